Source: an optimization exercise on an open RTL-to-GDS flow (aim: small area, a short achievable clock period and few clock cycles per item). Production flows keep margins and buffers that such runs may drop.
At most, simulation tests tie the RTL to the original design; equivalence was not proved.
Order is by start time. A run may have started before the one above it ended, and the first run may already hold edits.
The series may have gaps, and a smaller design here may also do less where the tests do not look.
Only the layout flow was run in runs 1 to 9, 11, 12 and 21; the RTL was not checked for function there.
No activity file was given, so power comes from the tool's default toggle rates.

File: flow/config.mk
export PLATFORM = sky130hd
export DESIGN_NAME = dds_freq_scaler
export DESIGN_NICKNAME = dds_freq_scaler
export VERILOG_FILES = /design/flow/design.v
export SDC_FILE = /design/flow/constraint.sdc
export NUM_CORES = 4
export LEC_CHECK = 0
export CAP_MARGIN = 20
export CORE_MARGIN = 2
export CORE_UTILIZATION = 40
export SLEW_MARGIN = 20
File: flow/design.v
module dds_freq_scaler (
    input  wire        clk,
    input  wire        rst,                 
    input  wire        in_valid,
    output wire        in_ready,
    input  wire [47:0] in_q,
    input  wire [31:0] in_ref,
    output wire        out_valid,
    input  wire        out_ready,
    output reg  [27:0] out_word,
    output reg  [1:0]  out_err
);
    localparam DIV_N = 61;                  
    localparam [1:0] S_IDLE = 2'd0,
                     S_DIV  = 2'd1,
                     S_CHK  = 2'd2,
                     S_OUT  = 2'd3;
    reg [1:0]       state;
    reg [31:0]      ref_r;
    reg [DIV_N-1:0] quo;                    
    reg [32:0]      rem;
    reg [5:0]       div_cnt;
    wire [33:0] rem_sh  = {rem, quo[DIV_N-1]};
    wire [33:0] divisor = {1'b0, ref_r, 1'b0};
    wire [33:0] rem_sub = rem_sh - divisor;
    wire        q_bit   = (rem_sh >= divisor);
    assign in_ready  = (state == S_IDLE);
    assign out_valid = (state == S_OUT);
    always @(posedge clk) begin
        if (rst) begin
            state    <= S_IDLE;
            div_cnt  <= 6'd0;
            out_word <= 28'd0;
            out_err  <= 2'd0;
        end else begin
            case (state)
                S_IDLE: begin
                    if (in_valid) begin
                        ref_r <= in_ref;
                        if (in_ref == 32'd0) begin
                            out_word <= 28'd0;
                            out_err  <= 2'd2;
                            state    <= S_OUT;
                        end else if (in_q[47]) begin
                            out_word <= 28'd0;
                            out_err  <= 2'd1;
                            state    <= S_OUT;
                        end else begin
                            quo     <= {in_q[46:0], 13'd0} + {29'd0, in_ref};
                            rem     <= 33'd0;
                            div_cnt <= 6'd0;
                            state   <= S_DIV;
                        end
                    end
                end
                S_DIV: begin
                    if (q_bit)
                        rem <= rem_sub[32:0];
                    else
                        rem <= rem_sh[32:0];
                    quo     <= {quo[DIV_N-2:0], q_bit};
                    div_cnt <= div_cnt + 6'd1;
                    if (div_cnt == DIV_N - 1)
                        state <= S_CHK;
                end
                S_CHK: begin
                    if (quo[DIV_N-1:28] != 33'd0) begin
                        out_word <= 28'd0;
                        out_err  <= 2'd1;
                    end else begin
                        out_word <= quo[27:0];
                        out_err  <= 2'd0;
                    end
                    state <= S_OUT;
                end
                default: begin              
                    if (out_ready)
                        state <= S_IDLE;
                end
            endcase
        end
    end
endmodule
File: flow/run.sh
#!/bin/bash
# synth_recipe.tcl (not shown) runs the flow's synth.tcl, then flattens the netlist and writes it again
# the make line also repeats each setting of config.mk as NAME=value (left out here)
make -C /OpenROAD-flow-scripts/flow DESIGN_CONFIG=/design/flow/config.mk WORK_HOME=/design/flow/orfs CLKGATE_MAP_FILE= SYNTH_SCRIPT=/design/flow/synth_recipe.tcl finish
File: flow/constraint.sdc
create_clock -name core_clock -period 10.0 [get_ports {clk}]
set_input_delay 2.0000 -clock core_clock [delete_from_list [all_inputs] [get_ports {clk}]]
set_output_delay 2.0000 -clock core_clock [all_outputs]
set_load 0.01 [all_outputs]
==> flow_summary_export.csv, run 1 <==
group,metric,value,unit
critical_path,startpoint_type,"primary input",
grt,grt_antenna_before_repair,0,
floorplanning,start_util,0.4034,
critical_path,critical_path.max_fanout,12,
critical_path,critical_path.top_delay_family,"compound AO/OA/AOI/OAI gates",
drt,remaining_number_of_nets_flagged_by_the_antenna_check_after_routing,0,
grt,grt_pass1_vias,8257,
timing,maxSlewViolCount,0,
synthesis,synthCells,1126,
critical_path,crit_path_top_delay_cell,"a2111oi_1",
floorplanning,pin_count,116,
synthesis,synth_compound_area_frac,0.1774,
synthesis,yosys.cell_types.count,66,
synthesis,ys_async_sr_fraction,0,
timing,top_achievable_clock_speed,194.1,MHz
clock_tree,post_cts_buffers,0,
place,placed_cell_area,11890,sq um
floorplanning,rows,59,
pwr,power_frac_clock,0.269,
critical_path,worstSetupPathType,"in -> reg",
clock_tree,cts_buffers,17,
synthesis,synth_simple_gate_area_share,0.1855,
timing,fin_crit_sh,0.5153,
pwr,power.share.sequential,0.380,
finish,number_of_antenna_repair_diodes,0,
drt,drt_first_pass_iters,5,
critical_path,critPathArrivalTime,5.29,ns
synthesis,synth.mux.area_fraction,0.04321,
pwr,netSwitchingPower,0.8554,mW
floorplanning,floorplan.core_area,25840,sq um
synthesis,netlist.area_leader.share,0.3630,
finish,postLayoutCellArea,12480,sq um
synthesis,ys.warnings.count,1,
grt,overflow,0,
synthesis,synth_fp_nets,1270,
critical_path,chain_of_cells_forming_the_critical_path,"clkdlybuf4s50_1 > ha_1 > inv_1 > fa_1 > nor2b_1 > o21a_1 > o21ai_1 > a31oi_1 > o21ai_0 > buf_4 > a2111oi_1 > a31o_2 > a31oi_1",
pwr,internal_power,1.587,mW
min_path,timing.hold.worst.class,"reg -> reg",
timing,fin_crit,5.153,ns
clock_tree,ctsLongestPathBuffers,2,
drt,routedWlPerCell,17.92,um
clock_tree,cts.reportedPaths.clkPinSlew,0.06,ns
synthesis,yosysTopAreaCell,"edfxtp_1",
drt,wirelength,28120,um
drt,drtIter0Drc,573,
synthesis,syn_area,10420,sq um
drt,routed_via_density,5.526,
critical_path,critPathRequiredTime,10.14,ns
grt,global_route_wire_length_before_repair,43860,um
synthesis,postSynthRegisterBits,164,
timing,worst_slew_pin_slew,0.9648,ns
timing,finalSetupViolCount,0,
synthesis,synthXorXnorAreaFrac,0.04285,
synthesis,synth_sequential_area_ratio,0.4360,
timing,grt_setup_unrepaired,"false",
pwr,power_switching_share,0.3501,
place,placement.io_buffers,115,
floorplanning,die_w,165.4,um
clock_tree,clock-sinks,164,
outcome,run_status,"no timing/DRC/antenna violations",
finish,num-nets-final,1365,
pwr,cellPowerDensity,195.8,nW/um^2
floorplanning,dieHeight,165.4,um
grt,grt_start_max_net_pins,95,
finish,drive_gt1_frac,0.06321,
job,cap_violations,0,
clock_tree,ctsResizeCount,0,
synthesis,synth_comb_area_leader,"simple AND/OR/NAND/NOR gates",
drt,vias,8671,
grt,total_global_route_track_usage,0.2082,
clock_tree,clock-root-buffer,"clkbuf_16",
clock_tree,tritoncts,"built",
synthesis,synth-edff-count,126,
timing,slew_headroom,0.3538,
critical_path,cp_num_buf_inv,3,
synthesis,post_synth_most_frequent_cells,"148 x nand2_1, 126 x edfxtp_1, 89 x a21oi_1, 73 x nor2_1, 61 x o21ai_0",
synthesis,synth_adder_area_share,0.07346,
timing,final_hold_viol_count,0,
synthesis,post_synth.cell_area_avg,9.257,sq um
place,last_weighted_congestion_value_of_the_routability_driven_placer,0.9230,
critical_path,cp-end-kind,"flip-flop",
clock_tree,clock_insertion_delay_worst_skew,0.43,ns
synthesis,flip_flop_cell_with_the_highest_count_after_synthesis,"edfxtp_1",
timing,hold-worst-slack,0.4488,ns
critical_path,ff2ff_setup_slack,5.97,ns
place,dp.final_hpwl,20810,um
clock_tree,h-tree-depth,4,
finish,area_growth,19.69,%
timing,total_negative_slack,0,ns
drt,detail_route.drc_violations,0,
clock_tree,postCtsHoldBufs,0,
floorplanning,fp.dieArea,27370,sq um
synthesis,synth_area_leaders,"edfxtp_1 36%, dfxtp_1 7.3%, ha_1 7.0%, nand2_1 5.3%, a21oi_1 4.3%",
pwr,cellLeakagePower,4.613,nW
critical_path,crit_top_cell,"a31oi_1",
pwr,vdd.ir_drop.worst,0.1375,mV
timing,skew,0.01116,ns
critical_path,critPathMaxStageDelay,0.67,ns
pwr,combinationalPowerShare,0.352,
synthesis,yosysMostFrequentCell,"nand2_1",
## logic make-up after synthesis
kind of cell / count (synthesis)
compound gates: 294
fa+ha+maj: 60
xor+xnor: 51
simple gates: 405
buf+inv: 109
mux: 43
flops: 164
## cell type report
cell class,count,area [sq um]
multi-input cells,853,5480
well taps,335,419.2
flip-flops and latches,164,4544
inverters,60,225.2
clock inverters,14,151.4
clock buffers,18,429.2
repair buffers,125,1226
fillers,2473,13360
## power groups by stage
stage	clock [mW]	combinational (mW)	sequential [mW]
floorplan	0	0.635	0.929
global placement	0	0.850	0.939
CTS	0.668	0.862	0.927
detailed placement	0	0.858	0.941
finish	0.656	0.859	0.927
global route	0.691	0.957	0.936
## cells in the final DEF (no fill, tap or decap), types with 18 or more instances in the layout
| cell | n |
|---|---|
| a21o_1 | 27 |
| a21oi_1 | 89 |
| clkdlybuf4s50_1 | 115 |
| dfxtp_1 | 38 |
| edfxtp_1 | 126 |
| ha_1 | 57 |
| inv_1 | 60 |
| mux2i_1 | 27 |
| nand2_1 | 148 |
| nand3_1 | 53 |
| nor2_1 | 72 |
| nor3_1 | 18 |
| nor4_1 | 19 |
| o21ai_0 | 61 |
| xnor2_1 | 37 |
## per-stage QoR
stage	setup WS, ns	utilization	power [mW]	instances
4_1_cts	4.693	0.4828	2.457	1569
3_5_place_dp	4.238	0.4603	1.798	1537
6_report	4.847	0.4829	2.443	1569
2_1_floorplan	2.356	-	1.564	1126
3_3_place_gp	4.377	0.4603	1.790	1537
5_1_grt	4.559	0.4829	2.583	1569
## worst paths after layout
check	depth (start not counted)	to	start
max reg2reg	10	rem[31]	rem[11]
max	13	quo[59]	in_ref[13]
min reg2reg	2	out_word[5]	out_word[5]
min	2	out_word[5]	out_word[5]
## worst register-to-register path, cell delays in order (launching register included)
cell and delay (ns):
edfxtp_1 0.40, ha_1 0.47, nand2_2 0.09, or4_4 0.59
a311oi_2 0.36, nor4b_1 0.16, or3_1 0.42, o211ai_1 0.41
buf_4 0.51, nand2_1 0.21, o22ai_1 0.24
## sequential cells by signal (all words and copies together), names as in the netlist
| name | flops |
|---|---|
| div_cnt | 6 |
| out_err | 2 |
| out_word | 28 |
| quo | 61 |
| ref_r | 32 |
| rem | 33 |
| state | 2 |
## metal layers
layer | share of wire | global-route usage | vias to the layer above
met1 | 0.46 | 0.2867 | 4109
met5 | 0 | 0 | -
met2 | 0.48 | 0.3436 | 193
li1 | - | - | 4335
met3 | 0.044 | 0.03222 | 34
met4 | 0.016 | 0.05329 | 0
==> inputs of run 2 (changes only) <==
==> flow/design.v (replaced) <==
module dds_freq_scaler (
    input  wire        clk,
    input  wire        rst,                 
    input  wire        in_valid,
    output wire        in_ready,
    input  wire [47:0] in_q,
    input  wire [31:0] in_ref,
    output wire        out_valid,
    input  wire        out_ready,
    output wire [27:0] out_word,
    output reg  [1:0]  out_err
);
    reg         idle;                       
    reg         busy;                       
    reg         fin;                        
    reg         outv;                       
    reg  [4:0]  cnt;
    reg  [31:0] r;                          
    reg  [32:0] rem;                        
    reg  [29:0] sr;                         
    reg         neg;
    wire [32:0] t     = {rem[31:0], sr[29]};
    wire [32:0] rnew  = rem[32] ? (t + {1'b0, r}) : (t - {1'b0, r});
    wire        q_bit = ~rnew[32];
    wire        ovf   = sr[29];
    wire [27:0] a     = sr[28:1];
    wire        rnd   = sr[0];
    wire [27:0] w     = a + {27'd0, rnd};
    wire        ref0  = (r == 32'd0);
    wire        kill  = ref0 | neg | ovf;
    assign in_ready  = idle;
    assign out_valid = outv;
    assign out_word  = sr[27:0];
    always @(posedge clk) begin
        if (rst) begin
            idle <= 1'b1;
            busy <= 1'b0;
            fin  <= 1'b0;
            outv <= 1'b0;
        end else begin
            if (idle && in_valid) begin
                idle <= 1'b0;
                busy <= 1'b1;
            end
            if (busy && cnt == 5'd29) begin
                busy <= 1'b0;
                fin  <= 1'b1;
            end
            if (fin) begin
                fin  <= 1'b0;
                outv <= 1'b1;
            end
            if (outv && out_ready) begin
                outv <= 1'b0;
                idle <= 1'b1;
            end
        end
    end
    always @(posedge clk) begin
        if (idle) begin
            r   <= in_ref;
            rem <= {3'b000, in_q[46:17]};
            sr  <= {in_q[16:0], 13'd0};
            neg <= in_q[47];
            cnt <= 5'd0;
        end else if (busy) begin
            rem <= rnew;
            sr  <= {sr[28:0], q_bit};
            cnt <= cnt + 5'd1;
        end else if (fin) begin
            sr[27:0] <= kill ? 28'd0 : w;
            if (ref0)
                out_err <= 2'd2;
            else if (neg | ovf | (&a & rnd))
                out_err <= 2'd1;
            else
                out_err <= 2'd0;
        end
    end
endmodule
==> run 2 against run 1 <==
Clock skew is 0.0066 ns lower. Sequential cell count decreased by 57. Total power fell by 35%. Global-route usage is 2.7 points lower. Largest cell class unchanged. Highest routed layer unchanged. Register-to-register slack got worse by 0.20 ns.
==> flow_summary_export.csv, run 2 <==
group,metric,value,unit
timing,total_negative_slack,0,ns
clock_tree,clock-root-buffer,"clkbuf_16",
synthesis,yosys.cell_types.count,61,
timing,skew,0.004526,ns
timing,grt_setup_unrepaired,"false",
critical_path,critPathArrivalTime,4.49,ns
critical_path,cp-end-kind,"flip-flop",
timing,final_hold_viol_count,0,
critical_path,critPathMaxStageDelay,0.57,ns
timing,fin_crit_sh,0.4226,
grt,grt_pass1_vias,5366,
timing,maxSlewViolCount,0,
synthesis,yosysMostFrequentCell,"edfxtp_1",
finish,area_growth,19.15,%
timing,top_achievable_clock_speed,236.7,MHz
finish,biggestRegsByFlops,"rem (33), r (32), sr (30)",
drt,routed_via_density,5.444,
clock_tree,cts.reportedPaths.clkPinSlew,0.07,ns
synthesis,postSynthRegisterBits,107,
critical_path,critical_path.max_fanout,9,
critical_path,worstSetupPathType,"reg -> reg",
pwr,total_power,1.585,mW
critical_path,startpoint_type,"flip-flop",
synthesis,synth_sequential_area_ratio,0.4062,
synthesis,flip_flop_cell_with_the_highest_count_after_synthesis,"edfxtp_1",
floorplanning,start_util,0.4074,
timing,worst_slew_pin_slew,1.070,ns
synthesis,syn_area,7293,sq um
place,dp.final_hpwl,13090,um
floorplanning,floorplan.core_area,17900,sq um
finish,largest_register_ffs,33,
clock_tree,ctsResizeCount,0,
finish,num-nets-final,974,
pwr,vdd.ir_drop.worst,0.09609,mV
place,place_worst_setup_slack,5.811,ns
clock_tree,ctsLongestPathBuffers,2,
drt,wirelength,17910,um
synthesis,ys.warnings.count,1,
clock_tree,tritoncts,"built",
outcome,run_status,"no timing/DRC/antenna violations",
synthesis,synthCells,786,
timing,postLayoutSetupSlackWorst,5.774,ns
synthesis,yosysTopAreaCell,"edfxtp_1",
clock_tree,clock_insertion_delay_worst_skew,0.36,ns
clock_tree,post_cts_buffers,0,
drt,routedWlPerCell,16.50,um
finish,drive_gt1_frac,0.04784,
drt,remaining_number_of_nets_flagged_by_the_antenna_check_after_routing,0,
drt,drtIter0Drc,603,
synthesis,netlist.area_leader.share,0.3376,
job,cap_violations,0,
critical_path,crit_top_cell,"xnor2_1",
place,placement.io_buffers,115,
place,last_weighted_congestion_value_of_the_routability_driven_placer,0.8905,
synthesis,synth-edff-count,82,
finish,max_flop_register,"rem",
pwr,cellLeakagePower,3.221,nW
drt,vias,5912,
critical_path,chain_of_cells_forming_the_critical_path,"or4_1 > nor4_1 > and3_1 > a21oi_1 > xor2_1 > ha_1 > nand4_1 > or2_2 > o221a_2 > o31ai_1 > xnor2_1 > xnor2_1 > a221oi_1",
timing,slew_headroom,0.2804,
grt,total_global_route_track_usage,0.1812,
floorplanning,fp.dieArea,19330,sq um
critical_path,critPathRequiredTime,10.27,ns
timing,finalSetupViolCount,0,
synthesis,synth_fp_nets,908,
clock_tree,cts_buffers,9,
floorplanning,die_w,139.0,um
drt,detail_route.drc_violations,0,
grt,grt_antenna_before_repair,0,
grt,global_route_wire_length_before_repair,28260,um
grt,grt_start_max_net_pins,94,
min_path,timing.hold.worst.class,"reg -> reg",
clock_tree,clock-sinks,107,
finish,layout.cells.most_common,"clkdlybuf4s50_1",
synthesis,ys_async_sr_fraction,0,
grt,overflow,0,
pwr,cellPowerDensity,182.4,nW/um^2
drt,drt_first_pass_iters,7,
clock_tree,h-tree-depth,3,
clock_tree,postCtsHoldBufs,0,
floorplanning,pin_count,116,
timing,fin_crit,4.226,ns
synthesis,post_synth.cell_area_avg,9.279,sq um
floorplanning,rows,49,
finish,filler_cell_count,1730,
finish,most-common-layout-cells,"115 x clkdlybuf4s50_1, 82 x edfxtp_1, 76 x nand2_1, 68 x nor2_1, 63 x a21oi_1",
critical_path,crit_path_top_delay_cell,"or4_1",
synthesis,post_synth_most_frequent_cells,"82 x edfxtp_1, 76 x nand2_1, 68 x nor2_1, 63 x a21oi_1",
floorplanning,dieHeight,139.0,um
synthesis,synth_area_leaders,"edfxtp_1 34%, dfxtp_1 6.9%, ha_1 6.3%, xor2_1 5.9%, xnor2_1 4.7%",
finish,number_of_antenna_repair_diodes,0,
run 2: cell types whose count changed after synthesis, sizes merged, moves of 16 or more:
| cell | previous run | this run |
|---|---|---|
| o21ai | 67 | 49 |
| edfxtp | 126 | 82 |
| mux2i | 27 | 4 |
| nand2 | 149 | 76 |
| xor2 | 14 | 49 |
| a211oi | 17 | 1 |
| buf | 7 | 34 |
| a21oi | 90 | 63 |
| inv | 60 | 25 |
| ha | 58 | 37 |
| nand3 | 53 | 23 |
run 2: final cells by class:
class / instances / area, sq um / area share
Sequential cell: 107 / 2967 / 0.3414
Tap cell: 229 / 286.5 / 0.03297
Clock inverter: 6 / 43.79 / 0.005040
Timing Repair Buffer: 120 / 1189 / 0.1368
Inverter: 26 / 97.59 / 0.01123
Clock buffer: 10 / 239.0 / 0.02750
Multi-Input combinational cell: 588 / 3867 / 0.4451
run 2: kinds of logic after synthesis:
group | count (synthesis) | share of synthesized area
XOR/XNOR | 88 | 0.1057
AO/OA/AOI/OAI | 193 | 0.1697
multiplexers | 11 | 0.01630
buffers and inverters | 91 | 0.06348
flip-flops | 107 | 0.4062
adder cells (fa/ha/maj) | 38 | 0.06622
AND/OR/NAND/NOR | 258 | 0.1724
run 2: per-stage QoR:
step	instances	hold WS, ns	area [sq um]	util
finish	1086	0.4967	8690	0.4854
global placement	1070	0.4767	8407	0.4696
CTS	1086	0.5036	8690	0.4854
floorplan	786	0.4563	7293	-
global route	1086	0.5074	8690	0.4854
detailed placement	1070	0.4808	8407	0.4696
run 2: metal layers:
layer	wire length, um	vias up	track usage
li1	-	2982	-
met1	8857	2748	0.2710
met2	7864	165	0.2681
met3	954	17	0.03211
met4	239	0	0.05157
met5	0	-	0
run 2: power by group:
group	total, mW	internal [mW]	switching, mW
Sequential	0.592	0.548	0.0431
Clock	0.353	0.179	0.175
Combinational	0.640	0.279	0.361
Total	1.59	1.01	0.579
run 2: worst max-delay path: cells and delay by family, from the launching register on:
| kind | cells | cell delay (ns) |
|---|---|---|
| flops | 1 | 0.42 |
| fa+ha+maj | 1 | 0.44 |
| xor+xnor | 3 | 0.46 |
| compound gates | 4 | 0.73 |
| simple gates | 5 | 2.07 |
run 2: worst paths after layout:
check,from,to,slack [ns],depth (start not counted)
worst max-delay path,r[19],sr[0],5.77,13
worst min-delay path,rem[30],rem[30],0.50,1
worst max register to register,r[19],sr[0],5.77,13
worst min register to register,rem[30],rem[30],0.50,1
==> inputs of run 3 (changes only) <==
--- a/flow/design.v
+++ b/flow/design.v
@@ -17,17 +17,18 @@
     reg  [4:0]  cnt;
     reg  [31:0] r;                          
     reg  [32:0] rem;                        
-    reg  [29:0] sr;                         
-    reg         neg;
-    wire [32:0] t     = {rem[31:0], sr[29]};
-    wire [32:0] rnew  = rem[32] ? (t + {1'b0, r}) : (t - {1'b0, r});
+    reg  [28:0] sr;                         
+    reg         bad;                        
+    wire        sub   = ~rem[32];
+    wire [32:0] t     = {rem[31:0], sr[28]};
+    wire [32:0] rnew  = t + ({33{sub}} ^ {1'b0, r}) + {32'd0, sub};
     wire        q_bit = ~rnew[32];
-    wire        ovf   = sr[29];
+    wire        first = (cnt == 5'd0);
+    wire        last  = (cnt == 5'd29);
     wire [27:0] a     = sr[28:1];
     wire        rnd   = sr[0];
     wire [27:0] w     = a + {27'd0, rnd};
     wire        ref0  = (r == 32'd0);
-    wire        kill  = ref0 | neg | ovf;
     assign in_ready  = idle;
     assign out_valid = outv;
     assign out_word  = sr[27:0];
@@ -42,7 +43,7 @@
                 idle <= 1'b0;
                 busy <= 1'b1;
             end
-            if (busy && cnt == 5'd29) begin
+            if (busy && (last || (first && (bad || q_bit)))) begin
                 busy <= 1'b0;
                 fin  <= 1'b1;
             end
@@ -57,21 +58,23 @@
         end
     end
     always @(posedge clk) begin
+        cnt <= idle ? 5'd0 : cnt + 5'd1;
+        rem <= idle ? {3'b000, in_q[46:17]} : rnew;
         if (idle) begin
             r   <= in_ref;
-            rem <= {3'b000, in_q[46:17]};
-            sr  <= {in_q[16:0], 13'd0};
-            neg <= in_q[47];
-            cnt <= 5'd0;
-        end else if (busy) begin
-            rem <= rnew;
-            sr  <= {sr[28:0], q_bit};
-            cnt <= cnt + 5'd1;
-        end else if (fin) begin
-            sr[27:0] <= kill ? 28'd0 : w;
+            bad <= in_q[47];
+        end else if (busy && first) begin
+            bad <= bad | q_bit;
+        end
+        if (idle)
+            sr <= {in_q[16:0], 12'd0};
+        else if (busy)
+            sr <= {sr[27:0], q_bit};
+        else if (fin) begin
+            sr[27:0] <= bad ? 28'd0 : w;
             if (ref0)
                 out_err <= 2'd2;
-            else if (neg | ovf | (&a & rnd))
+            else if (bad | (&a & rnd))
                 out_err <= 2'd1;
             else
                 out_err <= 2'd0;
==> run 3 against run 2 <==
Via count is 5.2% lower. First-iteration DRC count is 46% lower. Critical path depth is 12 lower. Critical endpoint is now in_ready. Largest power group unchanged. Highest routed layer unchanged.
==> flow_summary_export.csv, run 3 <==
group,metric,value,unit
grt,grt_antenna_before_repair,0,
clock_tree,clock_insertion_delay_worst_skew,0.36,ns
drt,wirelength,16360,um
outcome,run_status,"no timing/DRC/antenna violations",
finish,most-common-layout-cells,"115 x clkdlybuf4s50_1, 83 x nand2_1, 62 x xnor2_1, 56 x nor2_1",
critical_path,startpoint_type,"flip-flop",
finish,layout.cells.most_common,"clkdlybuf4s50_1",
timing,grt_setup_unrepaired,"false",
grt,global_route_wire_length_before_repair,27120,um
synthesis,ys.warnings.count,1,
clock_tree,postCtsHoldBufs,0,
drt,drtIter0Drc,327,
critical_path,timing.rr.end,"bad",
critical_path,chain_of_cells_forming_the_critical_path,"clkdlybuf4s50_1",
finish,max_flop_register,"rem",
timing,fin_crit_sh,0.3823,
synthesis,synthCells,743,
floorplanning,fp.dieArea,17810,sq um
timing,worst_slew_pin_slew,1.031,ns
synthesis,yosysMostFrequentCell,"nand2_1",
critical_path,worstSetupPathType,"reg -> out",
synthesis,ys_async_sr_fraction,0,
job,cap_violations,0,
min_path,hold_path_startpoint,"cnt[0]",
timing,maxSlewViolCount,0,
place,last_weighted_congestion_value_of_the_routability_driven_placer,0.9021,
synthesis,flip_flop_cell_with_the_highest_count_after_synthesis,"dfxtp_1",
place,placed_cells,1016,
timing,slew_headroom,0.3128,
clock_tree,cts.reportedPaths.clkPinSlew,0.07,ns
drt,m1WireLength,7412,um
clock_tree,tritoncts,"built",
finish,number_of_antenna_repair_diodes,0,
synthesis,yosysTopAreaCell,"edfxtp_1",
critical_path,critPathArrivalTime,1.82,ns
timing,top_achievable_clock_speed,261.6,MHz
critical_path,ff2ff_setup_slack,6.31,ns
drt,met2WireLength,7777,um
timing,skew,0.008054,ns
critical_path,cp-end-kind,"primary output",
drt,remaining_number_of_nets_flagged_by_the_antenna_check_after_routing,0,
critical_path,critPathRequiredTime,8.00,ns
floorplanning,rows,47,
synthesis,synth-edff-count,52,
drt,routed_via_density,5.433,
pwr,cellPowerDensity,275.6,nW/um^2
synthesis,synth_sequential_area_ratio,0.3941,
floorplanning,dieHeight,133.5,um
timing,total_negative_slack,0,ns
finish,num-nets-final,928,
drt,drt_first_pass_iters,5,
synthesis,synth_area_leaders,"edfxtp_1 23%, dfxtp_1 16%, xnor2_1 8.1%, ha_1 6.7%, nand2_1 4.6%",
floorplanning,die_w,133.5,um
finish,largest_register_ffs,33,
floorplanning,start_util,0.4072,
synthesis,postSynthRegisterBits,106,
drt,vias,5607,
pwr,vdd.ir_drop.worst,0.1062,mV
grt,grt_start_max_net_pins,79,
min_path,timing.hold.worst.class,"reg -> reg",
finish,filler_cell_count,1590,
synthesis,synth_fp_nets,864,
drt,routedWlPerCell,15.86,um
drt,detail_route.drc_violations,0,
finish,area_growth,20.60,%
place,dp.final_hpwl,11930,um
place,placement.io_buffers,115,
synthesis,post_synth.cell_area_avg,9.024,sq um
critical_path,critical_path.top_delay_family,"flip-flops",
finish,biggestRegsByFlops,"rem (33), r (32), sr (29)",
drt,wl_met3,871,um
min_path,holdPathStages,1,
finish,drive_gt1_frac,0.03448,
clock_tree,h-tree-depth,3,
timing,final_hold_viol_count,0,
clock_tree,ctsResizeCount,0,
critical_path,crit_path_top_delay_cell,"dfxtp_4",
finish,final_cells,1032,
clock_tree,ctsLongestPathBuffers,2,
critical_path,cp_num_buf_inv,1,
critical_path,regToRegStartpoint,"rem[32]",
clock_tree,clock-root-buffer,"clkbuf_16",
grt,total_global_route_track_usage,0.1875,
floorplanning,floorplan.core_area,16470,sq um
pwr,cellLeakagePower,2.997,nW
synthesis,post_synth_most_frequent_cells,"83 x nand2_1, 62 x xnor2_1, 56 x nor2_1, 54 x dfxtp_1, 52 x edfxtp_1",
critical_path,critPathMaxStageDelay,0.77,ns
clock_tree,post_cts_buffers,0,
grt,overflow,0,
timing,fin_crit,3.823,ns
critical_path,rr_worst_depth,9,
grt,grt_pass1_vias,5531,
critical_path,critical_path.max_fanout,64,
min_path,hold-path-endpoint,"cnt[0]",
clock_tree,cts_buffers,9,
synthesis,netlist.area_leader.share,0.2329,
timing,finalSetupViolCount,0,
floorplanning,pin_count,116,
synthesis,yosys.cell_types.count,62,
drt,maxUsedRoutingLayer,"met4",
clock_tree,clock-sinks,106,
synthesis,syn_area,6705,sq um
## run 3: worst reg2reg max path, stage by stage (launching register included)
cell      delay, ns
dfxtp_2        1.01
xnor2_1        0.19
ha_1           0.40
nor2b_4        0.16
o311a_1        0.31
o21a_1         0.23
o41a_1         0.52
a21oi_1        0.22
o211ai_2       0.15
o31a_1         0.25
## run 3: cell type report
class,instances,area [sq um],area share
sequential,106,2648,0.3274
timing repair buffer,117,1166,0.1442
inverter,23,86.33,0.01068
multi-input combinational,550,3631,0.4490
tap,220,275.3,0.03404
clock buffer,13,240.2,0.02971
clock inverter,3,40.04,0.004951
## run 3: cells by family after synthesis
family                   Yosys count  synth area share
buffers and inverters             87           0.06438
multiplexers                       5          0.007837
XOR/XNOR                          79            0.1032
adder cells (fa/ha/maj)           37           0.07016
AND/OR/NAND/NOR                  243            0.1748
AO/OA/AOI/OAI                    186            0.1855
flip-flops                       106            0.3941
## run 3: routing by layer
| metal | vias to the layer above | global-route usage |
|---|---|---|
| met1 | 2628 | 0.2537 |
| met5 | - | 0 |
| met3 | 21 | 0.02778 |
| li1 | 2793 | - |
| met4 | 0 | 0.06501 |
| met2 | 165 | 0.3076 |
## run 3: where the power goes
| group | internal, mW | switching (mW) | leakage (nW) |
|---|---|---|---|
| Clock | 0.194 | 0.159 | 0.138 |
| Sequential | 0.561 | 0.0902 | 0.974 |
| Combinational | 0.531 | 0.693 | 1.89 |
| Total | 1.29 | 0.942 | 3.00 |
## run 3: worst max path at each step
stage / start / endpoint / slack [ns] / cells after the start
after floorplan: rem[32] / bad / 6.62 / 11
after global placement: rem[32] / bad / 6.45 / 9
after detailed placement: rem[32] / bad / 6.33 / 9
after CTS: idle / in_ready / 6.16 / 1
after global routing: rem[32] / rem[30] / 6.07 / 9
final: idle / in_ready / 6.18 / 1
## run 3: stage by stage
step	hold WS (ns)	total power [mW]	util	cell area, sq um	setup WS, ns
after floorplan	0.4299	1.574	-	6705	6.623
final	0.4783	2.228	0.4911	8087	6.177
after CTS	0.4858	2.226	0.4911	8087	6.159
after global routing	0.5104	2.410	0.4911	8087	6.068
after detailed placement	0.4701	1.854	0.4741	7806	6.334
after global placement	0.4532	1.831	0.4741	7806	6.448
==> inputs of run 4 (changes only) <==
==> flow/flow/run.sh (new file) <==
#!/bin/bash
# Standard ORFS layout (standard.sh), with two flow knobs changed:
#  - port buffers are buf_1 cells instead of the resizer's default pick;
set -euo pipefail
export BUFFER_PORTS_ARGS="-buffer_cell sky130_fd_sc_hd__buf_1"
export SETUP_SLACK_MARGIN="${SETUP_SLACK_MARGIN_OVERRIDE:-6}"
bash standard.sh > standard_flow.log 2>&1
==> flow/standard.sh (new file) <==
#!/bin/bash
# synth_recipe.tcl (not shown) runs the flow's synth.tcl, then flattens the netlist and writes it again
# the make line also repeats each setting of config.mk as NAME=value (left out here)
make -C /OpenROAD-flow-scripts/flow DESIGN_CONFIG=/design/flow/config.mk WORK_HOME=/design/flow/orfs CLKGATE_MAP_FILE= SYNTH_SCRIPT=/design/flow/synth_recipe.tcl "${@:-finish}"
removed: flow/run.sh
==> run 4 against run 3 <==
Still clean on timing, DRC and antenna. Via count shrank 3.2%. Setup slack improved by 0.15 ns. Synthesized cell count unchanged. Sequential share of layout area increased by 3.2 points. Sequential cell count stayed put. Combinational power fell by 5%. Critical path type is now reg -> reg. Critical endpoint is now bad. Largest cell class unchanged. Highest routed layer unchanged.
==> flow_summary_export.csv, run 4 <==
group,metric,value,unit
floorplanning,start_util,0.4072,
clock_tree,clock_insertion_delay_worst_skew,0.36,ns
pwr,combinationalPowerShare,0.538,
synthesis,synth_sequential_area_ratio,0.3941,
critical_path,crit_path_top_delay_cell,"dfxtp_2",
place,dp.final_hpwl,11330,um
clock_tree,tritoncts,"built",
place,placement.io_buffers,115,
critical_path,critPathMaxStageDelay,0.98,ns
finish,drive_gt1_frac,0.03818,
critical_path,cp-end-kind,"flip-flop",
floorplanning,pin_count,116,
pwr,cellPowerDensity,292.9,nW/um^2
drt,detail_route.drc_violations,0,
pwr,vdd.ir_drop.worst,0.1360,mV
timing,fin_crit_sh,0.3669,
floorplanning,fp.dieArea,17810,sq um
grt,overflow,0,
timing,total_negative_slack,0,ns
pwr,power_frac_clock,0.161,
outcome,run_status,"no timing/DRC/antenna violations",
grt,grt_pass1_vias,5231,
finish,most-common-layout-cells,"115 x buf_1, 83 x nand2_1, 62 x xnor2_1, 56 x nor2_1",
finish,layout.cells.most_common,"buf_1",
timing,fin_crit,3.669,ns
synthesis,yosys.cell_types.count,62,
critical_path,worstSetupPathType,"reg -> reg",
clock_tree,h-tree-depth,3,
synthesis,synth_fp_nets,864,
finish,biggestRegsByFlops,"rem (33), r (32), sr (29)",
finish,area_growth,9.890,%
critical_path,critPathRequiredTime,10.12,ns
critical_path,chain_of_cells_forming_the_critical_path,"xnor2_1 > ha_1 > nor2b_4 > o311a_1 > o21a_1 > o41a_1 > a21oi_1 > o211ai_2 > o31a_1",
timing,top_achievable_clock_speed,272.5,MHz
clock_tree,ctsResizeCount,0,
synthesis,ys.warnings.count,1,
floorplanning,floorplan.core_area,16470,sq um
grt,grt_antenna_before_repair,0,
timing,skew,0.005938,ns
clock_tree,clock-root-buffer,"clkbuf_16",
finish,number_of_antenna_repair_diodes,0,
clock_tree,postCtsHoldBufs,0,
finish,filler_cell_count,1687,
synthesis,post_synth.cell_area_avg,9.024,sq um
synthesis,netlist.area_leader.share,0.2329,
critical_path,cp_num_buf_inv,0,
place,last_weighted_congestion_value_of_the_routability_driven_placer,0.8120,
pwr,power.share.sequential,0.301,
timing,postLayoutSetupSlackWorst,6.331,ns
critical_path,critical_path.top_delay_family,"compound AO/OA/AOI/OAI gates",
timing,grt_setup_unrepaired,"false",
synthesis,syn_area,6705,sq um
pwr,cellLeakagePower,2.695,nW
pwr,netSwitchingPower,0.9246,mW
job,cap_violations,0,
floorplanning,die_w,133.5,um
synthesis,synthCells,743,
timing,slew_headroom,0.3481,
floorplanning,rows,47,
clock_tree,ctsLongestPathBuffers,2,
drt,vias,5427,
place,placed_cell_area,7087,sq um
clock_tree,clock-sinks,106,
drt,routedWlPerCell,15.06,um
drt,remaining_number_of_nets_flagged_by_the_antenna_check_after_routing,0,
pwr,internal_power,1.234,mW
finish,largest_register_ffs,33,
clock_tree,cts.reportedPaths.clkPinSlew,0.07,ns
drt,wirelength,15550,um
synthesis,ys_async_sr_fraction,0,
critical_path,critical_path.max_fanout,33,
grt,global_route_wire_length_before_repair,25730,um
synthesis,synth-edff-count,52,
grt,grt_start_max_net_pins,77,
finish,postLayoutCellArea,7368,sq um
clock_tree,post_cts_buffers,0,
synthesis,yosysMostFrequentCell,"nand2_1",
floorplanning,dieHeight,133.5,um
min_path,timing.hold.worst.class,"reg -> reg",
timing,finalSetupViolCount,0,
critical_path,critPathArrivalTime,3.79,ns
drt,drtIter0Drc,291,
synthesis,flip_flop_cell_with_the_highest_count_after_synthesis,"dfxtp_1",
synthesis,postSynthRegisterBits,106,
timing,worst_slew_pin_slew,0.9778,ns
drt,routed_via_density,5.259,
clock_tree,cts_buffers,9,
critical_path,startpoint_type,"flip-flop",
synthesis,yosysTopAreaCell,"edfxtp_1",
place,place_worst_setup_slack,6.302,ns
timing,maxSlewViolCount,0,
pwr,total_power,2.158,mW
timing,final_hold_viol_count,0,
finish,num-nets-final,928,
synthesis,synth_area_leaders,"edfxtp_1 23%, dfxtp_1 16%, xnor2_1 8.1%, ha_1 6.7%, nand2_1 4.6%",
synthesis,post_synth_most_frequent_cells,"83 x nand2_1, 62 x xnor2_1, 56 x nor2_1, 54 x dfxtp_1, 52 x edfxtp_1",
finish,max_flop_register,"rem",
pwr,power_switching_share,0.4284,
drt,drt_first_pass_iters,5,
grt,total_global_route_track_usage,0.1794,
run 4: final timing paths:
path | startpoint | slack [ns] | to | depth (start not counted)
hold / removal | cnt[0] | 0.48 | cnt[0] | 1
hold reg to reg | cnt[0] | 0.48 | cnt[0] | 1
setup reg to reg | rem[32] | 6.33 | bad | 9
setup / recovery | rem[32] | 6.33 | bad | 9
run 4: layer usage:
layer	GRT usage	part of all wire	wire (um)
met1	0.2429	0.49	7585
met2	0.2921	0.46	7077
met3	0.02854	0.041	642
met4	0.06265	0.015	240
met5	0	0	0
run 4: worst reg2reg max path, delay by kind of cell, from the launching register on:
family,cells,cell delay (ns)
flops,1,0.98
simple gates,1,0.16
xor+xnor,1,0.17
fa+ha+maj,1,0.39
compound gates,6,1.74
run 4: final cells by class:
class / instances / area [sq um] / area share
Timing Repair Buffer: 117 / 446.7 / 0.06062
Sequential cell: 106 / 2648 / 0.3593
Tap cell: 220 / 275.3 / 0.03736
Clock inverter: 4 / 25.02 / 0.003396
Clock buffer: 12 / 256.5 / 0.03481
Multi-Input combinational cell: 550 / 3631 / 0.4928
Inverter: 23 / 86.33 / 0.01172
run 4: kinds of logic after synthesis:
group           share of synthesized area
fa+ha+maj                         0.07016
compound gates                     0.1855
xor+xnor                           0.1032
simple gates                       0.1748
flops                              0.3941
buf+inv                           0.06438
mux                              0.007837
run 4: power groups by stage:
stage	registers [mW]	clock network, mW	logic [mW]
final	0.650	0.348	1.16
after global routing	0.663	0.375	1.31
after CTS	0.650	0.359	1.16
after detailed placement	0.658	0	1.15
after global placement	0.658	0	1.15
after floorplan	0.613	0	0.961
run 4: through the flow:
step / hold WS [ns] / utilization / cells
after global placement: 0.4526 / 0.4304 / 1016
after CTS: 0.4880 / 0.4475 / 1032
after floorplan: 0.4299 / - / 743
after detailed placement: 0.4705 / 0.4304 / 1016
after global routing: 0.5207 / 0.4475 / 1032
final: 0.4797 / 0.4475 / 1032
==> inputs of run 5 (changes only) <==
==> flow/flow/run.sh (replaced) <==
#!/bin/bash
# Standard ORFS layout (standard.sh), with two flow knobs changed:
#  - port buffers are buf_1 cells instead of the resizer's default pick;
set -euo pipefail
export BUFFER_PORTS_ARGS="-buffer_cell sky130_fd_sc_hd__buf_1"
export SETUP_SLACK_MARGIN="${SETUP_SLACK_MARGIN_OVERRIDE:-7.2}"
bash standard.sh > standard_flow.log 2>&1
==> run 5 against run 4 <==
Sequential share of layout area shrank 3.6 points. Worst hold slack got worse by 0.010 ns. Maximum frequency up 24%. Final cell count is 6.3% higher. Total power is 12% higher. Sequential power down 5.5%. Count of clock-buffer cells in the layout down 2. Critical path depth grew 2. Clock skew rose by 0.0058 ns. Critical endpoint is now rem[28].
==> flow_summary_export.csv, run 5 <==
group,metric,value,unit
outcome,run_status,"no timing/DRC/antenna violations",
finish,postLayoutCellArea,8322,sq um
place,dp.final_hpwl,11380,um
drt,detail_route.drc_violations,0,
clock_tree,h-tree-depth,3,
pwr,netSwitchingPower,1.021,mW
critical_path,critPathMaxStageDelay,0.49,ns
critical_path,rr_worst_depth,11,
finish,num-nets-final,993,
timing,postLayoutSetupSlackWorst,7.047,ns
drt,drtIter0Drc,515,
synthesis,synth_fp_nets,864,
synthesis,post_synth_most_frequent_cells,"83 x nand2_1, 62 x xnor2_1, 56 x nor2_1, 54 x dfxtp_1, 52 x edfxtp_1",
min_path,hold_path_startpoint,"cnt[0]",
critical_path,critPathRequiredTime,10.24,ns
floorplanning,pin_count,116,
critical_path,crit_path_top_delay_cell,"o41a_1",
drt,vias,5776,
critical_path,setup.worst_path.start,"rem[32]",
timing,fin_crit_sh,0.2953,
pwr,power_frac_clock,0.149,
critical_path,startpoint_type,"flip-flop",
synthesis,synth_simple_gate_area_share,0.1748,
pwr,total_power,2.422,mW
grt,grt_pass1_vias,5422,
place,placed_cell_area,7118,sq um
synthesis,flip_flop_cell_with_the_highest_count_after_synthesis,"dfxtp_1",
floorplanning,start_util,0.4072,
timing,fin_crit,2.953,ns
synthesis,synth_sequential_area_ratio,0.3941,
pwr,power.share.sequential,0.254,
synthesis,synth_adder_area_share,0.07016,
critical_path,crit_path_end,"rem[28]",
grt,grt_antenna_before_repair,0,
synthesis,ys.warnings.count,1,
floorplanning,die_w,133.5,um
finish,area_growth,24.11,%
timing,finalSetupViolCount,0,
synthesis,synth-edff-count,52,
floorplanning,fp.dieArea,17810,sq um
synthesis,synth_comb_area_leader,"compound AO/OA/AOI/OAI gates",
timing,total_negative_slack,0,ns
grt,total_global_route_track_usage,0.1926,
drt,remaining_number_of_nets_flagged_by_the_antenna_check_after_routing,0,
drt,wirelength,17310,um
timing,grt_setup_unrepaired,"true",
finish,final_cells,1097,
pwr,internal_power,1.401,mW
drt,routedWlPerCell,15.78,um
clock_tree,clock-sinks,106,
synthesis,syn_area,6705,sq um
grt,grt_start_max_net_pins,90,
place,placement.io_buffers,115,
synthesis,netlist.area_leader.share,0.2329,
critical_path,critical_path.max_fanout,6,
pwr,combinationalPowerShare,0.597,
grt,overflow,0,
critical_path,cp-end-kind,"flip-flop",
synthesis,post_synth.cell_area_avg,9.024,sq um
timing,final_hold_viol_count,0,
critical_path,critPathArrivalTime,3.20,ns
grt,global_route_wire_length_before_repair,27370,um
critical_path,ff2ff_setup_slack,7.05,ns
pwr,vdd.ir_drop.worst,0.1371,mV
synthesis,postSynthRegisterBits,106,
clock_tree,cts_buffers,9,
critical_path,chain_of_cells_forming_the_critical_path,"buf_12 > xnor2_4 > ha_4 > nor2b_4 > o311a_1 > o21a_1 > o41a_1 > buf_4 > a21o_1 > a311o_1 > o221a_2",
synthesis,yosysMostFrequentCell,"nand2_1",
critical_path,timing.rr.end,"rem[28]",
clock_tree,ctsLongestPathBuffers,2,
timing,hold-worst-slack,0.4693,ns
timing,maxSlewViolCount,0,
floorplanning,dieHeight,133.5,um
synthesis,synth_compound_area_frac,0.1855,
synthesis,synthCells,743,
synthesis,ys_async_sr_fraction,0,
timing,worst_slew_pin_slew,0.9406,ns
clock_tree,clock-root-buffer,"clkbuf_16",
place,placed_cells,1016,
pwr,cellLeakagePower,3.219,nW
floorplanning,floorplan.core_area,16470,sq um
timing,skew,0.01173,ns
finish,layout.cells.most_common,"buf_1",
synthesis,yosysTopAreaCell,"edfxtp_1",
critical_path,regToRegStartpoint,"rem[32]",
finish,biggestRegsByFlops,"rem (33), r (32), sr (29)",
pwr,power_switching_share,0.4214,
synthesis,synth_area_leaders,"edfxtp_1 23%, dfxtp_1 16%, xnor2_1 8.1%, ha_1 6.7%, nand2_1 4.6%",
finish,most-common-layout-cells,"86 x buf_1, 82 x nand2_1, 59 x buf_4, 56 x nor2_1, 56 x xnor2_1",
clock_tree,cts.reportedPaths.clkPinSlew,0.08,ns
finish,number_of_antenna_repair_diodes,0,
finish,filler_cell_count,1591,
min_path,timing.hold.worst.class,"reg -> reg",
place,last_weighted_congestion_value_of_the_routability_driven_placer,0.8256,
pwr,cellPowerDensity,291.0,nW/um^2
synthesis,synth.mux.area_fraction,0.007837,
finish,largest_register_ffs,33,
finish,max_flop_register,"rem",
synthesis,synthXorXnorAreaFrac,0.1032,
job,cap_violations,0,
finish,final_core_utilization,0.5054,
drt,drt_first_pass_iters,5,
timing,top_achievable_clock_speed,338.6,MHz
place,place_worst_setup_slack,6.386,ns
finish,drive_gt1_frac,0.1950,
clock_tree,tritoncts,"built",
clock_tree,postCtsHoldBufs,0,
synthesis,yosys.cell_types.count,62,
clock_tree,clock_insertion_delay_worst_skew,0.36,ns
floorplanning,rows,47,
drt,routed_via_density,5.265,
critical_path,worstSetupPathType,"reg -> reg",
timing,slew_headroom,0.3729,
run 5: kinds of logic (layout without fill, tap and decap cells):
group | Yosys count | after routing
buffers and inverters | 87 | 221
xor gates and xnor gates | 79 | 79
muxes | 5 | 5
DFF | 106 | 106
adders and majority gates | 37 | 37
and+or+nand+nor | 243 | 243
AOI/OAI and AO/OA | 186 | 186
run 5: repair_timing:
action                     4_1_cts  5_1_grt
pin swaps                       10       20
setup endpoints to repair       61       54
setup buffers                   49       16
gates resized for setup         73       42
run 5: how the worst min path moves through the flow:
stage             end  slack [ns]  cells after the start
6_report       cnt[0]        0.47                      1
4_1_cts        cnt[0]        0.48                      1
5_1_grt        cnt[0]        0.52                      1
3_3_place_gp   cnt[0]        0.45                      1
3_5_place_dp   cnt[0]        0.46                      1
2_1_floorplan  cnt[0]        0.43                      1
run 5: final cells by class:
class	instances	area (sq um)	area share
Clock buffer	10	229.0	0.02751
Clock inverter	6	65.06	0.007818
Inverter	23	86.33	0.01037
Multi-Input combinational cell	550	3851	0.4628
Sequential cell	106	2689	0.3231
Tap cell	220	275.3	0.03308
Timing Repair Buffer	182	1126	0.1353
run 5: worst max-delay path: cells and delay by family, from the launching register on:
kind	cells	cell delay (ns)
adder cells (fa/ha/maj)	1	0.22
flip-flops	1	0.39
XOR/XNOR	1	0.16
AO/OA/AOI/OAI	6	1.64
AND/OR/NAND/NOR	1	0.12
buffers and inverters	2	0.30
run 5: power by group through the flow:
stage | registers (mW) | logic (mW) | clock network (mW)
final | 0.614 | 1.45 | 0.361
after floorplan | 0.614 | 0.978 | 0
after detailed placement | 0.662 | 1.16 | 0
after global routing | 0.624 | 1.60 | 0.390
after CTS | 0.615 | 1.33 | 0.371
after global placement | 0.662 | 1.15 | 0
run 5: routing by layer:
layer  track usage  up-vias  wire length, um
met5             0        -                0
met4       0.05142        0              282
met3       0.04718       19              882
met2        0.3027      137             8042
met1        0.2661     2687             8101
li1              -     2933                -
==> inputs of run 6 (changes only) <==
--- a/flow/design.v
+++ b/flow/design.v
@@ -21,7 +21,8 @@
     reg         bad;                        
     wire        sub   = ~rem[32];
     wire [32:0] t     = {rem[31:0], sr[28]};
-    wire [32:0] rnew  = t + ({33{sub}} ^ {1'b0, r}) + {32'd0, sub};
+    wire [33:0] sum   = {t, 1'b1} + {{33{sub}} ^ {1'b0, r}, sub};
+    wire [32:0] rnew  = sum[33:1];
     wire        q_bit = ~rnew[32];
     wire        first = (cnt == 5'd0);
     wire        last  = (cnt == 5'd29);
==> flow/flow/run.sh (replaced) <==
#!/bin/bash
# Standard ORFS layout (standard.sh), with two flow knobs changed:
#  - port buffers are buf_1 cells instead of the resizer's default pick;
set -euo pipefail
export BUFFER_PORTS_ARGS="-buffer_cell sky130_fd_sc_hd__buf_1"
export SETUP_SLACK_MARGIN="${SETUP_SLACK_MARGIN_OVERRIDE:-7.0}"
bash standard.sh > standard_flow.log 2>&1
==> run 6 against run 5 <==
Combinational power is 3% lower. Maximum frequency is 0.73% lower. Highest routed layer unchanged. Critical path type is now reg -> out. Design area is 4.1% lower. Clock skew is 0.0036 ns lower.
==> flow_summary_export.csv, run 6 <==
group,metric,value,unit
critical_path,chain_of_cells_forming_the_critical_path,"clkbuf_2",
pwr,cellLeakagePower,2.957,nW
synthesis,yosys.cell_types.count,75,
timing,slew_headroom,0.3583,
grt,global_route_wire_length_before_repair,26090,um
timing,fin_crit,2.975,ns
place,last_weighted_congestion_value_of_the_routability_driven_placer,0.8640,
finish,number_of_antenna_repair_diodes,0,
timing,finalSetupViolCount,0,
synthesis,postSynthRegisterBits,106,
timing,total_negative_slack,0,ns
finish,max_flop_register,"rem",
timing,postLayoutSetupSlackWorst,7.025,ns
min_path,hold-path-endpoint,"cnt[0]",
outcome,run_status,"no timing/DRC/antenna violations",
place,dp.final_hpwl,11130,um
synthesis,synth_sequential_area_ratio,0.4003,
critical_path,cp-end-kind,"primary output",
place,placement.io_buffers,115,
critical_path,critical_path.top_delay_family,"flip-flops",
finish,drive_gt1_frac,0.1641,
timing,worst_slew_pin_slew,0.9626,ns
clock_tree,clock_insertion_delay_worst_skew,0.36,ns
critical_path,timing.rr.end,"bad",
grt,grt_pass1_vias,5349,
clock_tree,cts.reportedPaths.clkPinSlew,0.08,ns
job,cap_violations,0,
synthesis,synth_area_leaders,"edfxtp_1 24%, dfxtp_1 16%, xnor2_1 8.5%, ha_1 7.0%, nand2_1 4.4%",
synthesis,post_synth_most_frequent_cells,"77 x nand2_1, 64 x xnor2_1, 54 x dfxtp_1, 52 x edfxtp_1, 48 x o21ai_0",
clock_tree,tritoncts,"built",
clock_tree,cts_buffers,9,
grt,overflow,0,
finish,final_cells,1051,
drt,drtIter0Drc,346,
floorplanning,start_util,0.4126,
place,placed_cells,981,
drt,vias,5628,
finish,area_growth,20.93,%
clock_tree,clock-root-buffer,"clkbuf_16",
timing,maxSlewViolCount,0,
floorplanning,pin_count,116,
drt,remaining_number_of_nets_flagged_by_the_antenna_check_after_routing,0,
grt,grt_antenna_before_repair,0,
critical_path,regToRegStartpoint,"rem[32]",
floorplanning,die_w,132.5,um
synthesis,ys_async_sr_fraction,0,
synthesis,ys.warnings.count,1,
critical_path,ff2ff_setup_slack,7.03,ns
finish,layout.cells.most_common,"buf_1",
drt,drt_first_pass_iters,5,
critical_path,worstSetupPathType,"reg -> out",
critical_path,critPathArrivalTime,0.97,ns
critical_path,cp_num_buf_inv,1,
min_path,hold_path_startpoint,"cnt[0]",
timing,skew,0.008097,ns
pwr,cellPowerDensity,296.6,nW/um^2
pwr,vdd.ir_drop.worst,0.1487,mV
critical_path,critical_path.max_fanout,4,
timing,fin_crit_sh,0.2975,
clock_tree,ctsLongestPathBuffers,2,
synthesis,flip_flop_cell_with_the_highest_count_after_synthesis,"dfxtp_1",
finish,largest_register_ffs,33,
finish,final_core_utilization,0.4989,
critical_path,crit_path_top_delay_cell,"edfxtp_1",
timing,grt_setup_unrepaired,"true",
min_path,holdPathStages,1,
critical_path,rr_worst_depth,14,
finish,num-nets-final,951,
synthesis,netlist.area_leader.share,0.2365,
grt,total_global_route_track_usage,0.1834,
critical_path,critPathMaxStageDelay,0.45,ns
timing,top_achievable_clock_speed,336.1,MHz
clock_tree,clock-sinks,106,
floorplanning,fp.dieArea,17550,sq um
synthesis,post_synth.cell_area_avg,9.377,sq um
synthesis,synthCells,704,
finish,most-common-layout-cells,"114 x buf_1, 71 x nand2_1, 60 x xnor2_1, 52 x edfxtp_1, 50 x buf_4",
finish,filler_cell_count,1550,
clock_tree,postCtsHoldBufs,0,
drt,detail_route.drc_violations,0,
drt,routedWlPerCell,15.63,um
floorplanning,rows,46,
min_path,timing.hold.worst.class,"reg -> reg",
pwr,total_power,2.368,mW
timing,final_hold_viol_count,0,
drt,routed_via_density,5.355,
finish,biggestRegsByFlops,"rem (33), r (32), sr (29)",
synthesis,yosysMostFrequentCell,"nand2_1",
grt,grt_start_max_net_pins,98,
synthesis,syn_area,6601,sq um
synthesis,synth-edff-count,52,
place,place_worst_setup_slack,6.437,ns
floorplanning,floorplan.core_area,16000,sq um
clock_tree,h-tree-depth,3,
drt,wirelength,16420,um
critical_path,startpoint_type,"flip-flop",
synthesis,synth_fp_nets,825,
critical_path,critPathRequiredTime,8.00,ns
synthesis,yosysTopAreaCell,"edfxtp_1",
floorplanning,dieHeight,132.5,um
## run 6: cell count changes after synthesis, sizes merged, moves of 5 or more
cell / previous run / this run
a21o: 14 / 6
nor2: 56 / 47
nor3: 18 / 8
clkbuf: 29 / 17
nand2b: 10 / 4
o21ai: 50 / 56
buf: 35 / 40
nand2: 83 / 77
## run 6: per-stage QoR
step	area [sq um]	hold WS (ns)
floorplan	6605	0.4299
global placement	6994	0.4500
detailed placement	6994	0.4700
CTS	7462	0.4845
global route	7983	0.4936
finish	7983	0.4741
## run 6: area by class of cell
type                            count  area, sq um  share of cell area
Clock buffer                       10        229.0             0.02868
Tap cell                          216        270.3             0.03386
Sequential cell                   106         2661              0.3334
Multi-Input combinational cell    520         3755              0.4704
Timing Repair Buffer              172        920.9              0.1154
Inverter                           21        78.83            0.009875
Clock inverter                      6        67.56            0.008464
## run 6: worst max-delay path by stage
| stage | slack [ns] | depth (start not counted) | startpoint | to |
|---|---|---|---|---|
| after floorplan | 7.02 | 13 | rem[32] | bad |
| after global placement | 6.54 | 10 | rem[32] | bad |
| after detailed placement | 6.44 | 10 | rem[32] | bad |
| after CTS | 7.00 | 1 | sr[26] | out_word[26] |
| after global routing | 6.89 | 13 | rem[32] | rem[29] |
| final | 7.03 | 1 | sr[26] | out_word[26] |
## run 6: repair_timing
| action | in CTS | in global routing |
|---|---|---|
| pin swaps | 0 | 30 |
| setup buffers | 15 | 39 |
| endpoints found under the setup margin | 43 | 20 |
| resized for setup | 7 | 55 |
## run 6: logic make-up after synthesis
logic type               synth area share
flip-flops                         0.4003
multiplexers                      0.01232
adder cells (fa/ha/maj)           0.07013
AND/OR/NAND/NOR                    0.1653
XOR/XNOR                           0.1088
AO/OA/AOI/OAI                      0.1803
buffers and inverters             0.06293
## run 6: layer usage
layer	track usage	routed length (um)
met3	0.02950	725
met1	0.2375	7287
met2	0.3066	8071
met5	0	0
met4	0.07288	338
## run 6: power by group
part | internal, mW | switching (mW)
clock | 0.194 | 0.167
sequential | 0.552 | 0.0520
combinational | 0.648 | 0.754
total | 1.39 | 0.974
==> inputs of run 7 (changes only) <==
--- a/flow/config.mk
+++ b/flow/config.mk
@@ -7,5 +7,6 @@
 export LEC_CHECK = 0
 export CAP_MARGIN = 20
 export CORE_MARGIN = 2
-export CORE_UTILIZATION = 40
+export CORE_UTILIZATION = 60
+export CTS_BUF_LIST = sky130_fd_sc_hd__clkbuf_4 sky130_fd_sc_hd__clkbuf_8
 export SLEW_MARGIN = 20
==> run 7 against run 6 <==
Sequential cell count unchanged. Highest routed layer unchanged. Register-to-register slack hardly changed. Sequential power barely moved. Area after synthesis did not move. Critical endpoint is now out_word[20]. Utilization is 21 points higher.
==> flow_summary_export.csv, run 7 <==
group,metric,value,unit
drt,wirelength,15390,um
job,cap_violations,0,
synthesis,syn_area,6601,sq um
synthesis,flip_flop_cell_with_the_highest_count_after_synthesis,"dfxtp_1",
timing,final_hold_viol_count,0,
synthesis,ys.warnings.count,1,
clock_tree,ctsLongestPathBuffers,2,
pwr,cellPowerDensity,288.4,nW/um^2
critical_path,crit_path_top_delay_cell,"edfxtp_1",
clock_tree,clock_insertion_delay_worst_skew,0.39,ns
finish,final_cells,957,
critical_path,rr_worst_depth,11,
synthesis,synth_area_leaders,"edfxtp_1 24%, dfxtp_1 16%, xnor2_1 8.5%, ha_1 7.0%, nand2_1 4.4%",
synthesis,synth_sequential_area_ratio,0.4003,
clock_tree,cts_buffers,9,
timing,grt_setup_unrepaired,"true",
floorplanning,fp.dieArea,11860,sq um
critical_path,critical_path.max_fanout,2,
synthesis,synthCells,704,
drt,detail_route.drc_violations,0,
critical_path,critPathRequiredTime,8.00,ns
critical_path,cp-end-kind,"primary output",
drt,remaining_number_of_nets_flagged_by_the_antenna_check_after_routing,0,
pwr,vdd.ir_drop.worst,0.1894,mV
drt,vias,5499,
clock_tree,cts.reportedPaths.clkPinSlew,0.10,ns
outcome,run_status,"no timing/DRC/antenna violations",
synthesis,ys_async_sr_fraction,0,
synthesis,yosys.cell_types.count,75,
critical_path,timing.rr.end,"bad",
critical_path,cp_num_buf_inv,1,
finish,most-common-layout-cells,"112 x buf_1, 75 x nand2_1, 58 x xnor2_1, 52 x edfxtp_1, 46 x o21ai_0",
timing,maxSlewViolCount,0,
clock_tree,postCtsHoldBufs,0,
timing,worst_slew_pin_slew,0.8501,ns
finish,num-nets-final,933,
synthesis,post_synth_most_frequent_cells,"77 x nand2_1, 64 x xnor2_1, 54 x dfxtp_1, 52 x edfxtp_1, 48 x o21ai_0",
grt,overflow,0,
clock_tree,tritoncts,"built",
place,dp.final_hpwl,10550,um
synthesis,yosysTopAreaCell,"edfxtp_1",
min_path,hold_path_startpoint,"cnt[0]",
floorplanning,start_util,0.6116,
finish,biggestRegsByFlops,"rem (33), r (32), sr (29)",
timing,top_achievable_clock_speed,334.8,MHz
place,place_worst_setup_slack,6.469,ns
critical_path,startpoint_type,"flip-flop",
timing,hold-worst-slack,0.4769,ns
floorplanning,pin_count,116,
critical_path,cp.depth,1,
floorplanning,dieHeight,108.9,um
drt,drtIter0Drc,400,
floorplanning,die_w,108.9,um
synthesis,yosysMostFrequentCell,"nand2_1",
pwr,cellLeakagePower,2.857,nW
synthesis,netlist.area_leader.share,0.2365,
grt,grt_pass1_vias,5122,
place,placement.io_buffers,115,
grt,grt_antenna_before_repair,0,
synthesis,synth-edff-count,52,
timing,fin_crit_sh,0.2987,
critical_path,ff2ff_setup_slack,7.04,ns
finish,layout.cells.most_common,"buf_1",
critical_path,chain_of_cells_forming_the_critical_path,"buf_1",
critical_path,worstSetupPathType,"reg -> out",
clock_tree,h-tree-depth,3,
finish,max_flop_register,"rem",
clock_tree,clock-root-buffer,"clkbuf_8",
grt,global_route_wire_length_before_repair,23600,um
critical_path,crit_path_end,"out_word[20]",
finish,drive_gt1_frac,0.1481,
place,last_weighted_congestion_value_of_the_routability_driven_placer,0.8261,
timing,slew_headroom,0.4312,
min_path,timing.hold.worst.class,"reg -> reg",
timing,fin_crit,2.987,ns
timing,finalSetupViolCount,0,
critical_path,critical_path.top_delay_family,"flip-flops",
floorplanning,rows,38,
floorplanning,floorplan.core_area,10790,sq um
grt,total_global_route_track_usage,0.2563,
place,placed_cells,905,
synthesis,post_synth.cell_area_avg,9.377,sq um
timing,postLayoutSetupSlackWorst,7.013,ns
drt,routedWlPerCell,16.09,um
timing,skew,0.009130,ns
grt,grt_start_max_net_pins,82,
finish,area_growth,15.62,%
synthesis,postSynthRegisterBits,106,
clock_tree,clock-sinks,106,
critical_path,regToRegStartpoint,"rem[32]",
drt,routed_via_density,5.746,
finish,largest_register_ffs,33,
critical_path,setup.worst_path.start,"sr[20]",
critical_path,critPathMaxStageDelay,0.43,ns
drt,drt_first_pass_iters,6,
finish,number_of_antenna_repair_diodes,0,
timing,total_negative_slack,0,ns
synthesis,synth_fp_nets,825,
critical_path,critPathArrivalTime,0.99,ns
run 7: per-layer routing:
metal  vias to the layer above  GRT usage  share of wire
met5                         -          0              0
met4                         0    0.09982          0.016
met3                        18    0.03228          0.041
met2                       128     0.4627           0.51
met1                      2603     0.3084           0.43
li1                       2750          -              -
run 7: report_power, final:
part           internal, mW  switching (mW)  total [mW]
combinational         0.582           0.731        1.31
clock                 0.131           0.152       0.283
sequential            0.551          0.0536       0.604
total                  1.26           0.937        2.20
run 7: cell families (layout without fill, tap and decap cells):
family,after synthesis,count (layout),share of synthesized area
AO/OA/AOI/OAI,175,175,0.1803
buffers and inverters,78,191,0.06293
adder cells (fa/ha/maj),37,37,0.07013
multiplexers,7,7,0.01232
AND/OR/NAND/NOR,219,219,0.1653
flip-flops,106,106,0.4003
XOR/XNOR,82,82,0.1088
run 7: how the worst min path moves through the flow:
stage / depth (start not counted) / to / slack (ns)
global placement: 1 / cnt[0] / 0.44
detailed placement: 1 / cnt[0] / 0.46
floorplan: 1 / cnt[0] / 0.43
CTS: 1 / cnt[0] / 0.49
global route: 1 / cnt[0] / 0.55
finish: 1 / cnt[0] / 0.48
run 7: final cells by class:
type / count / area (sq um)
clock buffer: 11 / 151.4
clock inverter: 5 / 61.31
fill: 872 / 3161
inverter: 21 / 78.83
multi-input combinational: 520 / 3744
sequential: 106 / 2675
tap: 140 / 175.2
timing repair buffer: 154 / 747.0
run 7: metrics by stage:
step / util / cell area [sq um] / power [mW]
finish: 0.7072 / 7632 / 2.201
global route: 0.7072 / 7632 / 2.366
CTS: 0.6781 / 7318 / 2.042
detailed placement: 0.6392 / 6899 / 1.717
global placement: 0.6392 / 6899 / 1.696
floorplan: - / 6605 / 1.525
run 7: repair_timing:
item                       4_1_cts  5_1_grt
pin swaps                        0       20
resized for setup               11       53
setup buffers                   24       12
setup endpoints to repair       53       23
==> inputs of run 8 (changes only) <==
--- a/flow/config.mk
+++ b/flow/config.mk
@@ -7,6 +7,6 @@
 export LEC_CHECK = 0
 export CAP_MARGIN = 20
 export CORE_MARGIN = 2
-export CORE_UTILIZATION = 60
-export CTS_BUF_LIST = sky130_fd_sc_hd__clkbuf_4 sky130_fd_sc_hd__clkbuf_8
+export CORE_UTILIZATION = 70
+export CTS_BUF_LIST = sky130_fd_sc_hd__clkbuf_2 sky130_fd_sc_hd__clkbuf_4 sky130_fd_sc_hd__clkbuf_8
 export SLEW_MARGIN = 20
==> run 8 against run 7 <==
Maximum frequency shrank 0.76%. Synthesized cell count unchanged. Area after synthesis unchanged. Sequential cell count is the same. Final cell count fell by 3.2%. Global-route usage is 3.1 points higher.
==> flow_summary_export.csv, run 8 <==
group,metric,value,unit
min_path,timing.hold.worst.class,"reg -> reg",
floorplanning,rows,35,
timing,maxSlewViolCount,0,
drt,wirelength,15940,um
grt,total_global_route_track_usage,0.2868,
clock_tree,tritoncts,"built",
grt,global_route_wire_length_before_repair,23390,um
floorplanning,dieHeight,101.1,um
drt,m1WireLength,6317,um
drt,detail_route.drc_violations,0,
synthesis,synth_comb_area_leader,"compound AO/OA/AOI/OAI gates",
synthesis,synth-edff-count,52,
synthesis,yosys.cell_types.count,75,
critical_path,cp-end-kind,"flip-flop",
floorplanning,die_w,101.1,um
timing,total_negative_slack,0,ns
floorplanning,floorplan.core_area,9196,sq um
grt,overflow,0,
finish,seq_area,2668,sq um
synthesis,synth_compound_area_frac,0.1803,
timing,final_hold_viol_count,0,
synthesis,synth.mux.area_fraction,0.01232,
finish,largest_register_ffs,33,
synthesis,yosysTopAreaCell,"edfxtp_1",
synthesis,synth_simple_gate_area_share,0.1653,
timing,grt_setup_unrepaired,"true",
timing,skew,0.01660,ns
clock_tree,ctsLongestPathBuffers,2,
finish,multi_input_comb_area,3657,sq um
min_path,hold_path_startpoint,"cnt[0]",
timing,finalSetupViolCount,0,
finish,area_growth,13.48,%
finish,layout.cells.most_common,"buf_1",
critical_path,chain_of_cells_forming_the_critical_path,"buf_12 > xnor2_1 > ha_1 > o21ai_0 > o21ai_2 > a2111oi_4 > nand2_2 > a31oi_4 > a311oi_4 > xnor2_2 > o31a_1",
place,placement.io_buffers,115,
timing,fin_crit,3.009,ns
synthesis,postSynthRegisterBits,106,
job,cap_violations,0,
synthesis,yosysMostFrequentCell,"nand2_1",
drt,remaining_number_of_nets_flagged_by_the_antenna_check_after_routing,0,
critical_path,critPathRequiredTime,10.13,ns
synthesis,ys.warnings.count,1,
grt,grt_pass1_vias,5186,
synthesis,netlist.area_leader.share,0.2365,
finish,filler_cell_count,579,
clock_tree,cts_buffers,9,
clock_tree,clock-root-buffer,"clkbuf_8",
critical_path,worstSetupPathType,"reg -> reg",
synthesis,post_synth_most_frequent_cells,"77 x nand2_1, 64 x xnor2_1, 54 x dfxtp_1, 52 x edfxtp_1, 48 x o21ai_0",
drt,wl_met3,868,um
critical_path,critPathArrivalTime,3.14,ns
pwr,cellLeakagePower,2.804,nW
timing,hold-worst-slack,0.4881,ns
synthesis,synth_sequential_area_ratio,0.4003,
grt,grt_antenna_before_repair,0,
place,last_weighted_congestion_value_of_the_routability_driven_placer,0.8392,
finish,number_of_antenna_repair_diodes,0,
pwr,cellPowerDensity,292.5,nW/um^2
critical_path,cp_num_buf_inv,1,
synthesis,synth_area_leaders,"edfxtp_1 24%, dfxtp_1 16%, xnor2_1 8.5%, ha_1 7.0%, nand2_1 4.4%",
drt,drt_first_pass_iters,5,
drt,maxUsedRoutingLayer,"met4",
drt,drtIter0Drc,273,
synthesis,synthXorXnorAreaFrac,0.1088,
timing,worst_slew_pin_slew,0.8846,ns
floorplanning,pin_count,116,
pwr,vdd.ir_drop.worst,0.2208,mV
finish,drive_gt1_frac,0.1301,
synthesis,post_synth.cell_area_avg,9.377,sq um
synthesis,syn_area,6601,sq um
floorplanning,start_util,0.7178,
clock_tree,postCtsHoldBufs,0,
grt,grt_start_max_net_pins,86,
place,dp.final_hpwl,10330,um
clock_tree,cts.reportedPaths.clkPinSlew,0.11,ns
synthesis,synth_adder_area_share,0.07013,
clock_tree,clock-sinks,106,
critical_path,regToRegStartpoint,"rem[32]",
critical_path,startpoint_type,"flip-flop",
finish,max_flop_register,"rem",
critical_path,critPathMaxStageDelay,0.39,ns
critical_path,critical_path.top_delay_family,"compound AO/OA/AOI/OAI gates",
drt,routed_via_density,6.134,
clock_tree,h-tree-depth,3,
floorplanning,fp.dieArea,10220,sq um
drt,met2WireLength,8304,um
outcome,run_status,"no timing/DRC/antenna violations",
synthesis,synthCells,704,
synthesis,flip_flop_cell_with_the_highest_count_after_synthesis,"dfxtp_1",
synthesis,synth_fp_nets,825,
timing,top_achievable_clock_speed,332.3,MHz
synthesis,ys_async_sr_fraction,0,
critical_path,crit_path_top_delay_cell,"dfxtp_4",
drt,vias,5680,
timing,slew_headroom,0.4081,
finish,biggestRegsByFlops,"rem (33), r (32), sr (29)",
clock_tree,clock_insertion_delay_worst_skew,0.36,ns
finish,most-common-layout-cells,"113 x buf_1, 74 x nand2_1, 62 x xnor2_1, 52 x edfxtp_1, 47 x o21ai_0",
timing,fin_crit_sh,0.3009,
finish,num-nets-final,931,
critical_path,critical_path.max_fanout,10,
critical_path,setup.worst_path.start,"rem[32]",
drt,routedWlPerCell,17.21,um
-- run 8: cell counts after synthesis --
Identical to the previous run, type by type.
-- run 8: metal layers --
| metal | up-vias | global-route usage |
|---|---|---|
| li1 | 2745 | - |
| met1 | 2670 | 0.3479 |
| met2 | 230 | 0.5211 |
| met3 | 35 | 0.03953 |
| met4 | 0 | 0.09875 |
| met5 | - | 0 |
-- run 8: per-stage QoR --
| step | util | instances | setup WS (ns) | power, mW | cell area [sq um] |
|---|---|---|---|---|---|
| 6_report | 0.8146 | 926 | 6.991 | 2.191 | 7491 |
| 5_1_grt | 0.8146 | 926 | 6.948 | 2.334 | 7491 |
| 4_1_cts | 0.7838 | 905 | 7.004 | 2.004 | 7208 |
| 3_5_place_dp | 0.7454 | 875 | 6.468 | 1.713 | 6855 |
| 3_3_place_gp | 0.7454 | 875 | 6.593 | 1.683 | 6855 |
| 2_1_floorplan | - | 704 | 7.021 | 1.525 | 6605 |
-- run 8: area by class of cell --
class	instances	area share
multi-input combinational	520	0.4882
timing repair buffer	152	0.1032
sequential	106	0.3561
tap	111	0.01854
inverter	21	0.01052
clock inverter	7	0.006848
clock buffer	9	0.01654
-- run 8: power breakdown --
| part | total, mW | switching [mW] | leakage [nW] | internal, mW |
|---|---|---|---|---|
| registers | 0.605 | 0.0539 | 0.984 | 0.551 |
| clock network | 0.245 | 0.153 | 0.0880 | 0.0927 |
| logic | 1.34 | 0.757 | 1.73 | 0.584 |
| total | 2.19 | 0.964 | 2.80 | 1.23 |
-- run 8: worst paths after layout --
kind	to	slack [ns]	depth (start not counted)
max	bad	6.99	11
min	cnt[0]	0.49	1
max reg2reg	bad	6.99	11
min reg2reg	cnt[0]	0.49	1
-- run 8: repair_timing --
action                                  CTS  global route
setup buffers                            14            21
pin swaps                                 0            20
endpoints found under the setup margin   42            24
gates resized for setup                   8            35
-- run 8: kinds of logic after synthesis --
kind of cell	count (synthesis)
flops	106
mux	7
fa+ha+maj	37
simple gates	219
xor+xnor	82
buf+inv	78
compound gates	175
==> inputs of run 9 (changes only) <==
--- a/flow/design.v
+++ b/flow/design.v
@@ -21,18 +21,184 @@
     reg         bad;                        
     wire        sub   = ~rem[32];
     wire [32:0] t     = {rem[31:0], sr[28]};
-    wire [33:0] sum   = {t, 1'b1} + {{33{sub}} ^ {1'b0, r}, sub};
-    wire [32:0] rnew  = sum[33:1];
+    wire [32:0] a_b   = {33{sub}} ^ {1'b0, r};
+    wire [32:0] a_p   = t ^ a_b;
+    wire [32:0] a_g   = {t[32:1] & a_b[32:1], (t[0] & a_b[0]) | (a_p[0] & sub)};
+    wire [33:0] a_c;
+    assign a_c[0] = sub;
+    wire a_G0_1 = a_g[1] | (a_p[1] & a_g[0]);
+    wire a_G0_3 = a_g[3] | (a_p[3] & a_g[2]);
+    wire a_P0_3 = a_p[3] & a_p[2];
+    wire a_G0_5 = a_g[5] | (a_p[5] & a_g[4]);
+    wire a_P0_5 = a_p[5] & a_p[4];
+    wire a_G0_7 = a_g[7] | (a_p[7] & a_g[6]);
+    wire a_P0_7 = a_p[7] & a_p[6];
+    wire a_G0_9 = a_g[9] | (a_p[9] & a_g[8]);
+    wire a_P0_9 = a_p[9] & a_p[8];
+    wire a_G0_11 = a_g[11] | (a_p[11] & a_g[10]);
+    wire a_P0_11 = a_p[11] & a_p[10];
+    wire a_G0_13 = a_g[13] | (a_p[13] & a_g[12]);
+    wire a_P0_13 = a_p[13] & a_p[12];
+    wire a_G0_15 = a_g[15] | (a_p[15] & a_g[14]);
+    wire a_P0_15 = a_p[15] & a_p[14];
+    wire a_G0_17 = a_g[17] | (a_p[17] & a_g[16]);
+    wire a_P0_17 = a_p[17] & a_p[16];
+    wire a_G0_19 = a_g[19] | (a_p[19] & a_g[18]);
+    wire a_P0_19 = a_p[19] & a_p[18];
+    wire a_G0_21 = a_g[21] | (a_p[21] & a_g[20]);
+    wire a_P0_21 = a_p[21] & a_p[20];
+    wire a_G0_23 = a_g[23] | (a_p[23] & a_g[22]);
+    wire a_P0_23 = a_p[23] & a_p[22];
+    wire a_G0_25 = a_g[25] | (a_p[25] & a_g[24]);
+    wire a_P0_25 = a_p[25] & a_p[24];
+    wire a_G0_27 = a_g[27] | (a_p[27] & a_g[26]);
+    wire a_P0_27 = a_p[27] & a_p[26];
+    wire a_G0_29 = a_g[29] | (a_p[29] & a_g[28]);
+    wire a_P0_29 = a_p[29] & a_p[28];
+    wire a_G0_31 = a_g[31] | (a_p[31] & a_g[30]);
+    wire a_P0_31 = a_p[31] & a_p[30];
+    wire a_G1_2 = a_g[2] | (a_p[2] & a_G0_1);
+    wire a_G1_3 = a_G0_3 | (a_P0_3 & a_G0_1);
+    wire a_G1_6 = a_g[6] | (a_p[6] & a_G0_5);
+    wire a_P1_6 = a_p[6] & a_P0_5;
+    wire a_G1_7 = a_G0_7 | (a_P0_7 & a_G0_5);
+    wire a_P1_7 = a_P0_7 & a_P0_5;
+    wire a_G1_10 = a_g[10] | (a_p[10] & a_G0_9);
+    wire a_P1_10 = a_p[10] & a_P0_9;
+    wire a_G1_11 = a_G0_11 | (a_P0_11 & a_G0_9);
+    wire a_P1_11 = a_P0_11 & a_P0_9;
+    wire a_G1_14 = a_g[14] | (a_p[14] & a_G0_13);
+    wire a_P1_14 = a_p[14] & a_P0_13;
+    wire a_G1_15 = a_G0_15 | (a_P0_15 & a_G0_13);
+    wire a_P1_15 = a_P0_15 & a_P0_13;
+    wire a_G1_18 = a_g[18] | (a_p[18] & a_G0_17);
+    wire a_P1_18 = a_p[18] & a_P0_17;
+    wire a_G1_19 = a_G0_19 | (a_P0_19 & a_G0_17);
+    wire a_P1_19 = a_P0_19 & a_P0_17;
+    wire a_G1_22 = a_g[22] | (a_p[22] & a_G0_21);
+    wire a_P1_22 = a_p[22] & a_P0_21;
+    wire a_G1_23 = a_G0_23 | (a_P0_23 & a_G0_21);
+    wire a_P1_23 = a_P0_23 & a_P0_21;
+    wire a_G1_26 = a_g[26] | (a_p[26] & a_G0_25);
+    wire a_P1_26 = a_p[26] & a_P0_25;
+    wire a_G1_27 = a_G0_27 | (a_P0_27 & a_G0_25);
+    wire a_P1_27 = a_P0_27 & a_P0_25;
+    wire a_G1_30 = a_g[30] | (a_p[30] & a_G0_29);
+    wire a_P1_30 = a_p[30] & a_P0_29;
+    wire a_G1_31 = a_G0_31 | (a_P0_31 & a_G0_29);
+    wire a_P1_31 = a_P0_31 & a_P0_29;
+    wire a_G2_4 = a_g[4] | (a_p[4] & a_G1_3);
+    wire a_G2_5 = a_G0_5 | (a_P0_5 & a_G1_3);
+    wire a_G2_6 = a_G1_6 | (a_P1_6 & a_G1_3);
+    wire a_G2_7 = a_G1_7 | (a_P1_7 & a_G1_3);
+    wire a_G2_12 = a_g[12] | (a_p[12] & a_G1_11);
+    wire a_P2_12 = a_p[12] & a_P1_11;
+    wire a_G2_13 = a_G0_13 | (a_P0_13 & a_G1_11);
+    wire a_P2_13 = a_P0_13 & a_P1_11;
+    wire a_G2_14 = a_G1_14 | (a_P1_14 & a_G1_11);
+    wire a_P2_14 = a_P1_14 & a_P1_11;
+    wire a_G2_15 = a_G1_15 | (a_P1_15 & a_G1_11);
+    wire a_P2_15 = a_P1_15 & a_P1_11;
+    wire a_G2_20 = a_g[20] | (a_p[20] & a_G1_19);
+    wire a_P2_20 = a_p[20] & a_P1_19;
+    wire a_G2_21 = a_G0_21 | (a_P0_21 & a_G1_19);
+    wire a_P2_21 = a_P0_21 & a_P1_19;
+    wire a_G2_22 = a_G1_22 | (a_P1_22 & a_G1_19);
+    wire a_P2_22 = a_P1_22 & a_P1_19;
+    wire a_G2_23 = a_G1_23 | (a_P1_23 & a_G1_19);
+    wire a_P2_23 = a_P1_23 & a_P1_19;
+    wire a_G2_28 = a_g[28] | (a_p[28] & a_G1_27);
+    wire a_P2_28 = a_p[28] & a_P1_27;
+    wire a_G2_29 = a_G0_29 | (a_P0_29 & a_G1_27);
+    wire a_P2_29 = a_P0_29 & a_P1_27;
+    wire a_G2_30 = a_G1_30 | (a_P1_30 & a_G1_27);
+    wire a_P2_30 = a_P1_30 & a_P1_27;
+    wire a_G2_31 = a_G1_31 | (a_P1_31 & a_G1_27);
+    wire a_P2_31 = a_P1_31 & a_P1_27;
+    wire a_G3_8 = a_g[8] | (a_p[8] & a_G2_7);
+    wire a_G3_9 = a_G0_9 | (a_P0_9 & a_G2_7);
+    wire a_G3_10 = a_G1_10 | (a_P1_10 & a_G2_7);
+    wire a_G3_11 = a_G1_11 | (a_P1_11 & a_G2_7);
+    wire a_G3_12 = a_G2_12 | (a_P2_12 & a_G2_7);
+    wire a_G3_13 = a_G2_13 | (a_P2_13 & a_G2_7);
+    wire a_G3_14 = a_G2_14 | (a_P2_14 & a_G2_7);
+    wire a_G3_15 = a_G2_15 | (a_P2_15 & a_G2_7);
+    wire a_G3_24 = a_g[24] | (a_p[24] & a_G2_23);
+    wire a_P3_24 = a_p[24] & a_P2_23;
+    wire a_G3_25 = a_G0_25 | (a_P0_25 & a_G2_23);
+    wire a_P3_25 = a_P0_25 & a_P2_23;
+    wire a_G3_26 = a_G1_26 | (a_P1_26 & a_G2_23);
+    wire a_P3_26 = a_P1_26 & a_P2_23;
+    wire a_G3_27 = a_G1_27 | (a_P1_27 & a_G2_23);
+    wire a_P3_27 = a_P1_27 & a_P2_23;
+    wire a_G3_28 = a_G2_28 | (a_P2_28 & a_G2_23);
+    wire a_P3_28 = a_P2_28 & a_P2_23;
+    wire a_G3_29 = a_G2_29 | (a_P2_29 & a_G2_23);
+    wire a_P3_29 = a_P2_29 & a_P2_23;
+    wire a_G3_30 = a_G2_30 | (a_P2_30 & a_G2_23);
+    wire a_P3_30 = a_P2_30 & a_P2_23;
+    wire a_G3_31 = a_G2_31 | (a_P2_31 & a_G2_23);
+    wire a_P3_31 = a_P2_31 & a_P2_23;
+    wire a_G4_16 = a_g[16] | (a_p[16] & a_G3_15);
+    wire a_G4_17 = a_G0_17 | (a_P0_17 & a_G3_15);
+    wire a_G4_18 = a_G1_18 | (a_P1_18 & a_G3_15);
+    wire a_G4_19 = a_G1_19 | (a_P1_19 & a_G3_15);
+    wire a_G4_20 = a_G2_20 | (a_P2_20 & a_G3_15);
+    wire a_G4_21 = a_G2_21 | (a_P2_21 & a_G3_15);
+    wire a_G4_22 = a_G2_22 | (a_P2_22 & a_G3_15);
+    wire a_G4_23 = a_G2_23 | (a_P2_23 & a_G3_15);
+    wire a_G4_24 = a_G3_24 | (a_P3_24 & a_G3_15);
+    wire a_G4_25 = a_G3_25 | (a_P3_25 & a_G3_15);
+    wire a_G4_26 = a_G3_26 | (a_P3_26 & a_G3_15);
+    wire a_G4_27 = a_G3_27 | (a_P3_27 & a_G3_15);
+    wire a_G4_28 = a_G3_28 | (a_P3_28 & a_G3_15);
+    wire a_G4_29 = a_G3_29 | (a_P3_29 & a_G3_15);
+    wire a_G4_30 = a_G3_30 | (a_P3_30 & a_G3_15);
+    wire a_G4_31 = a_G3_31 | (a_P3_31 & a_G3_15);
+    wire a_G5_32 = a_g[32] | (a_p[32] & a_G4_31);
+    assign a_c[1] = a_g[0];
+    assign a_c[2] = a_G0_1;
+    assign a_c[3] = a_G1_2;
+    assign a_c[4] = a_G1_3;
+    assign a_c[5] = a_G2_4;
+    assign a_c[6] = a_G2_5;
+    assign a_c[7] = a_G2_6;
+    assign a_c[8] = a_G2_7;
+    assign a_c[9] = a_G3_8;
+    assign a_c[10] = a_G3_9;
+    assign a_c[11] = a_G3_10;
+    assign a_c[12] = a_G3_11;
+    assign a_c[13] = a_G3_12;
+    assign a_c[14] = a_G3_13;
+    assign a_c[15] = a_G3_14;
+    assign a_c[16] = a_G3_15;
+    assign a_c[17] = a_G4_16;
+    assign a_c[18] = a_G4_17;
+    assign a_c[19] = a_G4_18;
+    assign a_c[20] = a_G4_19;
+    assign a_c[21] = a_G4_20;
+    assign a_c[22] = a_G4_21;
+    assign a_c[23] = a_G4_22;
+    assign a_c[24] = a_G4_23;
+    assign a_c[25] = a_G4_24;
+    assign a_c[26] = a_G4_25;
+    assign a_c[27] = a_G4_26;
+    assign a_c[28] = a_G4_27;
+    assign a_c[29] = a_G4_28;
+    assign a_c[30] = a_G4_29;
+    assign a_c[31] = a_G4_30;
+    assign a_c[32] = a_G4_31;
+    assign a_c[33] = a_G5_32;
+    wire [32:0] rnew  = a_p ^ a_c[32:0];
     wire        q_bit = ~rnew[32];
     wire        first = (cnt == 5'd0);
     wire        last  = (cnt == 5'd29);
     wire [27:0] a     = sr[28:1];
     wire        rnd   = sr[0];
-    wire [27:0] w     = a + {27'd0, rnd};
     wire        ref0  = (r == 32'd0);
     assign in_ready  = idle;
     assign out_valid = outv;
-    assign out_word  = sr[27:0];
+    assign out_word  = sr[28:1];
     always @(posedge clk) begin
         if (rst) begin
             idle <= 1'b1;
@@ -71,8 +237,9 @@
             sr <= {in_q[16:0], 12'd0};
         else if (busy)
             sr <= {sr[27:0], q_bit};
-        else if (fin) begin
-            sr[27:0] <= bad ? 28'd0 : w;
+        else                                
+            sr[28:1] <= (fin & bad) ? 28'd0 : a + {27'd0, fin & rnd};
+        if (fin) begin
             if (ref0)
                 out_err <= 2'd2;
             else if (bad | (&a & rnd))
--- a/flow/config.mk
+++ b/flow/config.mk
@@ -7,6 +7,6 @@
 export LEC_CHECK = 0
 export CAP_MARGIN = 20
 export CORE_MARGIN = 2
-export CORE_UTILIZATION = 70
-export CTS_BUF_LIST = sky130_fd_sc_hd__clkbuf_2 sky130_fd_sc_hd__clkbuf_4 sky130_fd_sc_hd__clkbuf_8
+export CORE_UTILIZATION = 60
+export CTS_BUF_LIST = sky130_fd_sc_hd__clkbuf_4 sky130_fd_sc_hd__clkbuf_8
 export SLEW_MARGIN = 20
==> run 9 against run 8 <==
Maximum frequency decreased by 1.4%. First-iteration DRC count decreased by 12%. Count of clock-buffer cells in the layout increased by 1. Area after synthesis decreased by 12%. Final cell count decreased by 4.4%. Utilization decreased by 5.5 points. Global-route usage decreased by 3.4 points. Sequential power increased by 6.9%. Highest routed layer unchanged. Design area decreased by 5.4%. Setup slack got worse by 0.042 ns. Die area increased by 2.4%.
==> flow_summary_export.csv, run 9 <==
group,metric,value,unit
synthesis,synth-edff-count,35,
timing,total_negative_slack,0,ns
timing,top_achievable_clock_speed,327.7,MHz
drt,drt_first_pass_iters,5,
floorplanning,fp.dieArea,10470,sq um
floorplanning,start_util,0.6220,
finish,max_flop_register,"rem",
finish,multi_input_comb_area,3368,sq um
synthesis,synth_adder_area_share,0.09273,
clock_tree,clock-sinks,106,
pwr,vdd.ir_drop.worst,0.2317,mV
pwr,cellPowerDensity,311.1,nW/um^2
floorplanning,die_w,102.3,um
finish,num-nets-final,875,
min_path,holdPathStages,1,
grt,grt_start_max_net_pins,87,
place,dp.final_hpwl,9287,um
synthesis,ys.warnings.count,1,
finish,drive_gt1_frac,0.1521,
place,placed_cells,843,
synthesis,synth_sequential_area_ratio,0.4261,
synthesis,flip_flop_cell_with_the_highest_count_after_synthesis,"dfxtp_1",
synthesis,netlist.area_leader.share,0.2450,
finish,area_growth,22.13,%
finish,number_of_antenna_repair_diodes,0,
synthesis,synth.mux.area_fraction,0.003882,
grt,grt_pass1_vias,4436,
place,placement.io_buffers,115,
synthesis,synth_area_leaders,"dfxtp_1 24%, edfxtp_1 18%, ha_1 7.5%, xnor2_1 7.4%, nand2_1 4.8%",
clock_tree,cts.reportedPaths.clkPinSlew,0.11,ns
synthesis,post_synth.cell_area_avg,9.373,sq um
critical_path,critical_path.max_fanout,7,
drt,remaining_number_of_nets_flagged_by_the_antenna_check_after_routing,0,
drt,drtIter0Drc,241,
floorplanning,floorplan.core_area,9328,sq um
synthesis,synth_fp_nets,743,
min_path,timing.hold.worst.class,"reg -> reg",
clock_tree,clock-root-buffer,"clkbuf_8",
clock_tree,cts_buffers,9,
clock_tree,clock_insertion_delay_worst_skew,0.38,ns
critical_path,worstSetupPathType,"reg -> reg",
synthesis,yosysTopAreaCell,"dfxtp_1",
synthesis,ys_async_sr_fraction,0,
timing,fin_crit_sh,0.3052,
synthesis,syn_area,5802,sq um
job,cap_violations,0,
synthesis,synthCells,619,
finish,filler_cell_count,694,
finish,biggestRegsByFlops,"rem (33), r (32), sr (29)",
outcome,run_status,"no timing/DRC/antenna violations",
clock_tree,postCtsHoldBufs,0,
finish,largest_register_ffs,33,
finish,final_cells,885,
clock_tree,h-tree-depth,3,
timing,grt_setup_unrepaired,"true",
timing,maxSlewViolCount,0,
synthesis,synth_compound_area_frac,0.1777,
critical_path,startpoint_type,"flip-flop",
place,last_weighted_congestion_value_of_the_routability_driven_placer,0.8417,
clock_tree,ctsLongestPathBuffers,2,
floorplanning,pin_count,116,
timing,final_hold_viol_count,0,
timing,fin_crit,3.052,ns
synthesis,synthXorXnorAreaFrac,0.09812,
synthesis,postSynthRegisterBits,106,
timing,finalSetupViolCount,0,
drt,wirelength,14300,um
synthesis,synth_comb_area_leader,"compound AO/OA/AOI/OAI gates",
finish,most-common-layout-cells,"113 x buf_1, 72 x nand2_1, 45 x xnor2_1, 44 x nor2_1, 43 x dfxtp_1",
critical_path,critPathRequiredTime,10.25,ns
grt,global_route_wire_length_before_repair,20600,um
synthesis,yosys.cell_types.count,59,
floorplanning,dieHeight,102.3,um
grt,total_global_route_track_usage,0.2524,
grt,overflow,0,
timing,skew,0.01525,ns
pwr,cellLeakagePower,2.695,nW
clock_tree,tritoncts,"built",
drt,routed_via_density,5.742,
critical_path,critPathArrivalTime,3.30,ns
drt,vias,5082,
synthesis,post_synth_most_frequent_cells,"74 x nand2_1, 71 x dfxtp_1, 49 x xnor2_1, 46 x nor2_1, 39 x o21ai_0",
timing,slew_headroom,0.4185,
synthesis,synth_simple_gate_area_share,0.1732,
finish,seq_area,2522,sq um
grt,grt_antenna_before_repair,0,
drt,routedWlPerCell,16.16,um
synthesis,yosysMostFrequentCell,"nand2_1",
critical_path,rr_worst_depth,15,
pwr,total_power,2.204,mW
timing,worst_slew_pin_slew,0.8723,ns
finish,layout.cells.most_common,"buf_1",
critical_path,cp-end-kind,"flip-flop",
drt,detail_route.drc_violations,0,
floorplanning,rows,35,
==> run 9: area by class of cell <==
cell class	count	area share
repair buffers	145	0.1065
well taps	129	0.02278
clock buffers	10	0.01942
flip-flops and latches	106	0.3560
clock inverters	6	0.009889
multi-input cells	470	0.4754
inverters	19	0.01007
==> run 9: metrics by stage <==
step	utilization	hold WS [ns]	instance area, sq um	setup slack, ns
4_1_cts	0.7109	0.4819	6631	6.968
5_1_grt	0.7596	0.5137	7086	6.839
6_report	0.7596	0.4824	7086	6.948
3_5_place_dp	0.6798	0.4573	6341	6.631
3_3_place_gp	0.6798	0.4489	6341	6.697
2_1_floorplan	-	0.4299	5807	7.000
==> run 9: kinds of logic after synthesis <==
family / Yosys count
AND/OR/NAND/NOR: 212
AO/OA/AOI/OAI: 151
flip-flops: 106
buffers and inverters: 43
multiplexers: 2
adder cells (fa/ha/maj): 40
XOR/XNOR: 65
==> run 9: routing by layer <==
metal	track usage	up-vias	part of all wire	wire length [um]
li1	-	2508	-	-
met3	0.04720	17	0.048	686
met5	0	-	0	0
met4	0.1015	0	0.020	286
met1	0.3278	2394	0.44	6308
met2	0.4175	163	0.49	7023
==> run 9: what timing repair did <==
item	4_1_cts	5_1_grt
setup buffers	3	21
setup endpoints to repair	35	39
pin swaps	0	21
cloned	0	2
gates resized for setup	17	60
==> run 9: path summary, 6_finish.rpt <==
path	from	end	slack, ns
setup reg to reg	rem[32]	rem[23]	6.95
hold reg to reg	cnt[0]	cnt[0]	0.48
setup / recovery	rem[32]	rem[23]	6.95
hold / removal	cnt[0]	cnt[0]	0.48
==> run 9: critical path, stage by stage (launching register included) <==
cell and delay (ns):
dfxtp_4 0.39, buf_12 0.15, buf_6 0.12, nor2_4 0.09, a21oi_2 0.04, fa_2 0.34
nand2b_4 0.17, a211oi_4 0.29, buf_4 0.17, o2111ai_4 0.14, a21oi_4 0.27, buf_6 0.13
o21ai_2 0.07, a21boi_2 0.23, o21a_1 0.20, o211ai_1 0.12
==> run 9: report_power, final <==
group / switching, mW / total, mW / internal, mW
clock: 0.154 / 0.279 / 0.125
combinational: 0.708 / 1.28 / 0.570
sequential: 0.0869 / 0.647 / 0.560
total: 0.948 / 2.20 / 1.26
==> inputs of run 10 (changes only) <==
--- a/flow/design.v
+++ b/flow/design.v
@@ -195,10 +195,11 @@
     wire        last  = (cnt == 5'd29);
     wire [27:0] a     = sr[28:1];
     wire        rnd   = sr[0];
+    wire [27:0] w     = a + {27'd0, rnd};
     wire        ref0  = (r == 32'd0);
     assign in_ready  = idle;
     assign out_valid = outv;
-    assign out_word  = sr[28:1];
+    assign out_word  = sr[27:0];
     always @(posedge clk) begin
         if (rst) begin
             idle <= 1'b1;
@@ -237,9 +238,8 @@
             sr <= {in_q[16:0], 12'd0};
         else if (busy)
             sr <= {sr[27:0], q_bit};
-        else                                
-            sr[28:1] <= (fin & bad) ? 28'd0 : a + {27'd0, fin & rnd};
-        if (fin) begin
+        else if (fin) begin
+            sr[27:0] <= bad ? 28'd0 : w;
             if (ref0)
                 out_err <= 2'd2;
             else if (bad | (&a & rnd))
==> run 10 against run 9 <==
Still clean. Routed wire length decreased by 4.8%. Combinational power decreased by 23%. Sequential power decreased by 4.3%. Clock power increased by 13%. Setup slack improved by 0.089 ns. Via count decreased by 2.5%. Critical path type is now reg -> out.
==> flow_summary_export.csv, run 10 <==
group,metric,value,unit
clock_tree,cts.reportedPaths.clkPinSlew,0.10,ns
timing,top_achievable_clock_speed,337.5,MHz
clock_tree,h-tree-depth,3,
synthesis,flip_flop_cell_with_the_highest_count_after_synthesis,"dfxtp_1",
synthesis,syn_area,6255,sq um
clock_tree,postCtsHoldBufs,0,
finish,seq_area,2673,sq um
grt,grt_antenna_before_repair,0,
synthesis,post_synth_most_frequent_cells,"68 x nand2_1, 54 x dfxtp_1, 54 x xnor2_1, 52 x edfxtp_1, 44 x nor2_1",
floorplanning,start_util,0.6113,
critical_path,cp-end-kind,"primary output",
place,last_weighted_congestion_value_of_the_routability_driven_placer,0.8952,
critical_path,chain_of_cells_forming_the_critical_path,"buf_1",
grt,total_global_route_track_usage,0.2438,
critical_path,startpoint_type,"flip-flop",
critical_path,critical_path.max_fanout,2,
critical_path,critPathArrivalTime,0.96,ns
pwr,vdd.ir_drop.worst,0.1911,mV
synthesis,netlist.area_leader.share,0.2496,
synthesis,ys_async_sr_fraction,0,
place,place_worst_setup_slack,6.387,ns
finish,num-nets-final,884,
timing,fin_crit,2.963,ns
timing,total_negative_slack,0,ns
finish,multi_input_comb_area,3248,sq um
grt,grt_pass1_vias,4758,
finish,biggestRegsByFlops,"rem (33), r (32), sr (29)",
synthesis,yosysMostFrequentCell,"nand2_1",
pwr,total_power,1.918,mW
min_path,timing.hold.worst.class,"reg -> reg",
critical_path,worstSetupPathType,"reg -> out",
grt,global_route_wire_length_before_repair,21870,um
synthesis,ys.warnings.count,1,
timing,maxSlewViolCount,0,
clock_tree,cts_buffers,9,
outcome,run_status,"no timing/DRC/antenna violations",
timing,slew_headroom,0.4114,
finish,layout.cells.most_common,"buf_1",
synthesis,synth_fp_nets,785,
drt,drt_first_pass_iters,4,
drt,routedWlPerCell,15.12,um
finish,number_of_antenna_repair_diodes,0,
drt,remaining_number_of_nets_flagged_by_the_antenna_check_after_routing,0,
synthesis,postSynthRegisterBits,106,
drt,drtIter0Drc,286,
floorplanning,rows,37,
clock_tree,clock-sinks,106,
place,dp.final_hpwl,9440,um
timing,final_hold_viol_count,0,
floorplanning,dieHeight,106.1,um
timing,grt_setup_unrepaired,"true",
pwr,cellLeakagePower,2.765,nW
timing,postLayoutSetupSlackWorst,7.037,ns
grt,overflow,0,
place,placement.io_buffers,115,
place,placed_cells,859,
synthesis,synth_area_leaders,"edfxtp_1 25%, dfxtp_1 17%, xnor2_1 7.6%, ha_1 7.0%, nand2_1 4.1%",
clock_tree,clock-root-buffer,"clkbuf_8",
grt,grt_start_max_net_pins,95,
job,cap_violations,0,
drt,vias,4957,
floorplanning,pin_count,116,
timing,finalSetupViolCount,0,
finish,postLayoutCellArea,7092,sq um
finish,most-common-layout-cells,"115 x buf_1, 68 x nand2_1, 54 x xnor2_1, 52 x edfxtp_1, 44 x nor2_1",
timing,skew,0.01137,ns
drt,detail_route.drc_violations,0,
critical_path,critPathRequiredTime,8.00,ns
synthesis,synthCells,661,
clock_tree,ctsLongestPathBuffers,2,
finish,max_flop_register,"rem",
synthesis,synth-edff-count,52,
finish,filler_cell_count,846,
clock_tree,tritoncts,"built",
synthesis,post_synth.cell_area_avg,9.463,sq um
critical_path,critPathMaxStageDelay,0.44,ns
finish,drive_gt1_frac,0.09935,
floorplanning,fp.dieArea,11260,sq um
critical_path,critical_path.top_delay_family,"flip-flops",
finish,largest_register_ffs,33,
floorplanning,die_w,106.1,um
synthesis,synth_sequential_area_ratio,0.4225,
drt,routed_via_density,5.502,
synthesis,yosys.cell_types.count,59,
timing,fin_crit_sh,0.2963,
pwr,cellPowerDensity,270.5,nW/um^2
finish,final_cells,901,
drt,wirelength,13620,um
clock_tree,clock_insertion_delay_worst_skew,0.37,ns
critical_path,crit_path_top_delay_cell,"edfxtp_1",
floorplanning,floorplan.core_area,10230,sq um
timing,worst_slew_pin_slew,0.8830,ns
synthesis,yosysTopAreaCell,"edfxtp_1",
critical_path,cp_num_buf_inv,1,
finish,area_growth,13.38,%
place,placed_cell_area,6558,sq um
run 10: changes by cell type after synthesis, sizes merged, moves of 9 or more:
cell	before	now
edfxtp	35	52
buf	3	34
a21oi	29	42
o21ai	42	52
dfxtp	71	54
a221oi	4	13
and3	5	17
a22oi	19	1
run 10: per-stage QoR:
step	util	hold slack, ns
floorplan	-	0.4299
global placement	0.6409	0.4454
detailed placement	0.6409	0.4624
CTS	0.6872	0.4844
global route	0.6932	0.5040
finish	0.6932	0.4763
run 10: worst paths after layout:
path | start | to | slack [ns] | cells after the start
max reg2reg | rem[32] | rem[30] | 7.15 | 12
max | sr[27] | out_word[27] | 7.04 | 1
min reg2reg | cnt[0] | cnt[0] | 0.48 | 1
min | cnt[0] | cnt[0] | 0.48 | 1
run 10: area by class of cell:
cell class	instances	share of cell area
well taps	136	0.02399
clock buffers	9	0.01747
repair buffers	143	0.09615
flip-flops and latches	106	0.3769
inverters	21	0.01112
clock inverters	7	0.01641
multi-input cells	479	0.4580
run 10: where the power goes:
part / switching, mW / internal [mW] / total, mW
logic: 0.553 / 0.432 / 0.986
registers: 0.0588 / 0.560 / 0.619
clock network: 0.147 / 0.166 / 0.314
run 10: metal layers:
layer	track usage	vias to the layer above	wire, um
met5	0	-	0
li1	-	2527	-
met3	0.02759	24	462
met4	0.09774	0	281
met1	0.3067	2290	6086
met2	0.4272	116	6789
run 10: timing repair:
item,4_1_cts,5_1_grt
resized for setup,9,16
setup buffers,24,2
pin swaps,0,3
setup endpoints to repair,51,14
run 10: cell families (layout without fill, tap and decap cells):
logic type / after synthesis / after routing / synth area share
AND/OR/NAND/NOR: 205 / 205 / 0.1606
multiplexers: 5 / 5 / 0.009001
XOR/XNOR: 78 / 78 / 0.1092
buffers and inverters: 76 / 180 / 0.06361
flip-flops: 106 / 106 / 0.4225
adder cells (fa/ha/maj): 40 / 40 / 0.08602
AO/OA/AOI/OAI: 151 / 151 / 0.1490
Testbench counts for the RTL of run 10, summed over its fixed seeds: cycles 77,025, items 2,400.
==> inputs of run 11 (changes only) <==
--- a/flow/design.v
+++ b/flow/design.v
@@ -195,11 +195,10 @@
     wire        last  = (cnt == 5'd29);
     wire [27:0] a     = sr[28:1];
     wire        rnd   = sr[0];
-    wire [27:0] w     = a + {27'd0, rnd};
     wire        ref0  = (r == 32'd0);
     assign in_ready  = idle;
     assign out_valid = outv;
-    assign out_word  = sr[27:0];
+    assign out_word  = sr[28:1];
     always @(posedge clk) begin
         if (rst) begin
             idle <= 1'b1;
@@ -238,8 +237,9 @@
             sr <= {in_q[16:0], 12'd0};
         else if (busy)
             sr <= {sr[27:0], q_bit};
-        else if (fin) begin
-            sr[27:0] <= bad ? 28'd0 : w;
+        else                                
+            sr[28:1] <= (fin & bad) ? 28'd0 : a + {27'd0, fin & rnd};
+        if (fin) begin
             if (ref0)
                 out_err <= 2'd2;
             else if (bad | (&a & rnd))
==> flow/flow/run.sh (replaced) <==
#!/bin/bash
# Standard ORFS layout (standard.sh), with two flow knobs changed:
#  - port buffers are buf_1 cells instead of the resizer's default pick;
set -euo pipefail
export BUFFER_PORTS_ARGS="-buffer_cell sky130_fd_sc_hd__buf_1"
export SETUP_SLACK_MARGIN="${SETUP_SLACK_MARGIN_OVERRIDE:-6.8}"
bash standard.sh > standard_flow.log 2>&1
==> run 11 against run 10 <==
Design area is 6.5% lower. Routed wire length is 5.2% lower. Final cell count fell by 4.2%. Still clean on timing, DRC and antenna. Count of clock-buffer cells in the layout up 1. Total power up 2.8%. Critical endpoint is now in_ready. Non-clock buffer count fell by 20. Sequential power is 4.5% higher. Clock power is 11% lower. Highest routed layer unchanged.
==> flow_summary_export.csv, run 11 <==
group,metric,value,unit
outcome,run_status,"no timing/DRC/antenna violations",
drt,remaining_number_of_nets_flagged_by_the_antenna_check_after_routing,0,
synthesis,yosysTopAreaCell,"dfxtp_1",
finish,num-nets-final,853,
synthesis,synthCells,619,
floorplanning,dieHeight,102.3,um
critical_path,worstSetupPathType,"reg -> out",
floorplanning,rows,35,
pwr,total_power,1.971,mW
critical_path,crit_path_top_delay_cell,"dfxtp_4",
floorplanning,pin_count,116,
grt,grt_pass1_vias,4452,
finish,drive_gt1_frac,0.05858,
grt,global_route_wire_length_before_repair,20510,um
synthesis,synth_fp_nets,743,
timing,skew,0.01368,ns
finish,max_flop_register,"rem",
grt,grt_start_max_net_pins,87,
synthesis,synth_area_leaders,"dfxtp_1 24%, edfxtp_1 18%, ha_1 7.5%, xnor2_1 7.4%, nand2_1 4.8%",
floorplanning,die_w,102.3,um
drt,wirelength,12910,um
synthesis,yosysMostFrequentCell,"nand2_1",
critical_path,critical_path.top_delay_family,"flip-flops",
clock_tree,ctsLongestPathBuffers,2,
pwr,combinationalPowerShare,0.529,
drt,drt_first_pass_iters,5,
clock_tree,clock_insertion_delay_worst_skew,0.38,ns
synthesis,post_synth_most_frequent_cells,"74 x nand2_1, 71 x dfxtp_1, 49 x xnor2_1, 46 x nor2_1, 39 x o21ai_0",
timing,top_achievable_clock_speed,321.4,MHz
finish,area_growth,14.23,%
timing,fin_crit_sh,0.3111,
drt,drtIter0Drc,194,
synthesis,ys.warnings.count,1,
drt,routedWlPerCell,14.96,um
drt,routed_via_density,5.561,
drt,vias,4799,
critical_path,startpoint_type,"flip-flop",
critical_path,cp-end-kind,"primary output",
place,last_weighted_congestion_value_of_the_routability_driven_placer,0.8476,
synthesis,netlist.area_leader.share,0.2450,
synthesis,flip_flop_cell_with_the_highest_count_after_synthesis,"dfxtp_1",
grt,grt_antenna_before_repair,0,
synthesis,syn_area,5802,sq um
timing,maxSlewViolCount,0,
critical_path,critPathMaxStageDelay,0.55,ns
min_path,timing.hold.worst.class,"reg -> reg",
pwr,power.share.sequential,0.328,
finish,largest_register_ffs,33,
clock_tree,clock-root-buffer,"clkbuf_8",
grt,overflow,0,
timing,worst_slew_pin_slew,0.8420,ns
synthesis,yosys.cell_types.count,59,
finish,filler_cell_count,801,
pwr,cellLeakagePower,2.525,nW
critical_path,critPathArrivalTime,1.11,ns
synthesis,post_synth.cell_area_avg,9.373,sq um
timing,total_negative_slack,0,ns
floorplanning,fp.dieArea,10470,sq um
place,dp.final_hpwl,9063,um
floorplanning,floorplan.core_area,9328,sq um
pwr,power_switching_share,0.4246,
finish,number_of_antenna_repair_diodes,0,
grt,total_global_route_track_usage,0.2487,
clock_tree,cts_buffers,9,
clock_tree,postCtsHoldBufs,0,
pwr,internal_power,1.134,mW
synthesis,ys_async_sr_fraction,0,
timing,fin_crit,3.111,ns
clock_tree,clock-sinks,106,
floorplanning,start_util,0.6220,
clock_tree,h-tree-depth,3,
synthesis,postSynthRegisterBits,106,
finish,biggestRegsByFlops,"rem (33), r (32), sr (29)",
critical_path,critical_path.max_fanout,17,
job,cap_violations,0,
critical_path,cp_num_buf_inv,1,
clock_tree,cts.reportedPaths.clkPinSlew,0.11,ns
critical_path,chain_of_cells_forming_the_critical_path,"buf_1",
place,placement.io_buffers,115,
pwr,power_frac_clock,0.142,
synthesis,synth_sequential_area_ratio,0.4261,
clock_tree,tritoncts,"built",
finish,most-common-layout-cells,"115 x buf_1, 74 x nand2_1, 69 x dfxtp_1, 49 x xnor2_1, 46 x nor2_1",
critical_path,critPathRequiredTime,8.00,ns
timing,final_hold_viol_count,0,
pwr,vdd.ir_drop.worst,0.2320,mV
pwr,netSwitchingPower,0.8370,mW
finish,layout.cells.most_common,"buf_1",
synthesis,synth-edff-count,35,
timing,slew_headroom,0.4386,
pwr,cellPowerDensity,297.4,nW/um^2
drt,detail_route.drc_violations,0,
timing,grt_setup_unrepaired,"false",
timing,finalSetupViolCount,0,
## run 11: cell types whose count changed after synthesis, sizes merged, moves of 6 or more
cell and change:
buf -31, a22oi +18, dfxtp +17, edfxtp -17, a21oi -13, and3 -12, o21ai -10, a221oi -9
xor2 -8, o21a +7, o31ai +7, nand2 +6
## run 11: what timing repair did
item	CTS	global route
resized for setup	1	1
setup buffers	3	3
endpoints found under the setup margin	25	17
## run 11: cell families after synthesis
family,after synthesis,share of synthesized area
and+or+nand+nor,212,0.1732
adders and majority gates,40,0.09273
DFF,106,0.4261
AOI/OAI and AO/OA,151,0.1777
buffers and inverters,43,0.02825
muxes,2,0.003882
xor gates and xnor gates,65,0.09812
## run 11: stage by stage
step | setup WS, ns | utilization | instances | area (sq um) | hold slack (ns)
final | 6.889 | 0.7105 | 863 | 6628 | 0.5108
after global routing | 6.794 | 0.7105 | 863 | 6628 | 0.5211
after CTS | 6.827 | 0.7076 | 860 | 6600 | 0.5101
after detailed placement | 6.321 | 0.6790 | 841 | 6334 | 0.4851
after global placement | 6.437 | 0.6782 | 841 | 6326 | 0.4488
after floorplan | 6.805 | - | 619 | 5802 | 0.4299
## run 11: layout make-up
cell class | count | area [sq um] | share of cell area
clock inverter | 6 | 72.57 | 0.01095
clock buffer | 10 | 137.6 | 0.02077
sequential | 106 | 2480 | 0.3742
timing repair buffer | 123 | 523.0 | 0.07891
inverter | 19 | 71.32 | 0.01076
tap | 129 | 161.4 | 0.02435
multi-input combinational | 470 | 3182 | 0.4801
## run 11: final timing paths
path,start,to,slack [ns],cells after the start
worst max register to register,rem[32],busy,6.99,11
worst min-delay path,outv,outv,0.51,1
worst min register to register,outv,outv,0.51,1
worst max-delay path,idle,in_ready,6.89,1
## run 11: power by group through the flow
stage	registers (mW)	clock network [mW]	logic (mW)
finish	0.647	0.281	1.04
global route	0.660	0.300	1.17
CTS	0.650	0.286	1.03
detailed placement	0.672	0	0.990
global placement	0.666	0	0.956
floorplan	0.632	0	0.814
## run 11: metal layers
metal | GRT usage | vias up | part of all wire
met4 | 0.06769 | 0 | 0.011
met5 | 0 | - | 0
met1 | 0.3294 | 2218 | 0.46
met3 | 0.04583 | 13 | 0.041
li1 | - | 2455 | -
met2 | 0.4200 | 113 | 0.48
==> inputs of run 12 (changes only) <==
--- a/flow/design.v
+++ b/flow/design.v
@@ -17,11 +17,13 @@
     reg  [4:0]  cnt;
     reg  [31:0] r;                          
     reg  [32:0] rem;                        
+    reg         rem_sg;                     
     reg  [28:0] sr;                         
     reg         bad;                        
     wire        sub   = ~rem[32];
+    wire        sub_h = ~rem_sg;
     wire [32:0] t     = {rem[31:0], sr[28]};
-    wire [32:0] a_b   = {33{sub}} ^ {1'b0, r};
+    wire [32:0] a_b   = {{17{sub_h}}, {16{sub}}} ^ {1'b0, r};
     wire [32:0] a_p   = t ^ a_b;
     wire [32:0] a_g   = {t[32:1] & a_b[32:1], (t[0] & a_b[0]) | (a_p[0] & sub)};
     wire [33:0] a_c;
@@ -191,8 +193,9 @@
     assign a_c[33] = a_G5_32;
     wire [32:0] rnew  = a_p ^ a_c[32:0];
     wire        q_bit = ~rnew[32];
-    wire        first = (cnt == 5'd0);
+    wire        second = (cnt == 5'd1);
     wire        last  = (cnt == 5'd29);
+    wire        stop  = bad | sr[0];        
     wire [27:0] a     = sr[28:1];
     wire        rnd   = sr[0];
     wire        ref0  = (r == 32'd0);
@@ -210,7 +213,7 @@
                 idle <= 1'b0;
                 busy <= 1'b1;
             end
-            if (busy && (last || (first && (bad || q_bit)))) begin
+            if (busy && (last || (second && stop))) begin
                 busy <= 1'b0;
                 fin  <= 1'b1;
             end
@@ -225,13 +228,14 @@
         end
     end
     always @(posedge clk) begin
-        cnt <= idle ? 5'd0 : cnt + 5'd1;
-        rem <= idle ? {3'b000, in_q[46:17]} : rnew;
+        cnt    <= idle ? 5'd0 : cnt + 5'd1;
+        rem    <= idle ? {3'b000, in_q[46:17]} : rnew;
+        rem_sg <= idle ? in_q[47] : rnew[32];
         if (idle) begin
             r   <= in_ref;
             bad <= in_q[47];
-        end else if (busy && first) begin
-            bad <= bad | q_bit;
+        end else if (busy && second) begin
+            bad <= stop;
         end
         if (idle)
             sr <= {in_q[16:0], 12'd0};
==> run 12 against run 11 <==
Final cell count fell by 1.5%. Total power shrank 11%. Worst hold slack got worse by 0.035 ns. Utilization down 0.31 points. Critical path type unchanged. Clock skew shrank 0.0053 ns. Non-clock buffer count up 1. Register-to-register slack about the same. Still clean on timing, DRC and antenna. Combinational power decreased by 16%. First-iteration DRC count shrank 27%. Critical endpoint unchanged. Area after synthesis shrank 1.1%.
==> flow_summary_export.csv, run 12 <==
group,metric,value,unit
synthesis,yosys.cell_types.count,56,
floorplanning,start_util,0.6213,
grt,grt_pass1_vias,4532,
timing,hold-worst-slack,0.4762,ns
finish,filler_cell_count,767,
finish,biggestRegsByFlops,"rem (33), r (32), sr (29)",
place,last_weighted_congestion_value_of_the_routability_driven_placer,0.8212,
synthesis,yosysMostFrequentCell,"dfxtp_1",
critical_path,cp_num_buf_inv,1,
clock_tree,tritoncts,"built",
synthesis,synth_fp_nets,730,
floorplanning,fp.dieArea,10370,sq um
min_path,hold_path_startpoint,"cnt[0]",
synthesis,postSynthRegisterBits,107,
clock_tree,clock-sinks,107,
place,dp.final_hpwl,9062,um
grt,grt_antenna_before_repair,0,
drt,routed_via_density,5.611,
finish,number_of_antenna_repair_diodes,0,
place,placement.io_buffers,115,
drt,drtIter0Drc,141,
finish,drive_gt1_frac,0.06241,
synthesis,synth-edff-count,35,
timing,skew,0.008415,ns
clock_tree,ctsLongestPathBuffers,2,
floorplanning,floorplan.core_area,9240,sq um
finish,area_growth,13.86,%
floorplanning,die_w,101.8,um
drt,drt_first_pass_iters,4,
drt,vias,4769,
clock_tree,cts.reportedPaths.clkPinSlew,0.10,ns
pwr,cellLeakagePower,2.462,nW
synthesis,synthCells,607,
clock_tree,clock_insertion_delay_worst_skew,0.37,ns
critical_path,worstSetupPathType,"reg -> out",
floorplanning,rows,35,
pwr,vdd.ir_drop.worst,0.1875,mV
grt,total_global_route_track_usage,0.2490,
timing,maxSlewViolCount,0,
timing,total_negative_slack,0,ns
synthesis,post_synth.cell_area_avg,9.457,sq um
clock_tree,h-tree-depth,3,
critical_path,critical_path.top_delay_family,"flip-flops",
synthesis,flip_flop_cell_with_the_highest_count_after_synthesis,"dfxtp_1",
job,cap_violations,0,
synthesis,synth_area_leaders,"dfxtp_1 25%, edfxtp_1 18%, ha_1 7.4%, xnor2_1 7.3%, nand2_1 4.3%",
finish,most-common-layout-cells,"115 x buf_1, 68 x dfxtp_1, 66 x nand2_1, 48 x xnor2_1, 40 x o21ai_0",
critical_path,ff2ff_setup_slack,6.99,ns
finish,largest_register_ffs,33,
drt,detail_route.drc_violations,0,
floorplanning,dieHeight,101.8,um
critical_path,critPathArrivalTime,1.06,ns
critical_path,rr_worst_depth,10,
critical_path,critPathRequiredTime,8.00,ns
timing,final_hold_viol_count,0,
clock_tree,cts_buffers,9,
critical_path,timing.rr.end,"rem_sg",
outcome,run_status,"no timing/DRC/antenna violations",
finish,layout.cells.most_common,"buf_1",
min_path,hold-path-endpoint,"cnt[0]",
synthesis,ys_async_sr_fraction,0,
timing,fin_crit,3.064,ns
critical_path,chain_of_cells_forming_the_critical_path,"buf_1",
drt,remaining_number_of_nets_flagged_by_the_antenna_check_after_routing,0,
synthesis,ys.warnings.count,1,
timing,slew_headroom,0.4160,
min_path,holdPathStages,1,
timing,worst_slew_pin_slew,0.8760,ns
grt,grt_start_max_net_pins,89,
critical_path,critPathMaxStageDelay,0.51,ns
finish,max_flop_register,"rem",
critical_path,startpoint_type,"flip-flop",
synthesis,yosysTopAreaCell,"dfxtp_1",
timing,fin_crit_sh,0.3064,
timing,grt_setup_unrepaired,"true",
synthesis,syn_area,5741,sq um
drt,routedWlPerCell,14.83,um
critical_path,critical_path.max_fanout,16,
timing,top_achievable_clock_speed,326.4,MHz
clock_tree,clock-root-buffer,"clkbuf_8",
floorplanning,pin_count,116,
synthesis,post_synth_most_frequent_cells,"72 x dfxtp_1, 66 x nand2_1, 48 x xnor2_1, 40 x o21ai_0, 36 x nor2_1",
grt,global_route_wire_length_before_repair,20770,um
synthesis,synth_sequential_area_ratio,0.4342,
synthesis,netlist.area_leader.share,0.2511,
critical_path,crit_path_top_delay_cell,"dfxtp_4",
pwr,cellPowerDensity,268.3,nW/um^2
critical_path,regToRegStartpoint,"rem[32]",
critical_path,cp-end-kind,"primary output",
drt,wirelength,12610,um
grt,overflow,0,
timing,finalSetupViolCount,0,
finish,num-nets-final,839,
min_path,timing.hold.worst.class,"reg -> reg",
[run 12: area by class of cell]
cell class / instances / area [sq um] / share of cell area
well taps: 129 / 161.4 / 0.02469
clock buffers: 9 / 123.9 / 0.01895
clock inverters: 7 / 72.57 / 0.01110
inverters: 22 / 82.58 / 0.01263
multi-input cells: 452 / 3077 / 0.4707
flip-flops and latches: 107 / 2505 / 0.3832
repair buffers: 124 / 514.2 / 0.07868
[run 12: worst max-delay path by stage]
stage	cells past startpoint	to	start	slack, ns
floorplan	12	rem_sg	rem[32]	6.83
global route	11	rem[26]	r[0]	6.72
CTS	1	in_ready	idle	6.81
finish	1	in_ready	idle	6.94
detailed placement	10	rem[26]	rem[32]	6.56
global placement	10	rem[32]	rem[32]	6.65
[run 12: cell families after synthesis]
family	synth area share
XOR/XNOR	0.09764
flip-flops	0.4342
AO/OA/AOI/OAI	0.1687
multiplexers	0.005667
adder cells (fa/ha/maj)	0.09154
buffers and inverters	0.03160
AND/OR/NAND/NOR	0.1707
[run 12: what timing repair did]
item,CTS,global route
hold buffers,0,0
endpoints found under the setup margin,18,21
resized for setup,2,4
pin swaps,0,0
setup buffers,1,5
[run 12: where the power goes]
| group | switching, mW | total (mW) | internal [mW] |
|---|---|---|---|
| clock | 0.161 | 0.259 | 0.0976 |
| sequential | 0.0789 | 0.617 | 0.538 |
| combinational | 0.482 | 0.878 | 0.396 |
[run 12: metrics by stage]
step | worst slack [ns] | power (mW) | utilization | cells | cell area [sq um]
6_report | 6.936 | 1.754 | 0.7074 | 850 | 6536
5_1_grt | 6.722 | 1.907 | 0.7074 | 850 | 6536
4_1_cts | 6.813 | 1.742 | 0.7012 | 845 | 6479
3_5_place_dp | 6.559 | 1.476 | 0.6780 | 828 | 6265
3_3_place_gp | 6.653 | 1.439 | 0.6780 | 828 | 6265
2_1_floorplan | 6.828 | 1.295 | - | 607 | 5742
[run 12: worst register-to-register path, stage by stage, from the launching register on]
cell and delay [ns]:
dfxtp_4 0.43, xor2_1 0.20, fa_1 0.42, nand2b_1 0.20, a211oi_2 0.32, o2111ai_2 0.24, a211oi_2 0.37, o2111ai_4 0.20
a31oi_4 0.22, nor3_1 0.09, o31ai_2 0.22
[run 12: layer usage]
metal | vias to the layer above | track usage | wire length (um)
met5 | - | 0 | 0
met4 | 0 | 0.08821 | 248
met3 | 23 | 0.04378 | 650
met2 | 133 | 0.4018 | 6008
met1 | 2212 | 0.3399 | 5698
li1 | 2401 | - | -
==> inputs of run 13 (changes only) <==
--- a/flow/design.v
+++ b/flow/design.v
@@ -199,6 +199,7 @@
     wire [27:0] a     = sr[28:1];
     wire        rnd   = sr[0];
     wire        ref0  = (r == 32'd0);
+    wire        ld    = ~(busy | fin | outv);    
     assign in_ready  = idle;
     assign out_valid = outv;
     assign out_word  = sr[28:1];
@@ -228,16 +229,16 @@
         end
     end
     always @(posedge clk) begin
-        cnt    <= idle ? 5'd0 : cnt + 5'd1;
-        rem    <= idle ? {3'b000, in_q[46:17]} : rnew;
-        rem_sg <= idle ? in_q[47] : rnew[32];
-        if (idle) begin
-            r   <= in_ref;
+        cnt    <= busy ? cnt + 5'd1 : 5'd0;
+        rem    <= busy ? rnew : {3'b000, in_q[46:17]};
+        rem_sg <= busy ? rnew[32] : in_q[47];
+        if (!busy)
+            r  <= in_ref;
+        if (ld)
             bad <= in_q[47];
-        end else if (busy && second) begin
+        else if (busy && second)
             bad <= stop;
-        end
-        if (idle)
+        if (ld)
             sr <= {in_q[16:0], 12'd0};
         else if (busy)
             sr <= {sr[27:0], q_bit};
==> run 13 against run 12 <==
Register-to-register slack worse by 0.07 ns. Utilization decreased by 0.96 points. Routed wire length fell by 8.7%. Area after synthesis down 2.7%. Design area fell by 2.3%. Sequential power is 1% lower. Clock skew grew 0.0080 ns. Synthesized cell count is 8.4% lower. Setup slack worse by 0.018 ns. Combinational power is 14% higher.
==> flow_summary_export.csv, run 13 <==
group,metric,value,unit
pwr,cellPowerDensity,298.7,nW/um^2
drt,wirelength,11510,um
grt,grt_antenna_before_repair,0,
critical_path,rr_worst_depth,11,
floorplanning,dieHeight,100.5,um
place,placed_cells,767,
finish,layout.cells.most_common,"buf_1",
outcome,run_status,"no timing/DRC/antenna violations",
synthesis,synth_area_leaders,"dfxtp_1 26%, edfxtp_1 19%, xnor2_1 8.9%, ha_1 7.6%, o21ai_0 4.1%",
job,cap_violations,0,
critical_path,chain_of_cells_forming_the_critical_path,"buf_4 > xnor2_1 > ha_1 > a21oi_1 > o21ai_0 > a211oi_2 > a211oi_1 > o21ai_1 > a21boi_1 > or3_1 > a31o_2",
drt,drtIter0Drc,177,
pwr,vdd.ir_drop.worst,0.1953,mV
critical_path,crit_path_top_delay_cell,"dfxtp_4",
clock_tree,tritoncts,"built",
finish,drive_gt1_frac,0.08702,
drt,drt_first_pass_iters,5,
floorplanning,pin_count,116,
finish,final_cells,789,
clock_tree,clock_insertion_delay_worst_skew,0.39,ns
floorplanning,rows,35,
place,last_weighted_congestion_value_of_the_routability_driven_placer,0.8359,
finish,number_of_antenna_repair_diodes,0,
synthesis,synth_comb_area_leader,"simple AND/OR/NAND/NOR gates",
drt,routedWlPerCell,14.59,um
drt,remaining_number_of_nets_flagged_by_the_antenna_check_after_routing,0,
finish,largest_register_ffs,33,
grt,grt_pass1_vias,4123,
synthesis,synth_adder_area_share,0.09406,
synthesis,synth-edff-count,35,
timing,skew,0.01645,ns
synthesis,yosysMostFrequentCell,"dfxtp_1",
timing,top_achievable_clock_speed,324.5,MHz
critical_path,cp-end-kind,"flip-flop",
critical_path,cp_num_buf_inv,1,
timing,worst_slew_pin_slew,0.8606,ns
pwr,total_power,1.908,mW
clock_tree,postCtsHoldBufs,0,
floorplanning,die_w,100.5,um
finish,most-common-layout-cells,"115 x buf_1, 70 x dfxtp_1, 57 x xnor2_1, 46 x o21ai_0, 43 x nand2_1",
finish,final_core_utilization,0.6977,
critical_path,critPathMaxStageDelay,0.49,ns
timing,grt_setup_unrepaired,"false",
synthesis,ys_async_sr_fraction,0,
timing,finalSetupViolCount,0,
synthesis,synth.mux.area_fraction,0.03695,
critical_path,critPathArrivalTime,3.36,ns
clock_tree,cts.reportedPaths.clkPinSlew,0.11,ns
synthesis,synth_simple_gate_area_share,0.1384,
synthesis,synth_compound_area_frac,0.1353,
finish,area_growth,14.31,%
floorplanning,fp.dieArea,10100,sq um
synthesis,postSynthRegisterBits,107,
clock_tree,cts_buffers,9,
finish,max_flop_register,"rem",
drt,detail_route.drc_violations,0,
drt,vias,4365,
grt,grt_start_max_net_pins,66,
place,dp.final_hpwl,8380,um
clock_tree,ctsLongestPathBuffers,2,
timing,final_hold_viol_count,0,
critical_path,timing.rr.end,"rem[22]",
pwr,cellLeakagePower,2.368,nW
clock_tree,clock-root-buffer,"clkbuf_8",
finish,biggestRegsByFlops,"rem (33), r (32), sr (29)",
synthesis,post_synth_most_frequent_cells,"72 x dfxtp_1, 57 x xnor2_1, 46 x o21ai_0, 43 x nand2_1, 35 x edfxtp_1",
timing,slew_headroom,0.4249,
critical_path,startpoint_type,"flip-flop",
min_path,timing.hold.worst.class,"reg -> reg",
grt,global_route_wire_length_before_repair,19150,um
timing,total_negative_slack,0,ns
synthesis,synthXorXnorAreaFrac,0.1223,
grt,total_global_route_track_usage,0.2389,
critical_path,regToRegStartpoint,"rem[32]",
critical_path,critPathRequiredTime,10.28,ns
synthesis,ys.warnings.count,1,
min_path,hold_path_startpoint,"cnt[0]",
place,placed_cell_area,6113,sq um
critical_path,critical_path.max_fanout,15,
finish,postLayoutCellArea,6386,sq um
critical_path,worstSetupPathType,"reg -> reg",
synthesis,synth_fp_nets,679,
synthesis,flip_flop_cell_with_the_highest_count_after_synthesis,"dfxtp_1",
timing,fin_crit_sh,0.3082,
timing,maxSlewViolCount,0,
place,placement.io_buffers,115,
synthesis,syn_area,5587,sq um
grt,overflow,0,
critical_path,critical_path.top_delay_family,"compound AO/OA/AOI/OAI gates",
clock_tree,h-tree-depth,3,
synthesis,synthCells,556,
synthesis,post_synth.cell_area_avg,10.05,sq um
critical_path,ff2ff_setup_slack,6.92,ns
drt,routed_via_density,5.532,
floorplanning,start_util,0.6104,
timing,fin_crit,3.082,ns
synthesis,netlist.area_leader.share,0.2580,
min_path,hold-path-endpoint,"cnt[0]",
floorplanning,floorplan.core_area,9153,sq um
synthesis,yosys.cell_types.count,55,
min_path,holdPathStages,1,
finish,filler_cell_count,782,
finish,num-nets-final,796,
clock_tree,clock-sinks,107,
synthesis,synth_sequential_area_ratio,0.4461,
synthesis,yosysTopAreaCell,"dfxtp_1",
-- run 13: changes by cell type after synthesis, moves of 4 or more --
cell | previous run | this run
buf_1 | 8 | 4
nand3_1 | 27 | 22
nand2_1 | 66 | 43
o31ai_1 | 12 | 3
a22oi_1 | 19 | 15
a21oi_1 | 28 | 23
xnor2_1 | 48 | 57
nor3_1 | 22 | 8
mux2_2 | 2 | 17
o21ai_0 | 40 | 46
xor2_1 | 16 | 21
o21a_1 | 13 | 0
-- run 13: area by class of cell --
type / instances / area (sq um) / area share
Clock buffer: 9 / 123.9 / 0.01940
Tap cell: 111 / 138.9 / 0.02175
Multi-Input combinational cell: 409 / 2944 / 0.4610
Timing Repair Buffer: 124 / 499.2 / 0.07817
Sequential cell: 107 / 2497 / 0.3911
Inverter: 22 / 83.83 / 0.01313
Clock inverter: 7 / 98.84 / 0.01548
-- run 13: per-stage QoR --
stage	hold WS, ns	worst slack (ns)
floorplan	0.4334	6.936
global placement	0.4537	6.622
detailed placement	0.4538	6.512
CTS	0.4762	6.915
global route	0.5159	6.795
finish	0.4697	6.918
-- run 13: cell families (layout without fill, tap and decap cells) --
kind of cell    after synthesis  in the layout
xor+xnor                     78             78
simple gates                157            157
compound gates              117            117
mux                          18             18
fa+ha+maj                    39             39
flops                       107            107
buf+inv                      40            162
-- run 13: power breakdown --
| part | switching [mW] | total (mW) | internal [mW] | leakage, nW |
|---|---|---|---|---|
| Combinational | 0.527 | 1.00 | 0.477 | 1.30 |
| Sequential | 0.0649 | 0.609 | 0.544 | 0.953 |
| Clock | 0.151 | 0.295 | 0.143 | 0.114 |
| Total | 0.743 | 1.91 | 1.16 | 2.37 |
-- run 13: worst max-delay path by stage --
stage                 start           end  cells after the start
global placement    rem[32]        rem_sg                     10
floorplan            rem_sg        rem_sg                     12
finish              rem[32]       rem[22]                     11
global route        rem[32]       rem[15]                     11
detailed placement  rem[32]        rem_sg                     10
CTS                  sr[28]  out_word[27]                      1
-- run 13: layer usage --
metal / global-route usage / wire (um) / vias up
met5: 0 / 0 / -
li1: - / - / 2215
met2: 0.3795 / 5390 / 110
met4: 0.08008 / 179 / 0
met1: 0.3294 / 5401 / 2025
met3: 0.04716 / 537 / 15
-- run 13: repair_timing --
item                                    in CTS  in global routing
endpoints found under the setup margin      19                  4
pin swaps                                    0                  1
setup buffers                                0                  6
resized for setup                            2                  0
Testbench counts for the RTL of run 13, summed over its fixed seeds: cycles 77,100, items 2,400.
==> inputs of run 14 (changes only) <==
--- a/flow/config.mk
+++ b/flow/config.mk
@@ -8,5 +8,7 @@
 export CAP_MARGIN = 20
 export CORE_MARGIN = 2
 export CORE_UTILIZATION = 60
-export CTS_BUF_LIST = sky130_fd_sc_hd__clkbuf_4 sky130_fd_sc_hd__clkbuf_8
+export CTS_BUF_LIST = sky130_fd_sc_hd__clkbuf_8 sky130_fd_sc_hd__clkbuf_16
+export CTS_CLUSTER_DIAMETER = 200
+export CTS_CLUSTER_SIZE = 40
 export SLEW_MARGIN = 20
==> run 14 against run 13 <==
Still clean on timing, DRC and antenna. Sequential cell count unchanged. Area after synthesis unchanged. Maximum frequency is essentially flat.
==> flow_summary_export.csv, run 14 <==
group,metric,value,unit
critical_path,worstSetupPathType,"reg -> reg",
min_path,timing.hold.worst.class,"reg -> reg",
synthesis,postSynthRegisterBits,107,
synthesis,flip_flop_cell_with_the_highest_count_after_synthesis,"dfxtp_1",
timing,slew_headroom,0.4260,
grt,global_route_wire_length_before_repair,19150,um
floorplanning,start_util,0.6104,
clock_tree,clock-root-buffer,"clkbuf_8",
critical_path,crit_path_top_delay_cell,"dfxtp_4",
critical_path,critPathRequiredTime,10.28,ns
grt,grt_pass1_vias,4123,
finish,max_flop_register,"rem",
grt,total_global_route_track_usage,0.2389,
synthesis,ys_async_sr_fraction,0,
timing,skew,0.01699,ns
finish,drive_gt1_frac,0.08702,
critical_path,cp.depth,11,
place,dp.final_hpwl,8380,um
synthesis,syn_area,5587,sq um
drt,routed_via_density,5.548,
critical_path,cp-end-kind,"flip-flop",
synthesis,synth_sequential_area_ratio,0.4461,
grt,overflow,0,
critical_path,rr_worst_depth,11,
pwr,cellPowerDensity,297.4,nW/um^2
timing,fin_crit,3.082,ns
timing,top_achievable_clock_speed,324.5,MHz
finish,area_growth,14.22,%
synthesis,yosysTopAreaCell,"dfxtp_1",
pwr,vdd.ir_drop.worst,0.1937,mV
timing,total_negative_slack,0,ns
critical_path,startpoint_type,"flip-flop",
synthesis,post_synth.cell_area_avg,10.05,sq um
floorplanning,die_w,100.5,um
place,last_weighted_congestion_value_of_the_routability_driven_placer,0.8359,
clock_tree,postCtsHoldBufs,0,
drt,routedWlPerCell,14.57,um
finish,biggestRegsByFlops,"rem (33), r (32), sr (29)",
critical_path,critical_path.max_fanout,15,
grt,grt_antenna_before_repair,0,
synthesis,synth_fp_nets,679,
critical_path,timing.rr.end,"rem[22]",
place,placement.io_buffers,115,
synthesis,synthCells,556,
timing,fin_crit_sh,0.3082,
floorplanning,fp.dieArea,10100,sq um
synthesis,netlist.area_leader.share,0.2580,
finish,layout.cells.most_common,"buf_1",
job,cap_violations,0,
critical_path,regToRegStartpoint,"rem[32]",
clock_tree,clock-sinks,107,
synthesis,synth-edff-count,35,
drt,drt_first_pass_iters,5,
finish,largest_register_ffs,33,
finish,most-common-layout-cells,"115 x buf_1, 70 x dfxtp_1, 57 x xnor2_1, 46 x o21ai_0, 43 x nand2_1",
synthesis,ys.warnings.count,1,
critical_path,ff2ff_setup_slack,6.92,ns
timing,grt_setup_unrepaired,"false",
critical_path,critPathMaxStageDelay,0.49,ns
synthesis,synth_area_leaders,"dfxtp_1 26%, edfxtp_1 19%, xnor2_1 8.9%, ha_1 7.6%, o21ai_0 4.1%",
critical_path,cp_num_buf_inv,1,
clock_tree,h-tree-depth,3,
drt,drtIter0Drc,177,
timing,finalSetupViolCount,0,
clock_tree,clock_insertion_delay_worst_skew,0.38,ns
pwr,cellLeakagePower,2.367,nW
grt,grt_start_max_net_pins,66,
critical_path,setup.worst_path.start,"rem[32]",
drt,vias,4377,
floorplanning,pin_count,116,
drt,detail_route.drc_violations,0,
clock_tree,cts_buffers,9,
timing,worst_slew_pin_slew,0.8590,ns
critical_path,critPathArrivalTime,3.36,ns
drt,remaining_number_of_nets_flagged_by_the_antenna_check_after_routing,0,
critical_path,crit_path_end,"rem[22]",
clock_tree,tritoncts,"built",
finish,final_core_utilization,0.6972,
floorplanning,floorplan.core_area,9153,sq um
outcome,run_status,"no timing/DRC/antenna violations",
timing,maxSlewViolCount,0,
finish,num-nets-final,796,
clock_tree,cts.reportedPaths.clkPinSlew,0.11,ns
floorplanning,rows,35,
critical_path,critical_path.top_delay_family,"compound AO/OA/AOI/OAI gates",
floorplanning,dieHeight,100.5,um
clock_tree,ctsLongestPathBuffers,2,
min_path,hold_path_startpoint,"cnt[0]",
synthesis,yosys.cell_types.count,55,
drt,wirelength,11500,um
synthesis,yosysMostFrequentCell,"dfxtp_1",
timing,final_hold_viol_count,0,
finish,number_of_antenna_repair_diodes,0,
critical_path,chain_of_cells_forming_the_critical_path,"buf_4 > xnor2_1 > ha_1 > a21oi_1 > o21ai_0 > a211oi_2 > a211oi_1 > o21ai_1 > a21boi_1 > or3_1 > a31o_2",
synthesis,post_synth_most_frequent_cells,"72 x dfxtp_1, 57 x xnor2_1, 46 x o21ai_0, 43 x nand2_1, 35 x edfxtp_1",
[run 14: where the power goes]
| group | switching [mW] | internal [mW] |
|---|---|---|
| Clock | 0.151 | 0.133 |
| Sequential | 0.0648 | 0.544 |
| Combinational | 0.527 | 0.477 |
[run 14: kinds of logic after synthesis]
| group | after synthesis | share of synthesized area |
|---|---|---|
| and+or+nand+nor | 157 | 0.1384 |
| AOI/OAI and AO/OA | 117 | 0.1353 |
| DFF | 107 | 0.4461 |
| xor gates and xnor gates | 78 | 0.1223 |
| buffers and inverters | 40 | 0.02687 |
| adders and majority gates | 39 | 0.09407 |
| muxes | 18 | 0.03695 |
[run 14: through the flow]
stage | worst slack (ns) | std cells | power (mW) | hold slack, ns | area (sq um)
2_1_floorplan | 6.936 | 556 | 1.410 | 0.4334 | 5589
3_3_place_gp | 6.622 | 767 | 1.570 | 0.4537 | 6113
3_5_place_dp | 6.512 | 767 | 1.603 | 0.4538 | 6113
4_1_cts | 6.915 | 783 | 1.894 | 0.4762 | 6335
5_1_grt | 6.795 | 789 | 2.066 | 0.5159 | 6381
6_report | 6.918 | 789 | 1.898 | 0.4697 | 6381
[run 14: routing by layer]
| layer | vias to the layer above | track usage | wire, um |
|---|---|---|---|
| met3 | 16 | 0.04716 | 491 |
| met1 | 2045 | 0.3294 | 5391 |
| met5 | - | 0 | 0 |
| li1 | 2213 | - | - |
| met2 | 103 | 0.3795 | 5418 |
| met4 | 0 | 0.08008 | 195 |
[run 14: how the worst min path moves through the flow]
stage	end	slack, ns	cells past startpoint
finish	cnt[0]	0.47	1
global route	idle	0.52	2
CTS	cnt[0]	0.48	1
detailed placement	cnt[0]	0.45	1
global placement	cnt[0]	0.45	1
floorplan	cnt[0]	0.43	1
[run 14: cell type report]
cell class	instances	area [sq um]
timing repair buffer	124	499.2
sequential	107	2497
multi-input combinational	409	2944
inverter	22	83.83
clock buffer	10	148.9
clock inverter	6	68.82
tap	111	138.9
fill	783	2771
[run 14: repair_timing]
action,in CTS,in global routing
setup buffers,0,6
resized for setup,2,0
pin swaps,0,1
endpoints found under the setup margin,19,4
[run 14: worst reg2reg max path, stage by stage, from the launching register on]
cell,delay [ns]
dfxtp_4,0.49
buf_4,0.16
xnor2_1,0.11
ha_1,0.30
a21oi_1,0.17
o21ai_0,0.13
a211oi_2,0.45
a211oi_1,0.17
o21ai_1,0.28
a21boi_1,0.15
or3_1,0.33
a31o_2,0.23
==> inputs of run 15 (changes only) <==
==> flow/flow/run.sh (replaced) <==
#!/bin/bash
# Standard ORFS layout (standard.sh), with two flow knobs changed:
#  - port buffers are buf_1 cells instead of the resizer's default pick;
set -euo pipefail
export BUFFER_PORTS_ARGS="-buffer_cell sky130_fd_sc_hd__buf_1"
export SETUP_SLACK_MARGIN="${SETUP_SLACK_MARGIN_OVERRIDE:-6.9}"
bash standard.sh > standard_flow.log 2>&1
--- a/flow/config.mk
+++ b/flow/config.mk
@@ -8,7 +8,5 @@
 export CAP_MARGIN = 20
 export CORE_MARGIN = 2
 export CORE_UTILIZATION = 60
-export CTS_BUF_LIST = sky130_fd_sc_hd__clkbuf_8 sky130_fd_sc_hd__clkbuf_16
-export CTS_CLUSTER_DIAMETER = 200
-export CTS_CLUSTER_SIZE = 40
+export CTS_BUF_LIST = sky130_fd_sc_hd__clkbuf_4 sky130_fd_sc_hd__clkbuf_8
 export SLEW_MARGIN = 20
==> run 15 against run 14 <==
Still clean on timing, DRC and antenna. Utilization up 0.46 points. Maximum frequency grew 0.97%. Clock power up 4%. Global-route usage did not move. Clock skew about the same. Setup slack gained 0.030 ns. Via count grew 0.85%. Highest routed layer unchanged.
==> flow_summary_export.csv, run 15 <==
group,metric,value,unit
synthesis,synthCells,556,
pwr,cellPowerDensity,299.6,nW/um^2
floorplanning,pin_count,116,
synthesis,netlist.area_leader.share,0.2580,
timing,worst_slew_pin_slew,0.8596,ns
place,last_weighted_congestion_value_of_the_routability_driven_placer,0.8359,
finish,biggestRegsByFlops,"rem (33), r (32), sr (29)",
grt,grt_start_max_net_pins,66,
finish,number_of_antenna_repair_diodes,0,
critical_path,critical_path.top_delay_family,"flip-flops",
drt,remaining_number_of_nets_flagged_by_the_antenna_check_after_routing,0,
clock_tree,clock-sinks,107,
timing,total_negative_slack,0,ns
synthesis,post_synth_most_frequent_cells,"72 x dfxtp_1, 57 x xnor2_1, 46 x o21ai_0, 43 x nand2_1, 35 x edfxtp_1",
timing,finalSetupViolCount,0,
timing,final_hold_viol_count,0,
critical_path,chain_of_cells_forming_the_critical_path,"buf_1",
floorplanning,start_util,0.6104,
job,cap_violations,0,
grt,grt_antenna_before_repair,0,
synthesis,synth_area_leaders,"dfxtp_1 26%, edfxtp_1 19%, xnor2_1 8.9%, ha_1 7.6%, o21ai_0 4.1%",
synthesis,yosysTopAreaCell,"dfxtp_1",
clock_tree,clock-root-buffer,"clkbuf_8",
synthesis,synth-edff-count,35,
critical_path,critPathArrivalTime,1.05,ns
clock_tree,cts_buffers,9,
clock_tree,h-tree-depth,3,
pwr,total_power,1.924,mW
clock_tree,cts.reportedPaths.clkPinSlew,0.11,ns
timing,fin_crit_sh,0.3052,
place,placed_cell_area,6113,sq um
floorplanning,floorplan.core_area,9153,sq um
finish,postLayoutCellArea,6424,sq um
critical_path,critPathMaxStageDelay,0.46,ns
synthesis,post_synth.cell_area_avg,10.05,sq um
grt,grt_pass1_vias,4123,
synthesis,ys.warnings.count,1,
synthesis,synth_fp_nets,679,
finish,final_cells,792,
critical_path,worstSetupPathType,"reg -> out",
min_path,timing.hold.worst.class,"reg -> reg",
pwr,cellLeakagePower,2.383,nW
critical_path,cp_num_buf_inv,1,
critical_path,critPathRequiredTime,8.00,ns
grt,total_global_route_track_usage,0.2389,
synthesis,postSynthRegisterBits,107,
drt,routedWlPerCell,14.62,um
critical_path,critical_path.max_fanout,7,
finish,largest_register_ffs,33,
synthesis,syn_area,5587,sq um
synthesis,synth_sequential_area_ratio,0.4461,
place,placement.io_buffers,115,
timing,grt_setup_unrepaired,"true",
timing,hold-worst-slack,0.4696,ns
timing,maxSlewViolCount,0,
drt,drt_first_pass_iters,5,
floorplanning,die_w,100.5,um
timing,slew_headroom,0.4263,
critical_path,startpoint_type,"flip-flop",
floorplanning,fp.dieArea,10100,sq um
synthesis,yosysMostFrequentCell,"dfxtp_1",
drt,drtIter0Drc,172,
synthesis,flip_flop_cell_with_the_highest_count_after_synthesis,"dfxtp_1",
timing,skew,0.01680,ns
drt,vias,4414,
clock_tree,ctsLongestPathBuffers,2,
critical_path,crit_path_top_delay_cell,"dfxtp_1",
floorplanning,rows,35,
clock_tree,tritoncts,"built",
finish,layout.cells.most_common,"buf_1",
place,dp.final_hpwl,8380,um
grt,global_route_wire_length_before_repair,19150,um
outcome,run_status,"no timing/DRC/antenna violations",
finish,most-common-layout-cells,"115 x buf_1, 68 x dfxtp_1, 57 x xnor2_1, 46 x o21ai_0, 43 x nand2_1",
clock_tree,clock_insertion_delay_worst_skew,0.38,ns
place,placed_cells,767,
timing,top_achievable_clock_speed,327.7,MHz
finish,drive_gt1_frac,0.09692,
synthesis,ys_async_sr_fraction,0,
drt,detail_route.drc_violations,0,
critical_path,cp-end-kind,"primary output",
drt,wirelength,11580,um
drt,routed_via_density,5.573,
pwr,vdd.ir_drop.worst,0.1947,mV
finish,area_growth,14.98,%
clock_tree,postCtsHoldBufs,0,
finish,max_flop_register,"rem",
synthesis,yosys.cell_types.count,55,
finish,num-nets-final,799,
timing,fin_crit,3.052,ns
floorplanning,dieHeight,100.5,um
grt,overflow,0,
[run 15: cell counts after synthesis]
Identical to the previous run, type by type.
[run 15: kinds of logic (layout without fill, tap and decap cells)]
logic type      count (synthesis)  count (layout)  share of synthesized area
compound gates                117             117                     0.1353
xor+xnor                       78              78                     0.1223
fa+ha+maj                      39              39                    0.09407
buf+inv                        40             165                    0.02687
flops                         107             107                     0.4461
mux                            18              18                    0.03695
simple gates                  157             157                     0.1384
[run 15: worst paths after layout]
check        depth (start not counted)     from          end  slack [ns]
max reg2reg                         11  rem[32]      rem[15]        7.00
max                                  1    sr[4]  out_word[3]        6.95
min reg2reg                          1   cnt[0]       cnt[0]        0.47
min                                  1   cnt[0]       cnt[0]        0.47
[run 15: cell type report]
type | instances | area [sq um]
Clock inverter | 7 | 98.84
Fill cell | 780 | 2729
Sequential cell | 107 | 2500
Clock buffer | 9 | 123.9
Multi-Input combinational cell | 409 | 2953
Tap cell | 111 | 138.9
Inverter | 22 | 83.83
Timing Repair Buffer | 127 | 525.5
[run 15: per-stage QoR]
stage / utilization / worst slack, ns
global route: 0.7018 / 6.797
floorplan: - / 6.936
global placement: 0.6679 / 6.622
CTS: 0.6927 / 6.915
finish: 0.7018 / 6.948
detailed placement: 0.6679 / 6.512
[run 15: timing repair]
action / in CTS / in global routing
setup endpoints to repair: 21 / 14
pin swaps: 0 / 4
setup buffers: 0 / 9
resized for setup: 2 / 5
gates cloned: 0 / 0
[run 15: layer usage]
| metal | GRT usage | routed length [um] | up-vias | share of wire |
|---|---|---|---|---|
| met1 | 0.3294 | 5431 | 2053 | 0.47 |
| met5 | 0 | 0 | - | 0 |
| met3 | 0.04716 | 523 | 22 | 0.045 |
| li1 | - | - | 2220 | - |
| met4 | 0.08008 | 211 | 0 | 0.018 |
| met2 | 0.3795 | 5415 | 119 | 0.47 |
[run 15: power breakdown]
group / switching [mW] / total (mW) / internal (mW)
clock: 0.151 / 0.294 / 0.143
sequential: 0.0655 / 0.610 / 0.544
combinational: 0.533 / 1.02 / 0.488
==> inputs of run 16 (changes only) <==
--- a/flow/config.mk
+++ b/flow/config.mk
@@ -7,6 +7,6 @@
 export LEC_CHECK = 0
 export CAP_MARGIN = 20
 export CORE_MARGIN = 2
-export CORE_UTILIZATION = 60
+export CORE_UTILIZATION = 50
 export CTS_BUF_LIST = sky130_fd_sc_hd__clkbuf_4 sky130_fd_sc_hd__clkbuf_8
 export SLEW_MARGIN = 20
==> run 16 against run 15 <==
Critical path depth stayed put. Sequential cell count stayed put. Still clean. Area after synthesis stayed put.
==> flow_summary_export.csv, run 16 <==
group,metric,value,unit
drt,routedWlPerCell,14.65,um
place,place_worst_setup_slack,6.495,ns
timing,slew_headroom,0.4265,
clock_tree,cts.reportedPaths.clkPinSlew,0.09,ns
synthesis,flip_flop_cell_with_the_highest_count_after_synthesis,"dfxtp_1",
finish,largest_register_ffs,33,
clock_tree,h-tree-depth,3,
timing,fin_crit_sh,0.3023,
critical_path,critPathMaxStageDelay,0.45,ns
floorplanning,die_w,109.7,um
critical_path,critPathArrivalTime,1.02,ns
drt,wirelength,12030,um
synthesis,synthCells,556,
critical_path,rr_worst_depth,10,
synthesis,post_synth_most_frequent_cells,"72 x dfxtp_1, 57 x xnor2_1, 46 x o21ai_0, 43 x nand2_1, 35 x edfxtp_1",
grt,grt_antenna_before_repair,0,
synthesis,ys.warnings.count,1,
critical_path,crit_path_end,"out_word[16]",
timing,postLayoutSetupSlackWorst,6.977,ns
critical_path,startpoint_type,"flip-flop",
pwr,power_switching_share,0.3898,
pwr,vdd.ir_drop.worst,0.1649,mV
critical_path,ff2ff_setup_slack,7.07,ns
critical_path,critPathRequiredTime,8.00,ns
synthesis,synth_fp_nets,679,
critical_path,timing.rr.end,"rem_sg",
min_path,timing.hold.worst.class,"reg -> reg",
outcome,run_status,"no timing/DRC/antenna violations",
drt,drtIter0Drc,273,
synthesis,yosysTopAreaCell,"dfxtp_1",
critical_path,cp.depth,1,
grt,grt_pass1_vias,4133,
clock_tree,tritoncts,"built",
pwr,combinationalPowerShare,0.536,
floorplanning,fp.dieArea,12040,sq um
finish,biggestRegsByFlops,"rem (33), r (32), sr (29)",
job,cap_violations,0,
synthesis,synth-edff-count,35,
finish,layout.cells.most_common,"buf_1",
drt,remaining_number_of_nets_flagged_by_the_antenna_check_after_routing,0,
timing,maxSlewViolCount,0,
pwr,total_power,1.965,mW
clock_tree,clock-sinks,107,
finish,drive_gt1_frac,0.1101,
timing,skew,0.01383,ns
critical_path,chain_of_cells_forming_the_critical_path,"buf_1",
timing,final_hold_viol_count,0,
drt,detail_route.drc_violations,0,
grt,global_route_wire_length_before_repair,19230,um
pwr,power.share.sequential,0.313,
synthesis,yosysMostFrequentCell,"dfxtp_1",
critical_path,setup.worst_path.start,"sr[17]",
drt,vias,4382,
clock_tree,clock-root-buffer,"clkbuf_8",
synthesis,syn_area,5587,sq um
timing,finalSetupViolCount,0,
clock_tree,clock_insertion_delay_worst_skew,0.38,ns
synthesis,yosys.cell_types.count,55,
timing,total_negative_slack,0,ns
critical_path,cp_num_buf_inv,1,
pwr,netSwitchingPower,0.7660,mW
critical_path,regToRegStartpoint,"r[1]",
floorplanning,pin_count,116,
synthesis,ys_async_sr_fraction,0,
finish,num-nets-final,799,
grt,grt_start_max_net_pins,56,
clock_tree,ctsLongestPathBuffers,2,
synthesis,post_synth.cell_area_avg,10.05,sq um
critical_path,critical_path.top_delay_family,"flip-flops",
finish,max_flop_register,"rem",
drt,routed_via_density,5.337,
finish,area_growth,16.73,%
pwr,internal_power,1.199,mW
synthesis,synth_area_leaders,"dfxtp_1 26%, edfxtp_1 19%, xnor2_1 8.9%, ha_1 7.6%, o21ai_0 4.1%",
timing,fin_crit,3.023,ns
timing,top_achievable_clock_speed,330.8,MHz
clock_tree,cts_buffers,9,
pwr,cellLeakagePower,2.398,nW
critical_path,worstSetupPathType,"reg -> out",
finish,filler_cell_count,975,
floorplanning,start_util,0.5131,
timing,grt_setup_unrepaired,"false",
synthesis,synth_sequential_area_ratio,0.4461,
pwr,cellPowerDensity,301.3,nW/um^2
grt,overflow,0,
floorplanning,dieHeight,109.7,um
timing,worst_slew_pin_slew,0.8603,ns
min_path,hold_path_startpoint,"cnt[0]",
floorplanning,floorplan.core_area,10890,sq um
drt,drt_first_pass_iters,4,
floorplanning,rows,38,
place,dp.final_hpwl,8647,um
finish,most-common-layout-cells,"115 x buf_1, 64 x dfxtp_1, 56 x xnor2_1, 46 x o21ai_0, 43 x nand2_1",
grt,total_global_route_track_usage,0.2078,
pwr,power_frac_clock,0.151,
place,last_weighted_congestion_value_of_the_routability_driven_placer,0.8450,
critical_path,crit_path_top_delay_cell,"dfxtp_1",
finish,number_of_antenna_repair_diodes,0,
synthesis,netlist.area_leader.share,0.2580,
synthesis,postSynthRegisterBits,107,
critical_path,cp-end-kind,"primary output",
critical_path,critical_path.max_fanout,7,
place,placement.io_buffers,115,
[run 16: worst min path at each step]
stage | end | slack, ns | cells after the start
floorplan | cnt[0] | 0.43 | 1
global placement | cnt[0] | 0.45 | 1
detailed placement | cnt[0] | 0.47 | 1
CTS | idle | 0.49 | 2
global route | idle | 0.51 | 2
finish | cnt[0] | 0.49 | 1
[run 16: power groups by stage]
stage	Sequential, mW	Clock, mW	Combinational, mW
after detailed placement	0.638	0	0.960
after global routing	0.626	0.322	1.19
after CTS	0.631	0.306	0.972
final	0.615	0.296	1.05
after floorplan	0.596	0	0.814
after global placement	0.639	0	0.945
[run 16: final cells by class]
class,count,area [sq um],area share
tap,140,175.2,0.02686
multi-input combinational,409,2994,0.4591
sequential,107,2507,0.3845
inverter,22,83.83,0.01285
clock buffer,12,146.4,0.02245
timing repair buffer,127,540.5,0.08289
clock inverter,4,73.82,0.01132
[run 16: timing repair]
item | CTS | global route
hold buffers | 0 | 0
gates resized for setup | 3 | 13
endpoints found under the setup margin | 22 | 19
pin swaps | 0 | 6
setup buffers | 0 | 10
[run 16: kinds of logic (layout without fill, tap and decap cells)]
group	count (synthesis)	count (layout)	share of synthesized area
buf+inv	40	165	0.02687
simple gates	157	157	0.1384
flops	107	107	0.4461
fa+ha+maj	39	39	0.09407
xor+xnor	78	78	0.1223
mux	18	18	0.03695
compound gates	117	117	0.1353
[run 16: layer usage]
| layer | track usage | wire length, um | vias to the layer above |
|---|---|---|---|
| li1 | - | - | 2221 |
| met1 | 0.2682 | 5409 | 2026 |
| met2 | 0.3417 | 5690 | 117 |
| met3 | 0.05335 | 715 | 18 |
| met4 | 0.06510 | 212 | 0 |
| met5 | 0 | 0 | - |
[run 16: per-stage QoR]
step / cells / hold WS (ns) / utilization / instance area, sq um
final: 821 / 0.4899 / 0.5989 / 6521
after global routing: 821 / 0.5135 / 0.5989 / 6521
after CTS: 810 / 0.4926 / 0.5846 / 6365
after detailed placement: 794 / 0.4738 / 0.5639 / 6140
after global placement: 794 / 0.4461 / 0.5639 / 6140
after floorplan: 556 / 0.4334 / - / 5589
==> inputs of run 17 (changes only) <==
--- a/flow/config.mk
+++ b/flow/config.mk
@@ -7,6 +7,7 @@
 export LEC_CHECK = 0
 export CAP_MARGIN = 20
 export CORE_MARGIN = 2
-export CORE_UTILIZATION = 50
+export CORE_UTILIZATION = 60
 export CTS_BUF_LIST = sky130_fd_sc_hd__clkbuf_4 sky130_fd_sc_hd__clkbuf_8
+export GPL_ROUTABILITY_DRIVEN = 0
 export SLEW_MARGIN = 20
==> run 17 against run 16 <==
Final cell count fell by 3.5%. Combinational power hardly changed. Clock skew up 0.0030 ns. Largest cell class unchanged. Register-to-register slack got worse by 0.07 ns. Die area down 16%. Non-clock buffer count is the same. Still clean. First-iteration DRC count is 37% lower. Worst hold slack got worse by 0.020 ns. Global-route usage rose by 3.1 points. Critical path depth is the same.
==> flow_summary_export.csv, run 17 <==
group,metric,value,unit
drt,routedWlPerCell,14.62,um
critical_path,ff2ff_setup_slack,7.00,ns
timing,postLayoutSetupSlackWorst,6.948,ns
finish,number_of_antenna_repair_diodes,0,
min_path,timing.hold.worst.class,"reg -> reg",
clock_tree,ctsLongestPathBuffers,2,
synthesis,post_synth.cell_area_avg,10.05,sq um
synthesis,synth_area_leaders,"dfxtp_1 26%, edfxtp_1 19%, xnor2_1 8.9%, ha_1 7.6%, o21ai_0 4.1%",
critical_path,crit_path_top_delay_cell,"dfxtp_1",
pwr,cellPowerDensity,299.6,nW/um^2
critical_path,regToRegStartpoint,"rem[32]",
timing,top_achievable_clock_speed,327.7,MHz
job,cap_violations,0,
floorplanning,start_util,0.6104,
drt,routed_via_density,5.573,
synthesis,synth-edff-count,35,
place,placed_cells,767,
floorplanning,fp.dieArea,10100,sq um
finish,final_core_utilization,0.7018,
clock_tree,clock-sinks,107,
synthesis,postSynthRegisterBits,107,
critical_path,rr_worst_depth,11,
place,dp.final_hpwl,8380,um
floorplanning,dieHeight,100.5,um
floorplanning,floorplan.core_area,9153,sq um
critical_path,cp-end-kind,"primary output",
synthesis,yosysTopAreaCell,"dfxtp_1",
synthesis,synth_fp_nets,679,
drt,maxUsedRoutingLayer,"met4",
timing,fin_crit_sh,0.3052,
grt,grt_pass1_vias,4123,
timing,total_negative_slack,0,ns
finish,num-nets-final,799,
synthesis,ys_async_sr_fraction,0,
pwr,vdd.ir_drop.worst,0.1947,mV
synthesis,ys.warnings.count,1,
clock_tree,cts_buffers,9,
critical_path,cp.depth,1,
synthesis,post_synth_most_frequent_cells,"72 x dfxtp_1, 57 x xnor2_1, 46 x o21ai_0, 43 x nand2_1, 35 x edfxtp_1",
grt,global_route_wire_length_before_repair,19150,um
finish,most-common-layout-cells,"115 x buf_1, 68 x dfxtp_1, 57 x xnor2_1, 46 x o21ai_0, 43 x nand2_1",
drt,wl_met3,523,um
place,placement.io_buffers,115,
clock_tree,tritoncts,"built",
timing,grt_setup_unrepaired,"true",
finish,drive_gt1_frac,0.09692,
clock_tree,clock_insertion_delay_worst_skew,0.38,ns
clock_tree,clock-root-buffer,"clkbuf_8",
synthesis,flip_flop_cell_with_the_highest_count_after_synthesis,"dfxtp_1",
finish,layout.cells.most_common,"buf_1",
floorplanning,pin_count,116,
critical_path,crit_path_end,"out_word[3]",
critical_path,timing.rr.end,"rem[15]",
floorplanning,die_w,100.5,um
grt,grt_antenna_before_repair,0,
place,place_worst_setup_slack,6.512,ns
timing,finalSetupViolCount,0,
critical_path,startpoint_type,"flip-flop",
timing,final_hold_viol_count,0,
timing,hold-worst-slack,0.4696,ns
clock_tree,h-tree-depth,3,
timing,skew,0.01680,ns
drt,wirelength,11580,um
critical_path,cp_num_buf_inv,1,
finish,final_cells,792,
grt,overflow,0,
synthesis,synthCells,556,
timing,slew_headroom,0.4263,
critical_path,critical_path.max_fanout,7,
floorplanning,rows,35,
drt,drtIter0Drc,172,
outcome,run_status,"no timing/DRC/antenna violations",
clock_tree,cts.reportedPaths.clkPinSlew,0.11,ns
drt,remaining_number_of_nets_flagged_by_the_antenna_check_after_routing,0,
drt,detail_route.drc_violations,0,
timing,fin_crit,3.052,ns
pwr,cellLeakagePower,2.383,nW
critical_path,critical_path.top_delay_family,"flip-flops",
finish,biggestRegsByFlops,"rem (33), r (32), sr (29)",
synthesis,netlist.area_leader.share,0.2580,
drt,vias,4414,
synthesis,yosysMostFrequentCell,"dfxtp_1",
finish,largest_register_ffs,33,
critical_path,worstSetupPathType,"reg -> out",
grt,grt_start_max_net_pins,66,
drt,drt_first_pass_iters,5,
critical_path,critPathArrivalTime,1.05,ns
finish,max_flop_register,"rem",
critical_path,critPathMaxStageDelay,0.46,ns
critical_path,chain_of_cells_forming_the_critical_path,"buf_1",
finish,area_growth,14.98,%
critical_path,critPathRequiredTime,8.00,ns
grt,total_global_route_track_usage,0.2389,
timing,maxSlewViolCount,0,
synthesis,yosys.cell_types.count,55,
timing,worst_slew_pin_slew,0.8596,ns
drt,met2WireLength,5415,um
synthesis,synth_sequential_area_ratio,0.4461,
synthesis,syn_area,5587,sq um
critical_path,setup.worst_path.start,"sr[4]",
drt,m1WireLength,5431,um
## run 17: cell count changes in the layout (fill, tap and decap cells not counted), sizes merged
cell,change
clkinv,+2
clkinvlp,-1
inv,+2
buf,+1
clkbuf,-4
## run 17: final cells by class
| class | instances | area, sq um |
|---|---|---|
| clock inverter | 7 | 98.84 |
| clock buffer | 9 | 123.9 |
| tap | 111 | 138.9 |
| inverter | 22 | 83.83 |
| timing repair buffer | 127 | 525.5 |
| fill | 780 | 2729 |
| sequential | 107 | 2500 |
| multi-input combinational | 409 | 2953 |
## run 17: routing by layer
metal	track usage	vias up
li1	-	2220
met1	0.3294	2053
met2	0.3795	119
met3	0.04716	22
met4	0.08008	0
met5	0	-
## run 17: cell families (layout without fill, tap and decap cells)
| kind of cell | Yosys count | count (layout) | share of synthesized area |
|---|---|---|---|
| AO/OA/AOI/OAI | 117 | 117 | 0.1353 |
| flip-flops | 107 | 107 | 0.4461 |
| XOR/XNOR | 78 | 78 | 0.1223 |
| buffers and inverters | 40 | 165 | 0.02687 |
| AND/OR/NAND/NOR | 157 | 157 | 0.1384 |
| multiplexers | 18 | 18 | 0.03695 |
| adder cells (fa/ha/maj) | 39 | 39 | 0.09407 |
## run 17: power by group
part / switching (mW) / internal [mW]
logic: 0.533 / 0.488
registers: 0.0655 / 0.544
clock network: 0.151 / 0.143
## run 17: worst min-delay path by stage
| stage | from | end | slack [ns] | depth (start not counted) |
|---|---|---|---|---|
| finish | cnt[0] | cnt[0] | 0.47 | 1 |
| global route | idle | idle | 0.52 | 2 |
| CTS | cnt[0] | cnt[0] | 0.48 | 1 |
| detailed placement | cnt[0] | cnt[0] | 0.45 | 1 |
| global placement | cnt[0] | cnt[0] | 0.45 | 1 |
| floorplan | cnt[0] | cnt[0] | 0.43 | 1 |
## run 17: timing repair
| item | CTS | global route |
|---|---|---|
| pin swaps | 0 | 4 |
| endpoints found under the setup margin | 21 | 14 |
| setup buffers | 0 | 9 |
| gates resized for setup | 2 | 5 |
| endpoints found under the hold margin | 0 | 0 |
| hold buffers | 0 | 0 |
## run 17: metrics by stage
stage | area, sq um | power [mW]
finish | 6424 | 1.924
global route | 6424 | 2.095
CTS | 6340 | 1.904
detailed placement | 6113 | 1.603
global placement | 6113 | 1.570
floorplan | 5589 | 1.410
==> inputs of run 18 (changes only) <==
--- a/flow/design.v
+++ b/flow/design.v
@@ -8,7 +8,7 @@
     output wire        out_valid,
     input  wire        out_ready,
     output wire [27:0] out_word,
-    output reg  [1:0]  out_err
+    output wire [1:0]  out_err
 );
     reg         idle;                       
     reg         busy;                       
@@ -20,6 +20,7 @@
     reg         rem_sg;                     
     reg  [28:0] sr;                         
     reg         bad;                        
+    reg         err2;                       
     wire        sub   = ~rem[32];
     wire        sub_h = ~rem_sg;
     wire [32:0] t     = {rem[31:0], sr[28]};
@@ -203,6 +204,7 @@
     assign in_ready  = idle;
     assign out_valid = outv;
     assign out_word  = sr[28:1];
+    assign out_err   = {err2, bad};
     always @(posedge clk) begin
         if (rst) begin
             idle <= 1'b1;
@@ -238,19 +240,15 @@
             bad <= in_q[47];
         else if (busy && second)
             bad <= stop;
+        else if (fin)
+            bad <= ~ref0 & (bad | (&a & rnd));
         if (ld)
             sr <= {in_q[16:0], 12'd0};
         else if (busy)
             sr <= {sr[27:0], q_bit};
         else                                
             sr[28:1] <= (fin & bad) ? 28'd0 : a + {27'd0, fin & rnd};
-        if (fin) begin
-            if (ref0)
-                out_err <= 2'd2;
-            else if (bad | (&a & rnd))
-                out_err <= 2'd1;
-            else
-                out_err <= 2'd0;
-        end
+        if (fin)
+            err2 <= ref0;
     end
 endmodule
--- a/flow/config.mk
+++ b/flow/config.mk
@@ -7,7 +7,6 @@
 export LEC_CHECK = 0
 export CAP_MARGIN = 20
 export CORE_MARGIN = 2
-export CORE_UTILIZATION = 60
+export CORE_UTILIZATION = 50
 export CTS_BUF_LIST = sky130_fd_sc_hd__clkbuf_4 sky130_fd_sc_hd__clkbuf_8
-export GPL_ROUTABILITY_DRIVEN = 0
 export SLEW_MARGIN = 20
==> run 18 against run 17 <==
Count of clock-buffer cells in the layout rose by 1. Still clean. Synthesized cell count up 0.18%. Die area is 18% higher. Register-to-register slack better by 0.02 ns. Combinational power about the same. First-iteration DRC count increased by 0.58%. Sequential share of layout area down 0.72 points. Setup slack improved by 0.027 ns. Critical path type unchanged. Largest power group unchanged. Clock power rose by 16%.
==> flow_summary_export.csv, run 18 <==
group,metric,value,unit
critical_path,critical_path.max_fanout,7,
synthesis,yosysMostFrequentCell,"dfxtp_1",
min_path,timing.hold.worst.class,"reg -> reg",
floorplanning,start_util,0.5114,
synthesis,ys_async_sr_fraction,0,
min_path,holdPathStages,2,
timing,total_negative_slack,0,ns
outcome,run_status,"no timing/DRC/antenna violations",
clock_tree,ctsLongestPathBuffers,2,
clock_tree,clock-root-buffer,"clkbuf_8",
drt,drtIter0Drc,173,
finish,drive_gt1_frac,0.1004,
critical_path,crit_path_top_delay_cell,"dfxtp_1",
critical_path,startpoint_type,"flip-flop",
grt,overflow,0,
finish,number_of_antenna_repair_diodes,0,
synthesis,post_synth_most_frequent_cells,"72 x dfxtp_1, 54 x xnor2_1, 44 x o21ai_0, 43 x nand2_1",
finish,most-common-layout-cells,"115 x buf_1, 64 x dfxtp_1, 53 x xnor2_1, 43 x nand2_1, 43 x o21ai_0",
drt,wirelength,12660,um
pwr,cellPowerDensity,306.8,nW/um^2
drt,routedWlPerCell,15.50,um
place,placement.io_buffers,115,
synthesis,synth_fp_nets,680,
clock_tree,cts.reportedPaths.clkPinSlew,0.10,ns
grt,global_route_wire_length_before_repair,20370,um
critical_path,cp.depth,1,
pwr,total_power,1.989,mW
clock_tree,postCtsHoldBufs,0,
clock_tree,clock-sinks,106,
critical_path,chain_of_cells_forming_the_critical_path,"buf_1",
timing,top_achievable_clock_speed,330.6,MHz
timing,fin_crit,3.025,ns
drt,routed_via_density,5.414,
floorplanning,fp.dieArea,11950,sq um
finish,seq_area,2477,sq um
critical_path,critPathRequiredTime,8.00,ns
grt,grt_start_max_net_pins,57,
critical_path,worstSetupPathType,"reg -> out",
grt,grt_antenna_before_repair,0,
timing,fin_crit_sh,0.3025,
clock_tree,h-tree-depth,3,
synthesis,postSynthRegisterBits,106,
timing,finalSetupViolCount,0,
synthesis,syn_area,5544,sq um
drt,detail_route.drc_violations,0,
floorplanning,floorplan.core_area,10840,sq um
finish,layout.cells.most_common,"buf_1",
finish,postLayoutCellArea,6485,sq um
grt,total_global_route_track_usage,0.2197,
synthesis,synth-edff-count,34,
timing,skew,0.01282,ns
finish,area_growth,16.97,%
synthesis,ys.warnings.count,1,
finish,biggestRegsByFlops,"rem (33), r (32), sr (29)",
critical_path,rr_worst_depth,10,
finish,multi_input_comb_area,2987,sq um
floorplanning,dieHeight,109.3,um
floorplanning,pin_count,116,
timing,slew_headroom,0.4031,
place,placed_cell_area,6090,sq um
synthesis,flip_flop_cell_with_the_highest_count_after_synthesis,"dfxtp_1",
floorplanning,die_w,109.3,um
pwr,vdd.ir_drop.worst,0.1820,mV
finish,final_core_utilization,0.5982,
timing,grt_setup_unrepaired,"false",
place,dp.final_hpwl,9035,um
finish,filler_cell_count,996,
place,placed_cells,794,
synthesis,synthCells,557,
critical_path,critical_path.top_delay_family,"flip-flops",
synthesis,yosysTopAreaCell,"dfxtp_1",
drt,vias,4423,
drt,drt_first_pass_iters,5,
timing,final_hold_viol_count,0,
clock_tree,tritoncts,"built",
place,last_weighted_congestion_value_of_the_routability_driven_placer,0.8209,
grt,grt_pass1_vias,4379,
synthesis,synth_sequential_area_ratio,0.4441,
critical_path,critPathMaxStageDelay,0.46,ns
synthesis,netlist.area_leader.share,0.2600,
synthesis,yosys.cell_types.count,48,
timing,maxSlewViolCount,0,
critical_path,cp_num_buf_inv,1,
clock_tree,clock_insertion_delay_worst_skew,0.39,ns
finish,num-nets-final,795,
timing,worst_slew_pin_slew,0.8942,ns
job,cap_violations,0,
floorplanning,rows,38,
synthesis,post_synth.cell_area_avg,9.953,sq um
finish,final_cells,817,
drt,remaining_number_of_nets_flagged_by_the_antenna_check_after_routing,0,
finish,max_flop_register,"rem",
synthesis,synth_area_leaders,"dfxtp_1 26%, edfxtp_1 18%, xnor2_1 8.5%, ha_1 7.7%, o21ai_0 4.0%",
critical_path,cp-end-kind,"primary output",
pwr,cellLeakagePower,2.399,nW
finish,largest_register_ffs,33,
clock_tree,cts_buffers,9,
critical_path,critPathArrivalTime,1.02,ns
run 18: cell count changes in the layout (fill, tap and decap cells not counted), sizes merged, moves of 3 or more:
cell,change
nor2b,-3
a21oi,+4
a2111oi,+3
xnor2,-3
nor3,+3
or3,-3
nor2,-4
inv,-6
a21o,+4
buf,-3
run 18: cell families after synthesis:
kind of cell / count (synthesis) / share of synthesized area
AOI/OAI and AO/OA: 125 / 0.1413
xor gates and xnor gates: 77 / 0.1216
adders and majority gates: 39 / 0.09479
buffers and inverters: 39 / 0.02776
DFF: 106 / 0.4441
muxes: 19 / 0.03837
and+or+nand+nor: 152 / 0.1320
run 18: area by class of cell:
type | count | area share
clock inverters | 6 | 0.02007
multi-input cells | 412 | 0.4605
clock buffers | 10 | 0.02026
well taps | 140 | 0.02701
repair buffers | 124 | 0.07891
flip-flops and latches | 106 | 0.3820
inverters | 19 | 0.01119
run 18: path summary, 6_finish.rpt:
| kind | from | endpoint | slack (ns) |
|---|---|---|---|
| setup / recovery | sr[3] | out_word[2] | 6.98 |
| hold / removal | idle | idle | 0.48 |
| setup reg to reg | r[5] | rem[29] | 7.02 |
| hold reg to reg | idle | idle | 0.48 |
run 18: power by group:
| part | leakage (nW) | total (mW) | internal [mW] | switching [mW] |
|---|---|---|---|---|
| combinational | 1.32 | 1.02 | 0.485 | 0.539 |
| sequential | 0.948 | 0.623 | 0.543 | 0.0804 |
| clock | 0.134 | 0.342 | 0.193 | 0.148 |
| total | 2.40 | 1.99 | 1.22 | 0.768 |
run 18: per-layer routing:
layer  wire length (um)  vias up  GRT usage
met1               5611     2074     0.2648
met2               6098      108     0.3753
met5                  0        -          0
met4                163        0    0.06058
met3                788       12    0.07410
li1                   -     2229          -
run 18: what timing repair did:
action | 4_1_cts | 5_1_grt
resized for setup | 5 | 16
pin swaps | 0 | 5
setup buffers | 1 | 6
setup endpoints to repair | 23 | 18
run 18: stage by stage:
step                hold WS (ns)  setup WS (ns)
global route              0.5235          6.855
floorplan                 0.4334          6.908
global placement          0.4455          6.378
CTS                       0.4782          6.898
finish                    0.4778          6.975
detailed placement        0.4549          6.296
Testbench counts for the RTL of run 18, summed over its fixed seeds: cycles 77,100, items 2,400.
==> inputs of run 19 (changes only) <==
--- a/flow/config.mk
+++ b/flow/config.mk
@@ -7,6 +7,6 @@
 export LEC_CHECK = 0
 export CAP_MARGIN = 20
 export CORE_MARGIN = 2
-export CORE_UTILIZATION = 50
+export CORE_UTILIZATION = 60
 export CTS_BUF_LIST = sky130_fd_sc_hd__clkbuf_4 sky130_fd_sc_hd__clkbuf_8
 export SLEW_MARGIN = 20
==> run 19 against run 18 <==
Still clean. Count of clock-buffer cells in the layout fell by 1. Critical path depth stayed put. Non-clock buffer count unchanged. Utilization is 10 points higher. Synthesized cell count stayed put. Global-route usage up 3.5 points. Combinational power about the same. Routed wire length fell by 1.5%. Clock power is 24% lower. Total power is 3.4% lower. Worst hold slack improved by 0.0032 ns. Die area is 16% lower. Largest cell class unchanged. Largest power group unchanged.
==> flow_summary_export.csv, run 19 <==
group,metric,value,unit
synthesis,synth_area_leaders,"dfxtp_1 26%, edfxtp_1 18%, xnor2_1 8.5%, ha_1 7.7%, o21ai_0 4.0%",
drt,wirelength,12470,um
synthesis,post_synth_most_frequent_cells,"72 x dfxtp_1, 54 x xnor2_1, 44 x o21ai_0, 43 x nand2_1",
finish,drive_gt1_frac,0.09601,
drt,remaining_number_of_nets_flagged_by_the_antenna_check_after_routing,0,
timing,grt_setup_unrepaired,"true",
pwr,cellLeakagePower,2.360,nW
clock_tree,h-tree-depth,3,
finish,area_growth,14.67,%
synthesis,syn_area,5544,sq um
pwr,combinationalPowerShare,0.540,
clock_tree,clock_insertion_delay_worst_skew,0.37,ns
timing,final_hold_viol_count,0,
pwr,internal_power,1.123,mW
min_path,holdPathStages,2,
synthesis,synth_sequential_area_ratio,0.4441,
synthesis,postSynthRegisterBits,106,
grt,gr-max-usage-layer,"met2",
drt,drt_first_pass_iters,4,
finish,largest_register_ffs,33,
timing,fin_crit_sh,0.3037,
clock_tree,cts.reportedPaths.clkPinSlew,0.11,ns
timing,total_negative_slack,0,ns
critical_path,critPathMaxStageDelay,0.45,ns
synthesis,netlist.area_leader.share,0.2600,
grt,total_global_route_track_usage,0.2548,
grt,globalRouteMet1Util,0.3399,
pwr,power_frac_clock,0.135,
clock_tree,clock-root-buffer,"clkbuf_8",
synthesis,synth-edff-count,34,
place,placement.io_buffers,115,
floorplanning,dieHeight,100.1,um
timing,fin_crit,3.037,ns
synthesis,ys_async_sr_fraction,0,
synthesis,yosysTopAreaCell,"dfxtp_1",
critical_path,critical_path.top_delay_family,"flip-flops",
pwr,netSwitchingPower,0.7981,mW
critical_path,crit_path_end,"out_word[3]",
critical_path,critical_path.max_fanout,7,
drt,vias,4496,
grt,global_route_wire_length_before_repair,20330,um
clock_tree,cts_buffers,9,
pwr,cellPowerDensity,302.3,nW/um^2
pwr,total_power,1.922,mW
pwr,vdd.ir_drop.worst,0.1384,mV
timing,slew_headroom,0.4125,
synthesis,post_synth.cell_area_avg,9.953,sq um
grt,overflow,0,
clock_tree,clock-sinks,106,
finish,num-nets-final,795,
drt,detail_route.drc_violations,0,
critical_path,chain_of_cells_forming_the_critical_path,"buf_1",
clock_tree,tritoncts,"built",
critical_path,cp.depth,1,
job,cap_violations,0,
timing,top_achievable_clock_speed,329.3,MHz
place,place_worst_setup_slack,6.283,ns
floorplanning,start_util,0.6087,
finish,layout.cells.most_common,"buf_1",
drt,routedWlPerCell,15.82,um
finish,max_flop_register,"rem",
floorplanning,pin_count,116,
pwr,power.share.sequential,0.325,
grt,met2_usage,0.4156,
drt,routed_via_density,5.706,
critical_path,startpoint_type,"flip-flop",
floorplanning,rows,35,
timing,postLayoutSetupSlackWorst,6.963,ns
critical_path,timing.rr.end,"rem_sg",
drt,drtIter0Drc,200,
critical_path,setup.worst_path.start,"sr[4]",
finish,number_of_antenna_repair_diodes,0,
timing,maxSlewViolCount,0,
critical_path,worstSetupPathType,"reg -> out",
synthesis,flip_flop_cell_with_the_highest_count_after_synthesis,"dfxtp_1",
grt,grt_pass1_vias,4334,
synthesis,ys.warnings.count,1,
critical_path,ff2ff_setup_slack,6.98,ns
timing,worst_slew_pin_slew,0.8813,ns
synthesis,synth_fp_nets,680,
critical_path,rr_worst_depth,10,
finish,biggestRegsByFlops,"rem (33), r (32), sr (29)",
critical_path,critPathRequiredTime,8.00,ns
grt,grt_antenna_before_repair,0,
finish,most-common-layout-cells,"115 x buf_1, 67 x dfxtp_1, 54 x xnor2_1, 43 x nand2_1, 43 x o21ai_0",
critical_path,cp_num_buf_inv,1,
synthesis,yosysMostFrequentCell,"dfxtp_1",
grt,grt_start_max_net_pins,57,
synthesis,yosys.cell_types.count,48,
critical_path,cp-end-kind,"primary output",
timing,skew,0.008639,ns
floorplanning,die_w,100.1,um
pwr,power_switching_share,0.4154,
critical_path,regToRegStartpoint,"r[1]",
timing,finalSetupViolCount,0,
min_path,timing.hold.worst.class,"reg -> reg",
outcome,run_status,"no timing/DRC/antenna violations",
critical_path,crit_path_top_delay_cell,"dfxtp_1",
floorplanning,fp.dieArea,10030,sq um
synthesis,synthCells,557,
grt,met3_grt_util,0.06128,
place,last_weighted_congestion_value_of_the_routability_driven_placer,0.8359,
floorplanning,floorplan.core_area,9109,sq um
place,dp.final_hpwl,8749,um
clock_tree,ctsLongestPathBuffers,2,
critical_path,critPathArrivalTime,1.04,ns
clock_tree,postCtsHoldBufs,0,
run 19: cell count changes in the layout (fill, tap and decap cells not counted), sizes merged:
cell	before	now
inv	18	25
bufinv	4	0
clkinv	3	1
clkbuf	10	9
run 19: how the worst min path moves through the flow:
| stage | startpoint | to | slack [ns] |
|---|---|---|---|
| 3_3_place_gp | cnt[0] | cnt[0] | 0.46 |
| 5_1_grt | cnt[0] | cnt[0] | 0.51 |
| 2_1_floorplan | cnt[0] | cnt[0] | 0.43 |
| 4_1_cts | idle | idle | 0.49 |
| 6_report | idle | idle | 0.48 |
| 3_5_place_dp | idle | idle | 0.46 |
run 19: area by class of cell:
cell class	instances	area, sq um
fillers	770	2751
inverters	19	72.57
flip-flops and latches	106	2474
repair buffers	124	499.2
well taps	111	138.9
clock inverters	7	63.81
clock buffers	9	123.9
multi-input cells	412	2985
run 19: routing by layer:
layer  part of all wire  wire length (um)
met1               0.45              5603
met2               0.48              5950
met3              0.055               691
met4              0.018               221
met5                  0                 0
run 19: power by group through the flow:
stage	combinational (mW)	sequential, mW	clock (mW)
floorplan	0.803	0.593	0
global route	1.16	0.637	0.284
CTS	0.990	0.622	0.267
global placement	0.928	0.635	0
detailed placement	0.949	0.637	0
finish	1.04	0.624	0.260
run 19: cells by family after synthesis:
family | count (synthesis) | share of synthesized area
simple gates | 152 | 0.1320
fa+ha+maj | 39 | 0.09479
mux | 19 | 0.03837
buf+inv | 39 | 0.02776
flops | 106 | 0.4441
compound gates | 125 | 0.1413
xor+xnor | 77 | 0.1216
run 19: stage by stage:
stage | utilization | cells | cell area (sq um) | hold WS, ns
2_1_floorplan | - | 557 | 5547 | 0.4334
3_3_place_gp | 0.6646 | 765 | 6053 | 0.4557
3_5_place_dp | 0.6646 | 765 | 6053 | 0.4624
4_1_cts | 0.6904 | 785 | 6289 | 0.4899
5_1_grt | 0.6979 | 788 | 6357 | 0.5091
6_report | 0.6979 | 788 | 6357 | 0.4810
run 19: tightest hold or removal path: cells and delay by family (launching register included):
kind                   cells  cell delay (ns)
buffers and inverters      1             0.05
AOI/OAI and AO/OA          1             0.06
DFF                        1             0.34
run 19: repair_timing:
item                                    4_1_cts  5_1_grt
pin swaps                                     0        4
endpoints found under the setup margin       23       12
gates resized for setup                       4       15
setup buffers                                 4        3
endpoints found under the hold margin         0        0
==> inputs of run 20 (changes only) <==
--- a/flow/design.v
+++ b/flow/design.v
@@ -8,22 +8,24 @@
     output wire        out_valid,
     input  wire        out_ready,
     output wire [27:0] out_word,
-    output wire [1:0]  out_err
+    output reg  [1:0]  out_err
 );
-    reg         idle;                       
+    reg         zst;                        
     reg         busy;                       
     reg         fin;                        
     reg         outv;                       
+    reg         ldv;                        
+    reg         inr;                        
     reg  [4:0]  cnt;
     reg  [31:0] r;                          
     reg  [32:0] rem;                        
     reg         rem_sg;                     
     reg  [28:0] sr;                         
+    reg         xr;                         
     reg         bad;                        
-    reg         err2;                       
     wire        sub   = ~rem[32];
     wire        sub_h = ~rem_sg;
-    wire [32:0] t     = {rem[31:0], sr[28]};
+    wire [32:0] t     = {rem[31:0], xr};
     wire [32:0] a_b   = {{17{sub_h}}, {16{sub}}} ^ {1'b0, r};
     wire [32:0] a_p   = t ^ a_b;
     wire [32:0] a_g   = {t[32:1] & a_b[32:1], (t[0] & a_b[0]) | (a_p[0] & sub)};
@@ -194,61 +196,70 @@
     assign a_c[33] = a_G5_32;
     wire [32:0] rnew  = a_p ^ a_c[32:0];
     wire        q_bit = ~rnew[32];
-    wire        second = (cnt == 5'd1);
+    wire        first = (cnt == 5'd1);
     wire        last  = (cnt == 5'd29);
-    wire        stop  = bad | sr[0];        
+    wire        free  = ~outv | out_ready;
+    wire        go    = zst & ldv & free;
+    wire        load  = ~busy & ~go;        
     wire [27:0] a     = sr[28:1];
     wire        rnd   = sr[0];
     wire        ref0  = (r == 32'd0);
-    wire        ld    = ~(busy | fin | outv);    
-    assign in_ready  = idle;
+    assign in_ready  = inr;
     assign out_valid = outv;
     assign out_word  = sr[28:1];
-    assign out_err   = {err2, bad};
     always @(posedge clk) begin
         if (rst) begin
-            idle <= 1'b1;
+            zst  <= 1'b1;
             busy <= 1'b0;
             fin  <= 1'b0;
             outv <= 1'b0;
+            ldv  <= 1'b0;
+            inr  <= 1'b0;
         end else begin
-            if (idle && in_valid) begin
-                idle <= 1'b0;
-                busy <= 1'b1;
+            inr <= go;
+            if (zst) begin
+                ldv <= in_valid;
+                if (out_ready)
+                    outv <= 1'b0;
+                if (go) begin
+                    zst  <= 1'b0;
+                    busy <= 1'b1;
+                end
             end
-            if (busy && (last || (second && stop))) begin
+            if (busy && (last || (first && bad))) begin
                 busy <= 1'b0;
                 fin  <= 1'b1;
             end
             if (fin) begin
                 fin  <= 1'b0;
+                zst  <= 1'b1;
                 outv <= 1'b1;
-            end
-            if (outv && out_ready) begin
-                outv <= 1'b0;
-                idle <= 1'b1;
+                ldv  <= in_valid;
             end
         end
     end
     always @(posedge clk) begin
-        cnt    <= busy ? cnt + 5'd1 : 5'd0;
-        rem    <= busy ? rnew : {3'b000, in_q[46:17]};
-        rem_sg <= busy ? rnew[32] : in_q[47];
-        if (!busy)
-            r  <= in_ref;
-        if (ld)
-            bad <= in_q[47];
-        else if (busy && second)
-            bad <= stop;
-        else if (fin)
-            bad <= ~ref0 & (bad | (&a & rnd));
-        if (ld)
-            sr <= {in_q[16:0], 12'd0};
-        else if (busy)
+        cnt    <= busy ? cnt + 5'd1 : 5'd1;
+        xr     <= busy ? sr[27] : go ? in_q[15] : in_q[16];
+        rem    <= load ? {3'b000, in_q[46:17]} : rnew;
+        rem_sg <= load ? in_q[47] : rnew[32];
+        if (!busy) begin
+            r   <= in_ref;
+            bad <= in_q[47] | q_bit;        
+        end
+        if (busy)
             sr <= {sr[27:0], q_bit};
+        else if (zst & free)
+            sr <= {in_q[15:0], 13'd0};
         else                                
             sr[28:1] <= (fin & bad) ? 28'd0 : a + {27'd0, fin & rnd};
-        if (fin)
-            err2 <= ref0;
+        if (fin) begin
+            if (ref0)
+                out_err <= 2'd2;
+            else if (bad | (&a & rnd))
+                out_err <= 2'd1;
+            else
+                out_err <= 2'd0;
+        end
     end
 endmodule
==> run 20 against run 19 <==
Sequential power is 4.0% higher. Clock skew rose by 0.0096 ns. Highest routed layer unchanged. Total power is 0.72% lower. Combinational power decreased by 5%. Sequential cell count increased by 4. Design area grew 4.6%. Non-clock buffer count grew 5. Count of clock-buffer cells in the layout unchanged. Utilization increased by 1.8 points. Register-to-register slack gained 0.03 ns. Critical path type is now in -> reg. Critical path depth rose by 7. Die area rose by 3.7%.
==> flow_summary_export.csv, run 20 <==
group,metric,value,unit
drt,detail_route.drc_violations,0,
critical_path,critical_path.max_fanout,32,
synthesis,yosysTopAreaCell,"dfxtp_1",
min_path,timing.hold.worst.class,"reg -> reg",
finish,layout.cells.most_common,"buf_1",
drt,remaining_number_of_nets_flagged_by_the_antenna_check_after_routing,0,
timing,final_hold_viol_count,0,
place,last_weighted_congestion_value_of_the_routability_driven_placer,0.8254,
drt,vias,4713,
finish,drive_gt1_frac,0.07143,
synthesis,synth.mux.area_fraction,0.007390,
synthesis,flip_flop_cell_with_the_highest_count_after_synthesis,"dfxtp_1",
clock_tree,clock-root-buffer,"clkbuf_8",
floorplanning,start_util,0.6201,
floorplanning,fp.dieArea,10390,sq um
grt,gr-max-usage-layer,"met2",
grt,grt_pass1_vias,4513,
synthesis,synth_comb_area_leader,"compound AO/OA/AOI/OAI gates",
synthesis,post_synth_most_frequent_cells,"76 x nand2_1, 74 x dfxtp_1, 61 x xnor2_1, 50 x o21ai_0, 36 x edfxtp_1",
synthesis,yosys.cell_types.count,53,
grt,grt_antenna_before_repair,0,
clock_tree,cts_buffers,9,
clock_tree,ctsLongestPathBuffers,2,
place,dp.final_hpwl,9150,um
timing,fin_crit_sh,0.3067,
synthesis,synth_sequential_area_ratio,0.4451,
floorplanning,pin_count,116,
timing,finalSetupViolCount,0,
pwr,cellLeakagePower,2.568,nW
place,placed_cell_area,6320,sq um
grt,global_route_wire_length_before_repair,20740,um
synthesis,netlist.area_leader.share,0.2573,
synthesis,synthXorXnorAreaFrac,0.1217,
finish,largest_register_ffs,33,
clock_tree,clock-sinks,110,
finish,final_cells,843,
synthesis,synth_simple_gate_area_share,0.1461,
drt,routed_via_density,5.591,
timing,fin_crit,3.067,ns
grt,globalRouteMet1Util,0.3122,
synthesis,synth_adder_area_share,0.09128,
synthesis,synth_compound_area_frac,0.1604,
synthesis,synth_fp_nets,715,
clock_tree,clock_insertion_delay_worst_skew,0.38,ns
drt,wirelength,12850,um
critical_path,critPathRequiredTime,10.31,ns
drt,routedWlPerCell,15.24,um
synthesis,synth_area_leaders,"dfxtp_1 26%, edfxtp_1 19%, xnor2_1 9.3%, ha_1 7.4%, nand2_1 5.0%",
floorplanning,floorplan.core_area,9284,sq um
timing,slew_headroom,0.6246,
grt,overflow,0,
synthesis,ys_async_sr_fraction,0,
synthesis,postSynthRegisterBits,110,
grt,total_global_route_track_usage,0.2503,
finish,final_core_utilization,0.7163,
drt,drt_first_pass_iters,4,
pwr,cellPowerDensity,286.9,nW/um^2
critical_path,worstSetupPathType,"in -> reg",
timing,top_achievable_clock_speed,326.0,MHz
finish,number_of_antenna_repair_diodes,0,
critical_path,cp-end-kind,"flip-flop",
finish,filler_cell_count,780,
clock_tree,tritoncts,"built",
synthesis,yosysMostFrequentCell,"nand2_1",
floorplanning,die_w,102.0,um
critical_path,critPathArrivalTime,3.38,ns
synthesis,post_synth.cell_area_avg,9.724,sq um
job,cap_violations,0,
finish,max_flop_register,"rem",
synthesis,ys.warnings.count,1,
grt,met2_usage,0.4575,
timing,total_negative_slack,0,ns
finish,area_growth,15.52,%
timing,worst_slew_pin_slew,0.5625,ns
pwr,total_power,1.908,mW
drt,drtIter0Drc,146,
place,placement.io_buffers,115,
timing,maxSlewViolCount,0,
synthesis,synth-edff-count,36,
outcome,run_status,"no timing/DRC/antenna violations",
floorplanning,rows,35,
timing,grt_setup_unrepaired,"true",
floorplanning,dieHeight,102.0,um
finish,most-common-layout-cells,"115 x buf_1, 76 x nand2_1, 69 x dfxtp_1, 61 x xnor2_1, 49 x o21ai_0",
timing,skew,0.01820,ns
grt,grt_start_max_net_pins,55,
synthesis,synthCells,592,
pwr,vdd.ir_drop.worst,0.1186,mV
place,placed_cells,819,
finish,postLayoutCellArea,6650,sq um
synthesis,syn_area,5757,sq um
critical_path,startpoint_type,"primary input",
finish,biggestRegsByFlops,"rem (33), r (32), sr (29)",
finish,num-nets-final,832,
grt,met3_grt_util,0.04514,
clock_tree,cts.reportedPaths.clkPinSlew,0.12,ns
clock_tree,h-tree-depth,3,
run 20: layout make-up:
| type | count | area (sq um) | share of cell area |
|---|---|---|---|
| multi-input combinational | 439 | 3065 | 0.4610 |
| tap | 129 | 161.4 | 0.02427 |
| inverter | 20 | 75.07 | 0.01129 |
| sequential | 110 | 2571 | 0.3866 |
| clock inverter | 7 | 73.82 | 0.01110 |
| timing repair buffer | 129 | 579.3 | 0.08711 |
| clock buffer | 9 | 123.9 | 0.01863 |
run 20: layer usage:
layer  wire (um)  part of all wire
met2        6523              0.51
met4          96            0.0075
met3         567             0.044
met1        5664              0.44
met5           0                 0
run 20: worst paths after layout:
path	start	to	slack, ns	cells after the start
max	out_ready	rem_sg	6.93	8
min	cnt[0]	cnt[0]	0.44	1
max reg2reg	rem[32]	rem_sg	7.01	11
min reg2reg	cnt[0]	cnt[0]	0.44	1
run 20: critical path: stages:
cell	delay, ns
buf_1	0.09
inv_1	0.06
a21boi_2	0.19
buf_6	0.15
a21oi_4	0.07
buf_12	0.20
or4_4	0.52
nand3_1	0.09
run 20: where the power goes:
part | total, mW | switching [mW] | internal [mW]
logic | 0.990 | 0.534 | 0.456
registers | 0.649 | 0.0769 | 0.572
clock network | 0.269 | 0.169 | 0.100
run 20: per-stage QoR:
stage	hold WS, ns	setup slack, ns
after global routing	0.4666	6.867
after global placement	0.4023	6.336
final	0.4390	6.933
after CTS	0.4399	6.927
after floorplan	0.3923	6.890
after detailed placement	0.4112	6.303
run 20: cells by family after synthesis:
| logic type | count (synthesis) |
|---|---|
| AND/OR/NAND/NOR | 175 |
| AO/OA/AOI/OAI | 141 |
| flip-flops | 110 |
| XOR/XNOR | 80 |
| buffers and inverters | 43 |
| adder cells (fa/ha/maj) | 39 |
| multiplexers | 4 |
run 20: what timing repair did:
action	CTS	global route
setup buffers	3	3
cloned	2	0
setup endpoints to repair	33	24
pin swaps	0	1
hold endpoints to repair	0	0
hold buffers	0	0
gates resized for setup	9	9
Testbench counts for the RTL of run 20, summed over its fixed seeds: cycles 72,316, items 2,400.
==> inputs of run 21 (changes only) <==
--- a/flow/design.v
+++ b/flow/design.v
@@ -10,13 +10,12 @@
     output wire [27:0] out_word,
     output reg  [1:0]  out_err
 );
-    reg         zst;                        
-    reg         busy;                       
+    reg  [4:0]  cnt;                        
+    reg         ldv;                        
     reg         fin;                        
+    reg         wt;                         
     reg         outv;                       
-    reg         ldv;                        
     reg         inr;                        
-    reg  [4:0]  cnt;
     reg  [31:0] r;                          
     reg  [32:0] rem;                        
     reg         rem_sg;                     
@@ -196,70 +195,55 @@
     assign a_c[33] = a_G5_32;
     wire [32:0] rnew  = a_p ^ a_c[32:0];
     wire        q_bit = ~rnew[32];
-    wire        first = (cnt == 5'd1);
+    wire        s0    = ~wt & (cnt == 5'd0);
+    wire        s1    = ~wt & (cnt == 5'd1);
+    wire        ss    = ~wt & (cnt[4:1] != 4'd0);
     wire        last  = (cnt == 5'd29);
-    wire        free  = ~outv | out_ready;
-    wire        go    = zst & ldv & free;
-    wire        load  = ~busy & ~go;        
+    wire        free  = ~outv | out_ready;      
+    wire        shift = ss | (s1 & ~bad & free);
+    wire        ld    = (s0 & ~ldv) | (s1 & ~bad & ~free) | (ss & last) | (wt & free);
+    wire        done  = (s0 & fin) | (wt & free);
     wire [27:0] a     = sr[28:1];
     wire        rnd   = sr[0];
     wire        ref0  = (r == 32'd0);
+    wire [15:0] qlo   = in_q[15:0];
     assign in_ready  = inr;
     assign out_valid = outv;
     assign out_word  = sr[28:1];
     always @(posedge clk) begin
         if (rst) begin
-            zst  <= 1'b1;
-            busy <= 1'b0;
+            cnt  <= 5'd0;
+            ldv  <= 1'b0;
             fin  <= 1'b0;
+            wt   <= 1'b0;
             outv <= 1'b0;
-            ldv  <= 1'b0;
             inr  <= 1'b0;
         end else begin
-            inr <= go;
-            if (zst) begin
-                ldv <= in_valid;
-                if (out_ready)
-                    outv <= 1'b0;
-                if (go) begin
-                    zst  <= 1'b0;
-                    busy <= 1'b1;
-                end
-            end
-            if (busy && (last || (first && bad))) begin
-                busy <= 1'b0;
-                fin  <= 1'b1;
-            end
-            if (fin) begin
-                fin  <= 1'b0;
-                zst  <= 1'b1;
-                outv <= 1'b1;
-                ldv  <= in_valid;
-            end
+            cnt  <= ld ? 5'd0 : cnt + 5'd1;
+            if (ld)
+                ldv <= in_valid & ~inr;
+            fin  <= ss & last;
+            wt   <= (s1 & bad) | (wt & ~free);
+            outv <= done | (outv & ~out_ready);
+            inr  <= (s0 & ldv & (rem_sg | q_bit)) | (ss & (cnt == 5'd15));
         end
     end
     always @(posedge clk) begin
-        cnt    <= busy ? cnt + 5'd1 : 5'd1;
-        xr     <= busy ? sr[27] : go ? in_q[15] : in_q[16];
-        rem    <= load ? {3'b000, in_q[46:17]} : rnew;
-        rem_sg <= load ? in_q[47] : rnew[32];
-        if (!busy) begin
-            r   <= in_ref;
-            bad <= in_q[47] | q_bit;        
-        end
-        if (busy)
+        rem    <= ld ? {3'b000, in_q[46:17]} : rnew;
+        rem_sg <= ld ? in_q[47] : rnew[32];
+        if (ld)
+            xr <= in_q[16];
+        else
+            xr <= ~cnt[4] & qlo[~cnt[3:0]];      
+        if (ld)
+            r <= in_ref;
+        if (s0)
+            bad <= rem_sg | q_bit;
+        if (shift)
             sr <= {sr[27:0], q_bit};
-        else if (zst & free)
-            sr <= {in_q[15:0], 13'd0};
         else                                
-            sr[28:1] <= (fin & bad) ? 28'd0 : a + {27'd0, fin & rnd};
-        if (fin) begin
-            if (ref0)
-                out_err <= 2'd2;
-            else if (bad | (&a & rnd))
-                out_err <= 2'd1;
-            else
-                out_err <= 2'd0;
-        end
+            sr[28:1] <= (wt & free) ? 28'd0 : a + {27'd0, fin & rnd};
+        if (done)
+            out_err <= wt ? {ref0, ~ref0} : {1'b0, &a & rnd};
     end
 endmodule
==> run 21 against run 20 <==
Largest power group unchanged. Sequential cell count down 1. Highest routed layer unchanged. Clock power up 13%. First-iteration DRC count increased by 31%. Total power is 51% higher. Area after synthesis up 0.85%.
==> flow_summary_export.csv, run 21 <==
group,metric,value,unit
outcome,run_status,"no timing/DRC/antenna violations",
finish,postLayoutCellArea,6938,sq um
timing,final_hold_viol_count,0,
place,last_weighted_congestion_value_of_the_routability_driven_placer,0.8553,
finish,num-nets-final,844,
min_path,timing.hold.worst.class,"reg -> reg",
synthesis,postSynthRegisterBits,109,
timing,fin_crit,3.054,ns
pwr,vdd.ir_drop.worst,0.2420,mV
drt,routedWlPerCell,15.66,um
timing,total_negative_slack,0,ns
floorplanning,die_w,102.4,um
finish,area_growth,19.50,%
clock_tree,h-tree-depth,3,
place,placement.io_buffers,115,
timing,slew_headroom,0.6766,
synthesis,netlist.area_leader.share,0.2517,
finish,most-common-layout-cells,"115 x buf_1, 81 x nand2_1, 67 x dfxtp_1, 49 x xnor2_1, 46 x o21ai_0",
finish,max_flop_register,"rem",
floorplanning,fp.dieArea,10480,sq um
floorplanning,rows,35,
synthesis,synth_sequential_area_ratio,0.4379,
critical_path,worstSetupPathType,"in -> reg",
finish,number_of_antenna_repair_diodes,0,
finish,biggestRegsByFlops,"rem (33), r (32), sr (29)",
grt,globalRouteMet1Util,0.3392,
place,dp.final_hpwl,8911,um
grt,grt_antenna_before_repair,0,
job,cap_violations,0,
drt,vias,4769,
critical_path,startpoint_type,"primary input",
critical_path,critPathRequiredTime,10.31,ns
timing,maxSlewViolCount,0,
timing,fin_crit_sh,0.3054,
grt,gr-max-usage-layer,"met2",
finish,seq_area,2555,sq um
finish,layout.cells.most_common,"buf_1",
synthesis,syn_area,5806,sq um
floorplanning,dieHeight,102.4,um
drt,drt_first_pass_iters,4,
finish,final_core_utilization,0.7438,
drt,wirelength,13350,um
clock_tree,cts.reportedPaths.clkPinSlew,0.10,ns
drt,drtIter0Drc,191,
timing,finalSetupViolCount,0,
critical_path,critPathArrivalTime,3.37,ns
clock_tree,ctsLongestPathBuffers,2,
timing,worst_slew_pin_slew,0.4815,ns
place,placed_cell_area,6342,sq um
timing,grt_setup_unrepaired,"true",
grt,total_global_route_track_usage,0.2546,
floorplanning,floorplan.core_area,9328,sq um
critical_path,cp-end-kind,"flip-flop",
finish,largest_register_ffs,33,
synthesis,flip_flop_cell_with_the_highest_count_after_synthesis,"dfxtp_1",
finish,filler_cell_count,719,
clock_tree,clock_insertion_delay_worst_skew,0.39,ns
grt,met3_grt_util,0.06840,
synthesis,yosys.cell_types.count,62,
drt,routed_via_density,5.591,
finish,drive_gt1_frac,0.1050,
synthesis,post_synth.cell_area_avg,9.757,sq um
synthesis,synth-edff-count,36,
synthesis,yosysMostFrequentCell,"nand2_1",
grt,grt_pass1_vias,4525,
grt,overflow,0,
finish,multi_input_comb_area,3238,sq um
grt,grt_start_max_net_pins,52,
timing,top_achievable_clock_speed,327.5,MHz
synthesis,synth_area_leaders,"dfxtp_1 25%, edfxtp_1 19%, ha_1 7.8%, xnor2_1 7.5%, nand2_1 5.4%",
synthesis,ys_async_sr_fraction,0,
synthesis,synth_fp_nets,720,
grt,global_route_wire_length_before_repair,20840,um
floorplanning,start_util,0.6224,
clock_tree,clock-sinks,109,
synthesis,ys.warnings.count,1,
critical_path,critical_path.max_fanout,13,
timing,skew,0.01565,ns
clock_tree,tritoncts,"built",
grt,met2_usage,0.4145,
floorplanning,pin_count,116,
clock_tree,clock-root-buffer,"clkbuf_8",
synthesis,post_synth_most_frequent_cells,"83 x nand2_1, 73 x dfxtp_1, 50 x xnor2_1, 46 x o21ai_0",
pwr,cellPowerDensity,416.4,nW/um^2
pwr,cellLeakagePower,2.598,nW
synthesis,yosysTopAreaCell,"dfxtp_1",
drt,detail_route.drc_violations,0,
synthesis,synthCells,595,
clock_tree,cts_buffers,9,
drt,remaining_number_of_nets_flagged_by_the_antenna_check_after_routing,0,
==> run 21: where the power goes <==
part	internal (mW)	switching (mW)	total, mW
Clock	0.152	0.152	0.303
Combinational	0.809	0.954	1.76
Sequential	0.673	0.149	0.822
Total	1.63	1.25	2.89
==> run 21: final cells by class <==
type                       count  area share
tap                          129     0.02326
timing repair buffer         134     0.09955
sequential                   109      0.3683
clock inverter                 5     0.01190
clock buffer                  11     0.02092
inverter                      16    0.009378
multi-input combinational    449      0.4667
==> run 21: cell families after synthesis <==
logic type,Yosys count,synth area share
xor gates and xnor gates,74,0.1142
buffers and inverters,37,0.02500
DFF,109,0.4379
and+or+nand+nor,197,0.1651
adders and majority gates,41,0.09483
AOI/OAI and AO/OA,130,0.1399
muxes,7,0.02306
==> run 21: critical path, cell delays in order <==
cell	delay, ns
buf_1	0.08
nand2b_4	0.17
o31a_1	0.28
o211ai_4	0.22
buf_6	0.16
buf_6	0.14
clkbuf_16	0.18
nand2_1	0.06
o21ai_0	0.07
==> run 21: final timing paths <==
kind         startpoint  endpoint  slack (ns)  cells past startpoint
max           out_ready   rem[25]        6.95                      9
min                 ldv       ldv        0.48                      2
max reg2reg        r[1]     sr[0]        6.99                     10
min reg2reg         ldv       ldv        0.48                      2
==> run 21: metal layers <==
metal  part of all wire  up-vias  wire length (um)
met3              0.052       26               694
met2               0.48      130              6376
met5                  0        -                 0
li1                   -     2368                 -
met1               0.45     2245              6010
met4              0.020        0               272
==> run 21: timing repair <==
| action | CTS | global route |
|---|---|---|
| endpoints found under the setup margin | 84 | 44 |
| cloned | 2 | 4 |
| hold buffers | 0 | 0 |
| pin swaps | 3 | 6 |
| setup buffers | 7 | 5 |
| resized for setup | 13 | 20 |
==> run 21: metrics by stage <==
| step | setup WS (ns) | std cells | hold WS, ns | power (mW) |
|---|---|---|---|---|
| CTS | 6.927 | 844 | 0.4762 | 2.754 |
| finish | 6.946 | 853 | 0.4762 | 2.889 |
| global route | 6.847 | 853 | 0.5153 | 3.147 |
| floorplan | 6.660 | 595 | 0.4400 | 2.031 |
| detailed placement | 5.855 | 819 | 0.4636 | 2.332 |
| global placement | 5.962 | 819 | 0.4582 | 2.276 |
==> inputs of run 22 (changes only) <==
--- a/flow/design.v
+++ b/flow/design.v
@@ -197,12 +197,13 @@
     wire        q_bit = ~rnew[32];
     wire        s0    = ~wt & (cnt == 5'd0);
     wire        s1    = ~wt & (cnt == 5'd1);
+    wire        s2    = ~wt & (cnt == 5'd2);
     wire        ss    = ~wt & (cnt[4:1] != 4'd0);
     wire        last  = (cnt == 5'd29);
-    wire        free  = ~outv | out_ready;      
-    wire        shift = ss | (s1 & ~bad & free);
-    wire        ld    = (s0 & ~ldv) | (s1 & ~bad & ~free) | (ss & last) | (wt & free);
-    wire        done  = (s0 & fin) | (wt & free);
+    wire        stall = s2 & outv;              
+    wire        shift = ss & ~stall;
+    wire        ld    = (s0 & ~ldv) | stall | (ss & last) | (wt & ~outv);
+    wire        done  = (s0 & fin) | (wt & ~outv);
     wire [27:0] a     = sr[28:1];
     wire        rnd   = sr[0];
     wire        ref0  = (r == 32'd0);
@@ -223,7 +224,7 @@
             if (ld)
                 ldv <= in_valid & ~inr;
             fin  <= ss & last;
-            wt   <= (s1 & bad) | (wt & ~free);
+            wt   <= (s1 & bad) | (wt & outv);
             outv <= done | (outv & ~out_ready);
             inr  <= (s0 & ldv & (rem_sg | q_bit)) | (ss & (cnt == 5'd15));
         end
@@ -241,8 +242,11 @@
             bad <= rem_sg | q_bit;
         if (shift)
             sr <= {sr[27:0], q_bit};
-        else                                
-            sr[28:1] <= (wt & free) ? 28'd0 : a + {27'd0, fin & rnd};
+        else begin                          
+            sr[28:1] <= (wt & ~outv) ? 28'd0 : a + {27'd0, fin & rnd};
+            if (s1)
+                sr[0] <= q_bit;
+        end
         if (done)
             out_err <= wt ? {ref0, ~ref0} : {1'b0, &a & rnd};
     end
==> run 22 against run 21 <==
Via count grew 3.4%. Critical path depth fell by 8. Routed wire length fell by 1.3%. First-iteration DRC count is 40% higher. Still clean on timing, DRC and antenna.
==> flow_summary_export.csv, run 22 <==
group,metric,value,unit
grt,total_global_route_track_usage,0.2524,
place,last_weighted_congestion_value_of_the_routability_driven_placer,0.8284,
synthesis,postSynthRegisterBits,109,
grt,grt_pass1_vias,4791,
finish,biggestRegsByFlops,"rem (33), r (32), sr (29)",
place,placement.io_buffers,115,
synthesis,ys_async_sr_fraction,0,
timing,finalSetupViolCount,0,
clock_tree,cts.reportedPaths.clkPinSlew,0.10,ns
critical_path,timing.rr.end,"rem[30]",
critical_path,rr_worst_depth,10,
drt,vias,4932,
critical_path,critPathRequiredTime,8.00,ns
finish,multi_input_comb_area,3362,sq um
synthesis,synth_adder_area_share,0.09369,
grt,grt_start_max_net_pins,108,
timing,slew_headroom,0.3021,
place,dp.final_hpwl,9672,um
finish,number_of_antenna_repair_diodes,0,
drt,wirelength,13190,um
synthesis,yosysTopAreaCell,"dfxtp_1",
synthesis,synth_simple_gate_area_share,0.1899,
critical_path,critPathMaxStageDelay,0.47,ns
finish,most-common-layout-cells,"115 x buf_1, 104 x nand2_1, 66 x dfxtp_1, 58 x xnor2_1, 45 x o21ai_0",
timing,maxSlewViolCount,0,
synthesis,synthXorXnorAreaFrac,0.1120,
timing,grt_setup_unrepaired,"true",
critical_path,chain_of_cells_forming_the_critical_path,"buf_1",
synthesis,synth_area_leaders,"dfxtp_1 24%, edfxtp_1 18%, xnor2_1 8.5%, ha_1 7.7%, nand2_1 6.5%",
clock_tree,h-tree-depth,3,
floorplanning,pin_count,116,
synthesis,synth_compound_area_frac,0.1337,
drt,routed_via_density,5.567,
drt,remaining_number_of_nets_flagged_by_the_antenna_check_after_routing,0,
critical_path,critical_path.max_fanout,7,
critical_path,crit_path_end,"out_word[24]",
finish,area_growth,14.10,%
finish,postLayoutCellArea,6857,sq um
synthesis,synth_sequential_area_ratio,0.4231,
critical_path,cp.depth,1,
timing,skew,0.01480,ns
synthesis,yosysMostFrequentCell,"nand2_1",
grt,grt_antenna_before_repair,0,
critical_path,worstSetupPathType,"reg -> out",
critical_path,critPathArrivalTime,1.05,ns
drt,detail_route.drc_violations,0,
critical_path,cp-end-kind,"primary output",
synthesis,ys.warnings.count,1,
grt,global_route_wire_length_before_repair,22090,um
finish,drive_gt1_frac,0.07039,
critical_path,setup.worst_path.start,"sr[25]",
critical_path,critical_path.top_delay_family,"flip-flops",
drt,drt_first_pass_iters,5,
finish,filler_cell_count,798,
finish,num-nets-final,874,
synthesis,post_synth_most_frequent_cells,"104 x nand2_1, 73 x dfxtp_1, 58 x xnor2_1, 45 x o21ai_0, 37 x ha_1",
synthesis,synth_comb_area_leader,"simple AND/OR/NAND/NOR gates",
timing,fin_crit_sh,0.3048,
synthesis,synth.mux.area_fraction,0.02040,
pwr,vdd.ir_drop.worst,0.2096,mV
synthesis,synthCells,639,
synthesis,flip_flop_cell_with_the_highest_count_after_synthesis,"dfxtp_1",
floorplanning,fp.dieArea,10830,sq um
pwr,cellPowerDensity,401.1,nW/um^2
drt,drtIter0Drc,268,
synthesis,yosys.cell_types.count,58,
timing,worst_slew_pin_slew,1.047,ns
critical_path,crit_path_top_delay_cell,"dfxtp_1",
timing,final_hold_viol_count,0,
timing,fin_crit,3.048,ns
critical_path,cp_num_buf_inv,1,
place,placed_cell_area,6528,sq um
job,cap_violations,0,
timing,total_negative_slack,0,ns
clock_tree,clock-sinks,109,
grt,overflow,0,
critical_path,startpoint_type,"flip-flop",
finish,largest_register_ffs,33,
critical_path,regToRegStartpoint,"rem[32]",
floorplanning,floorplan.core_area,9729,sq um
floorplanning,dieHeight,104.1,um
synthesis,synth-edff-count,36,
floorplanning,start_util,0.6177,
clock_tree,cts_buffers,9,
outcome,run_status,"no timing/DRC/antenna violations",
floorplanning,die_w,104.1,um
critical_path,ff2ff_setup_slack,7.02,ns
pwr,cellLeakagePower,2.533,nW
clock_tree,clock-root-buffer,"clkbuf_8",
synthesis,synth_fp_nets,765,
floorplanning,rows,36,
min_path,timing.hold.worst.class,"reg -> reg",
synthesis,netlist.area_leader.share,0.2432,
clock_tree,ctsLongestPathBuffers,2,
clock_tree,tritoncts,"built",
drt,routedWlPerCell,14.88,um
finish,layout.cells.most_common,"buf_1",
finish,seq_area,2556,sq um
timing,top_achievable_clock_speed,328.0,MHz
clock_tree,clock_insertion_delay_worst_skew,0.39,ns
finish,max_flop_register,"rem",
synthesis,post_synth.cell_area_avg,9.405,sq um
synthesis,syn_area,6010,sq um
==> run 22: changes by cell type in the layout (fill, tap and decap cells not counted), moves of 4 or more <==
cell	delta
o311ai_0	+4
nand2b_1	-4
nor2_1	+10
a21oi_1	+12
nand2_1	+23
a21o_1	-7
a32o_1	-5
o21ai_1	-12
o21a_1	+4
xor2_1	-6
xnor2_1	+9
nor2b_1	+4
==> run 22: kinds of logic (layout without fill, tap and decap cells) <==
kind of cell	Yosys count	count (layout)
adder cells (fa/ha/maj)	42	42
AND/OR/NAND/NOR	238	238
flip-flops	109	109
AO/OA/AOI/OAI	127	127
XOR/XNOR	76	76
multiplexers	6	6
buffers and inverters	41	155
==> run 22: report_power, final <==
part	leakage, nW	internal [mW]	switching, mW
logic	1.46	0.710	0.940
clock network	0.108	0.146	0.151
registers	0.964	0.671	0.132
total	2.53	1.53	1.22
==> run 22: final cells by class <==
class,count,area share
clock buffers,11,0.02026
inverters,15,0.008394
clock inverters,5,0.01113
repair buffers,124,0.07281
well taps,133,0.02427
flip-flops and latches,109,0.3728
multi-input cells,489,0.4903
==> run 22: how the worst min path moves through the flow <==
stage	startpoint	end	slack, ns	depth (start not counted)
after CTS	ldv	ldv	0.48	2
after detailed placement	ldv	ldv	0.46	2
after global placement	sr[1]	sr[2]	0.46	2
after floorplan	ldv	ldv	0.44	2
final	sr[1]	sr[2]	0.48	2
after global routing	sr[1]	sr[2]	0.52	2
==> run 22: layer usage <==
| metal | up-vias | GRT usage | part of all wire |
|---|---|---|---|
| met4 | 0 | 0.08398 | 0.016 |
| met2 | 131 | 0.4112 | 0.48 |
| met3 | 18 | 0.06579 | 0.052 |
| li1 | 2473 | - | - |
| met5 | - | 0 | 0 |
| met1 | 2310 | 0.3282 | 0.45 |
==> run 22: metrics by stage <==
stage / instances / power, mW / hold slack [ns] / utilization / worst slack (ns)
2_1_floorplan: 639 / 2.058 / 0.4400 / - / 6.815
3_3_place_gp: 864 / 2.313 / 0.4591 / 0.6709 / 6.548
3_5_place_dp: 864 / 2.391 / 0.4647 / 0.6709 / 6.442
4_1_cts: 880 / 2.705 / 0.4805 / 0.6946 / 6.909
5_1_grt: 886 / 3.001 / 0.5155 / 0.7047 / 6.787
6_report: 886 / 2.750 / 0.4844 / 0.7047 / 6.952
==> run 22: timing repair <==
item | 4_1_cts | 5_1_grt
pin swaps | 0 | 2
gates resized for setup | 6 | 12
setup endpoints to repair | 20 | 12
endpoints found under the hold margin | 0 | 0
setup buffers | 0 | 6
hold buffers | 0 | 0
Testbench counts for the RTL of run 22, summed over its fixed seeds: cycles 69,998, items 2,400.
==> inputs of run 23 (changes only) <==
==> flow/flow/run.sh (replaced) <==
#!/bin/bash
# Standard ORFS layout (standard.sh), with two flow knobs changed:
#  - port buffers are buf_1 cells instead of the resizer's default pick;
set -euo pipefail
export BUFFER_PORTS_ARGS="-buffer_cell sky130_fd_sc_hd__buf_1"
export SETUP_SLACK_MARGIN="${SETUP_SLACK_MARGIN_OVERRIDE:-7.0}"
bash standard.sh > standard_flow.log 2>&1
==> run 23 against run 22 <==
Still clean. Final cell count decreased by 0.23%. Worst hold slack got worse by 0.026 ns. Sequential cell count unchanged. Critical path depth unchanged. Setup slack improved by 0.076 ns. Critical path type unchanged. Largest cell class unchanged.
==> flow_summary_export.csv, run 23 <==
group,metric,value,unit
pwr,internal_power,1.518,mW
floorplanning,start_util,0.6177,
outcome,run_status,"no timing/DRC/antenna violations",
drt,remaining_number_of_nets_flagged_by_the_antenna_check_after_routing,0,
pwr,cellLeakagePower,2.569,nW
pwr,vdd.ir_drop.worst,0.2348,mV
critical_path,cp-end-kind,"primary output",
finish,largest_register_ffs,33,
timing,grt_setup_unrepaired,"true",
pwr,cellPowerDensity,392.5,nW/um^2
timing,slew_headroom,0.3240,
critical_path,chain_of_cells_forming_the_critical_path,"buf_1",
place,last_weighted_congestion_value_of_the_routability_driven_placer,0.8270,
timing,worst_slew_pin_slew,1.014,ns
pwr,power_switching_share,0.4379,
floorplanning,rows,36,
critical_path,cp_num_buf_inv,1,
grt,grt_antenna_before_repair,0,
pwr,netSwitchingPower,1.183,mW
timing,finalSetupViolCount,0,
clock_tree,ctsLongestPathBuffers,2,
place,placed_cells,864,
timing,top_achievable_clock_speed,336.4,MHz
critical_path,critical_path.max_fanout,7,
timing,fin_crit_sh,0.2972,
floorplanning,dieHeight,104.1,um
finish,filler_cell_count,785,
finish,most-common-layout-cells,"108 x buf_1, 104 x nand2_1, 58 x xnor2_1, 45 x o21ai_0, 41 x dfxtp_1",
synthesis,ys_async_sr_fraction,0,
critical_path,critPathMaxStageDelay,0.42,ns
drt,routedWlPerCell,14.20,um
drt,drt_first_pass_iters,5,
timing,total_negative_slack,0,ns
critical_path,crit_path_top_delay_cell,"dfxtp_2",
finish,drive_gt1_frac,0.1092,
clock_tree,clock_insertion_delay_worst_skew,0.39,ns
floorplanning,floorplan.core_area,9729,sq um
critical_path,worstSetupPathType,"reg -> out",
pwr,combinationalPowerShare,0.595,
drt,vias,4857,
clock_tree,tritoncts,"built",
synthesis,synthCells,639,
critical_path,critPathArrivalTime,0.97,ns
synthesis,flip_flop_cell_with_the_highest_count_after_synthesis,"dfxtp_1",
pwr,power_frac_clock,0.110,
clock_tree,clock-root-buffer,"clkbuf_8",
finish,num-nets-final,872,
floorplanning,die_w,104.1,um
synthesis,synth_fp_nets,765,
finish,area_growth,14.51,%
synthesis,netlist.area_leader.share,0.2432,
synthesis,postSynthRegisterBits,109,
synthesis,syn_area,6010,sq um
floorplanning,fp.dieArea,10830,sq um
synthesis,yosysMostFrequentCell,"nand2_1",
clock_tree,cts.reportedPaths.clkPinSlew,0.10,ns
grt,total_global_route_track_usage,0.2416,
timing,skew,0.01123,ns
finish,final_cells,884,
critical_path,critPathRequiredTime,8.00,ns
finish,max_flop_register,"rem",
drt,wirelength,12550,um
synthesis,ys.warnings.count,1,
grt,grt_pass1_vias,4595,
synthesis,yosysTopAreaCell,"dfxtp_1",
min_path,timing.hold.worst.class,"reg -> reg",
finish,layout.cells.most_common,"buf_1",
synthesis,yosys.cell_types.count,58,
drt,routed_via_density,5.494,
clock_tree,cts_buffers,9,
clock_tree,clock-sinks,109,
drt,drtIter0Drc,178,
finish,number_of_antenna_repair_diodes,0,
timing,fin_crit,2.972,ns
critical_path,critical_path.top_delay_family,"flip-flops",
synthesis,post_synth.cell_area_avg,9.405,sq um
grt,global_route_wire_length_before_repair,21350,um
clock_tree,postCtsHoldBufs,0,
place,dp.final_hpwl,9157,um
clock_tree,h-tree-depth,3,
synthesis,synth-edff-count,36,
floorplanning,pin_count,116,
synthesis,post_synth_most_frequent_cells,"104 x nand2_1, 73 x dfxtp_1, 58 x xnor2_1, 45 x o21ai_0, 37 x ha_1",
synthesis,synth_sequential_area_ratio,0.4231,
pwr,power.share.sequential,0.295,
critical_path,startpoint_type,"flip-flop",
grt,grt_start_max_net_pins,108,
job,cap_violations,0,
timing,final_hold_viol_count,0,
synthesis,synth_area_leaders,"dfxtp_1 24%, edfxtp_1 18%, xnor2_1 8.5%, ha_1 7.7%, nand2_1 6.5%",
grt,overflow,0,
finish,biggestRegsByFlops,"rem (33), r (32), sr (29)",
drt,detail_route.drc_violations,0,
timing,maxSlewViolCount,0,
place,placement.io_buffers,115,
-- run 23: worst paths after layout --
check	slack (ns)	cells past startpoint	from	end
min reg2reg	0.46	2	sr[1]	sr[2]
min	0.46	2	sr[1]	sr[2]
max	7.03	1	sr[4]	out_word[3]
max reg2reg	7.04	11	rem[32]	rem[15]
-- run 23: per-stage QoR --
stage,area [sq um],total power [mW],utilization,setup slack (ns),hold slack (ns)
6_report,6882,2.701,0.7073,7.028,0.4580
5_1_grt,6882,2.954,0.7073,6.860,0.5081
4_1_cts,6792,2.685,0.6980,6.948,0.4761
3_5_place_dp,6528,2.362,0.6709,6.417,0.4663
3_3_place_gp,6528,2.310,0.6709,6.549,0.4550
2_1_floorplan,6013,2.058,-,6.815,0.4400
-- run 23: cells by family after synthesis --
group	synth area share
xor gates and xnor gates	0.1120
muxes	0.02040
DFF	0.4231
AOI/OAI and AO/OA	0.1337
and+or+nand+nor	0.1899
adders and majority gates	0.09369
buffers and inverters	0.02727
-- run 23: timing repair --
action	in CTS	in global routing
endpoints found under the setup margin	51	35
pin swaps	0	3
resized for setup	31	24
setup buffers	0	4
-- run 23: routing by layer --
layer  up-vias  GRT usage  wire length, um
li1       2476          -                -
met5         -          0                0
met3        18    0.06266              537
met2       109     0.3797             5847
met1      2254     0.3294             5958
met4         0    0.07336              208
-- run 23: power by group through the flow --
stage / Clock, mW / Combinational [mW] / Sequential, mW
finish: 0.296 / 1.61 / 0.798
global route: 0.321 / 1.81 / 0.820
CTS: 0.305 / 1.58 / 0.804
detailed placement: 0 / 1.55 / 0.808
global placement: 0 / 1.50 / 0.808
floorplan: 0 / 1.31 / 0.745
-- run 23: area by class of cell --
| cell class | count | area, sq um | area share |
|---|---|---|---|
| timing repair buffer | 122 | 493.0 | 0.07164 |
| clock buffer | 10 | 131.4 | 0.01909 |
| clock inverter | 6 | 86.33 | 0.01255 |
| sequential | 109 | 2610 | 0.3793 |
| inverter | 15 | 57.56 | 0.008364 |
| tap | 133 | 166.4 | 0.02418 |
| multi-input combinational | 489 | 3337 | 0.4849 |
==> inputs of run 24 (changes only) <==
==> flow/flow/run.sh (replaced) <==
#!/bin/bash
# Standard ORFS layout (standard.sh), with two flow knobs changed:
#  - port buffers are buf_1 cells instead of the resizer's default pick;
set -euo pipefail
export BUFFER_PORTS_ARGS="-buffer_cell sky130_fd_sc_hd__buf_1"
export SETUP_SLACK_MARGIN="${SETUP_SLACK_MARGIN_OVERRIDE:-6.9}"
bash standard.sh > standard_flow.log 2>&1
--- a/flow/config.mk
+++ b/flow/config.mk
@@ -7,6 +7,6 @@
 export LEC_CHECK = 0
 export CAP_MARGIN = 20
 export CORE_MARGIN = 2
-export CORE_UTILIZATION = 60
+export CORE_UTILIZATION = 50
 export CTS_BUF_LIST = sky130_fd_sc_hd__clkbuf_4 sky130_fd_sc_hd__clkbuf_8
 export SLEW_MARGIN = 20
==> run 24 against run 23 <==
Still clean. Maximum frequency fell by 2.8%. Sequential power about the same. Synthesized cell count stayed put. Global-route usage decreased by 3.0 points. Via count is 0.97% lower. Critical path depth unchanged. Critical endpoint is now out_word[24]. Highest routed layer unchanged.
==> flow_summary_export.csv, run 24 <==
group,metric,value,unit
clock_tree,cts.reportedPaths.clkPinSlew,0.10,ns
floorplanning,start_util,0.5066,
critical_path,startpoint_type,"flip-flop",
critical_path,critPathRequiredTime,8.00,ns
timing,fin_crit_sh,0.3059,
finish,filler_cell_count,1096,
critical_path,critical_path.max_fanout,7,
finish,largest_register_ffs,33,
synthesis,post_synth.cell_area_avg,9.405,sq um
timing,slew_headroom,0.4717,
finish,biggestRegsByFlops,"rem (33), r (32), sr (29)",
critical_path,critical_path.top_delay_family,"flip-flops",
drt,remaining_number_of_nets_flagged_by_the_antenna_check_after_routing,0,
job,cap_violations,0,
synthesis,yosysTopAreaCell,"dfxtp_1",
synthesis,synth_fp_nets,765,
critical_path,critPathMaxStageDelay,0.47,ns
synthesis,netlist.area_leader.share,0.2432,
grt,global_route_wire_length_before_repair,21850,um
timing,top_achievable_clock_speed,327.0,MHz
synthesis,yosys.cell_types.count,58,
finish,most-common-layout-cells,"115 x buf_1, 104 x nand2_1, 62 x dfxtp_1, 58 x xnor2_1, 45 x o21ai_0",
pwr,cellLeakagePower,2.543,nW
clock_tree,tritoncts,"built",
place,last_weighted_congestion_value_of_the_routability_driven_placer,0.8232,
finish,layout.cells.most_common,"buf_1",
floorplanning,fp.dieArea,12910,sq um
critical_path,worstSetupPathType,"reg -> out",
critical_path,critPathArrivalTime,1.06,ns
timing,worst_slew_pin_slew,0.7925,ns
critical_path,cp-end-kind,"primary output",
drt,routed_via_density,5.315,
grt,overflow,0,
drt,detail_route.drc_violations,0,
synthesis,syn_area,6010,sq um
synthesis,synthCells,639,
drt,drt_first_pass_iters,4,
synthesis,ys_async_sr_fraction,0,
critical_path,ff2ff_setup_slack,7.05,ns
floorplanning,pin_count,116,
timing,postLayoutSetupSlackWorst,6.941,ns
critical_path,crit_path_top_delay_cell,"dfxtp_1",
synthesis,postSynthRegisterBits,109,
timing,total_negative_slack,0,ns
min_path,timing.hold.worst.class,"reg -> reg",
timing,fin_crit,3.059,ns
clock_tree,clock-root-buffer,"clkbuf_8",
drt,vias,4810,
pwr,cellPowerDensity,390.9,nW/um^2
timing,finalSetupViolCount,0,
synthesis,yosysMostFrequentCell,"nand2_1",
grt,grt_pass1_vias,4564,
finish,max_flop_register,"rem",
finish,num-nets-final,879,
pwr,vdd.ir_drop.worst,0.2189,mV
timing,skew,0.008233,ns
grt,grt_start_max_net_pins,108,
synthesis,synth_sequential_area_ratio,0.4231,
synthesis,synth_area_leaders,"dfxtp_1 24%, edfxtp_1 18%, xnor2_1 8.5%, ha_1 7.7%, nand2_1 6.5%",
place,place_worst_setup_slack,6.466,ns
critical_path,chain_of_cells_forming_the_critical_path,"buf_1",
drt,drtIter0Drc,384,
drt,routedWlPerCell,14.43,um
place,dp.final_hpwl,9556,um
floorplanning,floorplan.core_area,11860,sq um
critical_path,cp_num_buf_inv,1,
timing,grt_setup_unrepaired,"true",
grt,total_global_route_track_usage,0.2117,
synthesis,post_synth_most_frequent_cells,"104 x nand2_1, 73 x dfxtp_1, 58 x xnor2_1, 45 x o21ai_0, 37 x ha_1",
timing,maxSlewViolCount,0,
finish,area_growth,14.35,%
floorplanning,die_w,113.6,um
floorplanning,rows,40,
clock_tree,h-tree-depth,3,
drt,wirelength,13060,um
clock_tree,clock_insertion_delay_worst_skew,0.40,ns
grt,grt_antenna_before_repair,0,
finish,drive_gt1_frac,0.07916,
clock_tree,cts_buffers,9,
finish,number_of_antenna_repair_diodes,0,
timing,final_hold_viol_count,0,
outcome,run_status,"no timing/DRC/antenna violations",
synthesis,ys.warnings.count,1,
synthesis,flip_flop_cell_with_the_highest_count_after_synthesis,"dfxtp_1",
place,placement.io_buffers,115,
synthesis,synth-edff-count,36,
floorplanning,dieHeight,113.6,um
clock_tree,ctsLongestPathBuffers,2,
clock_tree,clock-sinks,109,
-- run 24: cell type report --
type / instances / area (sq um) / share of cell area
clock inverters: 7 / 75.07 / 0.01092
well taps: 147 / 183.9 / 0.02677
multi-input cells: 489 / 3329 / 0.4845
flip-flops and latches: 109 / 2561 / 0.3727
inverters: 15 / 57.56 / 0.008376
repair buffers: 129 / 540.5 / 0.07866
clock buffers: 9 / 123.9 / 0.01803
-- run 24: path summary, 6_finish.rpt --
| path | cells past startpoint | startpoint | to |
|---|---|---|---|
| setup reg to reg | 10 | rem[32] | rem[30] |
| hold reg to reg | 2 | ldv | ldv |
| hold / removal | 2 | ldv | ldv |
| setup / recovery | 1 | sr[25] | out_word[24] |
-- run 24: metrics by stage --
stage               utilization  instance area, sq um  hold slack [ns]  power (mW)  cells
floorplan                     -                  6012           0.4400       2.058    639
finish                   0.5793                  6872           0.4816       2.686    905
global placement         0.5518                  6545           0.4610       2.332    878
global route             0.5793                  6872           0.4996       2.961    905
CTS                      0.5694                  6754           0.4807       2.658    894
detailed placement       0.5518                  6545           0.4663       2.368    878
-- run 24: kinds of logic (layout without fill, tap and decap cells) --
group | count (synthesis) | after routing | share of synthesized area
fa+ha+maj | 42 | 42 | 0.09369
xor+xnor | 76 | 76 | 0.1120
flops | 109 | 109 | 0.4231
compound gates | 127 | 127 | 0.1337
simple gates | 238 | 238 | 0.1899
mux | 6 | 6 | 0.02040
buf+inv | 41 | 160 | 0.02727
-- run 24: worst min-delay path, delay by kind of cell (launching register included) --
family / cells / cell delay (ns)
AO/OA/AOI/OAI: 1 / 0.05
flip-flops: 1 / 0.33
AND/OR/NAND/NOR: 1 / 0.06
-- run 24: routing by layer --
layer,global-route usage,vias to the layer above,part of all wire
met5,0,-,0
li1,-,2487,-
met1,0.2883,2204,0.48
met4,0.06585,0,0.014
met3,0.04623,12,0.048
met2,0.3393,107,0.45
-- run 24: where the power goes --
group          internal [mW]  total [mW]  switching [mW]  leakage, nW
clock network          0.116       0.273           0.157       0.0918
registers              0.670       0.801           0.131        0.966
logic                  0.714        1.61           0.898         1.48
total                   1.50        2.69            1.19         2.54
-- run 24: repair_timing --
action                                  CTS  global route
endpoints found under the setup margin   21            14
pin swaps                                 0             3
setup buffers                             0            11
hold endpoints to repair                  0             0
hold buffers                              0             0
gates resized for setup                   6            12
==> inputs of run 25 (changes only) <==
==> flow/flow/run.sh (replaced) <==
#!/bin/bash
# Standard ORFS layout (standard.sh), with two flow knobs changed:
#  - port buffers are buf_1 cells instead of the resizer's default pick;
set -euo pipefail
export BUFFER_PORTS_ARGS="-buffer_cell sky130_fd_sc_hd__buf_1"
export SETUP_SLACK_MARGIN="${SETUP_SLACK_MARGIN_OVERRIDE:-7.0}"
bash standard.sh > standard_flow.log 2>&1
==> run 25 against run 24 <==
Combinational power is 7% higher. Die area stayed put. Via count is 1.8% higher. Routed wire length is 3.1% higher. Final cell count is 0.88% higher. Clock power is 5% lower. Maximum frequency is 3.6% higher. Utilization is 1.6 points higher. Setup slack better by 0.11 ns. Largest cell class unchanged. Critical endpoint is now out_word[5]. Worst hold slack worse by 0.012 ns. Clock skew is 0.0058 ns higher.
==> flow_summary_export.csv, run 25 <==
group,metric,value,unit
outcome,run_status,"no timing/DRC/antenna violations",
drt,wirelength,13470,um
synthesis,synth_comb_area_leader,"simple AND/OR/NAND/NOR gates",
floorplanning,start_util,0.5066,
clock_tree,clock-root-buffer,"clkbuf_8",
critical_path,critPathRequiredTime,8.00,ns
timing,skew,0.01407,ns
finish,final_cells,913,
grt,gr-max-usage-layer,"met2",
floorplanning,die_w,113.6,um
min_path,hold_path_startpoint,"sr[1]",
finish,layout.cells.most_common,"nand2_1",
grt,grt_antenna_before_repair,0,
pwr,cellPowerDensity,395.3,nW/um^2
synthesis,ys.warnings.count,1,
synthesis,netlist.area_leader.share,0.2432,
timing,top_achievable_clock_speed,338.7,MHz
place,place_worst_setup_slack,6.448,ns
place,last_weighted_congestion_value_of_the_routability_driven_placer,0.8291,
grt,overflow,0,
floorplanning,floorplan.core_area,11860,sq um
synthesis,synth_sequential_area_ratio,0.4231,
min_path,hold-path-endpoint,"sr[2]",
floorplanning,pin_count,116,
finish,max_flop_register,"rem",
synthesis,synth-edff-count,36,
critical_path,regToRegStartpoint,"rem[32]",
clock_tree,cts.reportedPaths.clkPinSlew,0.11,ns
synthesis,yosysMostFrequentCell,"nand2_1",
place,dp.final_hpwl,9653,um
critical_path,critical_path.max_fanout,6,
floorplanning,dieHeight,113.6,um
critical_path,chain_of_cells_forming_the_critical_path,"buf_2",
finish,biggestRegsByFlops,"rem (33), r (32), sr (29)",
min_path,timing.hold.worst.class,"reg -> reg",
clock_tree,tritoncts,"built",
critical_path,timing.rr.end,"rem[29]",
clock_tree,cts_buffers,9,
grt,grt_start_max_net_pins,108,
timing,fin_crit,2.952,ns
grt,met2_usage,0.3441,
job,cap_violations,0,
critical_path,critical_path.top_delay_family,"flip-flops",
critical_path,cp_num_buf_inv,1,
finish,filler_cell_count,1091,
timing,postLayoutSetupSlackWorst,7.048,ns
floorplanning,rows,40,
synthesis,yosys.cell_types.count,58,
place,placed_cells,878,
timing,hold-worst-slack,0.4692,ns
synthesis,post_synth.cell_area_avg,9.405,sq um
critical_path,critPathArrivalTime,0.95,ns
drt,routed_via_density,5.365,
synthesis,syn_area,6010,sq um
synthesis,synth_fp_nets,765,
synthesis,synth_simple_gate_area_share,0.1899,
timing,final_hold_viol_count,0,
finish,most-common-layout-cells,"104 x nand2_1, 93 x buf_1, 58 x xnor2_1, 45 x o21ai_0, 42 x dfxtp_1",
clock_tree,clock-sinks,109,
grt,globalRouteMet1Util,0.2916,
synthesis,synth.mux.area_fraction,0.02040,
drt,routedWlPerCell,14.76,um
floorplanning,fp.dieArea,12910,sq um
pwr,cellLeakagePower,2.688,nW
drt,drtIter0Drc,317,
clock_tree,ctsLongestPathBuffers,2,
timing,finalSetupViolCount,0,
finish,multi_input_comb_area,3377,sq um
critical_path,worstSetupPathType,"reg -> out",
grt,met3_grt_util,0.05632,
timing,fin_crit_sh,0.2952,
synthesis,synth_compound_area_frac,0.1337,
finish,area_growth,17.49,%
synthesis,synth_adder_area_share,0.09369,
synthesis,ys_async_sr_fraction,0,
critical_path,startpoint_type,"flip-flop",
drt,detail_route.drc_violations,0,
critical_path,ff2ff_setup_slack,7.09,ns
drt,drt_first_pass_iters,4,
finish,largest_register_ffs,33,
finish,number_of_antenna_repair_diodes,0,
timing,slew_headroom,0.4917,
clock_tree,clock_insertion_delay_worst_skew,0.40,ns
critical_path,critPathMaxStageDelay,0.40,ns
synthesis,post_synth_most_frequent_cells,"104 x nand2_1, 73 x dfxtp_1, 58 x xnor2_1, 45 x o21ai_0, 37 x ha_1",
drt,vias,4898,
timing,total_negative_slack,0,ns
synthesis,synthCells,639,
grt,global_route_wire_length_before_repair,22180,um
finish,num-nets-final,887,
place,placement.io_buffers,115,
grt,total_global_route_track_usage,0.2149,
clock_tree,postCtsHoldBufs,0,
drt,remaining_number_of_nets_flagged_by_the_antenna_check_after_routing,0,
critical_path,crit_path_top_delay_cell,"dfxtp_2",
synthesis,postSynthRegisterBits,109,
synthesis,yosysTopAreaCell,"dfxtp_1",
timing,grt_setup_unrepaired,"true",
critical_path,cp-end-kind,"primary output",
critical_path,rr_worst_depth,11,
min_path,holdPathStages,2,
clock_tree,h-tree-depth,3,
timing,worst_slew_pin_slew,0.7624,ns
synthesis,flip_flop_cell_with_the_highest_count_after_synthesis,"dfxtp_1",
finish,seq_area,2621,sq um
grt,grt_pass1_vias,4660,
synthesis,synth_area_leaders,"dfxtp_1 24%, edfxtp_1 18%, xnor2_1 8.5%, ha_1 7.7%, nand2_1 6.5%",
timing,maxSlewViolCount,0,
finish,drive_gt1_frac,0.1501,
synthesis,synthXorXnorAreaFrac,0.1120,
pwr,vdd.ir_drop.worst,0.2053,mV
pwr,total_power,2.791,mW
run 25: cell count changes in the layout (fill, tap and decap cells not counted), sizes merged:
| cell | before | now |
|---|---|---|
| buf | 129 | 121 |
| inv | 15 | 17 |
| clkinvlp | 3 | 1 |
| clkinv | 3 | 4 |
| bufinv | 1 | 0 |
| clkbuf | 9 | 25 |
run 25: per-layer routing:
metal / part of all wire / vias to the layer above
li1: - / 2510
met2: 0.46 / 95
met5: 0 / -
met3: 0.041 / 13
met1: 0.49 / 2280
met4: 0.012 / 0
run 25: worst min-delay path: stages (launching register included):
cell and delay, ns:
dfxtp_1 0.35, nand2_1 0.06, nand2_1 0.04
run 25: repair_timing:
action / CTS / global route
endpoints found under the setup margin: 53 / 39
setup buffers: 3 / 16
pin swaps: 0 / 10
gates resized for setup: 42 / 40
cloned: 0 / 0
run 25: cell type report:
class | instances | share of cell area
flip-flops and latches | 109 | 0.3713
well taps | 147 | 0.02605
clock buffers | 9 | 0.01754
clock inverters | 7 | 0.007974
multi-input cells | 489 | 0.4783
repair buffers | 137 | 0.09073
inverters | 15 | 0.008152
run 25: worst max-delay path by stage:
stage          depth (start not counted)          end  startpoint  slack (ns)
2_1_floorplan                          3           xr     in_q[0]        6.81
3_3_place_gp                          10          bad      rem_sg        6.55
3_5_place_dp                          10          bad      rem_sg        6.45
4_1_cts                               10          bad      rem_sg        6.97
5_1_grt                               10          bad      rem_sg        6.93
6_report                               1  out_word[5]       sr[6]        7.05
run 25: power breakdown:
part           switching [mW]  internal (mW)
registers               0.131          0.669
clock network           0.166         0.0937
logic                   0.955          0.776
total                    1.25           1.54
run 25: cells by family after synthesis:
family | Yosys count
simple gates | 238
flops | 109
buf+inv | 41
compound gates | 127
mux | 6
xor+xnor | 76
fa+ha+maj | 42
run 25: per-stage QoR:
stage                     cell area [sq um]  utilization
after global routing                   7061       0.5953
after CTS                              6813       0.5744
after floorplan                        6013            -
final                                  7061       0.5953
after global placement                 6545       0.5518
after detailed placement               6545       0.5518
==> inputs of run 26 (changes only) <==
==> flow/flow/run.sh (replaced) <==
#!/bin/bash
# Standard ORFS layout (standard.sh), with two flow knobs changed:
#  - port buffers are buf_1 cells instead of the resizer's default pick;
set -euo pipefail
export BUFFER_PORTS_ARGS="-buffer_cell sky130_fd_sc_hd__buf_1"
export SETUP_SLACK_MARGIN="${SETUP_SLACK_MARGIN_OVERRIDE:-6.95}"
bash standard.sh > standard_flow.log 2>&1
--- a/flow/config.mk
+++ b/flow/config.mk
@@ -7,6 +7,6 @@
 export LEC_CHECK = 0
 export CAP_MARGIN = 20
 export CORE_MARGIN = 2
-export CORE_UTILIZATION = 50
+export CORE_UTILIZATION = 60
 export CTS_BUF_LIST = sky130_fd_sc_hd__clkbuf_4 sky130_fd_sc_hd__clkbuf_8
 export SLEW_MARGIN = 20
==> run 26 against run 25 <==
Still clean on timing, DRC and antenna. Critical path depth unchanged. Die area down 16%. Non-clock buffer count down 5. Routed wire length up 0.88%. Maximum frequency down 1.3%. Area after synthesis unchanged. First-iteration DRC count down 28%. Via count up 1.5%. Largest cell class unchanged.
==> flow_summary_export.csv, run 26 <==
group,metric,value,unit
outcome,run_status,"no timing/DRC/antenna violations",
clock_tree,cts_buffers,9,
pwr,total_power,2.879,mW
synthesis,yosys.cell_types.count,58,
timing,finalSetupViolCount,0,
critical_path,critPathMaxStageDelay,0.43,ns
pwr,power_switching_share,0.4408,
pwr,netSwitchingPower,1.269,mW
synthesis,synthCells,639,
pwr,cellLeakagePower,2.620,nW
min_path,timing.hold.worst.class,"reg -> reg",
synthesis,flip_flop_cell_with_the_highest_count_after_synthesis,"dfxtp_1",
timing,grt_setup_unrepaired,"true",
finish,number_of_antenna_repair_diodes,0,
drt,remaining_number_of_nets_flagged_by_the_antenna_check_after_routing,0,
timing,fin_crit_sh,0.2991,
synthesis,post_synth_most_frequent_cells,"104 x nand2_1, 73 x dfxtp_1, 58 x xnor2_1, 45 x o21ai_0, 37 x ha_1",
synthesis,ys.warnings.count,1,
drt,vias,4971,
finish,max_flop_register,"rem",
clock_tree,ctsLongestPathBuffers,2,
drt,drt_first_pass_iters,4,
drt,routedWlPerCell,15.20,um
critical_path,regToRegStartpoint,"rem[32]",
synthesis,ys_async_sr_fraction,0,
timing,slew_headroom,0.4828,
drt,drtIter0Drc,227,
grt,overflow,0,
drt,routed_via_density,5.560,
clock_tree,cts.reportedPaths.clkPinSlew,0.10,ns
critical_path,cp_num_buf_inv,1,
finish,final_core_utilization,0.7270,
critical_path,cp-end-kind,"primary output",
finish,biggestRegsByFlops,"rem (33), r (32), sr (29)",
timing,fin_crit,2.991,ns
synthesis,synth_area_leaders,"dfxtp_1 24%, edfxtp_1 18%, xnor2_1 8.5%, ha_1 7.7%, nand2_1 6.5%",
floorplanning,die_w,104.1,um
floorplanning,start_util,0.6177,
grt,grt_antenna_before_repair,0,
clock_tree,clock_insertion_delay_worst_skew,0.39,ns
synthesis,syn_area,6010,sq um
place,placed_cell_area,6528,sq um
critical_path,critPathArrivalTime,0.99,ns
timing,final_hold_viol_count,0,
floorplanning,rows,36,
drt,detail_route.drc_violations,0,
clock_tree,tritoncts,"built",
clock_tree,clock-sinks,109,
pwr,vdd.ir_drop.worst,0.2559,mV
finish,drive_gt1_frac,0.1170,
synthesis,yosysTopAreaCell,"dfxtp_1",
critical_path,critical_path.top_delay_family,"flip-flops",
finish,most-common-layout-cells,"114 x buf_1, 104 x nand2_1, 54 x xnor2_1, 49 x dfxtp_1, 45 x o21ai_0",
critical_path,critical_path.max_fanout,5,
synthesis,netlist.area_leader.share,0.2432,
synthesis,synth_sequential_area_ratio,0.4231,
critical_path,chain_of_cells_forming_the_critical_path,"buf_1",
job,cap_violations,0,
critical_path,critPathRequiredTime,8.00,ns
floorplanning,fp.dieArea,10830,sq um
pwr,internal_power,1.610,mW
clock_tree,clock-root-buffer,"clkbuf_8",
synthesis,postSynthRegisterBits,109,
floorplanning,floorplan.core_area,9729,sq um
critical_path,setup.worst_path.start,"sr[8]",
floorplanning,pin_count,116,
finish,filler_cell_count,757,
synthesis,synth_fp_nets,765,
finish,num-nets-final,882,
synthesis,yosysMostFrequentCell,"nand2_1",
finish,area_growth,17.70,%
timing,top_achievable_clock_speed,334.3,MHz
grt,grt_start_max_net_pins,108,
timing,worst_slew_pin_slew,0.7758,ns
finish,layout.cells.most_common,"buf_1",
critical_path,crit_path_top_delay_cell,"dfxtp_1",
place,last_weighted_congestion_value_of_the_routability_driven_placer,0.8284,
timing,total_negative_slack,0,ns
pwr,cellPowerDensity,407.0,nW/um^2
floorplanning,dieHeight,104.1,um
min_path,hold_path_startpoint,"sr[1]",
timing,maxSlewViolCount,0,
finish,postLayoutCellArea,7073,sq um
finish,largest_register_ffs,33,
clock_tree,h-tree-depth,3,
grt,global_route_wire_length_before_repair,22140,um
drt,wirelength,13590,um
timing,hold-worst-slack,0.4781,ns
grt,grt_pass1_vias,4818,
pwr,power_frac_clock,0.102,
grt,total_global_route_track_usage,0.2529,
critical_path,startpoint_type,"flip-flop",
critical_path,worstSetupPathType,"reg -> out",
synthesis,post_synth.cell_area_avg,9.405,sq um
timing,skew,0.01568,ns
pwr,combinationalPowerShare,0.616,
pwr,power.share.sequential,0.281,
place,dp.final_hpwl,9672,um
synthesis,synth-edff-count,36,
place,placement.io_buffers,115,
-- run 26: power by group through the flow --
| stage | Clock, mW | Sequential, mW | Combinational [mW] |
|---|---|---|---|
| 5_1_grt | 0.320 | 0.829 | 1.98 |
| 3_5_place_dp | 0 | 0.812 | 1.58 |
| 4_1_cts | 0.301 | 0.808 | 1.60 |
| 2_1_floorplan | 0 | 0.745 | 1.31 |
| 6_report | 0.295 | 0.810 | 1.77 |
| 3_3_place_gp | 0 | 0.811 | 1.50 |
-- run 26: logic make-up after synthesis --
kind of cell / Yosys count / share of synthesized area
xor gates and xnor gates: 76 / 0.1120
and+or+nand+nor: 238 / 0.1899
adders and majority gates: 42 / 0.09369
DFF: 109 / 0.4231
AOI/OAI and AO/OA: 127 / 0.1337
muxes: 6 / 0.02040
buffers and inverters: 41 / 0.02727
-- run 26: timing repair --
item,CTS,global route
resized for setup,12,41
setup endpoints to repair,30,28
pin swaps,0,8
hold buffers,0,0
setup buffers,0,14
-- run 26: layout make-up --
| class | count | area (sq um) | area share |
|---|---|---|---|
| clock inverter | 5 | 76.32 | 0.01079 |
| multi-input combinational | 489 | 3476 | 0.4914 |
| timing repair buffer | 132 | 580.6 | 0.08208 |
| inverter | 15 | 57.56 | 0.008137 |
| tap | 133 | 166.4 | 0.02353 |
| sequential | 109 | 2577 | 0.3644 |
| clock buffer | 11 | 138.9 | 0.01964 |
-- run 26: worst min-delay path, delay by kind of cell (launching register included) --
family,cells,cell delay (ns)
and+or+nand+nor,2,0.10
DFF,1,0.35
-- run 26: final timing paths --
| check | to | slack, ns | cells past startpoint |
|---|---|---|---|
| worst max-delay path | out_word[7] | 7.01 | 1 |
| worst min-delay path | sr[2] | 0.48 | 2 |
| worst max register to register | rem[29] | 7.03 | 11 |
| worst min register to register | sr[2] | 0.48 | 2 |
-- run 26: stage by stage --
stage | cells | worst slack (ns)
4_1_cts | 880 | 6.954
6_report | 894 | 7.009
2_1_floorplan | 639 | 6.815
3_5_place_dp | 864 | 6.442
3_3_place_gp | 864 | 6.548
5_1_grt | 894 | 6.904
-- run 26: metal layers --
metal / vias to the layer above / track usage / part of all wire
li1: 2498 / - / -
met1: 2327 / 0.3286 / 0.45
met2: 122 / 0.4121 / 0.48
met3: 24 / 0.06579 / 0.046
met4: 0 / 0.08494 / 0.022
met5: - / 0 / 0
==> inputs of run 27 (changes only) <==
--- a/flow/design.v
+++ b/flow/design.v
@@ -19,13 +19,15 @@
     reg  [31:0] r;                          
     reg  [32:0] rem;                        
     reg         rem_sg;                     
+    reg         sub_l;                      
+    reg         sub_u;                      
     reg  [28:0] sr;                         
     reg         xr;                         
     reg         bad;                        
     wire        sub   = ~rem[32];
     wire        sub_h = ~rem_sg;
     wire [32:0] t     = {rem[31:0], xr};
-    wire [32:0] a_b   = {{17{sub_h}}, {16{sub}}} ^ {1'b0, r};
+    wire [32:0] a_b   = {{8{sub_u}}, {8{sub_h}}, {9{sub_l}}, {8{sub}}} ^ {1'b0, r};
     wire [32:0] a_p   = t ^ a_b;
     wire [32:0] a_g   = {t[32:1] & a_b[32:1], (t[0] & a_b[0]) | (a_p[0] & sub)};
     wire [33:0] a_c;
@@ -232,6 +234,8 @@
     always @(posedge clk) begin
         rem    <= ld ? {3'b000, in_q[46:17]} : rnew;
         rem_sg <= ld ? in_q[47] : rnew[32];
+        sub_l  <= ld ? 1'b1 : ~rnew[32];
+        sub_u  <= ld ? ~in_q[47] : ~rnew[32];
         if (ld)
             xr <= in_q[16];
         else
==> flow/flow/run.sh (replaced) <==
#!/bin/bash
# Standard ORFS layout (standard.sh), with two flow knobs changed:
#  - port buffers are buf_1 cells instead of the resizer's default pick;
set -euo pipefail
export BUFFER_PORTS_ARGS="-buffer_cell sky130_fd_sc_hd__buf_1"
export SETUP_SLACK_MARGIN="${SETUP_SLACK_MARGIN_OVERRIDE:-6.9}"
bash standard.sh > standard_flow.log 2>&1
==> run 27 against run 26 <==
Still clean on timing, DRC and antenna. First-iteration DRC count down 4.8%. Register-to-register slack better by 0.09 ns. Clock skew down 0.0045 ns. Setup slack worse by 0.037 ns. Sequential share of layout area up 1.4 points. Sequential power down 2%. Critical path depth unchanged. Final cell count down 3.6%. Non-clock buffer count down 13. Critical path type unchanged. Largest cell class unchanged. Largest power group unchanged.
==> flow_summary_export.csv, run 27 <==
group,metric,value,unit
outcome,run_status,"no timing/DRC/antenna violations",
drt,vias,4943,
critical_path,worstSetupPathType,"reg -> out",
synthesis,yosys.cell_types.count,72,
clock_tree,cts.reportedPaths.clkPinSlew,0.10,ns
synthesis,flip_flop_cell_with_the_highest_count_after_synthesis,"dfxtp_1",
clock_tree,ctsLongestPathBuffers,2,
clock_tree,tritoncts,"built",
drt,routedWlPerCell,15.13,um
synthesis,synth-edff-count,36,
grt,grt_start_max_net_pins,99,
clock_tree,clock-root-buffer,"clkbuf_8",
drt,maxUsedRoutingLayer,"met4",
min_path,timing.hold.worst.class,"reg -> reg",
floorplanning,pin_count,116,
finish,drive_gt1_frac,0.06310,
critical_path,cp-end-kind,"primary output",
synthesis,synth_sequential_area_ratio,0.4249,
clock_tree,clock_insertion_delay_worst_skew,0.37,ns
timing,fin_crit,3.029,ns
critical_path,chain_of_cells_forming_the_critical_path,"buf_1",
critical_path,rr_worst_depth,9,
floorplanning,rows,36,
pwr,power_switching_share,0.4510,
critical_path,critical_path.top_delay_family,"flip-flops",
finish,multi_input_comb_area,3336,sq um
timing,total_negative_slack,0,ns
critical_path,startpoint_type,"flip-flop",
drt,remaining_number_of_nets_flagged_by_the_antenna_check_after_routing,0,
floorplanning,die_w,104.7,um
timing,top_achievable_clock_speed,330.2,MHz
synthesis,syn_area,6078,sq um
synthesis,synthCells,616,
finish,filler_cell_count,825,
pwr,combinationalPowerShare,0.595,
place,place_worst_setup_slack,6.634,ns
synthesis,netlist.area_leader.share,0.2470,
clock_tree,clock-sinks,111,
floorplanning,fp.dieArea,10950,sq um
drt,m1WireLength,5885,um
synthesis,synth_area_leaders,"dfxtp_1 25%, edfxtp_1 18%, ha_1 7.6%, xor2_1 4.9%, nand2_1 4.8%",
finish,seq_area,2587,sq um
critical_path,cp.depth,1,
critical_path,critical_path.max_fanout,8,
drt,met2WireLength,6452,um
timing,grt_setup_unrepaired,"false",
finish,largest_register_ffs,33,
drt,wirelength,13050,um
floorplanning,dieHeight,104.7,um
finish,biggestRegsByFlops,"rem (33), r (32), sr (29)",
finish,most-common-layout-cells,"115 x buf_1, 78 x nand2_1, 71 x dfxtp_1, 39 x o21ai_0, 37 x ha_1",
pwr,total_power,2.675,mW
synthesis,post_synth.cell_area_avg,9.867,sq um
critical_path,critPathRequiredTime,8.00,ns
critical_path,critPathMaxStageDelay,0.48,ns
grt,total_global_route_track_usage,0.2441,
critical_path,crit_path_top_delay_cell,"dfxtp_1",
synthesis,yosysTopAreaCell,"dfxtp_1",
timing,finalSetupViolCount,0,
synthesis,yosysMostFrequentCell,"nand2_1",
synthesis,post_synth_most_frequent_cells,"78 x nand2_1, 75 x dfxtp_1, 39 x o21ai_0, 37 x ha_1",
drt,routed_via_density,5.734,
grt,grt_antenna_before_repair,0,
grt,global_route_wire_length_before_repair,21820,um
pwr,power_frac_clock,0.108,
timing,skew,0.01122,ns
place,last_weighted_congestion_value_of_the_routability_driven_placer,0.8668,
grt,overflow,0,
drt,detail_route.drc_violations,0,
finish,max_flop_register,"rem",
grt,grt_pass1_vias,4841,
finish,final_cells,862,
finish,layout.cells.most_common,"buf_1",
floorplanning,start_util,0.6190,
drt,wl_met3,430,um
synthesis,postSynthRegisterBits,111,
timing,fin_crit_sh,0.3029,
min_path,holdPathStages,2,
clock_tree,cts_buffers,9,
drt,drt_first_pass_iters,4,
place,dp.final_hpwl,9790,um
pwr,internal_power,1.468,mW
floorplanning,floorplan.core_area,9819,sq um
pwr,power.share.sequential,0.297,
finish,number_of_antenna_repair_diodes,0,
clock_tree,postCtsHoldBufs,0,
place,placement.io_buffers,115,
synthesis,synth_fp_nets,742,
finish,final_core_utilization,0.6956,
critical_path,critPathArrivalTime,1.03,ns
timing,final_hold_viol_count,0,
timing,worst_slew_pin_slew,0.9697,ns
pwr,vdd.ir_drop.worst,0.2083,mV
job,cap_violations,0,
pwr,cellPowerDensity,391.6,nW/um^2
clock_tree,h-tree-depth,3,
place,placed_cells,845,
critical_path,cp_num_buf_inv,1,
finish,num-nets-final,850,
pwr,cellLeakagePower,2.490,nW
pwr,netSwitchingPower,1.206,mW
timing,maxSlewViolCount,0,
synthesis,ys.warnings.count,1,
timing,slew_headroom,0.3535,
synthesis,ys_async_sr_fraction,0,
drt,drtIter0Drc,216,
timing,postLayoutSetupSlackWorst,6.971,ns
finish,area_growth,12.37,%
[run 27: final cells by class]
| cell class | instances | share of cell area |
|---|---|---|
| clock inverter | 5 | 0.01062 |
| sequential | 111 | 0.3788 |
| multi-input combinational | 465 | 0.4884 |
| clock buffer | 11 | 0.02033 |
| timing repair buffer | 119 | 0.06759 |
| inverter | 18 | 0.009892 |
| tap | 133 | 0.02436 |
[run 27: power groups by stage]
stage | Combinational, mW | Sequential (mW) | Clock [mW]
2_1_floorplan | 1.32 | 0.742 | 0
3_3_place_gp | 1.53 | 0.795 | 0
3_5_place_dp | 1.59 | 0.802 | 0
4_1_cts | 1.60 | 0.792 | 0.296
5_1_grt | 1.79 | 0.811 | 0.311
6_report | 1.59 | 0.794 | 0.290
[run 27: logic make-up after synthesis]
logic type	share of synthesized area
buffers and inverters	0.02635
AOI/OAI and AO/OA	0.1700
DFF	0.4249
xor gates and xnor gates	0.09222
muxes	0.02038
adders and majority gates	0.09263
and+or+nand+nor	0.1735
[run 27: stage by stage]
stage / cell area, sq um / hold slack [ns]
2_1_floorplan: 6078 / 0.4400
3_5_place_dp: 6606 / 0.4611
4_1_cts: 6825 / 0.4768
3_3_place_gp: 6606 / 0.4562
6_report: 6830 / 0.4713
5_1_grt: 6830 / 0.5058
[run 27: worst paths after layout]
| check | slack [ns] | end | startpoint |
|---|---|---|---|
| worst max-delay path | 6.97 | out_word[16] | sr[17] |
| worst min-delay path | 0.47 | ldv | ldv |
| worst max register to register | 7.12 | bad | rem[32] |
| worst min register to register | 0.47 | ldv | ldv |
[run 27: timing repair]
action	CTS	global route
gates cloned	0	0
resized for setup	0	4
setup endpoints to repair	1	10
pin swaps	1	0
setup buffers	1	0
endpoints found under the hold margin	0	0
[run 27: metal layers]
layer | vias to the layer above | global-route usage
met5 | - | 0
met4 | 0 | 0.09429
met3 | 26 | 0.02807
met2 | 123 | 0.4323
met1 | 2330 | 0.3049
li1 | 2464 | -
Testbench counts for the RTL of run 27, summed over its fixed seeds: cycles 69,998, items 2,400.
==> inputs of run 28 (changes only) <==
==> flow/flow/run.sh (replaced) <==
#!/bin/bash
# Standard ORFS layout (standard.sh), with two flow knobs changed:
#  - port buffers are buf_1 cells instead of the resizer's default pick;
set -euo pipefail
export BUFFER_PORTS_ARGS="-buffer_cell sky130_fd_sc_hd__buf_1"
export SETUP_SLACK_MARGIN="${SETUP_SLACK_MARGIN_OVERRIDE:-7.0}"
bash standard.sh > standard_flow.log 2>&1
==> run 28 against run 27 <==
Critical path type unchanged. Combinational power about the same. Still clean. Maximum frequency grew 2.3%. Non-clock buffer count is 2 higher. Via count increased by 1.1%. Utilization rose by 0.66 points. Sequential power hardly changed. Setup slack improved by 0.068 ns. Design area rose by 0.95%.
==> flow_summary_export.csv, run 28 <==
group,metric,value,unit
critical_path,startpoint_type,"flip-flop",
floorplanning,start_util,0.6190,
timing,top_achievable_clock_speed,337.8,MHz
drt,routed_via_density,5.782,
clock_tree,cts_buffers,9,
place,last_weighted_congestion_value_of_the_routability_driven_placer,0.8668,
finish,max_flop_register,"rem",
outcome,run_status,"no timing/DRC/antenna violations",
synthesis,ys.warnings.count,1,
finish,number_of_antenna_repair_diodes,0,
synthesis,synth-edff-count,36,
timing,fin_crit,2.961,ns
clock_tree,clock-root-buffer,"clkbuf_8",
timing,grt_setup_unrepaired,"false",
finish,largest_register_ffs,33,
grt,total_global_route_track_usage,0.2438,
finish,layout.cells.most_common,"buf_1",
grt,grt_antenna_before_repair,0,
finish,postLayoutCellArea,6895,sq um
floorplanning,dieHeight,104.7,um
synthesis,ys_async_sr_fraction,0,
finish,area_growth,13.44,%
timing,final_hold_viol_count,0,
synthesis,syn_area,6078,sq um
min_path,timing.hold.worst.class,"reg -> reg",
place,dp.final_hpwl,9790,um
synthesis,post_synth.cell_area_avg,9.867,sq um
floorplanning,pin_count,116,
critical_path,cp_num_buf_inv,1,
clock_tree,clock-sinks,111,
clock_tree,tritoncts,"built",
timing,total_negative_slack,0,ns
timing,slew_headroom,0.4976,
floorplanning,floorplan.core_area,9819,sq um
critical_path,critPathRequiredTime,8.00,ns
place,placed_cell_area,6606,sq um
synthesis,postSynthRegisterBits,111,
synthesis,yosysTopAreaCell,"dfxtp_1",
grt,grt_pass1_vias,4833,
clock_tree,cts.reportedPaths.clkPinSlew,0.10,ns
floorplanning,fp.dieArea,10950,sq um
drt,drt_first_pass_iters,4,
critical_path,critPathMaxStageDelay,0.42,ns
critical_path,cp-end-kind,"primary output",
synthesis,synth_fp_nets,742,
timing,skew,0.009479,ns
grt,overflow,0,
critical_path,crit_path_top_delay_cell,"dfxtp_1",
drt,remaining_number_of_nets_flagged_by_the_antenna_check_after_routing,0,
timing,maxSlewViolCount,0,
drt,vias,4996,
critical_path,critPathArrivalTime,0.96,ns
synthesis,flip_flop_cell_with_the_highest_count_after_synthesis,"dfxtp_1",
floorplanning,die_w,104.7,um
floorplanning,rows,36,
grt,grt_start_max_net_pins,99,
synthesis,synth_area_leaders,"dfxtp_1 25%, edfxtp_1 18%, ha_1 7.6%, xor2_1 4.9%, nand2_1 4.8%",
pwr,vdd.ir_drop.worst,0.2076,mV
job,cap_violations,0,
clock_tree,h-tree-depth,3,
timing,fin_crit_sh,0.2961,
critical_path,chain_of_cells_forming_the_critical_path,"buf_1",
timing,worst_slew_pin_slew,0.7520,ns
pwr,cellLeakagePower,2.513,nW
synthesis,netlist.area_leader.share,0.2470,
grt,global_route_wire_length_before_repair,21800,um
pwr,cellPowerDensity,390.0,nW/um^2
drt,drtIter0Drc,225,
synthesis,yosysMostFrequentCell,"nand2_1",
drt,wirelength,13030,um
finish,biggestRegsByFlops,"rem (33), r (32), sr (29)",
finish,filler_cell_count,824,
critical_path,critical_path.top_delay_family,"flip-flops",
finish,most-common-layout-cells,"115 x buf_1, 78 x nand2_1, 51 x dfxtp_1, 39 x o21ai_0, 37 x ha_1",
timing,finalSetupViolCount,0,
clock_tree,clock_insertion_delay_worst_skew,0.37,ns
finish,num-nets-final,852,
clock_tree,ctsLongestPathBuffers,2,
critical_path,critical_path.max_fanout,4,
drt,detail_route.drc_violations,0,
synthesis,yosys.cell_types.count,72,
drt,routedWlPerCell,15.08,um
finish,drive_gt1_frac,0.09439,
place,placement.io_buffers,115,
critical_path,worstSetupPathType,"reg -> out",
synthesis,synthCells,616,
synthesis,post_synth_most_frequent_cells,"78 x nand2_1, 75 x dfxtp_1, 39 x o21ai_0, 37 x ha_1",
synthesis,synth_sequential_area_ratio,0.4249,
run 28: cell counts after synthesis:
Identical to the previous run, type by type.
run 28: path summary, 6_finish.rpt:
path	startpoint	end	slack [ns]	depth (start not counted)
worst max-delay path	sr[28]	out_word[27]	7.04	1
worst min register to register	ldv	ldv	0.47	2
worst max register to register	r[1]	bad	7.16	9
worst min-delay path	ldv	ldv	0.47	2
run 28: logic make-up after synthesis:
logic type      after synthesis  synth area share
simple gates                214            0.1735
compound gates              139            0.1700
flops                       111            0.4249
xor+xnor                     64           0.09222
fa+ha+maj                    42           0.09263
buf+inv                      40           0.02635
mux                           6           0.02038
run 28: metrics by stage:
step	power (mW)	hold WS (ns)	util	instances	setup WS, ns
6_report	2.689	0.4695	0.7022	864	7.039
5_1_grt	2.930	0.5058	0.7022	864	7.001
4_1_cts	2.690	0.4768	0.6969	862	7.003
3_5_place_dp	2.387	0.4611	0.6728	845	6.634
3_3_place_gp	2.328	0.4562	0.6728	845	6.702
2_1_floorplan	2.059	0.4400	-	616	6.815
run 28: area by class of cell:
class	instances	area [sq um]	area share
multi-input combinational	465	3352	0.4861
clock inverter	5	72.57	0.01052
timing repair buffer	121	480.5	0.06968
sequential	111	2618	0.3796
inverter	18	67.56	0.009799
tap	133	166.4	0.02413
clock buffer	11	138.9	0.02014
run 28: repair_timing:
item,4_1_cts,5_1_grt
gates cloned,0,0
gates resized for setup,14,15
hold buffers,0,0
pin swaps,1,1
setup endpoints to repair,17,13
setup buffers,1,2
run 28: power breakdown:
part	internal [mW]	total [mW]	leakage [nW]	switching [mW]
sequential	0.669	0.793	0.988	0.123
clock	0.145	0.289	0.109	0.144
combinational	0.664	1.61	1.42	0.943
total	1.48	2.69	2.51	1.21
run 28: layer usage:
| layer | track usage | share of wire |
|---|---|---|
| met1 | 0.3041 | 0.44 |
| met2 | 0.4309 | 0.50 |
| met3 | 0.02870 | 0.044 |
| met4 | 0.09619 | 0.019 |
| met5 | 0 | 0 |
==> inputs of run 29 (changes only) <==
==> flow/flow/run.sh (replaced) <==
#!/bin/bash
# Standard ORFS layout (standard.sh), with two flow knobs changed:
#  - port buffers are buf_1 cells instead of the resizer's default pick;
set -euo pipefail
export BUFFER_PORTS_ARGS="-buffer_cell sky130_fd_sc_hd__buf_1"
export SETUP_SLACK_MARGIN="${SETUP_SLACK_MARGIN_OVERRIDE:-7.05}"
bash standard.sh > standard_flow.log 2>&1
==> run 29 against run 28 <==
Sequential power barely moved. Non-clock buffer count stayed put. First-iteration DRC count fell by 8.9%. Sequential share of layout area is 0.25 points higher. Critical endpoint is now xr.
==> flow_summary_export.csv, run 29 <==
group,metric,value,unit
synthesis,synth_sequential_area_ratio,0.4249,
floorplanning,fp.dieArea,10950,sq um
floorplanning,pin_count,116,
drt,routedWlPerCell,15.22,um
place,placement.io_buffers,115,
timing,postLayoutSetupSlackWorst,7.051,ns
clock_tree,clock-root-buffer,"clkbuf_8",
clock_tree,tritoncts,"built",
finish,layout.cells.most_common,"buf_1",
clock_tree,postCtsHoldBufs,0,
floorplanning,dieHeight,104.7,um
pwr,cellPowerDensity,388.8,nW/um^2
synthesis,post_synth.cell_area_avg,9.867,sq um
finish,area_growth,14.47,%
finish,most-common-layout-cells,"106 x buf_1, 78 x nand2_1, 42 x dfxtp_1, 39 x o21ai_0, 37 x ha_1",
floorplanning,die_w,104.7,um
critical_path,worstSetupPathType,"in -> reg",
place,last_weighted_congestion_value_of_the_routability_driven_placer,0.8668,
job,cap_violations,0,
synthesis,synthCells,616,
finish,number_of_antenna_repair_diodes,0,
timing,maxSlewViolCount,0,
place,dp.final_hpwl,9790,um
timing,fin_crit_sh,0.2949,
critical_path,critical_path.max_fanout,1,
clock_tree,clock-sinks,111,
finish,num-nets-final,852,
finish,largest_register_ffs,33,
drt,wl_met3,415,um
critical_path,cp-end-kind,"flip-flop",
grt,overflow,0,
clock_tree,cts.reportedPaths.clkPinSlew,0.10,ns
clock_tree,cts_buffers,9,
pwr,vdd.ir_drop.worst,0.2080,mV
grt,global_route_wire_length_before_repair,21840,um
finish,final_core_utilization,0.7086,
drt,drt_first_pass_iters,4,
critical_path,critPathArrivalTime,3.22,ns
synthesis,flip_flop_cell_with_the_highest_count_after_synthesis,"dfxtp_1",
drt,maxUsedRoutingLayer,"met4",
finish,filler_cell_count,814,
drt,detail_route.drc_violations,0,
timing,grt_setup_unrepaired,"true",
synthesis,syn_area,6078,sq um
timing,worst_slew_pin_slew,0.7335,ns
clock_tree,clock_insertion_delay_worst_skew,0.37,ns
outcome,run_status,"no timing/DRC/antenna violations",
grt,grt_antenna_before_repair,0,
timing,fin_crit,2.949,ns
place,place_worst_setup_slack,6.634,ns
timing,top_achievable_clock_speed,339.1,MHz
floorplanning,floorplan.core_area,9819,sq um
synthesis,synth-edff-count,36,
timing,total_negative_slack,0,ns
drt,routed_via_density,5.748,
synthesis,ys.warnings.count,1,
critical_path,critPathRequiredTime,10.27,ns
min_path,timing.hold.worst.class,"reg -> reg",
floorplanning,start_util,0.6190,
clock_tree,ctsLongestPathBuffers,2,
drt,vias,4966,
drt,drtIter0Drc,205,
grt,total_global_route_track_usage,0.2444,
synthesis,yosysMostFrequentCell,"nand2_1",
finish,biggestRegsByFlops,"rem (33), r (32), sr (29)",
timing,finalSetupViolCount,0,
clock_tree,h-tree-depth,3,
drt,met2WireLength,6573,um
finish,max_flop_register,"rem",
synthesis,ys_async_sr_fraction,0,
drt,m1WireLength,5894,um
timing,final_hold_viol_count,0,
timing,slew_headroom,0.5100,
synthesis,post_synth_most_frequent_cells,"78 x nand2_1, 75 x dfxtp_1, 39 x o21ai_0, 37 x ha_1",
grt,grt_pass1_vias,4834,
drt,remaining_number_of_nets_flagged_by_the_antenna_check_after_routing,0,
synthesis,yosys.cell_types.count,72,
pwr,cellLeakagePower,2.558,nW
synthesis,synth_area_leaders,"dfxtp_1 25%, edfxtp_1 18%, ha_1 7.6%, xor2_1 4.9%, nand2_1 4.8%",
synthesis,yosysTopAreaCell,"dfxtp_1",
timing,hold-worst-slack,0.4707,ns
synthesis,netlist.area_leader.share,0.2470,
synthesis,postSynthRegisterBits,111,
critical_path,startpoint_type,"primary input",
floorplanning,rows,36,
drt,wirelength,13150,um
synthesis,synth_fp_nets,742,
timing,skew,0.01009,ns
grt,grt_start_max_net_pins,99,
finish,drive_gt1_frac,0.1218,
run 29: through the flow:
stage / instances / area [sq um] / power, mW
floorplan: 616 / 6078 / 2.059
global placement: 845 / 6606 / 2.328
detailed placement: 845 / 6606 / 2.387
CTS: 862 / 6870 / 2.690
global route: 864 / 6958 / 2.943
finish: 864 / 6958 / 2.705
run 29: final timing paths:
| check | slack, ns | depth (start not counted) | startpoint | end |
|---|---|---|---|---|
| setup / recovery | 7.05 | 4 | in_q[12] | xr |
| hold / removal | 0.47 | 2 | ldv | ldv |
| setup reg to reg | 7.17 | 9 | r[9] | bad |
| hold reg to reg | 0.47 | 2 | ldv | ldv |
run 29: area by class of cell:
class | count | area (sq um) | area share
sequential | 111 | 2659 | 0.3821
clock buffer | 11 | 138.9 | 0.01996
inverter | 18 | 67.56 | 0.009710
timing repair buffer | 121 | 491.7 | 0.07067
multi-input combinational | 465 | 3362 | 0.4832
clock inverter | 5 | 72.57 | 0.01043
tap | 133 | 166.4 | 0.02392
run 29: where the power goes:
group	internal (mW)	switching, mW	total [mW]
registers	0.670	0.123	0.793
clock network	0.145	0.145	0.290
logic	0.672	0.950	1.62
run 29: per-layer routing:
layer,up-vias,GRT usage
met1,2358,0.3041
li1,2468,-
met5,-,0
met4,0,0.09619
met3,24,0.02870
met2,116,0.4328
run 29: timing repair:
item,4_1_cts,5_1_grt
endpoints found under the setup margin,41,26
gates resized for setup,34,28
setup buffers,1,2
pin swaps,1,4
cloned,0,0
run 29: critical path: stages:
cell and delay (ns):
buf_1 0.08, mux4_2 0.48, mux4_2 0.48, a22o_1 0.19
run 29: logic make-up (layout without fill, tap and decap cells):
group | Yosys count | in the layout | synth area share
buffers and inverters | 40 | 155 | 0.02635
adders and majority gates | 42 | 42 | 0.09263
muxes | 6 | 6 | 0.02038
xor gates and xnor gates | 64 | 64 | 0.09222
DFF | 111 | 111 | 0.4249
and+or+nand+nor | 214 | 214 | 0.1735
AOI/OAI and AO/OA | 139 | 139 | 0.1700
==> inputs of run 30 (changes only) <==
==> flow/flow/run.sh (replaced) <==
#!/bin/bash
# Standard ORFS layout (standard.sh), with two flow knobs changed:
#  - port buffers are buf_1 cells instead of the resizer's default pick;
set -euo pipefail
export BUFFER_PORTS_ARGS="-buffer_cell sky130_fd_sc_hd__buf_1"
export SETUP_SLACK_MARGIN="${SETUP_SLACK_MARGIN_OVERRIDE:-7.0}"
bash standard.sh > standard_flow.log 2>&1
--- a/flow/config.mk
+++ b/flow/config.mk
@@ -7,6 +7,6 @@
 export LEC_CHECK = 0
 export CAP_MARGIN = 20
 export CORE_MARGIN = 2
-export CORE_UTILIZATION = 60
+export CORE_UTILIZATION = 50
 export CTS_BUF_LIST = sky130_fd_sc_hd__clkbuf_4 sky130_fd_sc_hd__clkbuf_8
 export SLEW_MARGIN = 20
==> run 30 against run 29 <==
Critical path depth down 3. Sequential power about the same. Final cell count grew 1.6%. Largest cell class unchanged. Largest power group unchanged. Highest routed layer unchanged.
==> flow_summary_export.csv, run 30 <==
group,metric,value,unit
critical_path,startpoint_type,"flip-flop",
timing,worst_slew_pin_slew,0.7791,ns
synthesis,post_synth_most_frequent_cells,"78 x nand2_1, 75 x dfxtp_1, 39 x o21ai_0, 37 x ha_1",
clock_tree,postCtsHoldBufs,0,
outcome,run_status,"no timing/DRC/antenna violations",
clock_tree,clock_insertion_delay_worst_skew,0.38,ns
clock_tree,clock-sinks,111,
synthesis,synth-edff-count,36,
finish,area_growth,14.02,%
drt,routed_via_density,5.521,
place,dp.final_hpwl,9767,um
clock_tree,tritoncts,"built",
critical_path,critPathMaxStageDelay,0.41,ns
critical_path,ff2ff_setup_slack,7.16,ns
finish,number_of_antenna_repair_diodes,0,
floorplanning,rows,40,
synthesis,synthCells,616,
synthesis,netlist.area_leader.share,0.2470,
critical_path,critical_path.max_fanout,8,
drt,vias,4847,
grt,gr-max-usage-layer,"met2",
critical_path,timing.rr.end,"bad",
timing,final_hold_viol_count,0,
drt,wirelength,13360,um
timing,top_achievable_clock_speed,338.6,MHz
timing,fin_crit_sh,0.2953,
drt,detail_route.drc_violations,0,
synthesis,synth_fp_nets,742,
critical_path,worstSetupPathType,"reg -> out",
timing,grt_setup_unrepaired,"true",
drt,routedWlPerCell,15.22,um
floorplanning,fp.dieArea,13050,sq um
critical_path,critPathArrivalTime,0.95,ns
finish,filler_cell_count,1113,
grt,global_route_wire_length_before_repair,22180,um
timing,total_negative_slack,0,ns
synthesis,ys.warnings.count,1,
critical_path,crit_path_end,"out_word[17]",
finish,max_flop_register,"rem",
critical_path,cp_num_buf_inv,1,
grt,total_global_route_track_usage,0.2139,
synthesis,postSynthRegisterBits,111,
synthesis,post_synth.cell_area_avg,9.867,sq um
timing,fin_crit,2.953,ns
floorplanning,start_util,0.5082,
grt,grt_start_max_net_pins,99,
finish,biggestRegsByFlops,"rem (33), r (32), sr (29)",
drt,drtIter0Drc,292,
drt,drt_first_pass_iters,5,
floorplanning,pin_count,116,
timing,maxSlewViolCount,0,
synthesis,synth_area_leaders,"dfxtp_1 25%, edfxtp_1 18%, ha_1 7.6%, xor2_1 4.9%, nand2_1 4.8%",
min_path,timing.hold.worst.class,"reg -> reg",
finish,most-common-layout-cells,"111 x buf_1, 78 x nand2_1, 42 x dfxtp_1, 39 x o21ai_0, 37 x ha_1",
finish,num-nets-final,852,
floorplanning,floorplan.core_area,11960,sq um
critical_path,crit_path_top_delay_cell,"dfxtp_2",
timing,finalSetupViolCount,0,
clock_tree,ctsLongestPathBuffers,2,
place,placement.io_buffers,115,
finish,largest_register_ffs,33,
critical_path,cp-end-kind,"primary output",
timing,hold-worst-slack,0.4735,ns
pwr,vdd.ir_drop.worst,0.1947,mV
synthesis,syn_area,6078,sq um
clock_tree,cts.reportedPaths.clkPinSlew,0.10,ns
floorplanning,die_w,114.3,um
drt,remaining_number_of_nets_flagged_by_the_antenna_check_after_routing,0,
synthesis,flip_flop_cell_with_the_highest_count_after_synthesis,"dfxtp_1",
clock_tree,clock-root-buffer,"clkbuf_8",
grt,grt_pass1_vias,4820,
grt,met2_usage,0.3726,
timing,skew,0.01167,ns
place,last_weighted_congestion_value_of_the_routability_driven_placer,0.8522,
clock_tree,cts_buffers,9,
critical_path,cp.depth,1,
synthesis,yosysMostFrequentCell,"nand2_1",
grt,overflow,0,
finish,layout.cells.most_common,"buf_1",
grt,grt_antenna_before_repair,0,
finish,drive_gt1_frac,0.1149,
clock_tree,h-tree-depth,3,
grt,globalRouteMet1Util,0.2682,
pwr,cellPowerDensity,385.9,nW/um^2
critical_path,setup.worst_path.start,"sr[18]",
timing,slew_headroom,0.4795,
grt,met3_grt_util,0.02753,
synthesis,yosysTopAreaCell,"dfxtp_1",
synthesis,synth_sequential_area_ratio,0.4249,
pwr,cellLeakagePower,2.532,nW
critical_path,rr_worst_depth,10,
critical_path,chain_of_cells_forming_the_critical_path,"buf_1",
synthesis,yosys.cell_types.count,72,
critical_path,critPathRequiredTime,8.00,ns
floorplanning,dieHeight,114.3,um
critical_path,critical_path.top_delay_family,"flip-flops",
synthesis,ys_async_sr_fraction,0,
critical_path,regToRegStartpoint,"r[0]",
job,cap_violations,0,
## run 30: how the worst min path moves through the flow
| stage | from | to | slack (ns) | cells past startpoint |
|---|---|---|---|---|
| after detailed placement | ldv | ldv | 0.46 | 2 |
| after floorplan | ldv | ldv | 0.44 | 2 |
| final | ldv | ldv | 0.47 | 2 |
| after global placement | ldv | ldv | 0.46 | 2 |
| after global routing | ldv | ldv | 0.52 | 2 |
| after CTS | ldv | ldv | 0.48 | 2 |
## run 30: cell type report
cell class | count | area (sq um) | share of cell area
timing repair buffer | 121 | 485.5 | 0.07005
tap | 147 | 183.9 | 0.02654
inverter | 18 | 67.56 | 0.009749
multi-input combinational | 465 | 3352 | 0.4837
clock buffer | 14 | 167.7 | 0.02419
sequential | 111 | 2639 | 0.3808
clock inverter | 2 | 35.03 | 0.005055
## run 30: metrics by stage
stage / cell area, sq um / power, mW / setup WS, ns / util / cells
2_1_floorplan: 6078 / 2.059 / 6.815 / - / 616
3_3_place_gp: 6624 / 2.351 / 6.728 / 0.5538 / 859
3_5_place_dp: 6624 / 2.377 / 6.664 / 0.5538 / 859
4_1_cts: 6854 / 2.680 / 7.001 / 0.5730 / 876
5_1_grt: 6930 / 2.946 / 6.965 / 0.5794 / 878
6_report: 6930 / 2.675 / 7.047 / 0.5794 / 878
## run 30: repair_timing
action	in CTS	in global routing
setup endpoints to repair	22	26
pin swaps	1	1
resized for setup	16	30
setup buffers	1	2
## run 30: cell families after synthesis
family	after synthesis	synth area share
multiplexers	6	0.02038
flip-flops	111	0.4249
AO/OA/AOI/OAI	139	0.1700
AND/OR/NAND/NOR	214	0.1735
adder cells (fa/ha/maj)	42	0.09263
buffers and inverters	40	0.02635
XOR/XNOR	64	0.09222
## run 30: power by group
part           internal (mW)  total [mW]  switching (mW)
registers              0.670       0.791           0.122
clock network          0.134       0.283           0.149
logic                  0.663        1.60           0.937
## run 30: layer usage
layer,routed length (um),share of wire
met5,0,0
met4,248,0.019
met3,492,0.037
met2,6579,0.49
met1,6044,0.45

[separate check: timing with driven ports]
In the flow no input, the clock included, has a driving cell. The finished layouts below were timed again as built, in two steps. Step 1 assumes that a clkbuf_16 drives the clock port and a buf_2 every other input. Step 2 adds t to the input delays and takes it off the output delays; t is the mean of the earliest and latest rising clock arrival at the registers after step 1. Input paths then give back, and output paths get back, about the clock's delay inside the block. Slacks: ideal / step 1 / step 2; pairs: ideal / step 1.
run	t (ns)	setup slack, ns	worst hold slack (ns)	worst register clock-pin slew, ns
run 1	0.475	4.847 / 4.871 / 4.395	0.449 / 0.449 / 0.449	0.07 / 0.07
run 2	0.397	5.774 / 5.774 / 5.774	0.497 / 0.497 / 0.497	0.08 / 0.08
run 3	0.395	6.177 / 6.134 / 6.308	0.478 / 0.478 / 0.478	0.07 / 0.07
run 4	0.398	6.331 / 6.331 / 6.331	0.480 / 0.480 / 0.480	0.07 / 0.07
run 5	0.395	7.047 / 7.029 / 7.047	0.469 / 0.469 / 0.469	0.08 / 0.08
run 6	0.397	7.025 / 6.983 / 7.027	0.474 / 0.474 / 0.474	0.08 / 0.08
run 7	0.426	7.013 / 6.975 / 7.039	0.477 / 0.477 / 0.477	0.10 / 0.10
run 8	0.392	6.991 / 6.990 / 6.991	0.488 / 0.488 / 0.488	0.11 / 0.11
run 9	0.409	6.948 / 6.948 / 6.948	0.482 / 0.482 / 0.482	0.11 / 0.11
run 10	0.396	7.037 / 7.002 / 7.153	0.476 / 0.476 / 0.476	0.10 / 0.10
run 11	0.404	6.889 / 6.853 / 6.989	0.511 / 0.511 / 0.511	0.11 / 0.11
run 12	0.399	6.936 / 6.902 / 6.987	0.476 / 0.476 / 0.476	0.11 / 0.11
run 13	0.411	6.918 / 6.895 / 6.918	0.470 / 0.470 / 0.470	0.11 / 0.11
run 14	0.406	6.918 / 6.900 / 6.918	0.470 / 0.470 / 0.470	0.11 / 0.11
run 15	0.407	6.948 / 6.916 / 6.995	0.470 / 0.470 / 0.470	0.11 / 0.11
run 16	0.409	6.977 / 6.944 / 7.074	0.490 / 0.490 / 0.490	0.10 / 0.10
run 17	0.407	6.948 / 6.916 / 6.995	0.470 / 0.470 / 0.470	0.11 / 0.11
run 18	0.416	6.975 / 6.945 / 7.016	0.478 / 0.478 / 0.478	0.10 / 0.10
run 19	0.401	6.963 / 6.931 / 6.983	0.481 / 0.481 / 0.481	0.11 / 0.11
run 20	0.401	6.933 / 6.907 / 6.536	0.439 / 0.439 / 0.439	0.12 / 0.12
run 21	0.419	6.946 / 6.945 / 6.539	0.476 / 0.476 / 0.476	0.11 / 0.11
run 22	0.417	6.952 / 6.918 / 6.678	0.484 / 0.484 / 0.484	0.10 / 0.10
run 23	0.415	7.028 / 6.996 / 6.696	0.458 / 0.458 / 0.458	0.10 / 0.10
run 24	0.427	6.941 / 6.906 / 6.699	0.482 / 0.482 / 0.482	0.10 / 0.10
run 25	0.429	7.048 / 7.013 / 6.710	0.469 / 0.469 / 0.469	0.11 / 0.11
run 26	0.418	7.009 / 6.976 / 6.674	0.478 / 0.478 / 0.478	0.10 / 0.10
run 27	0.396	6.971 / 6.938 / 6.667	0.471 / 0.471 / 0.471	0.10 / 0.10
run 28	0.394	7.039 / 7.006 / 6.665	0.470 / 0.470 / 0.470	0.10 / 0.10
run 29	0.397	7.051 / 7.051 / 6.667	0.471 / 0.471 / 0.471	0.10 / 0.10
run 30	0.411	7.047 / 7.012 / 6.709	0.474 / 0.474 / 0.474	0.10 / 0.10
After both steps setup and hold are still met in every run listed. The setup slack of run 1, which loses most, moves by +0.024 ns with the drivers and by -0.452 ns with both steps.
